Background: an optimization exercise with open tools, aiming at small area, a short achievable clock period and few clock cycles per item. Do not read the settings as production practice. RTL that was checked went through simulation tests only; none was proved equivalent to the original. Order is by start time. A run may have started before the one above it ended, and the first run may already hold edits. Not every run is shown, and edits may drop behaviour that the tests do not exercise. No functional check of the RTL was part of runs 4, 5, 7, 8 and 15. Power and IR drop assume default switching activity.

$ cat flow/design.v
module sym_engine (
    input  wire        clk,
    input  wire        rst,
    input  wire        cmd_valid,
    output wire        cmd_ready,
    input  wire [63:0] cmd_word,
    output wire        rsp_valid,
    input  wire        rsp_ready,
    output wire [63:0] rsp_word
);
  localparam [7:0] OP_SETDIM  = 8'h10;
  localparam [7:0] OP_SETMODE = 8'h11;
  localparam [7:0] OP_MAP     = 8'h12;
  localparam [2:0] M_NONE = 3'd0, M_HORIZ = 3'd1, M_VERT = 3'd2, M_BOTH = 3'd3,
                   M_CENTRAL = 3'd4, M_DIAG = 3'd5, M_ANTI = 3'd6;
  reg [8:0] dim_w;       
  reg [8:0] dim_h;       
  reg [2:0] mode;        
  reg        busy;
  reg [63:0] result_word;
  reg [2:0]  npts;
  reg [7:0]  pt_x [0:3];
  reg [7:0]  pt_y [0:3];
  reg [2:0]  wcount;     
  assign cmd_ready = !busy;
  assign rsp_valid = busy;
  wire [2:0] pj = wcount - 3'd1;
  assign rsp_word = (wcount == 3'd0) ? result_word :
                    {8'h12, 4'd0, 4'd1, 28'd0, (wcount == npts), pj,
                     pt_y[pj[1:0]], pt_x[pj[1:0]]};
  wire [7:0] op = cmd_word[63:56];
  wire signed [16:0] arg_x = {cmd_word[15], cmd_word[15:0]};
  wire signed [16:0] arg_y = {cmd_word[31], cmd_word[31:16]};
  function [8:0] clamp_dim;
    input signed [16:0] v;
    begin
      if (v < 17'sd1)        clamp_dim = 9'd1;
      else if (v > 17'sd256) clamp_dim = 9'd256;
      else                   clamp_dim = v[8:0];
    end
  endfunction
  wire [8:0] new_w = clamp_dim(arg_x);
  wire [8:0] new_h = clamp_dim(arg_y);
  wire signed [17:0] wm1 = $signed({9'd0, dim_w}) - 18'sd1;
  wire signed [17:0] hm1 = $signed({9'd0, dim_h}) - 18'sd1;
  wire signed [17:0] x  = arg_x;
  wire signed [17:0] y  = arg_y;
  wire signed [17:0] rx = wm1 - x;      
  wire signed [17:0] ry = hm1 - y;      
  wire signed [17:0] ay = wm1 - y;      
  wire signed [17:0] ax = hm1 - x;      
  reg signed [17:0] cx [0:3];
  reg signed [17:0] cy [0:3];
  reg        [3:0]  cv;
  always @(*) begin
    cx[0] = x;  cy[0] = y;
    cx[1] = 18'sd0; cy[1] = 18'sd0;
    cx[2] = 18'sd0; cy[2] = 18'sd0;
    cx[3] = 18'sd0; cy[3] = 18'sd0;
    cv = 4'b0001;
    case (mode)
      M_HORIZ:   begin cx[1] = rx; cy[1] = y;  cv = 4'b0011; end
      M_VERT:    begin cx[1] = x;  cy[1] = ry; cv = 4'b0011; end
      M_BOTH:    begin
        cx[1] = rx; cy[1] = y;
        cx[2] = x;  cy[2] = ry;
        cx[3] = rx; cy[3] = ry;
        cv = 4'b1111;
      end
      M_CENTRAL: begin cx[1] = rx; cy[1] = ry; cv = 4'b0011; end
      M_DIAG:    begin cx[1] = y;  cy[1] = x;  cv = 4'b0011; end
      M_ANTI:    begin cx[1] = ay; cy[1] = ax; cv = 4'b0011; end
      default:   ;
    endcase
  end
  reg [3:0] keep;
  integer i, j;
  always @(*) begin
    for (i = 0; i < 4; i = i + 1) begin
      keep[i] = cv[i] &&
                cx[i] >= 18'sd0 && cx[i] < $signed({9'd0, dim_w}) &&
                cy[i] >= 18'sd0 && cy[i] < $signed({9'd0, dim_h});
      for (j = 0; j < i; j = j + 1)
        if (cv[j] && cx[j] == cx[i] && cy[j] == cy[i])
          keep[i] = 1'b0;
    end
  end
  reg [7:0] list_x [0:3];
  reg [7:0] list_y [0:3];
  reg [2:0] list_n;
  always @(*) begin
    list_n = 3'd0;
    for (i = 0; i < 4; i = i + 1) begin
      list_x[i] = 8'd0;
      list_y[i] = 8'd0;
    end
    for (i = 0; i < 4; i = i + 1) begin
      if (keep[i]) begin
        list_x[list_n[1:0]] = cx[i][7:0];
        list_y[list_n[1:0]] = cy[i][7:0];
        list_n = list_n + 3'd1;
      end
    end
  end
  always @(posedge clk) begin
    if (rst) begin
      dim_w       <= 9'd1;
      dim_h       <= 9'd1;
      mode        <= M_NONE;
      busy        <= 1'b0;
      result_word <= 64'd0;
      npts        <= 3'd0;
      wcount      <= 3'd0;
      for (i = 0; i < 4; i = i + 1) begin
        pt_x[i] <= 8'd0;
        pt_y[i] <= 8'd0;
      end
    end else if (!busy) begin
      if (cmd_valid) begin
        busy   <= 1'b1;
        wcount <= 3'd0;
        npts   <= 3'd0;
        result_word <= {op, 4'd1, 52'd0};
        case (op)
          OP_SETDIM:
            if (cmd_word[55:32] == 24'd0) begin
              dim_w <= new_w;
              dim_h <= new_h;
              result_word <= {OP_SETDIM, 8'd0, 23'd0, new_h, 7'd0, new_w};
            end
          OP_SETMODE:
            if (cmd_word[55:3] == 53'd0 && cmd_word[2:0] != 3'd7) begin
              mode <= cmd_word[2:0];
              result_word <= {OP_SETMODE, 8'd0, 45'd0, cmd_word[2:0]};
            end
          OP_MAP:
            if (cmd_word[55:32] == 24'd0) begin
              npts <= list_n;
              for (i = 0; i < 4; i = i + 1) begin
                pt_x[i] <= list_x[i];
                pt_y[i] <= list_y[i];
              end
              result_word <= {OP_MAP, 8'd0, 45'd0, list_n};
            end
          default: ;
        endcase
      end
    end else if (rsp_ready) begin
      if (wcount == npts)
        busy <= 1'b0;
      wcount <= wcount + 3'd1;
    end
  end
endmodule
$ cat flow/run.sh
#!/bin/bash
# synth_recipe.tcl (not shown) runs the flow's synth.tcl, then flattens the netlist and writes it again
# the make line also repeats each setting of config.mk as NAME=value (left out here)
make -C /OpenROAD-flow-scripts/flow DESIGN_CONFIG=/design/flow/config.mk WORK_HOME=/design/flow/orfs CLKGATE_MAP_FILE= SYNTH_SCRIPT=/design/flow/synth_recipe.tcl finish
$ cat flow/config.mk
export PLATFORM = sky130hd
export DESIGN_NAME = sym_engine
export DESIGN_NICKNAME = sym_engine
export VERILOG_FILES = /design/flow/design.v
export SDC_FILE = /design/flow/constraint.sdc
export NUM_CORES = 4
export LEC_CHECK = 0
export CAP_MARGIN = 20
export CORE_MARGIN = 2
export CORE_UTILIZATION = 40
export SLEW_MARGIN = 20
$ cat flow/constraint.sdc
create_clock -name core_clock -period 9.0 [get_ports {clk}]
set_input_delay 1.8000 -clock core_clock [delete_from_list [all_inputs] [get_ports {clk}]]
set_output_delay 1.8000 -clock core_clock [all_outputs]
set_load 0.01 [all_outputs]
==> notes.md, run 1 <==
worst rel slew slack=roughly a quarter; Core Region=a little under 40,000 sq um; initial antenna violation count=0; Synth Warn #=7; EDFF count, synth=0; highest-delay cell along the critical path=or3b_1; DR pass1 iterations=8; first-pass GRT wire length=105 mm; Layout Skew=between 10 and 15 ps; number of buffers and inverters on the critical path=4; Top cell by count, worst path=ha_1; crit path time final=roughly 8000 ps; register area share after synthesis=between 10% and 20%; Pins Over Slew Limit=0; num rows=72; CP endpoint kind=register; Final period util=91.1%; status=complete, no violations; die height=between 200 and 250 um; CTS Sinks=around 120; Post-Syn Area=about 16,000 sq um; drt total wl=70.2 mm; Hold Path Class=reg -> reg; #FFs+latches synth=around 120; cells after synthesis=between 2,000 and 2,500; synth unique cells=between 100 and 150; CTS Root Cell=clkbuf_16; Synth area leader=dfxtp_1; Place WS=between 500 and 600 ps; Register Area=2380 sq um; share of cells above drive strength 1=approximately 8%; share of the synthesized area in the top cell type=about 15%; DR DRC count=0; Detail Placement HPWL=54.9 mm; I/O pin cnt=around 130; vias in the first global route=16,864; Async SR Flop Fraction=0%; TritonCTS clock tree=built; final hold violations=0; initial core utilization=between 40% and 50%; max cap viols=0; synth top area cells=dfxtp_1 (15%), ha_1 (11%), nand2_1 (5.5%); RSZ-0062 raised after global routing=false; routed len/inst=around 25 um; Total Routing Usage GR=between 30% and 40%; gpl congestion=around 1.1; hold buffers post-CTS=0; largest stage delay on the critical path=roughly 520 ps; Clock Latency Late Sink=approximately 430 ps; Final Setup Violations=0; final core utilization=46.1%; crit start category=primary input; die width=201 um; PD cells=about 87 nW/um^2; Max Clock Freq=~120 MHz; first-iteration detailed-routing DRC count=2,400; Slew @ Worst Pin=1140 ps; Leak=between 7 and 8 nW; CTS Buf Count=17; port bufs=approximately 100; CP Class=in -> reg; filler instances=slightly above 4,000; Worst-path clk slew=50 ps; prevailing post-synth register cell=dfxtp_1; Post-CTS Setup Inserts=0; Crit path required time=between 9000 and 10,000 ps; CTS H-tree lvls=4; die area=~41,000 sq um; DR vias=around 18,000; critical path arrival=approximately 8500 ps; delay-heaviest family, CP=compound AO/OA/AOI/OAI gates; mean post-synth cell area=7.17 sq um; fin nets=approximately 2,500; Area growth, synth to finish=14.2%; Worst Hold Slack=roughly 450 ps; setup_tns=0 ps; final worst slack=801 ps; diode count=0; Max VDD drop=0.114 mV; CTS resizes=0; footprint of the multi-input gates=12,100 sq um; gr ovfl total=0; worst-path maximum fanout=16; Vias/cell=between 6 and 7; largest net degree at the start of global routing=86; clk buf depth=2; ANT nets after route=0
worst register-to-register path: cells and delay by family (launching register included):
family                   cells  cell delay, ps
buffers and inverters        6             790
XOR/XNOR                     2             600
flip-flops                   1             660
AO/OA/AOI/OAI                8            2090
AND/OR/NAND/NOR              7            1450
adder cells (fa/ha/maj)      5            1500
through the flow:
stage	instance area, sq um	instances	power, mW
after floorplan	15700	2200	0.712
after global placement	17200	2740	0.832
after global routing	17800	2771	1.59
after CTS	17800	2771	1.54
final	17800	2771	1.54
after detailed placement	17200	2740	0.833
cell type report:
type | instances | area share, %
clock buffer | 22 | 2.72
clock inverter | 9 | 0.690
inverter | 109 | 2.30
multi-input combinational | 1813 | 68.2
sequential | 119 | 13.4
tap | 518 | 3.65
timing repair buffer | 181 | 9.08
cells by family (layout without fill, tap and decap cells):
group	after synthesis	count (layout)	share of synthesized area [%]
DFF	119	119	15.3
muxes	27	27	1.82
adders and majority gates	145	145	11.8
xor gates and xnor gates	68	68	3.83
other	1	29	0.0241
AOI/OAI and AO/OA	719	719	33.1
and+or+nand+nor	825	825	26.2
buffers and inverters	268	321	7.80
cell usage after synthesis, types with 21 or more instances:
cell type and instances:
a211oi_1 30, a21o_1 40, a21oi_1 142, a22oi_1 32, and2_1 33, buf_2 22, buf_4 34, clkbuf_1 89
dfxtp_1 119, ha_1 141, inv_1 105, nand2_1 228, nand2b_1 28, nand3_1 55, nand4_1 36, nor2_1 199
nor2b_1 26, nor3_1 68, nor4_1 29, o211ai_1 21, o21a_1 26, o21ai_0 114, o31ai_1 25, xnor2_1 52
sequential cells by signal, summed over array words and instances, names as in the netlist:
name and flops:
wcount 3, dim_h 9, busy 1, mode 3, dim_w 9, pt_y 32, npts 3, result_word 27
pt_x 32
final timing paths:
check / from / endpoint / slack [ps] / cells after the start
max: cmd_word[0] / pt_x[1][6] / 800 / 25
min: npts[2] / npts[2] / 450 / 2
max reg2reg: dim_w[0] / pt_x[1][6] / 1790 / 28
min reg2reg: npts[2] / npts[2] / 450 / 2
power by group:
group          internal, mW  total [mW]  leakage, nW  switching (mW)
Sequential            0.531       0.533        0.960         0.00250
Clock                 0.460       0.710        0.302           0.249
Combinational         0.108       0.298         6.05           0.189
Total                  1.10        1.54         7.32           0.441
cell usage in the layout, fill, tap and decap left out, types with 21 or more instances in the layout:
master / count
o211ai_1: 21
nand3_1: 55
a21oi_1: 142
nand4_1: 36
o31ai_1: 25
a21o_1: 40
buf_4: 77
nor2_1: 198
ha_1: 141
nor4_1: 28
nor3_1: 66
clkdlybuf4s50_1: 103
o21a_1: 26
inv_1: 105
and2_1: 33
xnor2_1: 52
nor2b_1: 25
dfxtp_1: 119
a211oi_1: 30
conb_1: 29
o21ai_0: 114
a22oi_1: 32
nand2b_1: 28
nand2_1: 228
routing by layer:
layer | up-vias | wire (um) | track usage (%)
met3 | 258 | 6380 | 5.64
met4 | 0 | 4250 | 17.8
met5 | - | 0 | 0
li1 | 8227 | - | -
met2 | 1070 | 30700 | 53.8
met1 | 8542 | 28900 | 42.6
Testbench counts, summed over its fixed seeds: cycles 9,588, items 3,200.
==> run 2, diff against run 1 <==
==> flow/design.v (replaced) <==
module sym_engine (
    input  wire        clk,
    input  wire        rst,
    input  wire        cmd_valid,
    output wire        cmd_ready,
    input  wire [63:0] cmd_word,
    output wire        rsp_valid,
    input  wire        rsp_ready,
    output wire [63:0] rsp_word
);
  localparam [7:0] OP_SETDIM  = 8'h10;
  localparam [7:0] OP_SETMODE = 8'h11;
  localparam [7:0] OP_MAP     = 8'h12;
  localparam CWB = 8 + 1 + 11 + 11;
  wire [CWB-1:0] in_pk = {cmd_word[63:56], |cmd_word[55:32],
                          cmd_word[31], |cmd_word[30:25], cmd_word[24:16],
                          cmd_word[15], |cmd_word[14:9], cmd_word[8:0]};
  reg            s_valid;
  reg  [CWB-1:0] s_pk;
  reg            c_valid;
  reg  [CWB-1:0] c_pk;
  assign cmd_ready = !s_valid;
  wire accept = cmd_valid && !s_valid;
  reg [8:0] dim_w;    
  reg [8:0] dim_h;    
  reg [2:0] mode;     
  reg       o_valid;
  reg       o_res;      
  reg       o_last;     
  reg [7:0] o_op;
  reg       o_err;
  reg       o_dim, o_mode, o_map;
  reg [2:0] o_n;
  reg [7:0] o_a, o_b, o_c, o_d;
  reg [3:0] o_rm;       
  reg [1:0] o_j;
  wire take   = o_valid && rsp_ready;
  wire o_free = !o_valid || (rsp_ready && o_last);
  wire c_adv  = c_valid && o_free;
  wire [7:0] op  = c_pk[30:23];
  wire       rsv = c_pk[22];
  wire       yn  = c_pk[21];
  wire       yh  = c_pk[20];
  wire [8:0] y9  = c_pk[19:11];
  wire       xn  = c_pk[10];
  wire       xh  = c_pk[9];
  wire [8:0] x9  = c_pk[8:0];
  wire is_dim  = op == OP_SETDIM && !rsv;
  wire is_mode = op == OP_SETMODE && !rsv && !yn && !yh && y9 == 9'd0 &&
                 !xn && !xh && x9[8:3] == 6'd0 && x9[2:0] != 3'd7;
  wire is_map  = op == OP_MAP && !rsv;
  wire [8:0] new_w = (xn || (!xh && x9 == 9'd0)) ? 9'd1 :
                     (xh || (x9[8] && x9[7:0] != 8'd0)) ? 9'd256 : x9;
  wire [8:0] new_h = (yn || (!yh && y9 == 9'd0)) ? 9'd1 :
                     (yh || (y9[8] && y9[7:0] != 8'd0)) ? 9'd256 : y9;
  wire [7:0] x = x9[7:0];
  wire [7:0] y = y9[7:0];
  wire xz = !xn && !xh && !x9[8];
  wire yz = !yn && !yh && !y9[8];
  wire m5 = mode == 3'd5;
  wire m6 = mode == 3'd6;
  wire [8:0] sb = dim_w + {1'b0, ~(m6 ? y : x)};
  wire [8:0] sd = dim_h + {1'b0, ~(m6 ? x : y)};
  wire [7:0] b  = m5 ? y : sb[7:0];
  wire [7:0] d  = m5 ? x : sd[7:0];
  wire in0 = xz && yz && ({1'b0, x} < dim_w) && ({1'b0, y} < dim_h);
  wire in1 = xz && yz && ({1'b0, y} < dim_w) && ({1'b0, x} < dim_h);
  wire ex  = b == x;
  wire ey  = d == y;
  reg [3:0] mask;
  always @(*) begin
    case (mode)
      3'd1:    mask = {2'b00, in0 && !ex, in0};
      3'd2:    mask = {1'b0, in0 && !ey, 1'b0, in0};
      3'd3:    mask = {in0 && !ex && !ey, in0 && !ey, in0 && !ex, in0};
      3'd4:    mask = {in0 && !(ex && ey), 2'b00, in0};
      3'd5,
      3'd6:    mask = {in1 && !(ex && ey), 2'b00, in0};
      default: mask = {3'b000, in0};
    endcase
  end
  wire [2:0] n = mask[0] + mask[1] + mask[2] + mask[3];
  wire [3:0] rm_next  = o_rm & (o_rm - 4'd1);
  wire       rm_one   = o_rm != 4'd0 && rm_next == 4'd0;
  wire [3:0] rm_next2 = rm_next & (rm_next - 4'd1);
  wire       rmn_one  = rm_next != 4'd0 && rm_next2 == 4'd0;
  always @(posedge clk) begin
    if (rst) begin
      s_valid <= 1'b0;
      c_valid <= 1'b0;
      o_valid <= 1'b0;
      dim_w   <= 9'd1;
      dim_h   <= 9'd1;
      mode    <= 3'd0;
    end else begin
      if (s_valid) begin
        if (c_adv) s_valid <= 1'b0;
      end else if (accept && c_valid && !c_adv) begin
        s_valid <= 1'b1;
      end
      if (!c_valid || c_adv)
        c_valid <= s_valid || accept;
      if (c_adv) begin
        o_valid <= 1'b1;
        o_res   <= 1'b1;
        o_last  <= !(is_map && mask != 4'd0);
        if (is_dim) begin
          dim_w <= new_w;
          dim_h <= new_h;
        end
        if (is_mode) mode <= x9[2:0];
      end else if (take) begin
        if (o_last) begin
          o_valid <= 1'b0;
        end else if (o_res) begin
          o_res  <= 1'b0;
          o_last <= rm_one;
        end else begin
          o_last <= rmn_one;
        end
      end
    end
  end
  always @(posedge clk) begin
    if (!s_valid) s_pk <= in_pk;
    if (!c_valid || c_adv) c_pk <= s_valid ? s_pk : in_pk;
    if (c_adv) begin
      o_op  <= op;
      o_err <= !(is_dim || is_mode || is_map);
      o_dim <= is_dim;
      o_mode <= is_mode;
      o_map <= is_map;
      o_n   <= n;
      o_a   <= x;
      o_b   <= b;
      o_c   <= y;
      o_d   <= d;
      o_rm  <= mask;
      o_j   <= 2'd0;
    end else if (take && !o_res) begin
      o_rm <= rm_next;
      o_j  <= o_j + 2'd1;
    end
  end
  wire xsel = !o_rm[0] && (o_rm[1] || !o_rm[2]);    
  wire ysel = !o_rm[0] && !o_rm[1];                 
  wire [7:0] px = xsel ? o_b : o_a;
  wire [7:0] py = ysel ? o_d : o_c;
  wire [8:0] pay_lo = (o_dim ? dim_w : 9'd0) |
                      (o_mode ? {6'd0, mode} : 9'd0) |
                      (o_map ? {6'd0, o_n} : 9'd0);
  wire [8:0] pay_hi = o_dim ? dim_h : 9'd0;
  assign rsp_valid = o_valid;
  assign rsp_word = o_res ?
      {o_op, 3'd0, o_err, 4'd0, 23'd0, pay_hi, 7'd0, pay_lo} :
      {OP_MAP, 4'd0, 4'd1, 28'd0, o_last, 1'b0, o_j, py, px};
endmodule
==> run 2 against run 1 <==
Combinational power fell by about 30%. Synthesized cell count shrank 65%. Fmax grew 50%. Register-to-register slack improved by 1800 ps. Clock skew decreased by 5.3 ps. Critical path depth decreased by 9. Power grew 8.7%. Cell area shrank 46%. Non-clock buffer count shrank 69. Still clean. Global-route usage down 13 points. Via count decreased by 67%. Core utilization grew 3.5 points.
==> notes.md, run 2 <==
status=complete, no violations (unchanged); multiplexer share of the synthesized area=7.58% (was 1.82%); routed len/inst=17.4 um (was 25.3 um); Placement Cell Area=9040 sq um (was 17,200 sq um); Slew @ Worst Pin=1030 ps (was 1140 ps); first-pass GRT wire length=31.4 mm (was 105 mm); Async SR Flop Fraction=0% (unchanged); switch share=26.3% (was 28.6%); Max VDD drop=0.133 mV (was 0.114 mV); Synth Warn #=1 (was 7); Internal Power=1.23 mW (was 1.10 mW); FF-to-FF path depth=16 (was 28); FF-to-FF setup slack=3550 ps (was 1790 ps); cells after synthesis=765 (was 2,172); final hold violations=0 (unchanged); gpl congestion=0.920 (was 1.07); TritonCTS clock tree=built (unchanged); CTS Sinks=141 (was 119); combinational family with the most area after synthesis=simple AND/OR/NAND/NOR gates (was compound AO/OA/AOI/OAI gates); synth top area cells=edfxtp_1 (32%), dfxtp_1 (14%), ha_1 (7.1%) (was dfxtp_1 (15%), ha_1 (11%), nand2_1 (5.5%)); top-count cell post-synth=edfxtp_1 (was nand2_1); DR DRC count=0 (unchanged); die height=144 um (was 201 um); largest stage delay on the critical path=690 ps (was 520 ps); top flop regs=c_pk x31, s_pk x31 (was pt_x x32, pt_y x32, result_word x27); die width=144 um (was 201 um); fin nets=968 (was 2,454); Crit path required time=9170 ps (was 9310 ps); ANT nets after route=0 (unchanged); EDFF count, synth=84 (was 0); most common cell after layout, fill and taps aside=clkdlybuf4s50_1 (was nand2_1); drt total wl=19.7 mm (was 70.2 mm); mean post-synth cell area=10.3 sq um (was 7.17 sq um); crit path time final=5450 ps (was 8200 ps); CP Class=reg -> reg (was in -> reg); Layout Skew=8.39 ps (was 13.7 ps); Place WS=3580 ps (was 582 ps); largest net degree at the start of global routing=55 (was 86); share of cells above drive strength 1=10.3% (was 7.90%); fraction of the mapped netlist area in adder cells=7.90% (was 11.8%); first-iteration detailed-routing DRC count=482 (was 2,400); final worst slack=3550 ps (was 801 ps); highest-count cells in the layout ignoring fill and taps=clkdlybuf4s50_1 (104), edfxtp_1 (84), nor2_1 (63), dfxtp_1 (57), nand2_1 (48) (was nand2_1 (228), nor2_1 (198), a21oi_1 (142), ha_1 (141), dfxtp_1 (119)); num rows=51 (was 72); RSZ-0062 raised after global routing=false (unchanged); hold buffers post-CTS=0 (unchanged); diode count=0 (unchanged); #FFs+latches synth=141 (was 119); Detail Placement HPWL=14.4 mm (was 54.9 mm); gr ovfl total=0 (unchanged); CTS H-tree lvls=4 (unchanged); Hold Path Class=reg -> reg (unchanged); I/O pin cnt=134 (unchanged); highest-delay cell along the critical path=nand3_1 (was or3b_1); vias in the first global route=5,660 (was 16,864); Leak=3.64 nW (was 7.32 nW); Area growth, synth to finish=22.0% (was 14.2%); Final period util=60.6% (was 91.1%); CP endpoint kind=register (unchanged); Register Area=3660 sq um (was 2380 sq um); Top cell by count, worst path=ha_1 (unchanged); XOR/XNOR Fraction of Synth Area=3.33% (was 3.83%); Final Instance Count excl. Fillers=1,130 (was 2,771); CTS Buf Count=17 (unchanged); Clock Latency Late Sink=420 ps (was 430 ps); Pins Over Slew Limit=0 (unchanged); clk buf depth=2 (unchanged); register area share after synthesis=46.4% (was 15.3%); post-synthesis simple-gate area fraction=14.6% (was 26.2%); prevailing post-synth register cell=edfxtp_1 (was dfxtp_1); Gate power share=12.5% (was 19.3%); Synth area leader=edfxtp_1 (was dfxtp_1); Post-Syn Area=7890 sq um (was 15,600 sq um); initial antenna violation count=0 (unchanged); Post-CTS Setup Inserts=0 (unchanged); crit start category=register (was primary input); worst rel slew slack=30.9% (was 24.0%); Max Clock Freq=183 MHz (was 122 MHz); hold path depth=0 (was 2); critical path arrival=5620 ps (was 8510 ps); Clk pwr share=41.7% (was 46.1%); max cap viols=0 (unchanged); footprint of the multi-input gates=3800 sq um (was 12,100 sq um); die area=20,900 sq um (was 40,500 sq um); DR pass1 iterations=5 (was 8); Seq pwr share=45.8% (was 34.6%); Vias/cell=5.26 (was 6.53); Total Routing Usage GR=19.9% (was 33.4%); port bufs=104 (unchanged); PD cells=174 nW/um^2 (was 86.7 nW/um^2); post-synthesis compound-gate area fraction=13.4% (was 33.1%); share of the synthesized area in the top cell type=32.0% (was 15.3%); Core Region=19,400 sq um (was 38,600 sq um); setup_tns=0 ps (unchanged); initial core utilization=40.7% (was 40.4%); DR vias=5,941 (was 18,097); Final Setup Violations=0 (unchanged); CTS Root Cell=clkbuf_16 (unchanged); synth unique cells=74 (was 105); final instance area=9630 sq um (was 17,800 sq um); CTS resizes=0 (unchanged); worst-path maximum fanout=19 (was 16); Worst-path clk slew=60 ps (was 50 ps); Post-Place Cells=1,098 (was 2,740); Synth top cells by count=edfxtp_1 (84), nor2_1 (63), dfxtp_1 (57) (was nand2_1 (228), nor2_1 (199), a21oi_1 (142)); crit path cell chain=nand3_1, nor2_1, a21oi_1, ha_1, fa_1, a211oi_1, o21ai_0, o21ai_1, xor2_1, nor4b_2, o2111ai_1, o41ai_2, o21ai_1, fa_1, ha_1, ha_1; NetSw=440 uW (was 441 uW); filler instances=1,814 (was 4,049)
[run 2: path summary, 6_finish.rpt]
kind,from,to
worst max-delay path,mode[2],o_n[1]
worst min-delay path,c_pk[27],o_op[4]
worst max register to register,mode[2],o_n[1]
worst min register to register,c_pk[27],o_op[4]
[run 2: critical path, delay by kind of cell (launching register included)]
kind | cells | cell delay, ps
flops | 1 | 550
compound gates | 7 | 1750
simple gates | 3 | 1180
xor+xnor | 1 | 100
fa+ha+maj | 5 | 1620
[run 2: per-layer routing]
metal / global-route usage, % / vias to the layer above / share of wire [%] / routed length, um
met1: 28.0 / 2841 / 47 / 9250
met2: 31.5 / 175 / 46 / 9080
met4: 5.31 / 0 / 1.3 / 263
li1: - / 2911 / - / -
met3: 3.71 / 14 / 5.4 / 1060
met5: 0 / - / 0 / 0
[run 2: kinds of logic (layout without fill, tap and decap cells)]
| family | count (synthesis) | after routing |
|---|---|---|
| AO/OA/AOI/OAI | 155 | 155 |
| XOR/XNOR | 30 | 30 |
| adder cells (fa/ha/maj) | 48 | 48 |
| buffers and inverters | 110 | 182 |
| flip-flops | 141 | 141 |
| multiplexers | 55 | 55 |
| other | 1 | 29 |
| AND/OR/NAND/NOR | 225 | 225 |
[run 2: cell type report]
class	instances	share of cell area, %
Clock buffer	18	4.56
Clock inverter	14	1.52
Inverter	38	1.48
Multi-Input combinational cell	542	39.5
Sequential cell	141	38.1
Tap cell	265	3.44
Timing Repair Buffer	112	11.4
[run 2: power groups by stage]
stage	logic (mW)	clock network, mW	registers [mW]
2_1_floorplan	0.152	0	0.757
3_3_place_gp	0.208	0	0.780
3_5_place_dp	0.209	0	0.781
4_1_cts	0.211	0.710	0.767
5_1_grt	0.234	0.737	0.772
6_report	0.210	0.698	0.767
[run 2: metrics by stage]
step | utilization [%] | power [mW] | hold WS (ps)
2_1_floorplan | - | 0.909 | 418
3_3_place_gp | 46.6 | 0.987 | 431
3_5_place_dp | 46.6 | 0.990 | 437
4_1_cts | 49.6 | 1.69 | 456
5_1_grt | 49.6 | 1.74 | 474
6_report | 49.6 | 1.67 | 454
Testbench counts for the RTL of run 2, summed over its fixed seeds: cycles 6,404, items 3,200.
==> run 3, diff against run 2 <==
==> flow/design.v (replaced) <==
module sym_engine (
    input  wire        clk,
    input  wire        rst,
    input  wire        cmd_valid,
    output wire        cmd_ready,
    input  wire [63:0] cmd_word,
    output wire        rsp_valid,
    input  wire        rsp_ready,
    output wire [63:0] rsp_word
);
  localparam [7:0] OP_SETDIM  = 8'h10;
  localparam [7:0] OP_SETMODE = 8'h11;
  localparam [7:0] OP_MAP     = 8'h12;
  reg [8:0] dim_w;    
  reg [8:0] dim_h;    
  reg [2:0] mode;     
  reg       o_valid;
  reg       o_res;    
  reg       o_last;   
  reg [7:0] o_op;
  reg       o_err, o_dim, o_mode, o_map;
  reg [7:0] o_a, o_c;
  reg [3:0] o_rm;     
  reg [1:0] o_j;
  assign cmd_ready = !o_valid || (rsp_ready && o_last);
  wire accept = cmd_valid && cmd_ready;
  wire take   = o_valid && rsp_ready;
  wire [7:0] op  = cmd_word[63:56];
  wire       rsv = cmd_word[55:32] != 24'd0;
  wire [15:0] xs = cmd_word[15:0];
  wire [15:0] ys = cmd_word[31:16];
  wire is_dim  = op == OP_SETDIM && !rsv;
  wire is_mode = op == OP_SETMODE && !rsv && cmd_word[31:3] == 29'd0 &&
                 cmd_word[2:0] != 3'd7;
  wire is_map  = op == OP_MAP && !rsv;
  function [8:0] clamp_dim;
    input [15:0] v;
    begin
      if (v[15] || v == 16'd0)                      clamp_dim = 9'd1;
      else if (v[14:9] != 6'd0 || (v[8] && v[7:0] != 8'd0)) clamp_dim = 9'd256;
      else                                          clamp_dim = v[8:0];
    end
  endfunction
  function sum1_eq;
    input [7:0] a;
    input [7:0] b;
    input [8:0] c;
    reg [8:0] cin;    
    reg [8:0] cout;   
    integer k;
    begin
      for (k = 0; k < 8; k = k + 1) begin
        cin[k]  = a[k] ^ b[k] ^ c[k];
        cout[k] = (a[k] & b[k]) | ((a[k] ^ b[k]) & ~c[k]);
      end
      cin[8] = c[8];
      cout[8] = 1'b0;
      sum1_eq = cin[0] && (cin[8:1] == cout[7:0]);
    end
  endfunction
  wire [7:0] x  = xs[7:0];
  wire [7:0] y  = ys[7:0];
  wire       xz = xs[15:8] == 8'd0;
  wire       yz = ys[15:8] == 8'd0;
  wire in0 = xz && yz && ({1'b0, x} < dim_w) && ({1'b0, y} < dim_h);
  wire in1 = xz && yz && ({1'b0, y} < dim_w) && ({1'b0, x} < dim_h);
  wire cx  = dim_w[0] && dim_w[8:1] == {1'b0, x};    
  wire cy  = dim_h[0] && dim_h[8:1] == {1'b0, y};    
  wire dg  = x == y;                                 
  wire ad  = sum1_eq(x, y, dim_w) && sum1_eq(x, y, dim_h);
  reg [3:0] mask;
  always @(*) begin
    case (mode)
      3'd1:    mask = {2'b00, in0 && !cx, in0};
      3'd2:    mask = {1'b0, in0 && !cy, 1'b0, in0};
      3'd3:    mask = {in0 && !cx && !cy, in0 && !cy, in0 && !cx, in0};
      3'd4:    mask = {in0 && !(cx && cy), 2'b00, in0};
      3'd5:    mask = {in1 && !dg, 2'b00, in0};
      3'd6:    mask = {in1 && !ad, 2'b00, in0};
      default: mask = {3'b000, in0};
    endcase
  end
  wire [3:0] rm_next  = o_rm & (o_rm - 4'd1);
  wire       rm_one   = o_rm != 4'd0 && rm_next == 4'd0;
  wire [3:0] rm_next2 = rm_next & (rm_next - 4'd1);
  wire       rmn_one  = rm_next != 4'd0 && rm_next2 == 4'd0;
  always @(posedge clk) begin
    if (rst) begin
      o_valid <= 1'b0;
      dim_w   <= 9'd1;
      dim_h   <= 9'd1;
      mode    <= 3'd0;
    end else if (accept) begin
      o_valid <= 1'b1;
      if (is_dim) begin
        dim_w <= clamp_dim(xs);
        dim_h <= clamp_dim(ys);
      end
      if (is_mode) mode <= cmd_word[2:0];
    end else if (take && o_last) begin
      o_valid <= 1'b0;
    end
  end
  always @(posedge clk) begin
    if (accept) begin
      o_res  <= 1'b1;
      o_last <= !(is_map && mask != 4'd0);
      o_op   <= op;
      o_err  <= !(is_dim || is_mode || is_map);
      o_dim  <= is_dim;
      o_mode <= is_mode;
      o_map  <= is_map;
      o_a    <= x;
      o_c    <= y;
      o_rm   <= mask;
      o_j    <= 2'd0;
    end else if (take) begin
      if (o_res) begin
        o_res  <= 1'b0;
        o_last <= rm_one;
      end else begin
        o_last <= rmn_one;
        o_rm   <= rm_next;
        o_j    <= o_j + 2'd1;
      end
    end
  end
  wire m5 = mode == 3'd5;
  wire m6 = mode == 3'd6;
  wire [8:0] sb = dim_w + {1'b0, ~(m6 ? o_c : o_a)};    
  wire [8:0] sd = dim_h + {1'b0, ~(m6 ? o_a : o_c)};    
  wire [7:0] b  = m5 ? o_c : sb[7:0];
  wire [7:0] d  = m5 ? o_a : sd[7:0];
  wire xsel = !o_rm[0] && (o_rm[1] || !o_rm[2]);    
  wire ysel = !o_rm[0] && !o_rm[1];                 
  wire [7:0] px = xsel ? b : o_a;
  wire [7:0] py = ysel ? d : o_c;
  wire [2:0] n = o_rm[0] + o_rm[1] + o_rm[2] + o_rm[3];
  wire [8:0] pay_lo = (o_dim ? dim_w : 9'd0) |
                      (o_mode ? {6'd0, mode} : 9'd0) |
                      (o_map ? {6'd0, n} : 9'd0);
  wire [8:0] pay_hi = o_dim ? dim_h : 9'd0;
  assign rsp_valid = o_valid;
  assign rsp_word = o_res ?
      {o_op, 3'd0, o_err, 4'd0, 23'd0, pay_hi, 7'd0, pay_lo} :
      {OP_MAP, 4'd0, 4'd1, 28'd0, o_last, 1'b0, o_j, py, px};
endmodule
==> run 3 against run 2 <==
Still clean on timing, DRC and antenna. Combinational power down 3%. Register-to-register slack gained 2700 ps. Worst hold slack improved by 71 ps. Sequential power down about 60%. Highest routed layer unchanged.
==> notes.md, run 3 <==
status=complete, no violations (unchanged); top-count cell post-synth=ha_1 (was edfxtp_1); EDFF count, synth=33 (was 84); Synth area leader=edfxtp_1 (unchanged); synth unique cells=65 (was 74); CP endpoint kind=primary output (was register); FF-to-FF setup slack=6200 ps (was 3550 ps); DR pass1 iterations=5 (unchanged); Worst-path clk slew=50 ps (was 60 ps); I/O pin cnt=134 (unchanged); Crit path required time=7200 ps (was 9170 ps); #FFs+latches synth=58 (was 141); fin nets=848 (was 968); GR peak layer=met2 (unchanged); Register Area=1490 sq um (was 3660 sq um); die area=14,900 sq um (was 20,900 sq um); DR DRC count=0 (unchanged); port bufs=104 (unchanged); clk buf depth=2 (unchanged); FF-to-FF path depth=8 (was 16); CTS Buf Count=9 (was 17); hold buffers post-CTS=0 (unchanged); crit path time final=5630 ps (was 5450 ps); vias in the first global route=4,841 (was 5,660); CTS Root Cell=clkbuf_16 (unchanged); worst rel slew slack=38.6% (was 30.9%); setup_tns=0 ps (unchanged); crit start category=register (unchanged); initial antenna violation count=0 (unchanged); Synth top cells by count=ha_1 (54), nand2_1 (48), nor2_1 (36) (was edfxtp_1 (84), nor2_1 (63), dfxtp_1 (57)); Leak=2.72 nW (was 3.64 nW); Max VDD drop=0.0606 mV (was 0.133 mV); CTS Sinks=58 (was 141); Synth Warn #=1 (unchanged); Final period util=62.5% (was 60.6%); footprint of the multi-input gates=3750 sq um (was 3800 sq um); max cap viols=0 (unchanged); mean post-synth cell area=9.05 sq um (was 10.3 sq um); met1 Use GR=33.2% (was 28.0%); Total Routing Usage GR=23.7% (was 19.9%); Detail Placement HPWL=12.9 mm (was 14.4 mm); Clock Latency Late Sink=330 ps (was 420 ps); Post-Syn Area=5570 sq um (was 7890 sq um); worst-path maximum fanout=18 (was 19); Max Clock Freq=178 MHz (was 183 MHz); gpl congestion=0.919 (was 0.920); CTS resizes=0 (unchanged); Async SR Flop Fraction=0% (unchanged); register area share after synthesis=26.8% (was 46.4%); crit path capture=rsp_word[7] (was o_n[1]); synth top area cells=edfxtp_1 (18%), ha_1 (12%), dfxtp_1 (9.0%) (was edfxtp_1 (32%), dfxtp_1 (14%), ha_1 (7.1%)); routed len/inst=18.8 um (was 17.4 um); top flop regs=dim_h x9, dim_w x9 (was c_pk x31, s_pk x31); Core Region=13,700 sq um (was 19,400 sq um); share of cells above drive strength 1=4.49% (was 10.3%); Layout Skew=7.62 ps (was 8.39 ps); Post-CTS Setup Inserts=0 (unchanged); diode count=0 (unchanged); Reg-to-Reg Start=dim_h[1] (was mode[2]); num rows=43 (was 51); critical path arrival=3830 ps (was 5620 ps); CP Class=reg -> out (was reg -> reg); met3 Usage GRT=2.90% (was 3.71%); Slew @ Worst Pin=918 ps (was 1030 ps); die width=122 um (was 144 um); largest net degree at the start of global routing=49 (was 55); reg-to-reg endpoint=o_last (was o_n[1]); Pins Over Slew Limit=0 (unchanged); critical path startpoint=mode[0] (was mode[2]); share of the synthesized area in the top cell type=17.8% (was 32.0%); initial core utilization=40.6% (was 40.7%); CTS H-tree lvls=3 (was 4); first-iteration detailed-routing DRC count=397 (was 482); Area growth, synth to finish=25.7% (was 22.0%); Hold Path Class=reg -> reg (unchanged); prevailing post-synth register cell=edfxtp_1 (unchanged); GRT met2 Usage=37.8% (was 31.5%); TritonCTS clock tree=built (unchanged); first-pass GRT wire length=26.6 mm (was 31.4 mm); final instance area=7000 sq um (was 9630 sq um); PD cells=130 nW/um^2 (was 174 nW/um^2); Vias/cell=5.52 (was 5.26); Final Setup Violations=0 (unchanged); final hold violations=0 (unchanged); DR vias=4,923 (was 5,941); cells after synthesis=615 (was 765); RSZ-0062 raised after global routing=false (unchanged); highest-count cells in the layout ignoring fill and taps=clkdlybuf4s50_1 (104), ha_1 (54), nand2_1 (48), nor2_1 (36), edfxtp_1 (33) (was clkdlybuf4s50_1 (104), edfxtp_1 (84), nor2_1 (63), dfxtp_1 (57), nand2_1 (48)); Placement Cell Area=6640 sq um (was 9040 sq um); gr ovfl total=0 (unchanged); drt total wl=16.7 mm (was 19.7 mm); filler instances=1,296 (was 1,814); ANT nets after route=0 (unchanged); most common cell after layout, fill and taps aside=clkdlybuf4s50_1 (unchanged); hold path depth=2 (was 0); die height=122 um (was 144 um)
run 3: cell types whose count changed in the layout (fill, tap and decap cells not counted), moves of 8 or more:
cell	change
inv_1	-8
nor2_1	-27
edfxtp_1	-51
ha_1	+9
mux2_2	-32
fa_1	+16
xnor2_1	+10
clkbuf_16	-8
a21oi_1	-20
dfxtp_1	-32
run 3: worst min path at each step:
stage / endpoint / slack [ps] / startpoint
floorplan: dim_h[7] / 460 / dim_h[7]
global placement: dim_h[7] / 490 / dim_h[7]
detailed placement: dim_h[7] / 510 / dim_h[7]
CTS: dim_h[7] / 520 / dim_h[7]
global route: dim_h[7] / 530 / dim_h[7]
finish: dim_h[7] / 520 / dim_h[7]
run 3: cell type report:
class / instances / share of cell area, %
clock buffer: 9 / 3.22
clock inverter: 7 / 1.79
inverter: 30 / 1.61
multi-input combinational: 501 / 53.6
sequential: 58 / 21.3
tap: 180 / 3.22
timing repair buffer: 107 / 15.2
run 3: layer usage:
metal	part of all wire, %	wire [um]
met1	46	7640
met5	0	0
met3	5.1	861
met2	47	7870
met4	2.2	364
run 3: critical path, stage by stage, from the launching register on:
cell and delay, ps:
dfxtp_1 410, nand3b_1 140, buf_4 310, mux2_2 410, inv_1 70, ha_1 220
a21o_1 200, a211o_1 310, a2111oi_0 380, nor2_1 110, xnor2_1 130, o31ai_1 220
clkdlybuf4s50_1 570
run 3: kinds of logic after synthesis:
family          after synthesis  synth area share [%]
xor+xnor                     46                  7.24
simple gates                207                  19.9
compound gates              123                  15.1
mux                          23                  4.18
buf+inv                      84                  7.73
fa+ha+maj                    73                  19.0
other cells                   1                0.0674
flops                        58                  26.8
run 3: power by group:
part	leakage, nW	internal, mW	total, mW	switching [mW]
Clock	0.171	0.273	0.401	0.128
Combinational	2.03	0.0975	0.203	0.105
Sequential	0.519	0.294	0.306	0.0124
Total	2.72	0.664	0.910	0.246
run 3: metrics by stage:
stage	utilization, %	cells	hold slack (ps)	power, mW	setup WS [ps]
6_report	51.0	892	525	0.910	3370
3_3_place_gp	48.4	876	490	0.510	3800
2_1_floorplan	-	643	465	0.421	4200
4_1_cts	51.0	892	521	0.917	3370
5_1_grt	51.0	892	535	0.951	3140
3_5_place_dp	48.4	876	513	0.513	3750
Testbench counts for the RTL of run 3, summed over its fixed seeds: cycles 6,396, items 3,200.
==> run 4, diff against run 3 <==
--- a/flow/design.v
+++ b/flow/design.v
@@ -20,5 +20,5 @@
   reg [7:0] o_op;
   reg       o_err, o_dim, o_mode, o_map;
-  reg [7:0] o_a, o_c;
+  reg [7:0] o_px, o_py;   
   reg [3:0] o_rm;     
   reg [1:0] o_j;
@@ -81,8 +81,28 @@
     endcase
   end
-  wire [3:0] rm_next  = o_rm & (o_rm - 4'd1);
-  wire       rm_one   = o_rm != 4'd0 && rm_next == 4'd0;
-  wire [3:0] rm_next2 = rm_next & (rm_next - 4'd1);
-  wire       rmn_one  = rm_next != 4'd0 && rm_next2 == 4'd0;
+  function [3:0] drop1;    
+    input [3:0] m;
+    begin
+      drop1 = {m[3] & (m[2] | m[1] | m[0]), m[2] & (m[1] | m[0]), m[1] & m[0], 1'b0};
+    end
+  endfunction
+  function [1:0] lowest;   
+    input [3:0] m;
+    begin
+      lowest = {!m[0] && !m[1], !m[0] && (m[1] || !m[2])};
+    end
+  endfunction
+  wire [3:0] rs   = o_res ? o_rm : drop1(o_rm);      
+  wire [1:0] prev = o_res ? 2'd0 : lowest(o_rm);
+  wire [1:0] tgt  = lowest(rs);
+  wire       fx   = prev[0] ^ tgt[0];
+  wire       fy   = prev[1] ^ tgt[1];
+  wire       rs_one = rs != 4'd0 && drop1(rs) == 4'd0;
+  wire m5 = mode == 3'd5;
+  wire m6 = mode == 3'd6;
+  wire [8:0] sb = dim_w + {1'b0, ~(m6 ? o_py : o_px)};    
+  wire [8:0] sd = dim_h + {1'b0, ~(m6 ? o_px : o_py)};    
+  wire [7:0] nx = m5 ? o_py : sb[7:0];
+  wire [7:0] ny = m5 ? o_px : sd[7:0];
   always @(posedge clk) begin
     if (rst) begin
@@ -111,29 +131,17 @@
       o_mode <= is_mode;
       o_map  <= is_map;
-      o_a    <= x;
-      o_c    <= y;
+      o_px   <= x;
+      o_py   <= y;
       o_rm   <= mask;
       o_j    <= 2'd0;
     end else if (take) begin
-      if (o_res) begin
-        o_res  <= 1'b0;
-        o_last <= rm_one;
-      end else begin
-        o_last <= rmn_one;
-        o_rm   <= rm_next;
-        o_j    <= o_j + 2'd1;
-      end
+      o_res  <= 1'b0;
+      o_last <= rs_one;
+      o_rm   <= rs;
+      if (!o_res) o_j <= o_j + 2'd1;
+      if (fx) o_px <= nx;
+      if (fy) o_py <= ny;
     end
   end
-  wire m5 = mode == 3'd5;
-  wire m6 = mode == 3'd6;
-  wire [8:0] sb = dim_w + {1'b0, ~(m6 ? o_c : o_a)};    
-  wire [8:0] sd = dim_h + {1'b0, ~(m6 ? o_a : o_c)};    
-  wire [7:0] b  = m5 ? o_c : sb[7:0];
-  wire [7:0] d  = m5 ? o_a : sd[7:0];
-  wire xsel = !o_rm[0] && (o_rm[1] || !o_rm[2]);    
-  wire ysel = !o_rm[0] && !o_rm[1];                 
-  wire [7:0] px = xsel ? b : o_a;
-  wire [7:0] py = ysel ? d : o_c;
   wire [2:0] n = o_rm[0] + o_rm[1] + o_rm[2] + o_rm[3];
   wire [8:0] pay_lo = (o_dim ? dim_w : 9'd0) |
@@ -144,4 +152,4 @@
   assign rsp_word = o_res ?
       {o_op, 3'd0, o_err, 4'd0, 23'd0, pay_hi, 7'd0, pay_lo} :
-      {OP_MAP, 4'd0, 4'd1, 28'd0, o_last, 1'b0, o_j, py, px};
+      {OP_MAP, 4'd0, 4'd1, 28'd0, o_last, 1'b0, o_j, o_py, o_px};
 endmodule
==> flow/flow/run.sh (new file) <==
#!/bin/bash
# The standard layout, with plain buffers (buf_2) on the ports instead of
# the default delay-cell buffers. Each tool's output is in standard.log.
set -euo pipefail
cd "$(dirname "$0")/.."
export BUFFER_PORTS_ARGS="-buffer_cell sky130_fd_sc_hd__buf_2"
bash standard.sh finish > standard.log 2>&1
==> flow/standard.sh (new file) <==
#!/bin/bash
# synth_recipe.tcl (not shown) runs the flow's synth.tcl, then flattens the netlist and writes it again
# the make line also repeats each setting of config.mk as NAME=value (left out here)
make -C /OpenROAD-flow-scripts/flow DESIGN_CONFIG=/design/flow/config.mk WORK_HOME=/design/flow/orfs CLKGATE_MAP_FILE= SYNTH_SCRIPT=/design/flow/synth_recipe.tcl "${@:-finish}"
removed: flow/run.sh
==> run 4 against run 3 <==
Still clean. Power down 4.4%. Critical path depth down 6. Sequential power up 5%. Core utilization down 3.8 points. Clock power down 15%. Worst hold slack better by 33 ps. Global-route usage down 1.1 points. Flip-flop and latch count unchanged. Critical path type unchanged. Largest power group unchanged.
==> notes.md, run 4 <==
status=complete, no violations (unchanged); first-iteration detailed-routing DRC count=349 (was 397); share of cells above drive strength 1=18.4% (was 4.49%); CP Class=reg -> out (unchanged); Top cell by count, worst path=ha_1; Slew @ Worst Pin=946 ps (was 918 ps); setup_tns=0 ps (unchanged); die height=123 um (was 122 um); share of the synthesized area in the top cell type=17.5% (was 17.8%); Core Region=13,900 sq um (was 13,700 sq um); #FFs+latches synth=58 (unchanged); num rows=43 (unchanged); first-pass GRT wire length=26.0 mm (was 26.6 mm); DR vias=5,069 (was 4,923); Post-CTS Setup Inserts=0 (unchanged); worst rel slew slack=36.9% (was 38.6%); DR DRC count=0 (unchanged); gpl congestion=0.846 (was 0.919); vias in the first global route=4,940 (was 4,841); Async SR Flop Fraction=0% (unchanged); cells after synthesis=647 (was 615); final worst slack=4580 ps (was 3370 ps); worst-path maximum fanout=9 (was 18); Placement Cell Area=6260 sq um (was 6640 sq um); Final period util=49.1% (was 62.5%); footprint of the multi-input gates=3800 sq um (was 3750 sq um); clk buf depth=2 (unchanged); top flop regs=dim_h x9, dim_w x9 (unchanged); TritonCTS clock tree=built (unchanged); largest stage delay on the critical path=540 ps (was 570 ps); CTS Buf Count=9 (unchanged); drt total wl=16.5 mm (was 16.7 mm); most common cell after layout, fill and taps aside=buf_2 (was clkdlybuf4s50_1); highest-count cells in the layout ignoring fill and taps=buf_2 (104), nor2_1 (59), ha_1 (54), inv_1 (45), xnor2_1 (37) (was clkdlybuf4s50_1 (104), ha_1 (54), nand2_1 (48), nor2_1 (36), edfxtp_1 (33)); initial core utilization=40.9% (was 40.6%); Vias/cell=5.49 (was 5.52); hold buffers post-CTS=0 (unchanged); routed len/inst=17.9 um (was 18.8 um); I/O pin cnt=134 (unchanged); CTS H-tree lvls=3 (unchanged); Max Clock Freq=226 MHz (was 178 MHz); Crit path required time=7200 ps (about the same); final hold violations=0 (unchanged); largest net degree at the start of global routing=57 (was 49); fin nets=880 (was 848); gr ovfl total=0 (unchanged); CTS resizes=0 (unchanged); critical path arrival=2620 ps (was 3830 ps); max cap viols=0 (unchanged); Layout Skew=4.51 ps (was 7.62 ps); prevailing post-synth register cell=edfxtp_1 (unchanged); Worst-path clk slew=50 ps (about the same); crit path cell chain=fa_1, ha_1, ha_1, a222oi_1, a21oi_1, buf_2 (was nand3b_1, buf_4, mux2_2, inv_1, ha_1, a21o_1, a211o_1, a2111oi_0, nor2_1, xnor2_1, o31ai_1, clkdlybuf4s50_1); Max VDD drop=0.0857 mV (was 0.0606 mV); Detail Placement HPWL=12.8 mm (was 12.9 mm); highest-delay cell along the critical path=edfxtp_1 (was clkdlybuf4s50_1); die area=15,200 sq um (was 14,900 sq um); PD cells=133 nW/um^2 (was 130 nW/um^2); synth top area cells=edfxtp_1 (17%), ha_1 (12%), dfxtp_1 (8.8%) (was edfxtp_1 (18%), ha_1 (12%), dfxtp_1 (9.0%)); CTS Sinks=58 (unchanged); port bufs=104 (unchanged); crit path time final=4420 ps (was 5630 ps); Total Routing Usage GR=22.6% (was 23.7%); Pins Over Slew Limit=0 (unchanged); DR pass1 iterations=5 (unchanged); initial antenna violation count=0 (unchanged); Post-Syn Area=5670 sq um (was 5570 sq um); Register Area=1490 sq um (about the same); Synth top cells by count=nor2_1 (59), ha_1 (54), inv_1 (45) (was ha_1 (54), nand2_1 (48), nor2_1 (36)); RSZ-0062 raised after global routing=false (unchanged); filler instances=1,398 (was 1,296); diode count=0 (unchanged); Synth Warn #=1 (unchanged); overall power=869 uW (was 910 uW); Final Setup Violations=0 (unchanged); Hold Path Class=reg -> reg (unchanged); CTS Root Cell=clkbuf_16 (unchanged); ANT nets after route=0 (unchanged); Leak=2.73 nW (was 2.72 nW); final instance area=6540 sq um (was 7000 sq um); Worst Hold Slack=557 ps (was 525 ps); synth unique cells=62 (was 65); Synth area leader=edfxtp_1 (unchanged); die width=123 um (was 122 um); top-count cell post-synth=nor2_1 (was ha_1); register area share after synthesis=26.3% (was 26.8%); CP endpoint kind=primary output (unchanged); Area growth, synth to finish=15.4% (was 25.7%); EDFF count, synth=33 (unchanged); Place WS=4800 ps (was 3750 ps); mean post-synth cell area=8.77 sq um (was 9.05 sq um); crit start category=register (unchanged); Clock Latency Late Sink=340 ps (was 330 ps)
==> run 4: cell types whose count changed in the layout (fill, tap and decap cells not counted), sizes merged, moves of 8 or more <==
cell,delta
a21oi,+8
buf,+107
clkdlybuf4s50,-104
inv,+15
mux2i,-9
nand2,-18
nor2,+23
nor2b,+10
==> run 4: area by class of cell <==
| class | count | share of cell area, % |
|---|---|---|
| clock buffer | 10 | 3.50 |
| inverter | 45 | 2.58 |
| tap | 180 | 3.44 |
| sequential | 58 | 22.8 |
| clock inverter | 6 | 0.880 |
| timing repair buffer | 110 | 8.64 |
| multi-input combinational | 515 | 58.1 |
==> run 4: report_power, final <==
part | internal (mW) | switching, mW
clock network | 0.212 | 0.131
registers | 0.301 | 0.0207
logic | 0.0874 | 0.118
==> run 4: logic make-up (layout without fill, tap and decap cells) <==
logic type                 after synthesis  in the layout  synth area share [%]
other                                    1             29                0.0661
adders and majority gates               73             73                  18.6
xor gates and xnor gates                47             47                  7.26
AOI/OAI and AO/OA                      141            141                  16.9
DFF                                     58             58                  26.3
and+or+nand+nor                        210            210                  19.5
buffers and inverters                  102            171                  8.69
muxes                                   15             15                  2.71
==> run 4: worst paths after layout <==
kind / start / to / slack [ps] / depth (start not counted)
max: o_rm[0] / rsp_word[1] / 4580 / 6
min: o_j[1] / o_j[1] / 560 / 3
min reg2reg: o_j[1] / o_j[1] / 560 / 3
max reg2reg: mode[0] / o_px[7] / 5920 / 11
==> run 4: metal layers <==
metal  GRT usage (%)  vias to the layer above  wire, um
li1                -                     2470         -
met3            3.41                       20       920
met5               0                        -         0
met1            31.2                     2426      7620
met2            36.6                      153      7760
met4            6.96                        0       242
==> run 4: metrics by stage <==
stage | cells | utilization, %
3_3_place_gp | 908 | 45.1
5_1_grt | 924 | 47.1
6_report | 924 | 47.1
2_1_floorplan | 675 | -
4_1_cts | 924 | 47.1
3_5_place_dp | 908 | 45.1
==> run 4: critical path, delay by kind of cell, from the launching register on <==
| family | cells | cell delay (ps) |
|---|---|---|
| AO/OA/AOI/OAI | 2 | 560 |
| adder cells (fa/ha/maj) | 3 | 1000 |
| buffers and inverters | 1 | 190 |
| flip-flops | 1 | 540 |
==> run 5, diff against run 4 <==
==> flow/run.sh (new file) <==
#!/bin/bash
# synth_recipe.tcl (not shown) runs the flow's synth.tcl, then flattens the netlist and writes it again
# the make line also repeats each setting of config.mk as NAME=value (left out here)
make -C /OpenROAD-flow-scripts/flow DESIGN_CONFIG=/design/flow/config.mk WORK_HOME=/design/flow/orfs CLKGATE_MAP_FILE= SYNTH_SCRIPT=/design/flow/synth_recipe.tcl finish
removed: flow/flow/run.sh
removed: flow/standard.sh
==> run 5 against run 4 <==
Critical path depth down 3. Wire length up 1.5%. Power down 0.34%. Synthesized area unchanged.
==> notes.md, run 5 <==
filler instances=1,296 (was 1,398); Hold Path Class=reg -> reg (unchanged); die height=123 um (unchanged); Area growth, synth to finish=24.2% (was 15.4%); Post-Syn Area=5670 sq um (unchanged); fin nets=880 (unchanged); gr ovfl total=0 (unchanged); initial antenna violation count=0 (unchanged); final instance area=7050 sq um (was 6540 sq um); Vias/cell=5.53 (was 5.49); gpl congestion=0.870 (was 0.846); status=complete, no violations (unchanged); Clock Latency Late Sink=330 ps (was 340 ps); critical path arrival=2970 ps (was 2620 ps); Register Area=1490 sq um (unchanged); #FFs+latches synth=58 (unchanged); Async SR Flop Fraction=0% (unchanged); top-count cell post-synth=nor2_1 (unchanged); Seq pwr share=36.4% (was 37.0%); Leak=2.66 nW (was 2.73 nW); clk buf depth=2 (unchanged); die width=123 um (unchanged); setup_tns=0 ps (unchanged); Internal Power=600 uW (about the same); Final period util=53.0% (was 49.1%); prevailing post-synth register cell=edfxtp_1 (unchanged); CP Class=in -> out (was reg -> out); GR peak layer=met2 (unchanged); top flop regs=dim_h x9, dim_w x9 (unchanged); Synth area leader=edfxtp_1 (unchanged); first-pass GRT wire length=26.2 mm (was 26.0 mm); DR pass1 iterations=7 (was 5); RSZ-0062 raised after global routing=false (unchanged); Worst-path clk slew=50 ps (about the same); Clk pwr share=35.9% (was 39.4%); Detail Placement HPWL=13.1 mm (was 12.8 mm); share of cells above drive strength 1=4.57% (was 18.4%); ANT nets after route=0 (unchanged); DR DRC count=0 (unchanged); num rows=43 (unchanged); port bufs=104 (unchanged); Placement Cell Area=6780 sq um (was 6260 sq um); footprint of the multi-input gates=3810 sq um (was 3800 sq um); vias in the first global route=4,982 (was 4,940); DR vias=5,113 (was 5,069); first-iteration detailed-routing DRC count=468 (was 349); CTS Buf Count=9 (unchanged); CP endpoint kind=primary output (unchanged); I/O pin cnt=134 (unchanged); Synth Warn #=1 (unchanged); most common cell after layout, fill and taps aside=clkdlybuf4s50_1 (was buf_2); TritonCTS clock tree=built (unchanged); CTS Root Cell=clkbuf_16 (unchanged); mean post-synth cell area=8.77 sq um (unchanged); register area share after synthesis=26.3% (unchanged); met1 Use GR=32.1% (was 31.2%); met3 Usage GRT=3.04% (was 3.41%); synth top area cells=edfxtp_1 (17%), ha_1 (12%), dfxtp_1 (8.8%) (unchanged); EDFF count, synth=33 (unchanged); CTS Sinks=58 (unchanged); worst rel slew slack=36.7% (was 36.9%); final hold violations=0 (unchanged); initial core utilization=40.9% (unchanged); Pins Over Slew Limit=0 (unchanged); switch share=30.8% (was 31.0%); Post-CTS Setup Inserts=0 (unchanged); Final Setup Violations=0 (unchanged); synth unique cells=62 (unchanged); Synth top cells by count=nor2_1 (59), ha_1 (54), inv_1 (45) (unchanged); Layout Skew=7.92 ps (was 4.51 ps); GRT met2 Usage=36.1% (was 36.6%); Slew @ Worst Pin=944 ps (was 946 ps); CTS resizes=0 (unchanged); drt total wl=16.8 mm (was 16.5 mm); hold buffers post-CTS=0 (unchanged); routed len/inst=18.2 um (was 17.9 um); highest-count cells in the layout ignoring fill and taps=clkdlybuf4s50_1 (104), nor2_1 (59), ha_1 (54), inv_1 (45), xnor2_1 (37) (was buf_2 (104), nor2_1 (59), ha_1 (54), inv_1 (45), xnor2_1 (37)); die area=15,200 sq um (unchanged); Gate power share=27.7% (was 23.6%); share of the synthesized area in the top cell type=17.5% (unchanged); largest net degree at the start of global routing=57 (unchanged); Crit path required time=7200 ps (about the same); worst-path maximum fanout=3 (was 9); NetSw=267 uW (was 269 uW); Max Clock Freq=209 MHz (was 226 MHz); crit start category=primary input (was register); cells after synthesis=647 (unchanged); Core Region=13,900 sq um (unchanged); crit path time final=4770 ps (was 4420 ps); CTS H-tree lvls=3 (unchanged); Max VDD drop=0.0678 mV (was 0.0857 mV); max cap viols=0 (unchanged); PD cells=123 nW/um^2 (was 133 nW/um^2); diode count=0 (unchanged); Total Routing Usage GR=22.8% (was 22.6%)
-- run 5: cell count changes in the layout (fill, tap and decap cells not counted), sizes merged --
cell,previous run,this run
bufinv,1,0
clkdlybuf4s50,0,104
buf,110,6
clkinvlp,2,3
-- run 5: routing by layer --
layer,part of all wire [%],vias up
met5,0,-
met3,5.8,24
met2,47,186
li1,-,2465
met4,1.9,0
met1,46,2438
-- run 5: worst paths after layout --
path | startpoint | endpoint | slack [ps] | depth (start not counted)
setup reg to reg | mode[0] | o_px[7] | 5910 | 11
hold reg to reg | o_j[1] | o_j[1] | 550 | 3
setup / recovery | rsp_ready | cmd_ready | 4230 | 3
hold / removal | o_j[1] | o_j[1] | 550 | 3
-- run 5: layout make-up --
| class | count | area share [%] |
|---|---|---|
| Clock inverter | 6 | 0.497 |
| Sequential cell | 58 | 21.2 |
| Timing Repair Buffer | 110 | 15.4 |
| Clock buffer | 10 | 3.25 |
| Tap cell | 180 | 3.20 |
| Inverter | 45 | 2.40 |
| Multi-Input combinational cell | 515 | 54.1 |
-- run 5: cells by family after synthesis --
kind of cell / after synthesis / share of synthesized area [%]
buf+inv: 102 / 8.69
xor+xnor: 47 / 7.26
fa+ha+maj: 73 / 18.6
simple gates: 210 / 19.5
compound gates: 141 / 16.9
mux: 15 / 2.71
other cells: 1 / 0.0661
flops: 58 / 26.3
-- run 5: power by group through the flow --
stage	clock [mW]	combinational, mW	sequential, mW
after floorplan	0	0.147	0.314
after global placement	0	0.234	0.320
after detailed placement	0	0.239	0.321
after CTS	0.313	0.240	0.315
after global routing	0.326	0.267	0.318
final	0.311	0.240	0.315
-- run 5: worst max-delay path, stage by stage --
cell and delay (ps):
clkdlybuf4s50_1 470, a21bo_2 150, clkdlybuf4s50_1 540
-- run 5: metrics by stage --
stage               util (%)  power, mW  instances  hold WS, ps  worst slack [ps]
floorplan                  -      0.461        675          500              5120
global placement        48.9      0.554        908          516              4240
detailed placement      48.9      0.560        908          533              4220
CTS                     50.8      0.868        924          542              4220
global route            50.8      0.910        924          562              4140
finish                  50.8      0.866        924          548              4230
==> run 6, diff against run 5 <==
--- a/flow/design.v
+++ b/flow/design.v
@@ -19,5 +19,5 @@
   reg       o_last;   
   reg [7:0] o_op;
-  reg       o_err, o_dim, o_mode, o_map;
+  reg       o_err;
   reg [7:0] o_px, o_py;   
   reg [3:0] o_rm;     
@@ -59,14 +59,26 @@
     end
   endfunction
+  function lt8;
+    input [7:0] a;
+    input [7:0] b;
+    integer k;
+    begin
+      lt8 = 1'b0;
+      for (k = 0; k < 8; k = k + 1)
+        lt8 = (a[k] ^ b[k]) ? b[k] : lt8;
+    end
+  endfunction
   wire [7:0] x  = xs[7:0];
   wire [7:0] y  = ys[7:0];
   wire       xz = xs[15:8] == 8'd0;
   wire       yz = ys[15:8] == 8'd0;
-  wire in0 = xz && yz && ({1'b0, x} < dim_w) && ({1'b0, y} < dim_h);
-  wire in1 = xz && yz && ({1'b0, y} < dim_w) && ({1'b0, x} < dim_h);
+  wire in0 = xz && yz && (dim_w[8] || lt8(x, dim_w[7:0])) &&
+                         (dim_h[8] || lt8(y, dim_h[7:0]));
+  wire in1 = xz && yz && (dim_w[8] || lt8(y, dim_w[7:0])) &&
+                         (dim_h[8] || lt8(x, dim_h[7:0]));
   wire cx  = dim_w[0] && dim_w[8:1] == {1'b0, x};    
   wire cy  = dim_h[0] && dim_h[8:1] == {1'b0, y};    
   wire dg  = x == y;                                 
-  wire ad  = sum1_eq(x, y, dim_w) && sum1_eq(x, y, dim_h);
+  wire ad  = dim_w == dim_h && sum1_eq(x, y, dim_w);
   reg [3:0] mask;
   always @(*) begin
@@ -128,7 +140,4 @@
       o_op   <= op;
       o_err  <= !(is_dim || is_mode || is_map);
-      o_dim  <= is_dim;
-      o_mode <= is_mode;
-      o_map  <= is_map;
       o_px   <= x;
       o_py   <= y;
@@ -144,5 +153,10 @@
     end
   end
-  wire [2:0] n = o_rm[0] + o_rm[1] + o_rm[2] + o_rm[3];
+  wire [2:0] n = {o_rm[3] & o_rm[1],
+                  o_rm[0] & (o_rm[1] | o_rm[2] | o_rm[3]) & !(o_rm[1] & o_rm[3]),
+                  (o_rm[0] & !(o_rm[1] | o_rm[2] | o_rm[3])) | (o_rm[3] & !o_rm[0])};
+  wire o_dim  = !o_err && o_op[1:0] == 2'd0;
+  wire o_mode = !o_err && o_op[1:0] == 2'd1;
+  wire o_map  = !o_err && o_op[1:0] == 2'd2;
   wire [8:0] pay_lo = (o_dim ? dim_w : 9'd0) |
                       (o_mode ? {6'd0, mode} : 9'd0) |
==> flow/flow/run.sh (new file) <==
#!/bin/bash
# The standard layout, with plain buffers (buf_2) on the ports instead of
# the default delay-cell buffers. Each tool's output is in standard.log.
set -euo pipefail
cd "$(dirname "$0")/.."
export BUFFER_PORTS_ARGS="-buffer_cell sky130_fd_sc_hd__buf_2"
bash standard.sh finish > standard.log 2>&1
==> flow/standard.sh (new file) <==
#!/bin/bash
# synth_recipe.tcl (not shown) runs the flow's synth.tcl, then flattens the netlist and writes it again
# the make line also repeats each setting of config.mk as NAME=value (left out here)
make -C /OpenROAD-flow-scripts/flow DESIGN_CONFIG=/design/flow/config.mk WORK_HOME=/design/flow/orfs CLKGATE_MAP_FILE= SYNTH_SCRIPT=/design/flow/synth_recipe.tcl "${@:-finish}"
removed: flow/run.sh
==> run 6 against run 5 <==
Non-clock buffer count is 1 lower. Core utilization is 4.9 points lower. Still clean. Sequential share of layout area is 3.1 points higher. Critical path type is now in -> reg. Sequential power is 3% lower. Synthesized area is 9.5% lower. Via count is 6.9% lower. Largest power group unchanged.
==> notes.md, run 6 <==
synth unique cells=67 (was 62); crit path cell chain=buf_2, nor4b_1, nand4_1, nor4_1, nand2_1, nor4_1, a22oi_1, nor2_1 (was clkdlybuf4s50_1, a21bo_2, clkdlybuf4s50_1); Final period util=50.0% (was 53.0%); Core Region=12,600 sq um (was 13,900 sq um); most common cell after layout, fill and taps aside=buf_2 (was clkdlybuf4s50_1); Pins Over Slew Limit=0 (unchanged); CTS Root Cell=clkbuf_16 (unchanged); hold buffers post-CTS=0 (unchanged); initial core utilization=40.9% (about the same); FF-to-FF setup slack=5780 ps (was 5910 ps); CTS Sinks=55 (was 58); Max Clock Freq=222 MHz (was 209 MHz); CP endpoint kind=register (was primary output); cells after synthesis=615 (was 647); initial antenna violation count=0 (unchanged); largest net degree at the start of global routing=39 (was 57); Async SR Flop Fraction=0% (unchanged); CP Class=in -> reg (was in -> out); setup_tns=0 ps (unchanged); #FFs+latches synth=55 (was 58); CTS resizes=0 (unchanged); ANT nets after route=0 (unchanged); gr ovfl total=0 (unchanged); delay-heaviest family, CP=simple AND/OR/NAND/NOR gates (was buffers and inverters); synth top area cells=edfxtp_1 (18%), dfxtp_1 (9.7%), ha_1 (5.4%) (was edfxtp_1 (17%), ha_1 (12%), dfxtp_1 (8.8%)); largest stage delay on the critical path=980 ps (was 540 ps); port bufs=104 (unchanged); top flop regs=dim_h x9, dim_w x9 (unchanged); Hold Path Class=reg -> reg (unchanged); met3 wire len=1.09 mm (was 977 um); fin nets=785 (was 880); Post-CTS Setup Inserts=0 (unchanged); number of buffers and inverters on the critical path=1 (was 2); Detail Placement HPWL=11.7 mm (was 13.1 mm); Synth Warn #=1 (unchanged); die width=117 um (was 123 um); Synth area leader=edfxtp_1 (unchanged); Crit path required time=9240 ps (was 7200 ps); status=complete, no violations (unchanged); PD cells=118 nW/um^2 (was 123 nW/um^2); WL met1=6.63 mm (was 7.66 mm); num rows=41 (was 43); RSZ-0062 raised after global routing=false (unchanged); prevailing post-synth register cell=edfxtp_1 (unchanged); first-pass GRT wire length=24.1 mm (was 26.2 mm); Leak=2.50 nW (was 2.66 nW); clk buf depth=2 (unchanged); mean post-synth cell area=8.35 sq um (was 8.77 sq um); share of cells above drive strength 1=18.8% (was 4.57%); crit start category=primary input (unchanged); worst rel slew slack=35.1% (was 36.7%); top-count cell post-synth=nor2_1 (unchanged); crit path time final=4500 ps (was 4770 ps); drt total wl=15.1 mm (was 16.8 mm); highest-count cells in the layout ignoring fill and taps=buf_2 (104), nor2_1 (55), a21oi_1 (36), inv_1 (31), edfxtp_1 (30) (was clkdlybuf4s50_1 (104), nor2_1 (59), ha_1 (54), inv_1 (45), xnor2_1 (37)); CTS Buf Count=5 (was 9); Area growth, synth to finish=12.3% (was 24.2%); I/O pin cnt=134 (unchanged); Vias/cell=5.55 (was 5.53); final hold violations=0 (unchanged); DR pass1 iterations=4 (was 7); die area=13,800 sq um (was 15,200 sq um); gpl congestion=0.905 (was 0.870); Final Setup Violations=0 (unchanged); Slew @ Worst Pin=964 ps (was 944 ps); final core utilization=45.9% (was 50.8%); Top cell by count, worst path=nor4_1 (was clkdlybuf4s50_1); first-iteration detailed-routing DRC count=329 (was 468); worst-path maximum fanout=25 (was 3); Worst-path clk slew=70 ps (was 50 ps); Layout Skew=4.99 ps (was 7.92 ps); DR vias=4,761 (was 5,113); max cap viols=0 (unchanged); Place WS=4250 ps (was 4220 ps); routed wl met2=7.17 mm (was 7.82 mm); diode count=0 (unchanged); uppermost layer routed=met4 (unchanged); Total Routing Usage GR=21.5% (was 22.8%); routed len/inst=17.6 um (was 18.2 um); overall power=681 uW (was 866 uW); DR DRC count=0 (unchanged); TritonCTS clock tree=built (unchanged); EDFF count, synth=30 (was 33); Post-Syn Area=5130 sq um (was 5670 sq um); Synth top cells by count=nor2_1 (55), clkbuf_1 (40), a21oi_1 (36) (was nor2_1 (59), ha_1 (54), inv_1 (45)); highest-delay cell along the critical path=nor4_1 (was clkdlybuf4s50_1); die height=117 um (was 123 um); final worst slack=4500 ps (was 4230 ps); register area share after synthesis=27.3% (was 26.3%); CTS H-tree lvls=2 (was 3); share of the synthesized area in the top cell type=17.5% (about the same); Clock Latency Late Sink=300 ps (was 330 ps); Max VDD drop=0.0752 mV (was 0.0678 mV); critical path arrival=4740 ps (was 2970 ps); vias in the first global route=4,616 (was 4,982)
==> run 6: cell count changes in the layout (fill, tap and decap cells not counted), sizes merged, moves of 8 or more <==
cell,delta
clkdlybuf4s50,-104
buf,+103
ha,-32
a22oi,+13
inv,-13
mux2i,+10
o21ai,-10
xnor2,-10
fa,-9
o211ai,-8
==> run 6: kinds of logic after synthesis <==
logic type,Yosys count,synth area share (%)
other,1,0.0730
DFF,55,27.3
muxes,24,4.73
adders and majority gates,37,10.2
and+or+nand+nor,216,22.7
AOI/OAI and AO/OA,133,17.6
buffers and inverters,105,9.82
xor gates and xnor gates,44,7.50
==> run 6: report_power, final <==
part / internal [mW] / leakage (nW) / switching [mW] / total (mW)
Combinational: 0.0735 / 1.94 / 0.102 / 0.176
Sequential: 0.287 / 0.489 / 0.0194 / 0.306
Clock: 0.103 / 0.0712 / 0.0960 / 0.199
Total: 0.464 / 2.50 / 0.218 / 0.681
==> run 6: path summary, 6_finish.rpt <==
check                from  cells after the start  endpoint
min                o_j[0]                      2    o_j[0]
max          cmd_word[58]                      8  dim_h[2]
min reg2reg        o_j[0]                      2    o_j[0]
max reg2reg       mode[0]                     12   o_py[7]
==> run 6: cell type report <==
cell class	count	area [sq um]
Fill cell	1293	6800
Multi-Input combinational cell	483	3330
Sequential cell	55	1400
Timing Repair Buffer	109	558
Tap cell	172	215
Clock buffer	6	129
Inverter	31	116
Clock inverter	2	11.3
==> run 6: worst reg2reg max path: stages (launching register included) <==
cell	delay, ps
dfxtp_1	430
nand3b_1	140
buf_4	330
mux2_2	410
inv_1	60
ha_1	220
a21o_1	180
a21oi_1	220
o21bai_1	130
a2111oi_0	420
nor3_1	130
mux2i_1	190
o211ai_1	110
==> run 6: through the flow <==
stage	cells	instance area, sq um	hold WS [ps]
4_1_cts	858	5770	500
3_5_place_dp	850	5630	488
5_1_grt	858	5770	512
2_1_floorplan	643	5240	459
3_3_place_gp	850	5630	469
6_report	858	5770	494
==> run 6: per-layer routing <==
| layer | global-route usage [%] | vias to the layer above |
|---|---|---|
| met2 | 36.0 | 214 |
| li1 | - | 2279 |
| met3 | 2.63 | 17 |
| met1 | 29.4 | 2251 |
| met4 | 5.95 | 0 |
| met5 | 0 | - |
Testbench counts for the RTL of run 6, summed over its fixed seeds: cycles 6,396, items 3,200.
==> run 7, diff against run 6 <==
--- a/flow/design.v
+++ b/flow/design.v
@@ -59,22 +59,10 @@
     end
   endfunction
-  function lt8;
-    input [7:0] a;
-    input [7:0] b;
-    integer k;
-    begin
-      lt8 = 1'b0;
-      for (k = 0; k < 8; k = k + 1)
-        lt8 = (a[k] ^ b[k]) ? b[k] : lt8;
-    end
-  endfunction
   wire [7:0] x  = xs[7:0];
   wire [7:0] y  = ys[7:0];
   wire       xz = xs[15:8] == 8'd0;
   wire       yz = ys[15:8] == 8'd0;
-  wire in0 = xz && yz && (dim_w[8] || lt8(x, dim_w[7:0])) &&
-                         (dim_h[8] || lt8(y, dim_h[7:0]));
-  wire in1 = xz && yz && (dim_w[8] || lt8(y, dim_w[7:0])) &&
-                         (dim_h[8] || lt8(x, dim_h[7:0]));
+  wire in0 = xz && yz && ({1'b0, x} < dim_w) && ({1'b0, y} < dim_h);
+  wire in1 = xz && yz && ({1'b0, y} < dim_w) && ({1'b0, x} < dim_h);
   wire cx  = dim_w[0] && dim_w[8:1] == {1'b0, x};    
   wire cy  = dim_h[0] && dim_h[8:1] == {1'b0, y};    
==> run 7 against run 6 <==
Power increased by 3.7%. Die area rose by 4.5%. Fmax up 8.2%. Cell count rose by 4.2%.
==> notes.md, run 7 <==
gpl congestion=0.875 (was 0.905); Async SR Flop Fraction=0% (unchanged); critical path arrival=2360 ps (was 4740 ps); DR vias=5,033 (was 4,761); Detail Placement HPWL=12.5 mm (was 11.7 mm); register area share after synthesis=26.1% (was 27.3%); max cap viols=0 (unchanged); cells after synthesis=632 (was 615); Synth area leader=edfxtp_1 (unchanged); Clock Latency Late Sink=300 ps (about the same); worst-path maximum fanout=21 (was 25); worst rel slew slack=31.8% (was 35.1%); routed len/inst=18.3 um (was 17.6 um); vias in the first global route=4,772 (was 4,616); filler instances=1,309 (was 1,293); clk buf depth=2 (unchanged); Synth top cells by count=ha_1 (50), nand2_1 (50), a21oi_1 (42) (was nor2_1 (55), clkbuf_1 (40), a21oi_1 (36)); Final Setup Violations=0 (unchanged); I/O pin cnt=134 (unchanged); Post-Syn Area=5370 sq um (was 5130 sq um); prevailing post-synth register cell=edfxtp_1 (unchanged); share of the synthesized area in the top cell type=16.8% (was 17.5%); Hold Path Class=reg -> reg (unchanged); fin nets=845 (was 785); hold buffers post-CTS=0 (unchanged); highest-count cells in the layout ignoring fill and taps=buf_2 (104), nand2_1 (50), ha_1 (50), a21oi_1 (42), nor2_1 (37) (was buf_2 (104), nor2_1 (55), a21oi_1 (36), inv_1 (31), edfxtp_1 (30)); num rows=42 (was 41); CTS Sinks=55 (unchanged); Pins Over Slew Limit=0 (unchanged); Slew @ Worst Pin=1020 ps (was 964 ps); Max Clock Freq=240 MHz (was 222 MHz); Worst-path clk slew=80 ps (was 70 ps); Area growth, synth to finish=13.2% (was 12.3%); first-pass GRT wire length=25.5 mm (was 24.1 mm); gr ovfl total=0 (unchanged); #FFs+latches synth=55 (unchanged); initial core utilization=40.7% (was 40.9%); first-iteration detailed-routing DRC count=381 (was 329); EDFF count, synth=30 (unchanged); Worst Hold Slack=541 ps (was 494 ps); CP Class=reg -> out (was in -> reg); status=complete, no violations (unchanged); drt total wl=16.4 mm (was 15.1 mm); mean post-synth cell area=8.50 sq um (was 8.35 sq um); crit path time final=4160 ps (was 4500 ps); DR pass1 iterations=5 (was 4); synth unique cells=64 (was 67); PD cells=116 nW/um^2 (was 118 nW/um^2); Post-CTS Setup Inserts=0 (unchanged); die height=120 um (was 117 um); Leak=2.59 nW (was 2.50 nW); Core Region=13,200 sq um (was 12,600 sq um); largest net degree at the start of global routing=50 (was 39); CP endpoint kind=primary output (was register); Max VDD drop=0.0792 mV (was 0.0752 mV); CTS Buf Count=5 (unchanged); setup_tns=0 ps (unchanged); most common cell after layout, fill and taps aside=buf_2 (unchanged); crit start category=register (was primary input); final hold violations=0 (unchanged); Layout Skew=6.26 ps (was 4.99 ps); port bufs=104 (unchanged); ANT nets after route=0 (unchanged); CTS resizes=0 (unchanged); Final period util=46.2% (was 50.0%); Vias/cell=5.63 (was 5.55); Total Routing Usage GR=22.8% (was 21.5%); TritonCTS clock tree=built (unchanged); top flop regs=dim_h x9, dim_w x9 (unchanged); CTS Root Cell=clkbuf_16 (unchanged); share of cells above drive strength 1=18.0% (was 18.8%); RSZ-0062 raised after global routing=false (unchanged); CTS H-tree lvls=2 (unchanged); die area=14,400 sq um (was 13,800 sq um); die width=120 um (was 117 um); diode count=0 (unchanged); Crit path required time=7200 ps (was 9240 ps); synth top area cells=edfxtp_1 (17%), ha_1 (12%), dfxtp_1 (9.3%) (was edfxtp_1 (18%), dfxtp_1 (9.7%), ha_1 (5.4%)); initial antenna violation count=0 (unchanged); Synth Warn #=1 (unchanged); DR DRC count=0 (unchanged)
## run 7: cells by family after synthesis
kind of cell	count (synthesis)	synth area share [%]
mux	20	3.77
flops	55	26.1
buf+inv	94	8.62
compound gates	135	16.7
simple gates	222	22.0
xor+xnor	45	7.34
fa+ha+maj	60	15.4
other cells	1	0.0698
## run 7: worst paths after layout
kind	start	endpoint	slack, ps	cells after the start
worst max-delay path	o_res	rsp_word[17]	4840	7
worst min register to register	dim_h[7]	dim_h[7]	540	2
worst max register to register	mode[0]	o_py[7]	5830	11
worst min-delay path	dim_h[7]	dim_h[7]	540	2
## run 7: final cells by class
| cell class | count | area (sq um) | area share, % |
|---|---|---|---|
| clock buffers | 5 | 125 | 2.06 |
| clock inverters | 3 | 28.8 | 0.473 |
| inverters | 34 | 128 | 2.10 |
| multi-input cells | 511 | 3610 | 59.4 |
| flip-flops and latches | 55 | 1400 | 23.0 |
| well taps | 176 | 220 | 3.62 |
| repair buffers | 110 | 566 | 9.30 |
## run 7: layer usage
metal	global-route usage, %	wire (um)
met5	0	0
met4	6.32	345
met3	3.61	1060
met2	37.0	7750
met1	31.4	7210
## run 7: report_power, final
part | total (mW) | switching [mW] | leakage [nW] | internal [mW]
clock network | 0.210 | 0.103 | 0.0767 | 0.108
logic | 0.190 | 0.110 | 2.02 | 0.0803
registers | 0.306 | 0.0200 | 0.489 | 0.286
## run 7: critical path, cell delays in order, from the launching register on
cell and delay [ps]:
dfxtp_1 600, buf_4 320, nand2b_1 310, nor3_1 230
buf_4 240, nand2_1 80, o21ai_0 110, buf_2 170
## run 7: through the flow
| step | area, sq um | setup WS, ps | cells | utilization (%) | power (mW) |
|---|---|---|---|---|---|
| 2_1_floorplan | 5480 | 5200 | 660 | - | 0.436 |
| 3_3_place_gp | 5930 | 4820 | 886 | 44.9 | 0.495 |
| 3_5_place_dp | 5930 | 4780 | 886 | 44.9 | 0.500 |
| 4_1_cts | 6080 | 4820 | 894 | 46.1 | 0.708 |
| 5_1_grt | 6080 | 4670 | 894 | 46.1 | 0.742 |
| 6_report | 6080 | 4840 | 894 | 46.1 | 0.707 |
==> run 8, diff against run 7 <==
--- a/flow/config.mk
+++ b/flow/config.mk
@@ -9,3 +9,4 @@
 export CORE_MARGIN = 2
 export CORE_UTILIZATION = 40
+export SETUP_SLACK_MARGIN = 5
 export SLEW_MARGIN = 20
==> run 8 against run 7 <==
Flip-flop and latch count did not move. Non-clock buffer count rose by 1. Cell count rose by 0.11%. Critical endpoint is now cmd_ready.
==> notes.md, run 8 <==
Detail Placement HPWL=12.5 mm (unchanged); synth unique cells=64 (unchanged); die width=120 um (unchanged); worst-path maximum fanout=3 (was 21); met3 Usage GRT=3.61% (unchanged); final hold violations=0 (unchanged); routed len/inst=18.3 um (about the same); initial core utilization=40.7% (unchanged); diode count=0 (unchanged); overall power=710 uW (was 707 uW); clk buf depth=2 (unchanged); Final Setup Violations=0 (unchanged); PD cells=116 nW/um^2 (about the same); drt total wl=16.4 mm (about the same); CP endpoint kind=primary output (unchanged); max cap viols=0 (unchanged); Final period util=44.6% (was 46.2%); Worst Hold Slack=542 ps (was 541 ps); worst rel slew slack=49.9% (was 31.8%); hold path depth=2 (unchanged); Clock Latency Late Sink=310 ps (was 300 ps); Reg-to-Reg Start=mode[0] (unchanged); most common cell after layout, fill and taps aside=buf_2 (unchanged); status=complete, no violations (unchanged); Synth Warn #=1 (unchanged); met1 Use GR=31.4% (about the same); GR peak layer=met2 (unchanged); final instance area=6120 sq um (was 6080 sq um); reg-to-reg endpoint=o_py[7] (unchanged); Slew @ Worst Pin=746 ps (was 1020 ps); Leak=2.60 nW (was 2.59 nW); fin nets=846 (was 845); register area share after synthesis=26.1% (unchanged); Synth top cells by count=ha_1 (50), nand2_1 (50), a21oi_1 (42) (unchanged); Max Clock Freq=249 MHz (was 240 MHz); crit path cell chain=buf_6, a21bo_4, buf_6 (was buf_4, nand2b_1, nor3_1, buf_4, nand2_1, o21ai_0, buf_2); synth top area cells=edfxtp_1 (17%), ha_1 (12%), dfxtp_1 (9.3%) (unchanged); die height=120 um (unchanged); #FFs+latches synth=55 (unchanged); Layout Skew=6.81 ps (was 6.26 ps); highest-delay cell along the critical path=a21bo_4 (was dfxtp_1); filler instances=1,308 (was 1,309); largest stage delay on the critical path=210 ps (was 600 ps); share of cells above drive strength 1=18.8% (was 18.0%); prevailing post-synth register cell=edfxtp_1 (unchanged); Max VDD drop=0.0797 mV (was 0.0792 mV); largest net degree at the start of global routing=50 (unchanged); Placement Cell Area=5930 sq um (unchanged); FF-to-FF path depth=11 (unchanged); Async SR Flop Fraction=0% (unchanged); FF-to-FF setup slack=5820 ps (was 5830 ps); DR DRC count=0 (unchanged); ANT nets after route=0 (unchanged); Final Instance Count excl. Fillers=895 (was 894); cells after synthesis=632 (unchanged); setup_tns=0 ps (unchanged); GRT met2 Usage=37.0% (unchanged); vias in the first global route=4,774 (was 4,772); DR pass1 iterations=5 (unchanged); Hold Path Origin=dim_h[7] (unchanged); Hold Crit Endpoint=dim_h[7] (unchanged); Top cell by count, worst path=buf_6 (was buf_4); Post-Place Cells=886 (unchanged); top flop regs=dim_h x9, dim_w x9 (unchanged); CTS H-tree lvls=2 (unchanged); die area=14,400 sq um (unchanged); Post-Syn Area=5370 sq um (unchanged); initial antenna violation count=0 (unchanged); Hold Path Class=reg -> reg (unchanged); CP Class=in -> out (was reg -> out); Crit path required time=7200 ps (about the same); CTS Buf Count=5 (unchanged); port bufs=104 (unchanged); RSZ-0062 raised after global routing=true (was false); highest-count cells in the layout ignoring fill and taps=buf_2 (102), nand2_1 (50), ha_1 (50), a21oi_1 (42), nor2_1 (37) (was buf_2 (104), nand2_1 (50), ha_1 (50), a21oi_1 (42), nor2_1 (37)); gpl congestion=0.875 (unchanged); I/O pin cnt=134 (unchanged); TritonCTS clock tree=built (unchanged); critical path arrival=2220 ps (was 2360 ps); Total Routing Usage GR=22.8% (about the same); Synth area leader=edfxtp_1 (unchanged); Vias/cell=5.66 (was 5.63); Worst-path clk slew=70 ps (was 80 ps); crit start category=primary input (was register); first-iteration detailed-routing DRC count=378 (was 381); Core Region=13,200 sq um (unchanged); Area growth, synth to finish=14.0% (was 13.2%); CTS Sinks=55 (unchanged); EDFF count, synth=30 (unchanged); CTS Root Cell=clkbuf_16 (unchanged); DR vias=5,068 (was 5,033); num rows=42 (unchanged); crit path time final=4020 ps (was 4160 ps); share of the synthesized area in the top cell type=16.8% (unchanged); Pins Over Slew Limit=0 (unchanged); first-pass GRT wire length=25.6 mm (was 25.5 mm); gr ovfl total=0 (unchanged); mean post-synth cell area=8.50 sq um (unchanged)
## run 8: per-layer routing
layer | vias to the layer above | part of all wire [%]
met5 | - | 0
met4 | 0 | 2.0
met3 | 23 | 7.0
met2 | 203 | 48
met1 | 2449 | 43
li1 | 2393 | -
## run 8: critical path, delay by kind of cell
kind / cells / cell delay, ps
buffers and inverters: 2 / 210
AOI/OAI and AO/OA: 1 / 210
## run 8: metrics by stage
step | utilization, % | setup slack (ps)
detailed placement | 44.9 | 4780
CTS | 46.3 | 4980
finish | 46.4 | 4980
floorplan | - | 5200
global placement | 44.9 | 4820
global route | 46.4 | 4980
## run 8: what timing repair did
action                     CTS  global route
hold buffers                 0             0
gates resized for setup      4             5
pin swaps                    1             1
setup endpoints to repair   12            30
setup buffers                0             1
## run 8: worst max path at each step
| stage | cells past startpoint | slack [ps] | from | to |
|---|---|---|---|---|
| 2_1_floorplan | 1 | 5200 | rsp_ready | cmd_ready |
| 3_3_place_gp | 8 | 4820 | rsp_ready | o_px[7] |
| 3_5_place_dp | 8 | 4780 | rsp_ready | o_px[7] |
| 4_1_cts | 3 | 4980 | rsp_ready | cmd_ready |
| 5_1_grt | 3 | 4980 | rsp_ready | cmd_ready |
| 6_report | 3 | 4980 | rsp_ready | cmd_ready |
## run 8: cells by family after synthesis
group / synth area share (%)
other cells: 0.0698
mux: 3.77
compound gates: 16.7
xor+xnor: 7.34
fa+ha+maj: 15.4
buf+inv: 8.62
simple gates: 22.0
flops: 26.1
## run 8: final cells by class
class	count	area, sq um	area share, %
clock buffers	5	125	2.04
clock inverters	3	28.8	0.470
inverters	34	131	2.15
multi-input cells	511	3630	59.2
flip-flops and latches	55	1400	22.9
well taps	176	220	3.60
repair buffers	111	589	9.62
## run 8: report_power, final
| group | total [mW] | switching [mW] | internal (mW) |
|---|---|---|---|
| clock | 0.212 | 0.104 | 0.108 |
| sequential | 0.307 | 0.0201 | 0.286 |
| combinational | 0.192 | 0.109 | 0.0822 |
| total | 0.710 | 0.233 | 0.476 |
==> run 9, diff against run 8 <==
--- a/flow/design.v
+++ b/flow/design.v
@@ -59,10 +59,22 @@
     end
   endfunction
+  function lt8;
+    input [7:0] a;
+    input [7:0] b;
+    integer k;
+    begin
+      lt8 = 1'b0;
+      for (k = 0; k < 8; k = k + 1)
+        lt8 = (a[k] ^ b[k]) ? b[k] : lt8;
+    end
+  endfunction
   wire [7:0] x  = xs[7:0];
   wire [7:0] y  = ys[7:0];
   wire       xz = xs[15:8] == 8'd0;
   wire       yz = ys[15:8] == 8'd0;
-  wire in0 = xz && yz && ({1'b0, x} < dim_w) && ({1'b0, y} < dim_h);
-  wire in1 = xz && yz && ({1'b0, y} < dim_w) && ({1'b0, x} < dim_h);
+  wire in0 = xz && yz && (dim_w[8] || lt8(x, dim_w[7:0])) &&
+                         (dim_h[8] || lt8(y, dim_h[7:0]));
+  wire in1 = xz && yz && (dim_w[8] || lt8(y, dim_w[7:0])) &&
+                         (dim_h[8] || lt8(x, dim_h[7:0]));
   wire cx  = dim_w[0] && dim_w[8:1] == {1'b0, x};    
   wire cy  = dim_h[0] && dim_h[8:1] == {1'b0, y};    
==> run 9 against run 8 <==
Still clean. Die area shrank 4.3%. Combinational power shrank 7%. Cell area shrank 4.4%. Clock power is essentially flat. Cell count shrank 3.9%. Fmax is essentially flat. Worst setup slack gained 1.2 ps. Via count shrank 4.9%. Power shrank 1.6%. Core utilization grew 0.16 points. Global-route usage shrank 0.68 points. Largest cell class unchanged. Highest routed layer unchanged.
==> notes.md, run 9 <==
DR vias=4,820 (was 5,068); mean post-synth cell area=8.35 sq um (was 8.50 sq um); Final Setup Violations=0 (unchanged); CP Class=in -> reg (was in -> out); Reg-to-Reg Start=mode[2] (was mode[0]); final worst slack=4980 ps (about the same); die width=117 um (was 120 um); Synth top cells by count=nor2_1 (55), clkbuf_1 (40), a21oi_1 (36) (was ha_1 (50), nand2_1 (50), a21oi_1 (42)); share of cells above drive strength 1=19.9% (was 18.8%); Total Routing Usage GR=22.1% (was 22.8%); gr ovfl total=0 (unchanged); TritonCTS clock tree=built (unchanged); share of the synthesized area in the top cell type=17.5% (was 16.8%); reg-to-reg endpoint=o_py[7] (unchanged); CTS Root Cell=clkbuf_16 (unchanged); Max Clock Freq=249 MHz (about the same); worst-path maximum fanout=3 (unchanged); Vias/cell=5.60 (was 5.66); synth unique cells=67 (was 64); FF-to-FF setup slack=5370 ps (was 5820 ps); I/O pin cnt=134 (unchanged); Core Region=12,600 sq um (was 13,200 sq um); vias in the first global route=4,722 (was 4,774); Hold Path Class=reg -> reg (unchanged); CP endpoint kind=register (was primary output); first-iteration detailed-routing DRC count=350 (was 378); EDFF count, synth=30 (unchanged); filler instances=1,226 (was 1,308); #FFs+latches synth=55 (unchanged); Crit path required time=9040 ps (was 7200 ps); critical path startpoint=cmd_word[10] (was rsp_ready); die area=13,800 sq um (was 14,400 sq um); Post-Syn Area=5130 sq um (was 5370 sq um); synth top area cells=edfxtp_1 (18%), dfxtp_1 (9.7%), ha_1 (5.4%) (was edfxtp_1 (17%), ha_1 (12%), dfxtp_1 (9.3%)); cells after synthesis=615 (was 632); DR DRC count=0 (unchanged); largest net degree at the start of global routing=39 (was 50); most common cell after layout, fill and taps aside=buf_2 (unchanged); gpl congestion=0.936 (was 0.875); Layout Skew=7.22 ps (was 6.81 ps); first-pass GRT wire length=24.7 mm (was 25.6 mm); top flop regs=dim_h x9, dim_w x9 (unchanged); final hold violations=0 (unchanged); status=complete, no violations (unchanged); Max VDD drop=0.0826 mV (was 0.0797 mV); Place WS=4230 ps (was 4780 ps); diode count=0 (unchanged); DR pass1 iterations=5 (unchanged); Hold Path Origin=o_j[0] (was dim_h[7]); ANT nets after route=0 (unchanged); routed len/inst=18.0 um (was 18.3 um); Detail Placement HPWL=11.8 mm (was 12.5 mm); setup_tns=0 ps (unchanged); Async SR Flop Fraction=0% (unchanged); Clock Latency Late Sink=310 ps (about the same); initial antenna violation count=0 (unchanged); drt total wl=15.5 mm (was 16.4 mm); clk buf depth=2 (unchanged); CTS Buf Count=5 (unchanged); fin nets=787 (was 846); crit start category=primary input (unchanged); Hold Crit Endpoint=o_j[0] (was dim_h[7]); Worst-path clk slew=80 ps (was 70 ps); Synth Warn #=1 (unchanged); FF-to-FF path depth=12 (was 11); critical path arrival=4060 ps (was 2220 ps); Synth area leader=edfxtp_1 (unchanged); highest-count cells in the layout ignoring fill and taps=buf_2 (101), nor2_1 (55), a21oi_1 (36), inv_1 (31), edfxtp_1 (30) (was buf_2 (102), nand2_1 (50), ha_1 (50), a21oi_1 (42), nor2_1 (37)); Area growth, synth to finish=14.0% (about the same); num rows=41 (was 42); hold path depth=2 (unchanged); register area share after synthesis=27.3% (was 26.1%); die height=117 um (was 120 um); prevailing post-synth register cell=edfxtp_1 (unchanged); Slew @ Worst Pin=861 ps (was 746 ps); max cap viols=0 (unchanged); port bufs=104 (unchanged); CTS H-tree lvls=2 (unchanged); CTS Sinks=55 (unchanged); PD cells=119 nW/um^2 (was 116 nW/um^2); Leak=2.54 nW (was 2.60 nW); initial core utilization=40.9% (was 40.7%); top-count cell post-synth=nor2_1; worst rel slew slack=42.5% (was 49.9%); RSZ-0062 raised after global routing=true (unchanged); crit path time final=4020 ps (about the same); Pins Over Slew Limit=0 (unchanged); Final period util=44.6% (about the same)
-- run 9: report_power, final --
group,internal (mW),switching (mW)
Combinational,0.0749,0.104
Clock,0.107,0.106
Sequential,0.287,0.0196
Total,0.468,0.230
-- run 9: critical path, stage by stage --
cell,delay (ps)
buf_6,90
or4_4,510
or4_4,430
or4_4,530
a2111o_1,340
o31ai_2,240
a31oi_1,120
-- run 9: final cells by class --
class                      instances  area (sq um)  share of cell area (%)
clock buffer                       5           125                    2.14
clock inverter                     3          26.3                   0.449
timing repair buffer             111           592                    10.1
sequential                        55          1400                    23.9
multi-input combinational        483          3380                    57.7
inverter                          31           116                    1.99
tap                              172           215                    3.68
-- run 9: through the flow --
step / cells / instance area (sq um) / total power, mW / util (%) / hold WS [ps]
floorplan: 643 / 5240 / 0.431 / - / 459
global placement: 850 / 5630 / 0.482 / 44.8 / 469
detailed placement: 850 / 5630 / 0.486 / 44.8 / 495
CTS: 858 / 5820 / 0.698 / 46.3 / 507
global route: 860 / 5860 / 0.733 / 46.6 / 533
finish: 860 / 5860 / 0.698 / 46.6 / 501
-- run 9: kinds of logic (layout without fill, tap and decap cells) --
group | after synthesis | in the layout | synth area share (%)
fa+ha+maj | 37 | 37 | 10.2
simple gates | 216 | 216 | 22.7
xor+xnor | 44 | 44 | 7.50
buf+inv | 105 | 150 | 9.82
other cells | 1 | 29 | 0.0730
compound gates | 133 | 133 | 17.6
mux | 24 | 24 | 4.73
flops | 55 | 55 | 27.3
-- run 9: how the worst max path moves through the flow --
| stage | endpoint | slack [ps] | depth (start not counted) |
|---|---|---|---|
| final | o_last | 4980 | 7 |
| after global routing | dim_h[4] | 4900 | 8 |
| after CTS | o_last | 4950 | 7 |
| after detailed placement | dim_h[3] | 4230 | 8 |
| after global placement | dim_h[7] | 4330 | 8 |
| after floorplan | o_last | 4890 | 6 |
-- run 9: layer usage --
layer | track usage, % | part of all wire [%]
met3 | 2.38 | 5.4
met4 | 7.23 | 1.8
met5 | 0 | 0
met1 | 30.2 | 44
met2 | 36.6 | 49
-- run 9: timing repair --
action | 4_1_cts | 5_1_grt
gates resized for setup | 6 | 5
hold buffers | 0 | 0
setup buffers | 0 | 2
endpoints found under the setup margin | 15 | 20
pin swaps | 1 | 2
Testbench counts for the RTL of run 9, summed over its fixed seeds: cycles 6,396, items 3,200.
==> run 10, diff against run 9 <==
==> flow/flow/run.sh (replaced) <==
#!/bin/bash
# The standard layout, with plain buffers (sky130_fd_sc_hd__buf_2) on the ports instead of
# the default delay-cell buffers. Each tool's output is in standard.log.
set -euo pipefail
cd "$(dirname "$0")/.."
export BUFFER_PORTS_ARGS="-buffer_cell sky130_fd_sc_hd__buf_2"
bash standard.sh finish > standard.log 2>&1
--- a/flow/config.mk
+++ b/flow/config.mk
@@ -9,4 +9,5 @@
 export CORE_MARGIN = 2
 export CORE_UTILIZATION = 40
+export CTS_BUF_LIST = sky130_fd_sc_hd__clkbuf_8
 export SETUP_SLACK_MARGIN = 5
 export SLEW_MARGIN = 20
==> run 10 against run 9 <==
Still clean on timing, DRC and antenna. Fmax is 0.15% lower. Critical path depth stayed put. Sequential power hardly changed. Synthesized area stayed put. Via count is 0.66% lower. Cell area is 1.3% lower. Core utilization is 0.63 points lower. Clock power is 26% lower. Die area stayed put. Highest routed layer unchanged.
==> notes.md, run 10 <==
Max VDD drop=0.0571 mV (was 0.0826 mV); share of cells above drive strength 1=19.7% (was 19.9%); share of the synthesized area in the top cell type=17.5% (unchanged); ANT nets after route=0 (unchanged); final worst slack=4980 ps (about the same); initial antenna violation count=0 (unchanged); die width=117 um (unchanged); worst-path maximum fanout=3 (unchanged); crit path time final=4020 ps (about the same); most common cell after layout, fill and taps aside=buf_2 (unchanged); highest-count cells in the layout ignoring fill and taps=buf_2 (102), nor2_1 (55), a21oi_1 (36), inv_1 (31), edfxtp_1 (30) (was buf_2 (101), nor2_1 (55), a21oi_1 (36), inv_1 (31), edfxtp_1 (30)); synth top area cells=edfxtp_1 (18%), dfxtp_1 (9.7%), ha_1 (5.4%) (unchanged); final hold violations=0 (unchanged); Leak=2.50 nW (was 2.54 nW); gr ovfl total=0 (unchanged); register area share after synthesis=27.3% (unchanged); Synth Warn #=1 (unchanged); Max Clock Freq=249 MHz (about the same); first-pass GRT wire length=24.6 mm (was 24.7 mm); Post-Syn Area=5130 sq um (unchanged); DR vias=4,788 (was 4,820); prevailing post-synth register cell=edfxtp_1 (unchanged); routed len/inst=17.9 um (was 18.0 um); gpl congestion=0.936 (unchanged); diode count=0 (unchanged); DR pass1 iterations=5 (unchanged); RSZ-0062 raised after global routing=true (unchanged); CTS Root Cell=clkbuf_8 (was clkbuf_16); Register Area=1400 sq um (about the same); CTS Buf Count=5 (unchanged); mean post-synth cell area=8.35 sq um (unchanged); num rows=41 (unchanged); vias in the first global route=4,681 (was 4,722); port bufs=104 (unchanged); setup_tns=0 ps (unchanged); EDFF count, synth=30 (unchanged); Async SR Flop Fraction=0% (unchanged); Vias/cell=5.57 (was 5.60); Crit path required time=9080 ps (was 9040 ps); Worst-path clk slew=120 ps (was 80 ps); worst rel slew slack=42.2% (was 42.5%); cells after synthesis=615 (unchanged); Core Region=12,600 sq um (unchanged); Final Setup Violations=0 (unchanged); initial core utilization=40.9% (unchanged); I/O pin cnt=134 (unchanged); synth unique cells=67 (unchanged); top flop regs=dim_h x9, dim_w x9 (unchanged); clk buf depth=2 (unchanged); CP endpoint kind=register (unchanged); CTS Sinks=55 (unchanged); hold buffers post-CTS=0 (unchanged); status=complete, no violations (unchanged); Slew @ Worst Pin=867 ps (was 861 ps); TritonCTS clock tree=built (unchanged); filler instances=1,237 (was 1,226); Pins Over Slew Limit=0 (unchanged); Final period util=44.7% (was 44.6%); critical path arrival=4100 ps (was 4060 ps); first-iteration detailed-routing DRC count=402 (was 350); crit start category=primary input (unchanged); top-count cell post-synth=nor2_1 (unchanged); DR DRC count=0 (unchanged); footprint of the multi-input gates=3370 sq um (was 3380 sq um); Clock Latency Late Sink=340 ps (was 310 ps); PD cells=111 nW/um^2 (was 119 nW/um^2); largest net degree at the start of global routing=39 (unchanged); Synth area leader=edfxtp_1 (unchanged); Place WS=4230 ps (unchanged); Hold Path Class=reg -> reg (unchanged); Detail Placement HPWL=11.8 mm (unchanged); die height=117 um (unchanged); Total Routing Usage GR=22.0% (was 22.1%); fin nets=786 (was 787); Synth top cells by count=nor2_1 (55), clkbuf_1 (40), a21oi_1 (36) (unchanged); max cap viols=0 (unchanged); #FFs+latches synth=55 (unchanged); CTS H-tree lvls=2 (unchanged); die area=13,800 sq um (unchanged); CP Class=in -> reg (unchanged); Layout Skew=9.10 ps (was 7.22 ps); drt total wl=15.4 mm (was 15.5 mm); Area growth, synth to finish=12.5% (was 14.0%)
[run 10: cell types whose count changed in the layout (fill, tap and decap cells not counted), sizes merged]
cell | before | now
buf | 111 | 110
[run 10: kinds of logic after synthesis]
family | after synthesis | share of synthesized area, %
XOR/XNOR | 44 | 7.50
adder cells (fa/ha/maj) | 37 | 10.2
AND/OR/NAND/NOR | 216 | 22.7
multiplexers | 24 | 4.73
other | 1 | 0.0730
flip-flops | 55 | 27.3
buffers and inverters | 105 | 9.82
AO/OA/AOI/OAI | 133 | 17.6
[run 10: layout make-up]
type,instances,share of cell area [%]
clock buffers,5,1.19
clock inverters,3,0.455
inverters,31,2.01
multi-input cells,483,58.3
flip-flops and latches,55,24.3
well taps,172,3.73
repair buffers,110,10.0
[run 10: what timing repair did]
item / in CTS / in global routing
pin swaps: 1 / 1
gates resized for setup: 7 / 2
setup buffers: 1 / 0
endpoints found under the setup margin: 15 / 20
[run 10: where the power goes]
| part | internal [mW] | switching (mW) |
|---|---|---|
| combinational | 0.0749 | 0.104 |
| sequential | 0.287 | 0.0194 |
| clock | 0.0583 | 0.0989 |
[run 10: worst max-delay path, cell delays in order]
cell      delay, ps
buf_2            90
or4_1           520
or4_4           440
or4_4           550
a2111o_1        340
o31ai_2         240
a31oi_1         120
[run 10: layer usage]
metal / vias to the layer above / global-route usage (%) / share of wire (%)
li1: 2275 / - / -
met1: 2329 / 30.3 / 45
met2: 167 / 36.8 / 49
met3: 17 / 2.19 / 4.8
met4: 0 / 6.02 / 1.4
met5: - / 0 / 0
[run 10: path summary, 6_finish.rpt]
kind	slack, ps	start	end	cells after the start
setup reg to reg	5390	mode[2]	o_py[7]	12
hold / removal	510	o_j[0]	o_j[0]	2
setup / recovery	4980	cmd_word[10]	o_last	7
hold reg to reg	510	o_j[0]	o_j[0]	2
[run 10: through the flow]
| stage | util (%) | std cells | cell area, sq um | total power [mW] | hold WS [ps] |
|---|---|---|---|---|---|
| 2_1_floorplan | - | 643 | 5240 | 0.431 | 459 |
| 3_3_place_gp | 44.8 | 850 | 5630 | 0.482 | 469 |
| 3_5_place_dp | 44.8 | 850 | 5630 | 0.486 | 495 |
| 4_1_cts | 45.9 | 859 | 5770 | 0.642 | 513 |
| 5_1_grt | 46.0 | 859 | 5780 | 0.677 | 538 |
| 6_report | 46.0 | 859 | 5780 | 0.642 | 507 |
==> run 11, diff against run 10 <==
--- a/flow/config.mk
+++ b/flow/config.mk
@@ -6,8 +6,8 @@
 export NUM_CORES = 4
 export LEC_CHECK = 0
+export ABC_AREA = 1
 export CAP_MARGIN = 20
 export CORE_MARGIN = 2
 export CORE_UTILIZATION = 40
-export CTS_BUF_LIST = sky130_fd_sc_hd__clkbuf_8
 export SETUP_SLACK_MARGIN = 5
 export SLEW_MARGIN = 20
==> run 11 against run 10 <==
Cell area rose by 4.2%. Clock skew fell by 1.1 ps. Critical path depth down 3. Count of clock-buffer cells in the layout is 1 higher. Die area is 3.2% higher. Wire length rose by 11%. First-iteration DRC count rose by 45%. Core utilization is 0.059 points higher. Synthesized cell count rose by 30%. Fmax grew 1.5%. Worst setup slack improved by 60 ps. Largest cell class unchanged.
==> notes.md, run 11 <==
largest net degree at the start of global routing=39 (unchanged); mean post-synth cell area=6.63 sq um (was 8.35 sq um); CP Class=in -> out (was in -> reg); setup_tns=0 ps (unchanged); share of the synthesized area in the top cell type=17.0% (was 17.5%); Synth top cells by count=nand2_1 (184), inv_1 (117), nor2_1 (94) (was nor2_1 (55), clkbuf_1 (40), a21oi_1 (36)); Clock Latency Late Sink=290 ps (was 340 ps); number of buffers and inverters on the critical path=2 (was 1); NetSw=221 uW (was 222 uW); Gate power share=27.3% (was 27.9%); vias in the first global route=4,998 (was 4,681); final instance area=6020 sq um (was 5780 sq um); Placement Cell Area=5850 sq um (was 5630 sq um); Hold Path Origin=o_j[1] (was o_j[0]); Final Instance Count excl. Fillers=1,067 (was 859); PD cells=115 nW/um^2 (was 111 nW/um^2); most common cell after layout, fill and taps aside=nand2_1 (was buf_2); num rows=42 (was 41); EDFF count, synth=30 (unchanged); Reg-to-Reg Start=mode[1] (was mode[2]); max cap viols=0 (unchanged); Synth Warn #=1 (unchanged); #FFs+latches synth=55 (unchanged); synth unique cells=43 (was 67); Pins Over Slew Limit=0 (unchanged); critical path startpoint=rsp_ready (was cmd_word[10]); Internal Power=473 uW (was 420 uW); final hold violations=0 (unchanged); worst rel slew slack=36.5% (was 42.2%); die width=119 um (was 117 um); CTS Buf Count=5 (unchanged); routed len/inst=16.1 um (was 17.9 um); Final Setup Violations=0 (unchanged); port bufs=104 (unchanged); Slew @ Worst Pin=947 ps (was 867 ps); Synth area leader=edfxtp_1 (unchanged); Worst Hold Slack=511 ps (was 507 ps); Post-Syn Area=5310 sq um (was 5130 sq um); Vias/cell=5.26 (was 5.57); Async SR Flop Fraction=0% (unchanged); register area share after synthesis=26.4% (was 27.3%); hold buffers post-CTS=0 (unchanged); gr ovfl total=0 (unchanged); critical path arrival=2160 ps (was 4100 ps); top-count cell post-synth=nand2_1 (was nor2_1); DR pass1 iterations=6 (was 5); switch share=31.8% (was 34.6%); Post-CTS Setup Inserts=0 (was 1); first-pass GRT wire length=26.9 mm (was 24.6 mm); prevailing post-synth register cell=edfxtp_1 (unchanged); top flop regs=dim_h x9, dim_w x9 (unchanged); Clk pwr share=29.7% (was 24.5%); filler instances=1,415 (was 1,237); delay-heaviest family, CP=buffers and inverters (was simple AND/OR/NAND/NOR gates); DR vias=5,610 (was 4,788); Place WS=4800 ps (was 4230 ps); initial antenna violation count=0 (unchanged); CTS Sinks=55 (unchanged); Max VDD drop=0.0845 mV (was 0.0571 mV); first-iteration detailed-routing DRC count=584 (was 402); share of cells above drive strength 1=14.7% (was 19.7%); CP endpoint kind=primary output (was register); Area growth, synth to finish=13.5% (was 12.5%); CTS H-tree lvls=2 (unchanged); die height=119 um (was 117 um); crit path cell chain=buf_2, nand2_1, nand2_1, buf_2 (was buf_2, or4_1, or4_4, or4_4, a2111o_1, o31ai_2, a31oi_1); DR DRC count=0 (unchanged); worst-path maximum fanout=3 (unchanged); overall power=694 uW (was 642 uW); Post-Place Cells=1,059 (was 850); drt total wl=17.2 mm (was 15.4 mm); highest-count cells in the layout ignoring fill and taps=nand2_1 (184), inv_1 (117), buf_2 (104), nor2_1 (94), o21ai_0 (69) (was buf_2 (102), nor2_1 (55), a21oi_1 (36), inv_1 (31), edfxtp_1 (30)); ANT nets after route=0 (unchanged); Layout Skew=7.99 ps (was 9.10 ps); status=complete, no violations (unchanged); Core Region=13,100 sq um (was 12,600 sq um); gpl congestion=0.950 (was 0.936); Crit path required time=7200 ps (was 9080 ps); Max Clock Freq=252 MHz (was 249 MHz); RSZ-0062 raised after global routing=false (was true); Worst-path clk slew=70 ps (was 120 ps); crit path time final=3960 ps (was 4020 ps); Final period util=44.0% (was 44.7%); diode count=0 (unchanged); initial core utilization=40.6% (was 40.9%); cells after synthesis=801 (was 615); CTS Root Cell=clkbuf_16 (was clkbuf_8); I/O pin cnt=134 (unchanged); final core utilization=46.0% (about the same); fin nets=990 (was 786); highest-delay cell along the critical path=buf_2 (was or4_4); largest stage delay on the critical path=140 ps (was 550 ps); Seq pwr share=42.9% (was 47.7%); Total Routing Usage GR=24.2% (was 22.0%); die area=14,200 sq um (was 13,800 sq um); synth top area cells=edfxtp_1 (17%), nand2_1 (13%), dfxtp_1 (9.4%) (was edfxtp_1 (18%), dfxtp_1 (9.7%), ha_1 (5.4%)); crit start category=primary input (unchanged); Hold Path Class=reg -> reg (unchanged); Leak=2.96 nW (was 2.50 nW); clk buf depth=2 (unchanged); TritonCTS clock tree=built (unchanged); final worst slack=5040 ps (was 4980 ps); Detail Placement HPWL=13.4 mm (was 11.8 mm)
==> run 11: repair_timing <==
action	4_1_cts	5_1_grt
hold endpoints to repair	0	0
gates resized for setup	0	2
setup endpoints to repair	0	22
==> run 11: worst min-delay path, stage by stage, from the launching register on <==
cell,delay [ps]
dfxtp_1,330
nor2_1,100
nor2_1,50
==> run 11: layout make-up <==
class / instances / area [sq um] / share of cell area (%)
multi-input cells: 599 / 3240 / 53.8
inverters: 122 / 462 / 7.67
repair buffers: 107 / 543 / 9.02
flip-flops and latches: 55 / 1400 / 23.3
clock buffers: 6 / 150 / 2.49
well taps: 176 / 220 / 3.66
clock inverters: 2 / 8.76 / 0.145
==> run 11: final timing paths <==
check	to	slack, ps	cells past startpoint
worst min register to register	o_j[1]	510	2
worst min-delay path	o_j[1]	510	2
worst max register to register	o_px[6]	5580	13
worst max-delay path	cmd_ready	5040	4
==> run 11: cells by family after synthesis <==
family	synth area share, %
AOI/OAI and AO/OA	19.7
xor gates and xnor gates	3.80
adders and majority gates	8.96
buffers and inverters	14.8
DFF	26.4
other	0.0707
and+or+nand+nor	26.3
==> run 11: routing by layer <==
metal	global-route usage, %	part of all wire [%]	wire [um]	vias to the layer above
li1	-	-	-	2769
met1	35.8	46	7880	2544
met2	37.3	43	7450	266
met3	2.49	8.2	1400	31
met4	6.62	2.5	429	0
met5	0	0	0	-
==> run 11: power groups by stage <==
stage	Combinational (mW)	Clock [mW]	Sequential (mW)
after global routing	0.216	0.219	0.299
after detailed placement	0.188	0	0.303
after global placement	0.188	0	0.304
after floorplan	0.132	0	0.299
final	0.190	0.206	0.298
after CTS	0.189	0.210	0.298
==> run 12, diff against run 11 <==
--- a/flow/design.v
+++ b/flow/design.v
@@ -18,5 +18,5 @@
   reg       o_res;    
   reg       o_last;   
-  reg [7:0] o_op;
+  reg       o_mop;    
   reg       o_err;
   reg [7:0] o_px, o_py;   
@@ -138,8 +138,8 @@
       o_res  <= 1'b1;
       o_last <= !(is_map && mask != 4'd0);
-      o_op   <= op;
+      o_mop  <= op == OP_MAP;
       o_err  <= !(is_dim || is_mode || is_map);
       o_px   <= x;
-      o_py   <= y;
+      o_py   <= op == OP_MAP ? y : op;
       o_rm   <= mask;
       o_j    <= 2'd0;
@@ -156,14 +156,14 @@
                   o_rm[0] & (o_rm[1] | o_rm[2] | o_rm[3]) & !(o_rm[1] & o_rm[3]),
                   (o_rm[0] & !(o_rm[1] | o_rm[2] | o_rm[3])) | (o_rm[3] & !o_rm[0])};
-  wire o_dim  = !o_err && o_op[1:0] == 2'd0;
-  wire o_mode = !o_err && o_op[1:0] == 2'd1;
-  wire o_map  = !o_err && o_op[1:0] == 2'd2;
+  wire o_dim  = !o_err && !o_mop && !o_py[0];
+  wire o_mode = !o_err && !o_mop && o_py[0];
+  wire o_map  = !o_err && o_mop;
   wire [8:0] pay_lo = (o_dim ? dim_w : 9'd0) |
-                      (o_mode ? {6'd0, mode} : 9'd0) |
+                      (o_mode ? {6'd0, o_px[2:0]} : 9'd0) |
                       (o_map ? {6'd0, n} : 9'd0);
   wire [8:0] pay_hi = o_dim ? dim_h : 9'd0;
   assign rsp_valid = o_valid;
   assign rsp_word = o_res ?
-      {o_op, 3'd0, o_err, 4'd0, 23'd0, pay_hi, 7'd0, pay_lo} :
+      {o_mop ? OP_MAP : o_py, 3'd0, o_err, 4'd0, 23'd0, pay_hi, 7'd0, pay_lo} :
       {OP_MAP, 4'd0, 4'd1, 28'd0, o_last, 1'b0, o_j, o_py, o_px};
 endmodule
--- a/flow/config.mk
+++ b/flow/config.mk
@@ -6,5 +6,4 @@
 export NUM_CORES = 4
 export LEC_CHECK = 0
-export ABC_AREA = 1
 export CAP_MARGIN = 20
 export CORE_MARGIN = 2
==> run 12 against run 11 <==
Synthesized cell count is 23% lower. Count of clock-buffer cells in the layout is 1 higher. Critical path depth down 1. Cell area is 6.1% lower. Global-route usage up 1.0 points. Via count down 13%. Combinational power fell by 5%. Clock skew is 4.1 ps lower. Critical path type unchanged. Largest power group unchanged.
==> notes.md, run 12 <==
status=complete, no violations (unchanged); met3 Usage GRT=4.08% (was 2.49%); GRT met2 Usage=41.6% (was 37.3%); PD cells=114 nW/um^2 (was 115 nW/um^2); worst rel slew slack=42.5% (was 36.5%); vias in the first global route=4,653 (was 4,998); setup_tns=0 ps (unchanged); drt total wl=16.5 mm (was 17.2 mm); prevailing post-synth register cell=dfxtp_1 (was edfxtp_1); Leak=2.37 nW (was 2.96 nW); routed len/inst=19.2 um (was 16.1 um); gpl congestion=0.944 (was 0.950); cells after synthesis=616 (was 801); synth top area cells=edfxtp_1 (14%), dfxtp_1 (10%), xnor2_1 (6.2%) (was edfxtp_1 (17%), nand2_1 (13%), dfxtp_1 (9.4%)); Synth top cells by count=nand2_1 (43), nor2_1 (42), inv_1 (41) (was nand2_1 (184), inv_1 (117), nor2_1 (94)); Detail Placement HPWL=12.3 mm (was 13.4 mm); CP endpoint kind=primary output (unchanged); top-count cell post-synth=nand2_1 (unchanged); Total Routing Usage GR=25.2% (was 24.2%); CTS H-tree lvls=2 (unchanged); Final period util=44.5% (was 44.0%); DR vias=4,893 (was 5,610); crit path cell chain=buf_6, a21bo_4, buf_6 (was buf_2, nand2_1, nand2_1, buf_2); register area share after synthesis=23.9% (was 26.4%); max cap viols=0 (unchanged); crit start category=primary input (unchanged); Max Clock Freq=250 MHz (was 252 MHz); Vias/cell=5.70 (was 5.26); largest stage delay on the critical path=200 ps (was 140 ps); overall power=645 uW (was 694 uW); num rows=40 (was 42); initial core utilization=41.3% (was 40.6%); critical path arrival=2210 ps (was 2160 ps); die area=13,300 sq um (was 14,200 sq um); final core utilization=46.9% (was 46.0%); EDFF count, synth=23 (was 30); Area growth, synth to finish=13.7% (was 13.5%); CTS Buf Count=5 (unchanged); mean post-synth cell area=8.08 sq um (was 6.63 sq um); share of cells above drive strength 1=19.7% (was 14.7%); Synth Warn #=1 (unchanged); Clock Latency Late Sink=290 ps (about the same); most common cell after layout, fill and taps aside=buf_2 (was nand2_1); clk buf depth=2 (unchanged); highest-count cells in the layout ignoring fill and taps=buf_2 (102), nand2_1 (42), nor2_1 (42), inv_1 (40), xnor2_1 (35) (was nand2_1 (184), inv_1 (117), buf_2 (104), nor2_1 (94), o21ai_0 (69)); RSZ-0062 raised after global routing=true (was false); met1 Use GR=34.0% (was 35.8%); DR DRC count=0 (unchanged); Max VDD drop=0.0834 mV (was 0.0845 mV); Top cell by count, worst path=buf_6; #FFs+latches synth=48 (was 55); Synth area leader=edfxtp_1 (unchanged); Slew @ Worst Pin=861 ps (was 947 ps); share of the synthesized area in the top cell type=13.9% (was 17.0%); Async SR Flop Fraction=0% (unchanged); CTS Sinks=48 (was 55); hold buffers post-CTS=0 (unchanged); Core Region=12,100 sq um (was 13,100 sq um); filler instances=1,207 (was 1,415); highest-delay cell along the critical path=a21bo_4 (was buf_2); I/O pin cnt=134 (unchanged); die width=116 um (was 119 um); first-iteration detailed-routing DRC count=588 (was 584); synth unique cells=68 (was 43); gr ovfl total=0 (unchanged); CTS Root Cell=clkbuf_16 (unchanged); ANT nets after route=0 (unchanged); die height=116 um (was 119 um); diode count=0 (unchanged); fin nets=789 (was 990); Pins Over Slew Limit=0 (unchanged); Worst-path clk slew=70 ps (about the same); Hold Path Class=reg -> reg (unchanged); crit path time final=4010 ps (was 3960 ps); initial antenna violation count=0 (unchanged); TritonCTS clock tree=built (unchanged); top flop regs=dim_h x9, dim_w x9 (unchanged); Layout Skew=3.91 ps (was 7.99 ps); GR peak layer=met2 (unchanged); worst-path maximum fanout=2 (was 3); Post-Syn Area=4980 sq um (was 5310 sq um); DR pass1 iterations=6 (unchanged); final hold violations=0 (unchanged); port bufs=104 (unchanged); largest net degree at the start of global routing=34 (was 39); first-pass GRT wire length=25.6 mm (was 26.9 mm); Crit path required time=7200 ps (about the same); CP Class=in -> out (unchanged); Final Setup Violations=0 (unchanged)
[run 12: repair_timing]
item	in CTS	in global routing
pin swaps	1	2
gates resized for setup	7	1
setup buffers	2	1
setup endpoints to repair	26	11
[run 12: critical path, delay by kind of cell]
kind / cells / cell delay, ps
buffers and inverters: 2 / 200
AOI/OAI and AO/OA: 1 / 200
[run 12: area by class of cell]
type	instances	area, sq um	area share (%)
clock inverters	1	8.76	0.155
flip-flops and latches	48	1190	21.1
inverters	41	158	2.79
clock buffers	7	133	2.35
well taps	168	210	3.72
repair buffers	111	586	10.4
multi-input cells	482	3370	59.5
[run 12: through the flow]
stage	hold slack [ps]	worst slack (ps)	std cells	instance area, sq um
6_report	551	4990	858	5660
5_1_grt	596	4980	858	5660
4_1_cts	559	4990	857	5650
3_5_place_dp	538	4480	847	5450
3_3_place_gp	513	4600	847	5450
2_1_floorplan	500	5200	644	5080
[run 12: kinds of logic after synthesis]
family / Yosys count / share of synthesized area [%]
other: 1 / 0.0754
AOI/OAI and AO/OA: 147 / 20.1
buffers and inverters: 114 / 10.9
muxes: 19 / 3.87
xor gates and xnor gates: 43 / 7.57
DFF: 48 / 23.9
and+or+nand+nor: 209 / 23.4
adders and majority gates: 35 / 10.2
[run 12: final timing paths]
kind	cells after the start	slack, ps	startpoint	to
setup / recovery	3	4990	rsp_ready	cmd_ready
hold / removal	3	550	o_j[1]	o_j[1]
setup reg to reg	12	5620	mode[0]	o_py[7]
hold reg to reg	3	550	o_j[1]	o_j[1]
[run 12: report_power, final]
group / internal, mW / switching [mW] / total, mW
combinational: 0.0760 / 0.105 / 0.181
clock: 0.104 / 0.0886 / 0.193
sequential: 0.248 / 0.0229 / 0.271
total: 0.429 / 0.217 / 0.645
[run 12: layer usage]
layer  wire, um  part of all wire (%)
met5          0                     0
met4        221                   1.3
met3       1470                   9.0
met2       7770                    47
met1       6990                    42
Testbench counts for the RTL of run 12, summed over its fixed seeds: cycles 6,396, items 3,200.
==> run 13, diff against run 12 <==
--- a/flow/config.mk
+++ b/flow/config.mk
@@ -9,4 +9,5 @@
 export CORE_MARGIN = 2
 export CORE_UTILIZATION = 40
+export CTS_BUF_LIST = sky130_fd_sc_hd__clkbuf_8
 export SETUP_SLACK_MARGIN = 5
 export SLEW_MARGIN = 20
==> run 13 against run 12 <==
Worst setup slack is the same. Critical path depth unchanged. Core utilization shrank 0.40 points. Still clean. Global-route usage barely moved. Count of clock-buffer cells in the layout shrank 2.
==> notes.md, run 13 <==
Final Setup Violations=0 (unchanged); overall power=590 uW (was 645 uW); Post-Syn Area=4980 sq um (unchanged); max cap viols=0 (unchanged); diode count=0 (unchanged); gpl congestion=0.944 (unchanged); clk buf depth=2 (unchanged); final hold violations=0 (unchanged); Clock Latency Late Sink=320 ps (was 290 ps); CTS H-tree lvls=2 (unchanged); fin nets=790 (was 789); port bufs=104 (unchanged); first-pass GRT wire length=25.7 mm (was 25.6 mm); highest-count cells in the layout ignoring fill and taps=buf_2 (102), nand2_1 (42), inv_1 (42), nor2_1 (42), xnor2_1 (35) (was buf_2 (102), nand2_1 (42), nor2_1 (42), inv_1 (40), xnor2_1 (35)); Hold Crit Endpoint=o_j[1] (unchanged); worst rel slew slack=43.6% (was 42.5%); Layout Skew=5.90 ps (was 3.91 ps); Core Region=12,100 sq um (unchanged); mean post-synth cell area=8.08 sq um (unchanged); status=complete, no violations (unchanged); Place WS=4480 ps (unchanged); ANT nets after route=0 (unchanged); synth top area cells=edfxtp_1 (14%), dfxtp_1 (10%), xnor2_1 (6.2%) (unchanged); Synth Warn #=1 (unchanged); Synth top cells by count=nand2_1 (43), nor2_1 (42), inv_1 (41) (unchanged); final instance area=5610 sq um (was 5660 sq um); register area share after synthesis=23.9% (unchanged); top flop regs=dim_h x9, dim_w x9 (unchanged); setup_tns=0 ps (unchanged); TritonCTS clock tree=built (unchanged); die area=13,300 sq um (unchanged); filler instances=1,219 (was 1,207); prevailing post-synth register cell=dfxtp_1 (unchanged); Final period util=44.5% (unchanged); Worst-path clk slew=100 ps (was 70 ps); FF-to-FF path depth=12 (unchanged); share of the synthesized area in the top cell type=13.9% (unchanged); RSZ-0062 raised after global routing=true (unchanged); Hold Path Class=reg -> reg (unchanged); Max Clock Freq=250 MHz (unchanged); worst-path maximum fanout=2 (unchanged); uppermost layer routed=met4 (unchanged); hold buffers post-CTS=0 (unchanged); DR pass1 iterations=6 (unchanged); Slew @ Worst Pin=845 ps (was 861 ps); synth unique cells=68 (unchanged); first-iteration detailed-routing DRC count=566 (was 588); Placement Cell Area=5450 sq um (unchanged); reg-to-reg endpoint=o_px[7] (was o_py[7]); Reg-to-Reg Start=mode[0] (unchanged); largest net degree at the start of global routing=34 (unchanged); hold path depth=3 (unchanged); CP Class=in -> out (unchanged); Leak=2.35 nW (was 2.37 nW); Vias/cell=5.75 (was 5.70); CTS Sinks=48 (unchanged); top-count cell post-synth=nand2_1 (unchanged); I/O pin cnt=134 (unchanged); Crit path required time=7200 ps (about the same); drt total wl=16.5 mm (about the same); gr ovfl total=0 (unchanged); largest stage delay on the critical path=200 ps (about the same); routed len/inst=19.2 um (about the same); DR vias=4,937 (was 4,893); Area growth, synth to finish=12.7% (was 13.7%); DR DRC count=0 (unchanged); routed wl met2=7.77 mm (about the same); CTS Buf Count=5 (unchanged); delay-heaviest family, CP=buffers and inverters (unchanged); Worst Hold Slack=557 ps (was 551 ps); crit start category=primary input (unchanged); Top cell by count, worst path=buf_6 (unchanged); Synth area leader=edfxtp_1 (unchanged); most common cell after layout, fill and taps aside=buf_2 (unchanged); CTS Root Cell=clkbuf_8 (was clkbuf_16); WL met1=6.85 mm (was 6.99 mm); EDFF count, synth=23 (unchanged); highest-delay cell along the critical path=a21bo_4 (unchanged); #FFs+latches synth=48 (unchanged); die height=116 um (unchanged); PD cells=105 nW/um^2 (was 114 nW/um^2); Max VDD drop=0.0536 mV (was 0.0834 mV); die width=116 um (unchanged); Hold Path Origin=o_j[1] (unchanged); cells after synthesis=616 (unchanged); Detail Placement HPWL=12.3 mm (unchanged); initial antenna violation count=0 (unchanged); share of cells above drive strength 1=19.8% (was 19.7%); crit path cell chain=buf_6, a21bo_4, buf_6 (unchanged); Async SR Flop Fraction=0% (unchanged); Total Routing Usage GR=25.2% (about the same); num rows=40 (unchanged); critical path startpoint=rsp_ready (unchanged); met3 wire len=1.62 mm (was 1.47 mm); crit path time final=4010 ps (unchanged); vias in the first global route=4,684 (was 4,653); FF-to-FF setup slack=5610 ps (was 5620 ps); critical path arrival=2210 ps (about the same); number of buffers and inverters on the critical path=2 (unchanged); initial core utilization=41.3% (unchanged); Pins Over Slew Limit=0 (unchanged); CP endpoint kind=primary output (unchanged); final worst slack=4990 ps (unchanged)
run 13: cell count changes in the layout (fill, tap and decap cells not counted), sizes merged:
cell	delta
clkbuf	-2
inv	+2
buf	+1
run 13: tightest hold or removal path: stages, from the launching register on:
cell	delay (ps)
dfxtp_1	310
inv_1	70
xnor2_1	80
nor2_1	70
run 13: repair_timing:
| action | CTS | global route |
|---|---|---|
| resized for setup | 7 | 1 |
| pin swaps | 1 | 2 |
| setup buffers | 2 | 2 |
| endpoints found under the setup margin | 26 | 21 |
run 13: final cells by class:
class	instances	area (sq um)	share of cell area [%]
inverter	41	158	2.81
timing repair buffer	112	593	10.6
multi-input combinational	482	3370	60.0
clock buffer	5	68.8	1.23
clock inverter	3	16.3	0.290
tap	168	210	3.75
sequential	48	1190	21.3
run 13: kinds of logic (layout without fill, tap and decap cells):
logic type / Yosys count / count (layout) / synth area share, %
mux: 19 / 19 / 3.87
simple gates: 209 / 209 / 23.4
buf+inv: 114 / 161 / 10.9
flops: 48 / 48 / 23.9
fa+ha+maj: 35 / 35 / 10.2
xor+xnor: 43 / 43 / 7.57
compound gates: 147 / 147 / 20.1
other cells: 1 / 29 / 0.0754
run 13: how the worst max path moves through the flow:
stage | to | slack [ps] | cells past startpoint
6_report | cmd_ready | 4990 | 3
2_1_floorplan | cmd_ready | 5200 | 1
3_5_place_dp | rsp_word[0] | 4480 | 6
5_1_grt | cmd_ready | 4980 | 3
4_1_cts | cmd_ready | 4990 | 3
3_3_place_gp | rsp_word[7] | 4600 | 6
run 13: metrics by stage:
| stage | std cells | utilization, % |
|---|---|---|
| global placement | 847 | 45.2 |
| CTS | 857 | 46.3 |
| floorplan | 644 | - |
| finish | 859 | 46.5 |
| global route | 859 | 46.5 |
| detailed placement | 847 | 45.2 |
run 13: where the power goes:
part           switching [mW]  internal, mW
Clock                  0.0837        0.0536
Combinational           0.106        0.0760
Sequential             0.0228         0.248
run 13: layer usage:
layer,vias to the layer above,track usage (%)
li1,2288,-
met1,2335,33.9
met2,291,41.5
met3,23,4.08
met4,0,8.03
met5,-,0
==> run 14, diff against run 13 <==
==> flow/flow/run.sh (replaced) <==
#!/bin/bash
# The standard layout, with plain buffers (sky130_fd_sc_hd__buf_1) on the ports instead of
# the default delay-cell buffers. Each tool's output is in standard.log.
set -euo pipefail
cd "$(dirname "$0")/.."
export BUFFER_PORTS_ARGS="-buffer_cell sky130_fd_sc_hd__buf_1"
bash standard.sh finish > standard.log 2>&1
==> run 14 against run 13 <==
Cell area down 1.7%. Sequential share of layout area rose by 0.36 points. Via count unchanged. Register-to-register slack improved by 80 ps. Sequential power is essentially flat. Worst hold slack improved by 4.0 ps. Count of clock-buffer cells in the layout is the same. Cell count down 0.23%. Flip-flop and latch count stayed put. Power is 9.4% higher. Fmax is 0.50% lower. Synthesized area unchanged.
==> notes.md, run 14 <==
Synth Warn #=1 (unchanged); cells after synthesis=616 (unchanged); routed len/inst=19.1 um (was 19.2 um); synth unique cells=68 (unchanged); Synth top cells by count=nand2_1 (43), nor2_1 (42), inv_1 (41) (unchanged); top flop regs=dim_h x9, dim_w x9 (unchanged); Slew @ Worst Pin=1050 ps (was 845 ps); die width=116 um (unchanged); status=complete, no violations (unchanged); setup_tns=0 ps (unchanged); Area growth, synth to finish=10.8% (was 12.7%); Detail Placement HPWL=12.3 mm (about the same); num rows=40 (unchanged); gr ovfl total=0 (unchanged); Worst-path clk slew=110 ps (was 100 ps); worst-path maximum fanout=3 (was 2); synth top area cells=edfxtp_1 (14%), dfxtp_1 (10%), xnor2_1 (6.2%) (unchanged); TritonCTS clock tree=built (unchanged); FF-to-FF setup slack=5690 ps (was 5610 ps); Async SR Flop Fraction=0% (unchanged); overall power=646 uW (was 590 uW); DR DRC count=0 (unchanged); Max VDD drop=0.0629 mV (was 0.0536 mV); drt total wl=16.4 mm (was 16.5 mm); die height=116 um (unchanged); crit path cell chain=buf_6, a21bo_4, buf_6 (unchanged); first-iteration detailed-routing DRC count=599 (was 566); most common cell after layout, fill and taps aside=buf_1 (was buf_2); crit start category=primary input (unchanged); mean post-synth cell area=8.08 sq um (unchanged); initial antenna violation count=0 (unchanged); share of cells above drive strength 1=5.08% (was 19.8%); largest net degree at the start of global routing=34 (unchanged); number of buffers and inverters on the critical path=2 (unchanged); max cap viols=0 (unchanged); gpl congestion=0.990 (was 0.944); DR pass1 iterations=5 (was 6); CP Class=in -> out (unchanged); Leak=2.05 nW (was 2.35 nW); Max Clock Freq=248 MHz (was 250 MHz); Pins Over Slew Limit=0 (unchanged); highest-count cells in the layout ignoring fill and taps=buf_1 (102), nand2_1 (42), nor2_1 (42), inv_1 (40), xnor2_1 (35) (was buf_2 (102), nand2_1 (42), inv_1 (42), nor2_1 (42), xnor2_1 (35)); port bufs=104 (unchanged); Layout Skew=5.81 ps (was 5.90 ps); Total Routing Usage GR=24.9% (was 25.2%); Synth area leader=edfxtp_1 (unchanged); EDFF count, synth=23 (unchanged); #FFs+latches synth=48 (unchanged); share of the synthesized area in the top cell type=13.9% (unchanged); largest stage delay on the critical path=210 ps (was 200 ps); CP endpoint kind=primary output (unchanged); final hold violations=0 (unchanged); die area=13,300 sq um (unchanged); top-count cell post-synth=nand2_1 (unchanged); final instance area=5510 sq um (was 5610 sq um); Placement Cell Area=5320 sq um (was 5450 sq um); PD cells=117 nW/um^2 (was 105 nW/um^2); CTS Sinks=48 (unchanged); critical path arrival=2230 ps (was 2210 ps); Vias/cell=5.76 (was 5.75); Post-Syn Area=4980 sq um (unchanged); final core utilization=45.7% (was 46.5%); ANT nets after route=0 (unchanged); highest-delay cell along the critical path=a21bo_4 (unchanged); vias in the first global route=4,739 (was 4,684); crit path time final=4030 ps (was 4010 ps); Final period util=44.8% (was 44.5%); DR vias=4,937 (unchanged); Place WS=4790 ps (was 4480 ps); Hold Path Class=reg -> reg (unchanged); worst rel slew slack=30.2% (was 43.6%); fin nets=788 (was 790); Clock Latency Late Sink=320 ps (about the same); register area share after synthesis=23.9% (unchanged); initial core utilization=41.3% (unchanged); CTS Buf Count=5 (unchanged); Core Region=12,100 sq um (unchanged); CTS H-tree lvls=2 (unchanged); Top cell by count, worst path=buf_6 (unchanged); RSZ-0062 raised after global routing=true (unchanged); clk buf depth=2 (unchanged); hold buffers post-CTS=0 (unchanged); diode count=0 (unchanged); Final Setup Violations=0 (unchanged); prevailing post-synth register cell=dfxtp_1 (unchanged); I/O pin cnt=134 (unchanged); final worst slack=4970 ps (was 4990 ps); CTS Root Cell=clkbuf_8 (unchanged); first-pass GRT wire length=25.8 mm (was 25.7 mm); Crit path required time=7200 ps (about the same); delay-heaviest family, CP=buffers and inverters (unchanged)
-- run 14: per-stage QoR --
stage / cells / hold WS (ps)
after global placement: 847 / 520
after floorplan: 644 / 500
final: 857 / 561
after detailed placement: 847 / 540
after CTS: 856 / 565
after global routing: 857 / 590
-- run 14: final cells by class --
class                      instances  area [sq um]
sequential                        48          1190
fill                            1216          6550
clock buffer                       5          68.8
inverter                          41           158
tap                              168           210
clock inverter                     3          68.8
timing repair buffer             110           450
multi-input combinational        482          3360
-- run 14: cell families after synthesis --
logic type,after synthesis,share of synthesized area [%]
simple gates,209,23.4
mux,19,3.87
xor+xnor,43,7.57
flops,48,23.9
buf+inv,114,10.9
other cells,1,0.0754
fa+ha+maj,35,10.2
compound gates,147,20.1
-- run 14: final timing paths --
| kind | startpoint | end | depth (start not counted) |
|---|---|---|---|
| worst max-delay path | rsp_ready | cmd_ready | 3 |
| worst min-delay path | o_j[0] | o_j[0] | 2 |
| worst max register to register | mode[0] | o_px[7] | 12 |
| worst min register to register | o_j[0] | o_j[0] | 2 |
-- run 14: timing repair --
action / in CTS / in global routing
pin swaps: 0 / 1
setup buffers: 1 / 1
resized for setup: 4 / 6
setup endpoints to repair: 26 / 17
-- run 14: per-layer routing --
metal	track usage (%)	share of wire [%]	up-vias
met4	10.1	3.5	0
met2	39.8	45	251
li1	-	-	2284
met3	2.77	7.7	51
met1	34.5	44	2351
met5	0	0	-
-- run 14: worst register-to-register path, cell delays in order, from the launching register on --
cell and delay (ps):
dfxtp_1 410, nand3b_1 130, buf_4 310, mux2_2 410, inv_1 60, ha_1 210
a21o_1 180, a21oi_1 220, o21ai_0 160, a2111oi_0 420, nor3_1 140, mux2i_1 150
a211o_1 280
-- run 14: report_power, final --
group          switching [mW]  internal, mW
clock network          0.0901         0.112
registers              0.0221         0.248
logic                   0.105        0.0684
total                   0.217         0.429
==> run 15, diff against run 14 <==
--- a/flow/design.v
+++ b/flow/design.v
@@ -23,5 +23,5 @@
   reg [3:0] o_rm;     
   reg [1:0] o_j;
-  assign cmd_ready = !o_valid || (rsp_ready && o_last);
+  assign cmd_ready = rsp_ready && o_last;
   wire accept = cmd_valid && cmd_ready;
   wire take   = o_valid && rsp_ready;
@@ -113,8 +113,19 @@
   wire m5 = mode == 3'd5;
   wire m6 = mode == 3'd6;
-  wire [8:0] sb = dim_w + {1'b0, ~(m6 ? o_py : o_px)};    
-  wire [8:0] sd = dim_h + {1'b0, ~(m6 ? o_px : o_py)};    
-  wire [7:0] nx = m5 ? o_py : sb[7:0];
-  wire [7:0] ny = m5 ? o_px : sd[7:0];
+  function [7:0] sub1;
+    input [7:0] a;
+    input [7:0] v;
+    reg c;
+    integer k;
+    begin
+      c = 1'b0;
+      for (k = 0; k < 8; k = k + 1) begin
+        sub1[k] = a[k] ^ ~v[k] ^ c;
+        c = (a[k] & ~v[k]) | ((a[k] ^ ~v[k]) & c);
+      end
+    end
+  endfunction
+  wire [7:0] nx = m5 ? o_py : sub1(dim_w[7:0], m6 ? o_py : o_px);    
+  wire [7:0] ny = m5 ? o_px : sub1(dim_h[7:0], m6 ? o_px : o_py);    
   always @(posedge clk) begin
     if (rst) begin
@@ -135,7 +146,15 @@
   end
   always @(posedge clk) begin
+    if (rst) begin
+      o_last <= 1'b1;
+    end else if (accept) begin
+      o_last <= !(is_map && mask != 4'd0);
+    end else if (take) begin
+      o_last <= rs_one;
+    end
+  end
+  always @(posedge clk) begin
     if (accept) begin
       o_res  <= 1'b1;
-      o_last <= !(is_map && mask != 4'd0);
       o_mop  <= op == OP_MAP;
       o_err  <= !(is_dim || is_mode || is_map);
@@ -146,5 +165,4 @@
     end else if (take) begin
       o_res  <= 1'b0;
-      o_last <= rs_one;
       o_rm   <= rs;
       if (!o_res) o_j <= o_j + 2'd1;
==> run 15 against run 14 <==
Via count fell by 0.10%. Global-route usage rose by 0.19 points. Combinational power decreased by 17%. Fmax down 0.57%. Critical endpoint is now o_py[7].
==> notes.md, run 15 <==
status=complete, no violations (unchanged); top-count cell post-synth=nor2_1 (was nand2_1); Reg-to-Reg Start=mode[0] (unchanged); Max VDD drop=0.0612 mV (was 0.0629 mV); Hold Path Class=reg -> reg (unchanged); mean post-synth cell area=7.86 sq um (was 8.08 sq um); diode count=0 (unchanged); first-pass GRT wire length=25.2 mm (was 25.8 mm); synth top area cells=edfxtp_1 (14%), dfxtp_1 (11%), fa_1 (8.3%) (was edfxtp_1 (14%), dfxtp_1 (10%), xnor2_1 (6.2%)); I/O pin cnt=134 (unchanged); prevailing post-synth register cell=dfxtp_1 (unchanged); Clk pwr share=25.9% (was 31.3%); worst-path maximum fanout=5 (was 3); gr ovfl total=0 (unchanged); die area=13,000 sq um (was 13,300 sq um); Final period util=45.0% (was 44.8%); share of the synthesized area in the top cell type=13.7% (was 13.9%); routed len/inst=19.6 um (was 19.1 um); Final Setup Violations=0 (unchanged); Synth top cells by count=nor2_1 (63), nand2_1 (50), clkbuf_1 (39) (was nand2_1 (43), nor2_1 (42), inv_1 (41)); fin nets=788 (unchanged); Place WS=4170 ps (was 4790 ps); top flop regs=dim_h x9, dim_w x9 (unchanged); TritonCTS clock tree=built (unchanged); crit start category=register (was primary input); final instance area=5430 sq um (was 5510 sq um); worst rel slew slack=42.9% (was 30.2%); most common cell after layout, fill and taps aside=buf_1 (unchanged); initial core utilization=40.6% (was 41.3%); Hold Path Origin=o_valid (was o_j[0]); die height=114 um (was 116 um); Placement Cell Area=5150 sq um (was 5320 sq um); share of cells above drive strength 1=9.41% (was 5.08%); Max Clock Freq=247 MHz (was 248 MHz); Async SR Flop Fraction=0% (unchanged); hold buffers post-CTS=0 (unchanged); CTS Sinks=48 (unchanged); die width=114 um (was 116 um); DR DRC count=0 (unchanged); RSZ-0062 raised after global routing=true (unchanged); NetSw=189 uW (was 217 uW); #FFs+latches synth=48 (unchanged); Slew @ Worst Pin=854 ps (was 1050 ps); highest-count cells in the layout ignoring fill and taps=buf_1 (94), nor2_1 (61), nand2_1 (50), inv_1 (32), a21oi_1 (31) (was buf_1 (102), nand2_1 (42), nor2_1 (42), inv_1 (40), xnor2_1 (35)); Post-Place Cells=818 (was 847); num rows=40 (unchanged); CTS Root Cell=clkbuf_8 (unchanged); cells after synthesis=615 (was 616); drt total wl=16.4 mm (about the same); port bufs=104 (unchanged); Detail Placement HPWL=12.1 mm (was 12.3 mm); Synth Warn #=1 (unchanged); final worst slack=4950 ps (was 4970 ps); switch share=35.1% (was 33.6%); CTS Buf Count=5 (unchanged); crit path time final=4050 ps (was 4030 ps); CTS H-tree lvls=2 (unchanged); Gate power share=26.8% (about the same); CP endpoint kind=register (was primary output); DR pass1 iterations=5 (unchanged); final hold violations=0 (unchanged); Final Instance Count excl. Fillers=838 (was 857); first-iteration detailed-routing DRC count=364 (was 599); Clock Latency Late Sink=310 ps (was 320 ps); Layout Skew=4.85 ps (was 5.81 ps); Pins Over Slew Limit=0 (unchanged); final core utilization=45.6% (was 45.7%); clk buf depth=2 (unchanged); Vias/cell=5.89 (was 5.76); PD cells=99.1 nW/um^2 (was 117 nW/um^2); Crit path required time=9050 ps (was 7200 ps); CP Class=reg -> reg (was in -> out); Worst-path clk slew=100 ps (was 110 ps); DR vias=4,932 (was 4,937); gpl congestion=0.876 (was 0.990); EDFF count, synth=22 (was 23); Core Region=11,900 sq um (was 12,100 sq um); ANT nets after route=0 (unchanged); Synth area leader=edfxtp_1 (unchanged); largest net degree at the start of global routing=41 (was 34); critical path arrival=4100 ps (was 2230 ps); critical path startpoint=mode[0] (was rsp_ready); vias in the first global route=4,604 (was 4,739); setup_tns=0 ps (unchanged); Internal Power=349 uW (was 429 uW); Total Routing Usage GR=25.1% (was 24.9%); max cap viols=0 (unchanged); Seq pwr share=47.4% (was 41.9%); Post-Syn Area=4830 sq um (was 4980 sq um); Leak=1.92 nW (was 2.05 nW); Area growth, synth to finish=12.4% (was 10.8%); register area share after synthesis=24.4% (was 23.9%); synth unique cells=59 (was 68); initial antenna violation count=0 (unchanged)
run 15: cell types whose count changed after synthesis, sizes merged, moves of 10 or more:
cell / before / now
xnor2: 35 / 22
xor2: 8 / 18
nand3: 21 / 10
ha: 22 / 10
fa: 10 / 20
o21ai: 31 / 21
mux2i: 17 / 6
nor2: 43 / 63
a31oi: 5 / 17
run 15: timing repair:
action,4_1_cts,5_1_grt
hold endpoints to repair,0,0
setup buffers,7,4
setup endpoints to repair,41,23
gates resized for setup,22,9
pin swaps,11,3
gates cloned,1,0
run 15: through the flow:
stage / hold WS, ps / total power, mW
detailed placement: 502 / 0.396
global placement: 498 / 0.392
global route: 554 / 0.564
floorplan: 497 / 0.355
finish: 517 / 0.538
CTS: 518 / 0.535
run 15: kinds of logic (layout without fill, tap and decap cells):
group | after synthesis | count (layout) | share of synthesized area [%]
AOI/OAI and AO/OA | 144 | 144 | 19.7
xor gates and xnor gates | 40 | 40 | 7.25
adders and majority gates | 31 | 31 | 11.1
buffers and inverters | 112 | 159 | 11.4
DFF | 48 | 48 | 24.4
muxes | 6 | 6 | 1.24
other | 1 | 29 | 0.0776
and+or+nand+nor | 233 | 234 | 24.8
run 15: final timing paths:
kind / to / slack (ps) / cells after the start
setup / recovery: o_py[7] / 4950 / 15
hold / removal: o_valid / 520 / 2
setup reg to reg: o_py[7] / 4950 / 15
hold reg to reg: o_valid / 520 / 2
run 15: worst max-delay path: stages, from the launching register on:
cell and delay [ps]:
dfxtp_4 350, nand3b_1 210, buf_6 170, nor2_4 70, a21oi_2 40, ha_2 170, fa_2 350, fa_2 370
fa_2 400, fa_2 340, fa_2 340, fa_2 370, xor2_2 200, nor2_2 70, a221oi_2 230, a31oi_1 110
run 15: power groups by stage:
| stage | registers (mW) | logic, mW | clock network [mW] |
|---|---|---|---|
| 2_1_floorplan | 0.251 | 0.105 | 0 |
| 3_5_place_dp | 0.262 | 0.134 | 0 |
| 6_report | 0.255 | 0.144 | 0.139 |
| 3_3_place_gp | 0.261 | 0.131 | 0 |
| 5_1_grt | 0.257 | 0.161 | 0.146 |
| 4_1_cts | 0.257 | 0.139 | 0.140 |
run 15: routing by layer:
metal	track usage, %	vias to the layer above	routed length, um
met5	0	-	0
met4	7.80	0	355
met3	3.40	28	1330
met2	40.6	252	7800
met1	35.1	2378	6930
li1	-	2274	-
run 15: layout make-up:
type	count	area, sq um
clock buffer	5	68.8
clock inverter	3	22.5
fill	1264	6480
inverter	33	128
multi-input combinational	484	3300
sequential	48	1190
tap	147	184
timing repair buffer	118	534
==> run 16, diff against run 15 <==
--- a/flow/design.v
+++ b/flow/design.v
@@ -113,19 +113,8 @@
   wire m5 = mode == 3'd5;
   wire m6 = mode == 3'd6;
-  function [7:0] sub1;
-    input [7:0] a;
-    input [7:0] v;
-    reg c;
-    integer k;
-    begin
-      c = 1'b0;
-      for (k = 0; k < 8; k = k + 1) begin
-        sub1[k] = a[k] ^ ~v[k] ^ c;
-        c = (a[k] & ~v[k]) | ((a[k] ^ ~v[k]) & c);
-      end
-    end
-  endfunction
-  wire [7:0] nx = m5 ? o_py : sub1(dim_w[7:0], m6 ? o_py : o_px);    
-  wire [7:0] ny = m5 ? o_px : sub1(dim_h[7:0], m6 ? o_px : o_py);    
+  wire [8:0] sb = dim_w + {1'b0, ~(m6 ? o_py : o_px)};    
+  wire [8:0] sd = dim_h + {1'b0, ~(m6 ? o_px : o_py)};    
+  wire [7:0] nx = m5 ? o_py : sb[7:0];
+  wire [7:0] ny = m5 ? o_px : sd[7:0];
   always @(posedge clk) begin
     if (rst) begin
@@ -151,5 +140,5 @@
       o_last <= !(is_map && mask != 4'd0);
     end else if (take) begin
-      o_last <= rs_one;
+      o_last <= o_last || rs_one;    
     end
   end
--- a/flow/config.mk
+++ b/flow/config.mk
@@ -8,5 +8,5 @@
 export CAP_MARGIN = 20
 export CORE_MARGIN = 2
-export CORE_UTILIZATION = 40
+export CORE_UTILIZATION = 75
 export CTS_BUF_LIST = sky130_fd_sc_hd__clkbuf_8
 export SETUP_SLACK_MARGIN = 5
==> run 16 against run 15 <==
Still clean on timing, DRC and antenna. Sequential power rose by 3%. Cell area rose by 3.4%. Sequential share of layout area fell by 0.88 points. Synthesized area rose by 6.0%. Critical path depth fell by 7. Worst hold slack got worse by 11 ps. Via count rose by 12%. Die area fell by 42%. Synthesized cell count rose by 8.1%. Clock power barely moved.
==> notes.md, run 16 <==
status=complete, no violations (unchanged); Clk pwr share=24.7% (was 25.9%); crit path cell chain=buf_6, or4_4, or4_4, or4b_4, nand2b_4, or4_4, or4_4, o21ai_2 (was nand3b_1, buf_6, nor2_4, a21oi_2, ha_2, fa_2, fa_2, fa_2, fa_2, fa_2, fa_2, xor2_2, nor2_2, a221oi_2, a31oi_1); Post-Syn Area=5120 sq um (was 4830 sq um); Crit path required time=9170 ps (was 9050 ps); cells after synthesis=665 (was 615); critical path startpoint=cmd_word[9] (was mode[0]); switch share=35.2% (was 35.1%); share of the synthesized area in the top cell type=12.9% (was 13.7%); final core utilization=84.0% (was 45.6%); die area=7500 sq um (was 13,000 sq um); initial core utilization=76.6% (was 40.6%); number of buffers and inverters on the critical path=1 (unchanged); synth top area cells=edfxtp_1 (13%), dfxtp_1 (10%), ha_1 (5.4%) (was edfxtp_1 (14%), dfxtp_1 (11%), fa_1 (8.3%)); final instance area=5620 sq um (was 5430 sq um); gr ovfl total=0 (unchanged); #FFs+latches synth=48 (unchanged); register area share after synthesis=23.1% (was 24.4%); Max Clock Freq=232 MHz (was 247 MHz); final hold violations=0 (unchanged); CP Class=in -> reg (was reg -> reg); GRT met2 Usage=67.8% (was 40.6%); share of cells above drive strength 1=5.56% (was 9.41%); Clock Latency Late Sink=310 ps (about the same); Gate power share=28.9% (was 26.8%); CP Depth=8 (was 15); FF-to-FF setup slack=5180 ps (was 4950 ps); synth unique cells=63 (was 59); crit start category=primary input (was register); reg-to-reg endpoint=o_px[7] (was o_py[7]); clk buf depth=2 (unchanged); Synth top cells by count=nor2_1 (54), nand2_1 (51), clkbuf_1 (43) (was nor2_1 (63), nand2_1 (50), clkbuf_1 (39)); drt total wl=16.3 mm (was 16.4 mm); largest stage delay on the critical path=530 ps (was 400 ps); EDFF count, synth=22 (unchanged); mean post-synth cell area=7.70 sq um (was 7.86 sq um); setup_tns=0 ps (unchanged); delay-heaviest family, CP=simple AND/OR/NAND/NOR gates (was adder cells); Seq pwr share=46.4% (was 47.4%); Async SR Flop Fraction=0% (unchanged); GR peak layer=met2 (unchanged); Vias/cell=6.74 (was 5.89); I/O pin cnt=134 (unchanged); max cap viols=0 (unchanged); Area growth, synth to finish=9.68% (was 12.4%); Internal Power=366 uW (was 349 uW); Hold Path Class=reg -> reg (unchanged); Detail Placement HPWL=11.7 mm (was 12.1 mm); crit path time final=4310 ps (was 4050 ps); CTS Root Cell=clkbuf_8 (unchanged); worst rel slew slack=27.2% (was 42.9%); overall power=564 uW (was 538 uW); largest net degree at the start of global routing=43 (was 41); RSZ-0062 raised after global routing=true (unchanged); routed len/inst=20.0 um (was 19.6 um); DR vias=5,510 (was 4,932); Layout Skew=8.80 ps (was 4.85 ps); fin nets=837 (was 788); Worst-path clk slew=90 ps (was 100 ps); Placement Cell Area=5350 sq um (was 5150 sq um); FF-to-FF path depth=12 (was 15); Pins Over Slew Limit=0 (unchanged); first-pass GRT wire length=25.3 mm (was 25.2 mm); crit path capture=o_rm[1] (was o_py[7]); TritonCTS clock tree=built (unchanged); Leak=2.15 nW (was 1.92 nW); first-iteration detailed-routing DRC count=696 (was 364); CTS Sinks=48 (unchanged); Synth area leader=edfxtp_1 (unchanged); ANT nets after route=0 (unchanged); top-count cell post-synth=nor2_1 (unchanged); die width=86.6 um (was 114 um); most common cell after layout, fill and taps aside=buf_1 (unchanged); DR pass1 iterations=8 (was 5); Core Region=6680 sq um (was 11,900 sq um); Top cell by count, worst path=or4_4 (was fa_2); Slew @ Worst Pin=1090 ps (was 854 ps); Final Setup Violations=0 (unchanged); CTS Buf Count=5 (unchanged); Hold Path Origin=o_valid (unchanged); CTS H-tree lvls=2 (unchanged); DR DRC count=0 (unchanged); Reg-to-Reg Start=mode[2] (was mode[0]); vias in the first global route=5,069 (was 4,604); CP endpoint kind=register (unchanged); met3 Usage GRT=6.95% (was 3.40%); gpl congestion=0.963 (was 0.876); highest-delay cell along the critical path=or4b_4 (was fa_2); NetSw=199 uW (was 189 uW); critical path arrival=4480 ps (was 4100 ps); top flop regs=dim_h x9, dim_w x9 (unchanged); port bufs=104 (unchanged); highest-count cells in the layout ignoring fill and taps=buf_1 (101), nor2_1 (54), nand2_1 (51), a21oi_1 (37), inv_1 (34) (was buf_1 (94), nor2_1 (61), nand2_1 (50), inv_1 (32), a21oi_1 (31)); die height=86.6 um (was 114 um); met1 Use GR=57.5% (was 35.1%); prevailing post-synth register cell=dfxtp_1 (unchanged); initial antenna violation count=0 (unchanged); worst-path maximum fanout=2 (was 5); Total Routing Usage GR=43.3% (was 25.1%); PD cells=100 nW/um^2 (was 99.1 nW/um^2); Final period util=47.9% (was 45.0%); diode count=0 (unchanged); Synth Warn #=1 (unchanged); Max VDD drop=0.0638 mV (was 0.0612 mV); num rows=30 (was 40)
==> run 16: changes by cell type after synthesis, moves of 8 or more <==
cell	before	now
ha_1	10	22
nand3_1	10	18
nor3_1	13	21
fa_1	20	10
a22oi_1	16	8
nor2_1	63	54
mux2i_1	6	17
nor4_1	14	23
o21ai_0	21	34
==> run 16: logic make-up after synthesis <==
logic type	after synthesis	share of synthesized area (%)
AO/OA/AOI/OAI	149	18.9
XOR/XNOR	43	7.36
multiplexers	18	3.54
other	1	0.0732
AND/OR/NAND/NOR	256	26.3
buffers and inverters	112	10.3
flip-flops	48	23.1
adder cells (fa/ha/maj)	38	10.5
==> run 16: stage by stage <==
stage                     instances  setup WS, ps  hold WS [ps]
final                           818          4690           506
after global routing            818          4650           526
after CTS                       818          4660           503
after detailed placement        803          4050           489
after global placement          803          4270           481
after floorplan                 693          4490           500
==> run 16: final cells by class <==
cell class / instances / area [sq um]
Fill cell: 425 / 1070
Multi-Input combinational cell: 534 / 3630
Tap cell: 80 / 100
Inverter: 35 / 135
Clock inverter: 2 / 10.0
Sequential cell: 48 / 1180
Timing Repair Buffer: 113 / 475
Clock buffer: 6 / 82.6
==> run 16: timing repair <==
action                     4_1_cts  5_1_grt
setup endpoints to repair       44       18
hold buffers                     0        0
gates cloned                     1        0
pin swaps                        7        3
gates resized for setup         15       12
setup buffers                    6        0
==> run 16: worst min-delay path, stage by stage (launching register included) <==
cell	delay (ps)
dfxtp_1	340
nand2b_1	70
a21oi_1	60
==> run 16: routing by layer <==
layer | up-vias | routed length (um) | part of all wire [%]
met5 | - | 0 | 0
met3 | 91 | 1950 | 12
met1 | 2507 | 6110 | 37
met2 | 453 | 7470 | 46
met4 | 0 | 796 | 4.9
li1 | 2459 | - | -
==> run 16: power by group through the flow <==
stage                     registers, mW  logic [mW]  clock network (mW)
after CTS                         0.261       0.156               0.138
after global routing              0.263       0.179               0.145
final                             0.262       0.163               0.140
after floorplan                   0.252       0.120                   0
after detailed placement          0.265       0.152                   0
after global placement            0.264       0.146                   0
==> run 16: worst min-delay path by stage <==
stage / endpoint / slack (ps) / cells past startpoint
after floorplan: o_j[1] / 500 / 3
after global placement: o_valid / 480 / 2
after detailed placement: o_valid / 490 / 2
after CTS: o_valid / 500 / 2
after global routing: o_valid / 530 / 2
final: o_valid / 510 / 2
Testbench counts for the RTL of run 16, summed over its fixed seeds: cycles 6,396, items 3,200.
==> run 17, diff against run 16 <==
--- a/flow/config.mk
+++ b/flow/config.mk
@@ -8,5 +8,5 @@
 export CAP_MARGIN = 20
 export CORE_MARGIN = 2
-export CORE_UTILIZATION = 75
+export CORE_UTILIZATION = 60
 export CTS_BUF_LIST = sky130_fd_sc_hd__clkbuf_8
 export SETUP_SLACK_MARGIN = 5
==> run 17 against run 16 <==
Still clean. Register-to-register slack gained 210 ps. Sequential power is essentially flat. Non-clock buffer count grew 5. Clock skew is essentially flat. Worst setup slack gained 17 ps. Clock power shrank 7%. Synthesized cell count is the same. Critical path depth is the same. Critical endpoint unchanged.
==> notes.md, run 17 <==
status=complete, no violations (unchanged); ANT nets after route=0 (unchanged); mean post-synth cell area=7.70 sq um (unchanged); CP Class=in -> reg (unchanged); Synth Warn #=1 (unchanged); first-pass GRT wire length=24.3 mm (was 25.3 mm); CTS Sinks=48 (unchanged); worst rel slew slack=30.2% (was 27.2%); gpl congestion=0.965 (was 0.963); Area growth, synth to finish=10.3% (was 9.68%); register area share after synthesis=23.1% (unchanged); routed len/inst=18.9 um (was 20.0 um); Final period util=47.7% (was 47.9%); final worst slack=4710 ps (was 4690 ps); Max VDD drop=0.0669 mV (was 0.0638 mV); I/O pin cnt=134 (unchanged); PD cells=97.7 nW/um^2 (was 100 nW/um^2); Async SR Flop Fraction=0% (unchanged); first-iteration detailed-routing DRC count=435 (was 696); initial core utilization=62.0% (was 76.6%); EDFF count, synth=22 (unchanged); CTS H-tree lvls=2 (unchanged); Leak=2.15 nW (about the same); share of cells above drive strength 1=6.06% (was 5.56%); drt total wl=16.0 mm (was 16.3 mm); DR vias=5,274 (was 5,510); setup_tns=0 ps (unchanged); num rows=33 (was 30); largest net degree at the start of global routing=43 (unchanged); hold buffers post-CTS=0 (unchanged); die width=96.4 um (was 86.6 um); DR DRC count=0 (unchanged); Hold Path Class=reg -> reg (unchanged); Core Region=8260 sq um (was 6680 sq um); worst-path maximum fanout=2 (unchanged); final hold violations=0 (unchanged); Pins Over Slew Limit=0 (unchanged); critical path arrival=4440 ps (was 4480 ps); Synth area leader=edfxtp_1 (unchanged); synth unique cells=63 (unchanged); Detail Placement HPWL=11.6 mm (was 11.7 mm); prevailing post-synth register cell=dfxtp_1 (unchanged); RSZ-0062 raised after global routing=true (unchanged); Worst Hold Slack=523 ps (was 506 ps); Clock Latency Late Sink=310 ps (about the same); Post-Syn Area=5120 sq um (unchanged); top-count cell post-synth=nor2_1 (unchanged); Crit path required time=9150 ps (was 9170 ps); share of the synthesized area in the top cell type=12.9% (unchanged); Vias/cell=6.22 (was 6.74); crit path time final=4290 ps (was 4310 ps); Max Clock Freq=233 MHz (was 232 MHz); port bufs=104 (unchanged); diode count=0 (unchanged); highest-count cells in the layout ignoring fill and taps=buf_1 (100), nor2_1 (54), nand2_1 (51), a21oi_1 (37), inv_1 (35) (was buf_1 (101), nor2_1 (54), nand2_1 (51), a21oi_1 (37), inv_1 (34)); CP endpoint kind=register (unchanged); crit start category=primary input (unchanged); initial antenna violation count=0 (unchanged); Slew @ Worst Pin=1050 ps (was 1090 ps); vias in the first global route=4,682 (was 5,069); #FFs+latches synth=48 (unchanged); synth top area cells=edfxtp_1 (13%), dfxtp_1 (10%), ha_1 (5.4%) (unchanged); Total Routing Usage GR=34.7% (was 43.3%); gr ovfl total=0 (unchanged); final core utilization=68.4% (was 84.0%); die height=96.4 um (was 86.6 um); CTS Buf Count=5 (unchanged); Final Setup Violations=0 (unchanged); clk buf depth=2 (unchanged); cells after synthesis=665 (unchanged); most common cell after layout, fill and taps aside=buf_1 (unchanged); max cap viols=0 (unchanged); Place WS=4020 ps (was 4050 ps); Layout Skew=9.21 ps (was 8.80 ps); Worst-path clk slew=100 ps (was 90 ps); fin nets=842 (was 837); Synth top cells by count=nor2_1 (54), nand2_1 (51), clkbuf_1 (43) (unchanged); TritonCTS clock tree=built (unchanged); die area=9290 sq um (was 7500 sq um); top flop regs=dim_h x9, dim_w x9 (unchanged); DR pass1 iterations=8 (unchanged); CTS Root Cell=clkbuf_8 (unchanged)
run 17: cell types whose count changed in the layout (fill, tap and decap cells not counted), sizes merged:
cell / change
buf: +3
clkbuf: +1
clkinv: +1
run 17: cell type report:
| cell class | count | area, sq um |
|---|---|---|
| timing repair buffer | 118 | 504 |
| clock buffer | 5 | 68.8 |
| fill | 720 | 2610 |
| multi-input combinational | 534 | 3610 |
| tap | 105 | 131 |
| sequential | 48 | 1180 |
| clock inverter | 3 | 12.5 |
| inverter | 35 | 135 |
run 17: where the power goes:
group,internal (mW),total (mW),switching [mW]
clock network,0.0526,0.130,0.0770
registers,0.242,0.261,0.0196
logic,0.0639,0.161,0.0972
total,0.358,0.552,0.194
run 17: per-layer routing:
metal | global-route usage [%] | vias to the layer above | part of all wire [%]
li1 | - | 2468 | -
met1 | 47.3 | 2445 | 41
met2 | 56.0 | 319 | 45
met3 | 5.82 | 42 | 11
met4 | 11.6 | 0 | 2.7
met5 | 0 | - | 0
run 17: logic make-up after synthesis:
family	synth area share (%)
AND/OR/NAND/NOR	26.3
AO/OA/AOI/OAI	18.9
buffers and inverters	10.3
flip-flops	23.1
XOR/XNOR	7.36
adder cells (fa/ha/maj)	10.5
multiplexers	3.54
other	0.0732
run 17: through the flow:
step | power [mW] | cell area [sq um] | cells
after floorplan | 0.373 | 5230 | 693
after global placement | 0.412 | 5390 | 829
after detailed placement | 0.416 | 5390 | 829
after CTS | 0.544 | 5550 | 841
after global routing | 0.581 | 5650 | 848
final | 0.552 | 5650 | 848
run 17: critical path: stages:
cell      delay [ps]
buf_1             70
or4_4            530
or4_4            430
or4b_4           560
nand2b_4         150
or4_4            430
or4_1            400
o21ai_1           80
run 17: repair_timing:
| item | CTS | global route |
|---|---|---|
| gates resized for setup | 10 | 13 |
| pin swaps | 3 | 5 |
| setup endpoints to repair | 45 | 28 |
| gates cloned | 1 | 0 |
| setup buffers | 3 | 7 |
run 17: path summary, 6_finish.rpt:
check | from | end | slack (ps) | depth (start not counted)
setup / recovery | cmd_word[10] | o_rm[1] | 4710 | 8
hold / removal | o_valid | o_valid | 520 | 2
setup reg to reg | mode[1] | o_px[7] | 5390 | 12
hold reg to reg | o_valid | o_valid | 520 | 2
==> run 18, diff against run 17 <==
--- a/flow/design.v
+++ b/flow/design.v
@@ -23,5 +23,5 @@
   reg [3:0] o_rm;     
   reg [1:0] o_j;
-  assign cmd_ready = rsp_ready && o_last;
+  assign cmd_ready = !o_valid || (rsp_ready && o_last);
   wire accept = cmd_valid && cmd_ready;
   wire take   = o_valid && rsp_ready;
@@ -135,15 +135,7 @@
   end
   always @(posedge clk) begin
-    if (rst) begin
-      o_last <= 1'b1;
-    end else if (accept) begin
-      o_last <= !(is_map && mask != 4'd0);
-    end else if (take) begin
-      o_last <= o_last || rs_one;    
-    end
-  end
-  always @(posedge clk) begin
     if (accept) begin
       o_res  <= 1'b1;
+      o_last <= !(is_map && mask != 4'd0);
       o_mop  <= op == OP_MAP;
       o_err  <= !(is_dim || is_mode || is_map);
@@ -154,4 +146,5 @@
     end else if (take) begin
       o_res  <= 1'b0;
+      o_last <= rs_one;
       o_rm   <= rs;
       if (!o_res) o_j <= o_j + 2'd1;
==> run 18 against run 17 <==
Still clean. Synthesized cell count shrank 7.4%. Clock power grew 51%. Fmax rose by 6.7%. Sequential power grew 5%. Core utilization decreased by 1.6 points. Worst hold slack gained 52 ps. Die area fell by 2.7%. Global-route usage grew 0.24 points. Critical path depth down 5. Flip-flop and latch count unchanged. Largest cell class unchanged. Largest power group unchanged. Highest routed layer unchanged.
==> notes.md, run 18 <==
status=complete, no violations (unchanged); overall power=638 uW (was 552 uW); Synth Warn #=1 (unchanged); Leak=2.05 nW (was 2.15 nW); synth unique cells=68 (was 63); hold buffers post-CTS=0 (unchanged); Worst-path clk slew=110 ps (was 100 ps); setup_tns=0 ps (unchanged); Post-Place Cells=785 (was 829); Async SR Flop Fraction=0% (unchanged); CTS H-tree lvls=2 (unchanged); DR DRC count=0 (unchanged); TritonCTS clock tree=built (unchanged); num rows=33 (unchanged); Hold Path Class=reg -> reg (unchanged); Post-Syn Area=4980 sq um (was 5120 sq um); routed len/inst=19.5 um (was 18.9 um); RSZ-0062 raised after global routing=true (unchanged); CP endpoint kind=primary output (was register); critical path arrival=2220 ps (was 4440 ps); register area share after synthesis=23.9% (was 23.1%); ANT nets after route=0 (unchanged); Synth top cells by count=nand2_1 (43), nor2_1 (42), inv_1 (41) (was nor2_1 (54), nand2_1 (51), clkbuf_1 (43)); Internal Power=428 uW (was 358 uW); share of the synthesized area in the top cell type=13.9% (was 12.9%); Max Clock Freq=249 MHz (was 233 MHz); Synth area leader=edfxtp_1 (unchanged); max cap viols=0 (unchanged); final hold violations=0 (unchanged); Max VDD drop=0.0981 mV (was 0.0669 mV); share of cells above drive strength 1=4.93% (was 6.06%); CP Class=in -> out (was in -> reg); top flop regs=dim_h x9, dim_w x9 (unchanged); Final Setup Violations=0 (unchanged); Clk pwr share=30.7% (was 23.5%); DR pass1 iterations=6 (was 8); drt total wl=15.5 mm (was 16.0 mm); first-iteration detailed-routing DRC count=465 (was 435); worst rel slew slack=45.0% (was 30.2%); Seq pwr share=42.8% (was 47.3%); fin nets=788 (was 842); Final period util=44.7% (was 47.7%); initial core utilization=61.2% (was 62.0%); Worst Hold Slack=575 ps (was 523 ps); Crit path required time=7200 ps (was 9150 ps); largest net degree at the start of global routing=34 (was 43); crit start category=primary input (unchanged); crit path time final=4020 ps (was 4290 ps); first-pass GRT wire length=23.8 mm (was 24.3 mm); most common cell after layout, fill and taps aside=buf_1 (unchanged); Gate power share=26.5% (was 29.2%); vias in the first global route=4,481 (was 4,682); die area=9040 sq um (was 9290 sq um); Area growth, synth to finish=9.18% (was 10.3%); PD cells=118 nW/um^2 (was 97.7 nW/um^2); Placement Cell Area=5250 sq um (was 5390 sq um); Core Region=8130 sq um (was 8260 sq um); gr ovfl total=0 (unchanged); EDFF count, synth=23 (was 22); diode count=0 (unchanged); Total Routing Usage GR=34.9% (was 34.7%); highest-count cells in the layout ignoring fill and taps=buf_1 (101), nand2_1 (43), nor2_1 (42), inv_1 (41), xnor2_1 (35) (was buf_1 (100), nor2_1 (54), nand2_1 (51), a21oi_1 (37), inv_1 (35)); cells after synthesis=616 (was 665); mean post-synth cell area=8.08 sq um (was 7.70 sq um); die width=95.1 um (was 96.4 um); worst-path maximum fanout=3 (was 2); NetSw=211 uW (was 194 uW); FF-to-FF setup slack=5600 ps (was 5390 ps); Slew @ Worst Pin=825 ps (was 1050 ps); synth top area cells=edfxtp_1 (14%), dfxtp_1 (10%), xnor2_1 (6.2%) (was edfxtp_1 (13%), dfxtp_1 (10%), ha_1 (5.4%)); port bufs=104 (unchanged); top-count cell post-synth=nand2_1 (was nor2_1); CTS Buf Count=5 (unchanged); Clock Latency Late Sink=310 ps (about the same); Detail Placement HPWL=11.8 mm (was 11.6 mm); Final Instance Count excl. Fillers=794 (was 848); Layout Skew=12.0 ps (was 9.21 ps); DR vias=4,935 (was 5,274); Pins Over Slew Limit=0 (unchanged); final instance area=5430 sq um (was 5650 sq um); die height=95.1 um (was 96.4 um); Vias/cell=6.22 (about the same); filler instances=712 (was 720); clk buf depth=2 (unchanged); gpl congestion=0.975 (was 0.965); I/O pin cnt=134 (unchanged); switch share=33.0% (was 35.1%); #FFs+latches synth=48 (unchanged); prevailing post-synth register cell=dfxtp_1 (unchanged); CTS Root Cell=clkbuf_8 (unchanged); initial antenna violation count=0 (unchanged); CTS Sinks=48 (unchanged)
[run 18: final cells by class]
| type | count | area (sq um) | share of cell area (%) |
|---|---|---|---|
| repair buffers | 110 | 452 | 8.31 |
| clock inverters | 3 | 68.8 | 1.27 |
| well taps | 105 | 131 | 2.42 |
| multi-input cells | 482 | 3360 | 61.9 |
| clock buffers | 5 | 68.8 | 1.27 |
| inverters | 41 | 154 | 2.83 |
| flip-flops and latches | 48 | 1190 | 22.0 |
[run 18: logic make-up after synthesis]
| logic type | Yosys count | share of synthesized area, % |
|---|---|---|
| multiplexers | 19 | 3.87 |
| XOR/XNOR | 43 | 7.57 |
| adder cells (fa/ha/maj) | 35 | 10.2 |
| buffers and inverters | 114 | 10.9 |
| other | 1 | 0.0754 |
| flip-flops | 48 | 23.9 |
| AND/OR/NAND/NOR | 209 | 23.4 |
| AO/OA/AOI/OAI | 147 | 20.1 |
[run 18: worst max-delay path, cell delays in order]
cell and delay, ps:
buf_6 90, a21bo_4 210, buf_6 120
[run 18: metrics by stage]
step / setup slack, ps / util [%]
after detailed placement: 4460 / 64.6
final: 4980 / 66.8
after floorplan: 5200 / -
after global routing: 4970 / 66.8
after CTS: 4980 / 66.6
after global placement: 4610 / 64.6
[run 18: worst paths after layout]
check / start / endpoint / cells after the start
setup / recovery: rsp_ready / cmd_ready / 3
hold / removal: o_j[1] / o_j[1] / 3
setup reg to reg: mode[0] / o_px[7] / 12
hold reg to reg: o_j[1] / o_j[1] / 3
[run 18: power by group through the flow]
stage	logic (mW)	clock network (mW)	registers [mW]
after global placement	0.160	0	0.275
final	0.169	0.196	0.273
after floorplan	0.130	0	0.261
after CTS	0.167	0.198	0.272
after detailed placement	0.165	0	0.276
after global routing	0.191	0.206	0.274
[run 18: what timing repair did]
action,CTS,global route
pin swaps,1,1
endpoints found under the setup margin,19,2
gates resized for setup,4,4
setup buffers,1,0
[run 18: metal layers]
metal	vias up	routed length (um)	global-route usage, %	share of wire, %
met2	302	7120	57.0	46
met3	45	1640	6.88	11
li1	2283	-	-	-
met1	2305	6200	45.6	40
met4	0	553	13.3	3.6
met5	-	0	0	0
Testbench counts for the RTL of run 18, summed over its fixed seeds: cycles 6,396, items 3,200.
==> run 19, diff against run 18 <==
--- a/flow/config.mk
+++ b/flow/config.mk
@@ -8,5 +8,5 @@
 export CAP_MARGIN = 20
 export CORE_MARGIN = 2
-export CORE_UTILIZATION = 60
+export CORE_UTILIZATION = 75
 export CTS_BUF_LIST = sky130_fd_sc_hd__clkbuf_8
 export SETUP_SLACK_MARGIN = 5
==> run 19 against run 18 <==
Still clean. Synthesized cell count unchanged. Combinational power rose by 8%. Largest cell class unchanged. Cell count down 3.5%. Flip-flop and latch count did not move. Worst hold slack got worse by 4.7 ps. Highest routed layer unchanged. Clock power increased by 2%. Power is 1.8% higher.
==> notes.md, run 19 <==
Max Clock Freq=248 MHz (was 249 MHz); Core Region=6390 sq um (was 8130 sq um); routed len/inst=21.0 um (was 19.5 um); CP endpoint kind=primary output (unchanged); final hold violations=0 (unchanged); Synth area leader=edfxtp_1 (unchanged); Detail Placement HPWL=11.6 mm (was 11.8 mm); Hold Path Origin=o_j[1] (unchanged); final core utilization=84.3% (was 66.8%); worst rel slew slack=32.3% (was 45.0%); die area=7300 sq um (was 9040 sq um); num rows=29 (was 33); diode count=0 (unchanged); clk buf depth=2 (unchanged); cells after synthesis=616 (unchanged); first-iteration detailed-routing DRC count=738 (was 465); mean post-synth cell area=8.08 sq um (unchanged); synth unique cells=68 (unchanged); first-pass GRT wire length=24.2 mm (was 23.8 mm); status=complete, no violations (unchanged); RSZ-0062 raised after global routing=true (unchanged); switch share=34.0% (was 33.0%); max cap viols=0 (unchanged); Pins Over Slew Limit=0 (unchanged); Total Routing Usage GR=42.3% (was 34.9%); share of cells above drive strength 1=4.79% (was 4.93%); NetSw=221 uW (was 211 uW); Synth Warn #=1 (unchanged); Vias/cell=6.89 (was 6.22); CTS H-tree lvls=2 (unchanged); crit start category=primary input (unchanged); top flop regs=dim_h x9, dim_w x9 (unchanged); reg-to-reg endpoint=o_px[7] (unchanged); port bufs=104 (unchanged); #FFs+latches synth=48 (unchanged); Hold Path Class=reg -> reg (unchanged); most common cell after layout, fill and taps aside=buf_1 (unchanged); Leak=2.05 nW (about the same); Post-Syn Area=4980 sq um (unchanged); fin nets=788 (unchanged); CTS Sinks=48 (unchanged); Area growth, synth to finish=8.25% (was 9.18%); drt total wl=16.1 mm (was 15.5 mm); die width=85.5 um (was 95.1 um); Gate power share=28.0% (was 26.5%); worst-path maximum fanout=2 (was 3); Final Instance Count excl. Fillers=766 (was 794); Clock Latency Late Sink=320 ps (was 310 ps); Final Setup Violations=0 (unchanged); top-count cell post-synth=nand2_1 (unchanged); prevailing post-synth register cell=dfxtp_1 (unchanged); Reg-to-Reg Start=mode[0] (unchanged); setup_tns=0 ps (unchanged); ANT nets after route=0 (unchanged); DR pass1 iterations=10 (was 6); hold path depth=3 (unchanged); DR vias=5,275 (was 4,935); Internal Power=429 uW (was 428 uW); Slew @ Worst Pin=1020 ps (was 825 ps); FF-to-FF path depth=12 (unchanged); CP Class=in -> out (unchanged); Seq pwr share=41.3% (was 42.8%); vias in the first global route=4,915 (was 4,481); largest net degree at the start of global routing=34 (unchanged); Final period util=44.7% (about the same); share of the synthesized area in the top cell type=13.9% (unchanged); register area share after synthesis=23.9% (unchanged); TritonCTS clock tree=built (unchanged); gr ovfl total=0 (unchanged); Clk pwr share=30.7% (about the same); Crit path required time=7200 ps (about the same); Synth top cells by count=nand2_1 (43), nor2_1 (42), inv_1 (41) (unchanged); Worst-path clk slew=100 ps (was 110 ps); PD cells=121 nW/um^2 (was 118 nW/um^2); Async SR Flop Fraction=0% (unchanged); highest-count cells in the layout ignoring fill and taps=buf_1 (102), nand2_1 (42), nor2_1 (42), inv_1 (41), xnor2_1 (35) (was buf_1 (101), nand2_1 (43), nor2_1 (42), inv_1 (41), xnor2_1 (35)); critical path arrival=2230 ps (was 2220 ps); die height=85.5 um (was 95.1 um); hold buffers post-CTS=0 (unchanged); Hold Crit Endpoint=o_j[1] (unchanged); FF-to-FF setup slack=5470 ps (was 5600 ps); CTS Buf Count=5 (unchanged); initial antenna violation count=0 (unchanged); I/O pin cnt=134 (unchanged); crit path time final=4030 ps (was 4020 ps); Max VDD drop=0.104 mV (was 0.0981 mV); Post-Place Cells=757 (was 785); CTS Root Cell=clkbuf_8 (unchanged); EDFF count, synth=23 (unchanged); initial core utilization=77.9% (was 61.2%); DR DRC count=0 (unchanged); synth top area cells=edfxtp_1 (14%), dfxtp_1 (10%), xnor2_1 (6.2%) (unchanged); Layout Skew=9.57 ps (was 12.0 ps); gpl congestion=1.01 (was 0.975); critical path startpoint=rsp_ready (unchanged)
## run 19: cell count changes in the layout (fill, tap and decap cells not counted)
cell	delta
nand2_2	+1
nor4_2	+1
nor4_4	-1
nand2_1	-1
dfxtp_1	+1
o21ai_1	+1
o21ai_0	-1
dfxtp_4	-1
buf_1	+1
clkbuf_2	-1
## run 19: per-layer routing
metal	wire, um	global-route usage [%]	up-vias	share of wire (%)
met5	0	0	-	0
li1	-	-	2285	-
met2	7400	70.5	490	46
met1	5350	50.1	2383	33
met4	952	20.9	0	5.9
met3	2370	11.8	117	15
## run 19: worst max-delay path by stage
| stage | cells after the start | slack (ps) | end |
|---|---|---|---|
| finish | 3 | 4970 | cmd_ready |
| global route | 3 | 4970 | cmd_ready |
| CTS | 3 | 4990 | cmd_ready |
| detailed placement | 8 | 4780 | dim_w[3] |
| global placement | 8 | 4860 | dim_w[4] |
| floorplan | 1 | 5200 | cmd_ready |
## run 19: logic make-up (layout without fill, tap and decap cells)
logic type      after synthesis  after routing  share of synthesized area (%)
buf+inv                     114            159                           10.9
other cells                   1             29                         0.0754
fa+ha+maj                    35             35                           10.2
mux                          19             19                           3.87
flops                        48             48                           23.9
compound gates              147            147                           20.1
xor+xnor                     43             43                           7.57
simple gates                209            209                           23.4
## run 19: metrics by stage
step | area, sq um | hold WS, ps | power (mW) | setup WS, ps
2_1_floorplan | 5080 | 500 | 0.391 | 5200
3_3_place_gp | 5220 | 527 | 0.434 | 4860
3_5_place_dp | 5220 | 555 | 0.443 | 4780
4_1_cts | 5360 | 580 | 0.634 | 4990
5_1_grt | 5390 | 604 | 0.666 | 4970
6_report | 5390 | 570 | 0.650 | 4970
## run 19: critical path, stage by stage
cell and delay (ps):
buf_6 90, a21bo_4 210, buf_6 120
## run 19: power groups by stage
stage                     clock [mW]  sequential, mW  combinational (mW)
after global placement             0           0.270               0.163
final                          0.200           0.268               0.182
after floorplan                    0           0.261               0.130
after global routing           0.202           0.270               0.195
after CTS                      0.194           0.267               0.173
after detailed placement           0           0.272               0.172
## run 19: area by class of cell
type,instances,area [sq um]
Sequential cell,48,1190
Timing Repair Buffer,110,450
Clock buffer,5,68.8
Fill cell,386,1000
Tap cell,77,96.3
Multi-Input combinational cell,482,3360
Inverter,41,154
Clock inverter,3,68.8
## run 19: repair_timing
action / CTS / global route
pin swaps: 0 / 1
setup endpoints to repair: 1 / 8
setup buffers: 0 / 1
gates resized for setup: 0 / 7
==> run 20, diff against run 19 <==
--- a/flow/config.mk
+++ b/flow/config.mk
@@ -8,6 +8,7 @@
 export CAP_MARGIN = 20
 export CORE_MARGIN = 2
-export CORE_UTILIZATION = 75
+export CORE_UTILIZATION = 60
 export CTS_BUF_LIST = sky130_fd_sc_hd__clkbuf_8
+export GPL_TIMING_DRIVEN = 0
 export SETUP_SLACK_MARGIN = 5
 export SLEW_MARGIN = 20
==> run 20 against run 19 <==
Still clean. Register-to-register slack lost 160 ps. Fmax down 0.32%. Combinational power increased by 9%. Largest cell class unchanged. Highest routed layer unchanged.
==> notes.md, run 20 <==
status=complete, no violations (unchanged); clk buf depth=2 (unchanged); crit path time final=4040 ps (was 4030 ps); Worst-path clk slew=110 ps (was 100 ps); Worst Hold Slack=573 ps (was 570 ps); final hold violations=0 (unchanged); mean post-synth cell area=8.08 sq um (unchanged); largest stage delay on the critical path=230 ps (was 210 ps); routed len/inst=19.6 um (was 21.0 um); Placement Cell Area=5600 sq um (was 5220 sq um); final core utilization=71.2% (was 84.3%); Total Routing Usage GR=37.9% (was 42.3%); Final period util=44.9% (was 44.7%); die height=95.1 um (was 85.5 um); num rows=33 (was 29); initial antenna violation count=0 (unchanged); Gate power share=29.8% (was 28.0%); first-pass GRT wire length=25.7 mm (was 24.2 mm); Max Clock Freq=248 MHz (about the same); first-iteration detailed-routing DRC count=540 (was 738); RSZ-0062 raised after global routing=true (unchanged); share of the synthesized area in the top cell type=13.9% (unchanged); highest-delay cell along the critical path=a21bo_2 (was a21bo_4); CTS Sinks=48 (unchanged); EDFF count, synth=23 (unchanged); number of buffers and inverters on the critical path=2 (unchanged); DR pass1 iterations=7 (was 10); #FFs+latches synth=48 (unchanged); filler instances=704 (was 386); synth unique cells=68 (unchanged); vias in the first global route=4,873 (was 4,915); hold buffers post-CTS=0 (unchanged); critical path arrival=2240 ps (was 2230 ps); Register Area=1190 sq um (unchanged); fin nets=859 (was 788); Detail Placement HPWL=13.1 mm (was 11.6 mm); gpl congestion=1.05 (was 1.01); Crit path required time=7200 ps (about the same); Clk pwr share=30.5% (was 30.7%); Seq pwr share=39.7% (was 41.3%); diode count=0 (unchanged); top flop regs=dim_h x9, dim_w x9 (unchanged); max cap viols=0 (unchanged); Layout Skew=13.4 ps (was 9.57 ps); register area share after synthesis=23.9% (unchanged); most common cell after layout, fill and taps aside=buf_1 (unchanged); highest-count cells in the layout ignoring fill and taps=buf_1 (104), nand2_1 (43), nor2_1 (42), inv_1 (41), clkbuf_1 (36) (was buf_1 (102), nand2_1 (42), nor2_1 (42), inv_1 (41), xnor2_1 (35)); die width=95.1 um (was 85.5 um); switch share=34.3% (was 34.0%); worst rel slew slack=43.8% (was 32.3%); share of cells above drive strength 1=8.55% (was 4.79%); prevailing post-synth register cell=dfxtp_1 (unchanged); delay-heaviest family, CP=compound AO/OA/AOI/OAI gates (was buffers and inverters); CTS Root Cell=clkbuf_8 (unchanged); drt total wl=17.0 mm (was 16.1 mm); Area growth, synth to finish=16.4% (was 8.25%); ANT nets after route=0 (unchanged); top-count cell post-synth=nand2_1 (unchanged); crit path cell chain=buf_1, a21bo_2, buf_6 (was buf_6, a21bo_4, buf_6); Internal Power=438 uW (was 429 uW); initial core utilization=61.2% (was 77.9%); synth top area cells=edfxtp_1 (14%), dfxtp_1 (10%), xnor2_1 (6.2%) (unchanged); worst-path maximum fanout=2 (unchanged); TritonCTS clock tree=built (unchanged); Pins Over Slew Limit=0 (unchanged); CP endpoint kind=primary output (unchanged); Final Setup Violations=0 (unchanged); Leak=2.27 nW (was 2.05 nW); Clock Latency Late Sink=320 ps (about the same); Synth top cells by count=nand2_1 (43), nor2_1 (42), inv_1 (41) (unchanged); CTS Buf Count=5 (unchanged); final instance area=5790 sq um (was 5390 sq um); Hold Path Class=reg -> reg (unchanged); overall power=667 uW (was 650 uW); DR DRC count=0 (unchanged); Max VDD drop=0.0850 mV (was 0.104 mV); port bufs=104 (unchanged); NetSw=229 uW (was 221 uW); CP Class=in -> out (unchanged); PD cells=115 nW/um^2 (was 121 nW/um^2); Synth Warn #=1 (unchanged); Core Region=8130 sq um (was 6390 sq um); gr ovfl total=0 (unchanged); CTS H-tree lvls=2 (unchanged); Slew @ Worst Pin=838 ps (was 1020 ps); die area=9040 sq um (was 7300 sq um); cells after synthesis=616 (unchanged); DR vias=5,347 (was 5,275); footprint of the multi-input gates=3360 sq um (unchanged); Post-Syn Area=4980 sq um (unchanged); Synth area leader=edfxtp_1 (unchanged); Async SR Flop Fraction=0% (unchanged); I/O pin cnt=134 (unchanged); crit start category=primary input (unchanged); setup_tns=0 ps (unchanged); largest net degree at the start of global routing=17 (was 34); Vias/cell=6.18 (was 6.89)
[run 20: cell counts after synthesis]
Identical to the previous run, type by type.
[run 20: worst reg2reg max path, cell delays in order (launching register included)]
cell,delay [ps]
dfxtp_1,420
nand3b_1,210
clkbuf_2,350
clkbuf_2,380
mux2i_1,320
ha_1,300
a21oi_1,220
o21ai_0,170
a2111oi_0,530
nor3_1,140
mux2i_1,150
a211o_1,280
[run 20: final cells by class]
type                    count  share of cell area [%]
plain buffers              73                    6.76
clock inverters             3                    1.19
well taps                 105                    2.27
multi-input cells         482                    58.0
flip-flops and latches     48                    20.6
inverters                  41                    2.66
clock buffers               5                    1.19
repair buffers            108                    7.39
[run 20: path summary, 6_finish.rpt]
check	startpoint	to	slack, ps	cells after the start
max reg2reg	mode[0]	o_px[7]	5310	11
min	o_j[1]	o_j[1]	570	3
max	rsp_ready	cmd_ready	4960	3
min reg2reg	o_j[1]	o_j[1]	570	3
[run 20: cells by family (layout without fill, tap and decap cells)]
group / count (synthesis) / in the layout / share of synthesized area [%]
and+or+nand+nor: 209 / 209 / 23.4
AOI/OAI and AO/OA: 147 / 147 / 20.1
buffers and inverters: 114 / 230 / 10.9
DFF: 48 / 48 / 23.9
xor gates and xnor gates: 43 / 43 / 7.57
adders and majority gates: 35 / 35 / 10.2
muxes: 19 / 19 / 3.87
other: 1 / 29 / 0.0754
[run 20: timing repair]
item,in CTS,in global routing
gates resized for setup,2,7
pin swaps,1,2
setup endpoints to repair,11,7
setup buffers,0,4
cloned,0,0
[run 20: stage by stage]
stage | setup WS [ps] | std cells
2_1_floorplan | 5200 | 644
3_3_place_gp | 4810 | 853
3_5_place_dp | 4830 | 853
4_1_cts | 4970 | 861
5_1_grt | 4940 | 865
6_report | 4960 | 865
[run 20: per-layer routing]
layer  up-vias  GRT usage, %  routed length (um)
li1       2432             -                   -
met5         -             0                   0
met3        66          6.88                2240
met2       432          62.2                7660
met4         0          15.5                 724
met1      2417          49.1                6360
[run 20: power groups by stage]
stage,Combinational (mW),Clock [mW],Sequential [mW]
floorplan,0.130,0,0.261
global placement,0.186,0,0.268
detailed placement,0.191,0,0.268
CTS,0.192,0.200,0.264
global route,0.217,0.207,0.266
finish,0.199,0.203,0.265
==> run 21, diff against run 20 <==
--- a/flow/config.mk
+++ b/flow/config.mk
@@ -10,5 +10,6 @@
 export CORE_UTILIZATION = 60
 export CTS_BUF_LIST = sky130_fd_sc_hd__clkbuf_8
-export GPL_TIMING_DRIVEN = 0
+export CTS_CLUSTER_DIAMETER = 200
+export CTS_CLUSTER_SIZE = 50
 export SETUP_SLACK_MARGIN = 5
 export SLEW_MARGIN = 20
==> run 21 against run 20 <==
Fmax grew 0.42%. Largest cell class unchanged. Via count decreased by 7.7%. Clock skew decreased by 1.4 ps. Largest power group unchanged. Count of clock-buffer cells in the layout stayed put. Sequential share of layout area up 1.4 points. Non-clock buffer count shrank 71. Critical endpoint unchanged. Core utilization is 4.4 points lower. Highest routed layer unchanged.
==> notes.md, run 21 <==
Leak=2.05 nW (was 2.27 nW); critical path arrival=2220 ps (was 2240 ps); Synth top cells by count=nand2_1 (43), nor2_1 (42), inv_1 (41) (unchanged); fin nets=788 (was 859); footprint of the multi-input gates=3360 sq um (about the same); filler instances=712 (was 704); Max Clock Freq=249 MHz (was 248 MHz); first-pass GRT wire length=23.8 mm (was 25.7 mm); Register Area=1190 sq um (about the same); first-iteration detailed-routing DRC count=465 (was 540); initial core utilization=61.2% (unchanged); I/O pin cnt=134 (unchanged); die width=95.1 um (unchanged); die height=95.1 um (unchanged); Max VDD drop=0.0981 mV (was 0.0850 mV); final core utilization=66.8% (was 71.2%); crit start category=primary input (unchanged); DR vias=4,935 (was 5,347); PD cells=118 nW/um^2 (was 115 nW/um^2); Vias/cell=6.22 (was 6.18); Post-Syn Area=4980 sq um (unchanged); Pins Over Slew Limit=0 (unchanged); Area growth, synth to finish=9.18% (was 16.4%); mean post-synth cell area=8.08 sq um (unchanged); gr ovfl total=0 (unchanged); status=complete, no violations (unchanged); routed len/inst=19.5 um (was 19.6 um); die area=9040 sq um (unchanged); TritonCTS clock tree=built (unchanged); Final period util=44.7% (was 44.9%); CTS Buf Count=5 (unchanged); Hold Path Class=reg -> reg (unchanged); highest-count cells in the layout ignoring fill and taps=buf_1 (101), nand2_1 (43), nor2_1 (42), inv_1 (41), xnor2_1 (35) (was buf_1 (104), nand2_1 (43), nor2_1 (42), inv_1 (41), clkbuf_1 (36)); Synth area leader=edfxtp_1 (unchanged); final hold violations=0 (unchanged); Crit path required time=7200 ps (about the same); ANT nets after route=0 (unchanged); CTS Root Cell=clkbuf_8 (unchanged); worst rel slew slack=45.0% (was 43.8%); largest net degree at the start of global routing=34 (was 17); initial antenna violation count=0 (unchanged); prevailing post-synth register cell=dfxtp_1 (unchanged); top flop regs=dim_h x9, dim_w x9 (unchanged); Synth Warn #=1 (unchanged); port bufs=104 (unchanged); num rows=33 (unchanged); register area share after synthesis=23.9% (unchanged); Total Routing Usage GR=34.9% (was 37.9%); cells after synthesis=616 (unchanged); share of the synthesized area in the top cell type=13.9% (unchanged); Async SR Flop Fraction=0% (unchanged); Layout Skew=12.0 ps (was 13.4 ps); vias in the first global route=4,481 (was 4,873); synth unique cells=68 (unchanged); Hold Path Origin=o_j[1] (unchanged); diode count=0 (unchanged); clk buf depth=2 (unchanged); worst-path maximum fanout=3 (was 2); setup_tns=0 ps (unchanged); CP endpoint kind=primary output (unchanged); hold buffers post-CTS=0 (unchanged); Final Setup Violations=0 (unchanged); synth top area cells=edfxtp_1 (14%), dfxtp_1 (10%), xnor2_1 (6.2%) (unchanged); top-count cell post-synth=nand2_1 (unchanged); RSZ-0062 raised after global routing=true (unchanged); #FFs+latches synth=48 (unchanged); EDFF count, synth=23 (unchanged); most common cell after layout, fill and taps aside=buf_1 (unchanged); Clock Latency Late Sink=310 ps (was 320 ps); max cap viols=0 (unchanged); Slew @ Worst Pin=825 ps (was 838 ps); drt total wl=15.5 mm (was 17.0 mm); gpl congestion=0.975 (was 1.05); CP Class=in -> out (unchanged); Core Region=8130 sq um (unchanged); CTS Sinks=48 (unchanged); share of cells above drive strength 1=4.93% (was 8.55%); crit path time final=4020 ps (was 4040 ps); CTS H-tree lvls=2 (unchanged); DR DRC count=0 (unchanged); Worst-path clk slew=110 ps (about the same); critical path startpoint=rsp_ready (unchanged); Reg-to-Reg Start=mode[0] (unchanged); DR pass1 iterations=6 (was 7); Detail Placement HPWL=11.8 mm (was 13.1 mm)
-- run 21: area by class of cell --
type	count	area share (%)
Clock buffer	5	1.27
Clock inverter	3	1.27
Tap cell	105	2.42
Sequential cell	48	22.0
Multi-Input combinational cell	482	61.9
Timing Repair Buffer	110	8.31
Inverter	41	2.83
-- run 21: worst paths after layout --
check / endpoint / slack (ps) / cells after the start
max: cmd_ready / 4980 / 3
min: o_j[1] / 570 / 3
max reg2reg: o_px[7] / 5600 / 12
min reg2reg: o_j[1] / 570 / 3
-- run 21: cell families after synthesis --
logic type | Yosys count | share of synthesized area (%)
compound gates | 147 | 20.1
xor+xnor | 43 | 7.57
fa+ha+maj | 35 | 10.2
buf+inv | 114 | 10.9
flops | 48 | 23.9
mux | 19 | 3.87
other cells | 1 | 0.0754
simple gates | 209 | 23.4
-- run 21: per-layer routing --
metal / GRT usage (%) / up-vias / part of all wire, %
met2: 57.0 / 302 / 46
met1: 45.6 / 2305 / 40
met4: 13.3 / 0 / 3.6
li1: - / 2283 / -
met3: 6.88 / 45 / 11
met5: 0 / - / 0
-- run 21: timing repair --
item                                    4_1_cts  5_1_grt
pin swaps                                     1        1
endpoints found under the setup margin       19        2
setup buffers                                 1        0
resized for setup                             4        4
-- run 21: through the flow --
stage	std cells	area (sq um)	total power [mW]	setup slack (ps)	hold slack [ps]
floorplan	644	5080	0.391	5200	500
global placement	785	5250	0.436	4610	545
detailed placement	785	5250	0.441	4460	551
CTS	794	5420	0.636	4980	579
global route	794	5430	0.672	4970	616
finish	794	5430	0.638	4980	575
-- run 21: critical path: stages --
cell	delay (ps)
buf_6	90
a21bo_4	210
buf_6	120
-- run 21: power by group --
part / leakage, nW / switching [mW] / internal, mW
Clock: 0.0687 / 0.0839 / 0.112
Sequential: 0.423 / 0.0248 / 0.248
Combinational: 1.56 / 0.102 / 0.0674
Total: 2.05 / 0.211 / 0.428

[port drivers added, routing unchanged]
How much do the figures lean on ideal ports? The routed layouts below were timed once more, with nothing changed but the port constraints. Step 1 (the two cells are an assumption about what drives the block):
set clk [get_ports {clk}]
set_driving_cell -lib_cell sky130_fd_sc_hd__clkbuf_16 $clk
set_driving_cell -lib_cell sky130_fd_sc_hd__buf_2 [delete_from_list [all_inputs] $clk]
Step 2 also shifts input and output timing later by t, the mid clock arrival at the registers, as if the neighbouring blocks saw the same clock. Slacks: ideal / step 1 / step 2; pairs: ideal / step 1.
| run | shift t [ns] | slack for setup (ns) | worst setup path at the end | latest minus earliest clock arrival (ns) | worst register clock-pin slew, ns |
|---|---|---|---|---|---|
| run 1 | 0.467 | 0.801 / 0.825 / 0.358 | input to register | 0.013 / 0.013 | 0.06 / 0.06 |
| run 2 | 0.463 | 3.549 / 3.549 / 3.549 | register to register | 0.009 / 0.008 | 0.07 / 0.07 |
| run 3 | 0.370 | 3.372 / 3.332 / 3.702 | register to output | 0.008 / 0.008 | 0.06 / 0.06 |
| run 4 | 0.379 | 4.582 / 4.543 / 4.759 | input to register | 0.006 / 0.005 | 0.05 / 0.05 |
| run 5 | 0.371 | 4.226 / 4.201 / 4.201 | input to output | 0.008 / 0.008 | 0.06 / 0.06 |
| run 6 | 0.340 | 4.500 / 4.520 / 4.180 | input to register | 0.005 / 0.005 | 0.07 / 0.07 |
| run 7 | 0.343 | 4.840 / 4.798 / 4.739 | input to register | 0.007 / 0.007 | 0.08 / 0.08 |
| run 8 | 0.345 | 4.983 / 4.947 / 4.915 | input to register | 0.007 / 0.007 | 0.08 / 0.08 |
| run 9 | 0.349 | 4.985 / 4.947 / 4.647 | input to register | 0.007 / 0.008 | 0.08 / 0.08 |
| run 10 | 0.369 | 4.979 / 4.951 / 4.628 | input to register | 0.010 / 0.010 | 0.12 / 0.12 |
| run 11 | 0.325 | 5.039 / 5.018 / 5.018 | input to output | 0.010 / 0.010 | 0.07 / 0.07 |
| run 12 | 0.332 | 4.992 / 4.958 / 4.944 | input to register | 0.004 / 0.004 | 0.07 / 0.07 |
| run 13 | 0.349 | 4.992 / 4.958 / 4.947 | input to register | 0.007 / 0.006 | 0.10 / 0.10 |
| run 14 | 0.348 | 4.972 / 4.940 / 4.836 | input to register | 0.006 / 0.006 | 0.11 / 0.11 |
| run 15 | 0.347 | 4.949 / 4.949 / 4.791 | input to register | 0.005 / 0.004 | 0.10 / 0.10 |
| run 16 | 0.344 | 4.693 / 4.688 / 4.344 | input to register | 0.009 / 0.008 | 0.09 / 0.09 |
| run 17 | 0.344 | 4.710 / 4.725 / 4.382 | input to register | 0.009 / 0.009 | 0.10 / 0.10 |
| run 18 | 0.339 | 4.978 / 4.944 / 4.932 | input to register | 0.012 / 0.012 | 0.11 / 0.11 |
| run 19 | 0.342 | 4.974 / 4.942 / 4.848 | input to register | 0.010 / 0.009 | 0.11 / 0.11 |
| run 20 | 0.346 | 4.961 / 4.940 / 4.798 | input to register | 0.014 / 0.014 | 0.12 / 0.12 |
| run 21 | 0.339 | 4.978 / 4.944 / 4.932 | input to register | 0.012 / 0.012 | 0.11 / 0.11 |
After both steps setup and hold are still met in every run listed. For run 1, which loses most, drivers alone change the setup slack by +0.024 ns; drivers and shift together by -0.443 ns.
